This is an optimization exercise on Yosys and OpenROAD, whose aim is small area, a short achievable clock period and few clock cycles, not a production implementation. Where RTL was checked, it was by simulation tests only, not by an equivalence proof against the original. The runs stand in the order in which they began. Some may have run side by side, so a run need not build on the results above it, and the first need not be the original design. The series may have gaps, and a smaller design here may also do less where the tests do not look. The RTL of runs 1 to 10, 16, 17, 20, 21, 23 and 25 was laid out without a check of its function.

`constraint.sdc`:
```
create_clock -name core_clock -period 6.0 [get_ports {clk}]
set_input_delay 1.2000 -clock core_clock [delete_from_list [all_inputs] [get_ports {clk}]]
set_output_delay 1.2000 -clock core_clock [all_outputs]
set_load 0.01 [all_outputs]
```
`design.v`:
```
module kmsig_transport (
    input              clk,
    input              rst,
    input              ev_valid,
    output             ev_ready,
    input      [2:0]   ev_type,
    input      [7:0]   ev_data,
    output reg         ans_valid,
    output reg [1:0]   ans_code,
    output reg [7:0]   ans_byte,
    input              init,
    input      [6:0]   init_addr,
    input              dis,
    input              ui_we,
    input      [1:0]   ui_wave,
    input      [63:0]  ui_freq,
    input      [1:0]   chg_clr,
    output             idle,
    output     [1:0]   wave,
    output     [63:0]  freq,
    output     [135:0] str0,
    output     [135:0] str1,
    output     [1:0]   chg
);
    localparam EV_ADDRW  = 3'd0;
    localparam EV_ADDRR  = 3'd1;
    localparam EV_RXBYTE = 3'd2;
    localparam EV_TXBYTE = 3'd3;
    localparam EV_TERM   = 3'd4;
    localparam EV_BUSERR = 3'd5;
    localparam ANS_NONE = 2'd0;
    localparam ANS_ACK  = 2'd1;
    localparam ANS_NACK = 2'd2;
    localparam ANS_OUT  = 2'd3;
    localparam BS_IDLE = 2'd0;
    localparam BS_RX   = 2'd1;
    localparam BS_TX   = 2'd2;
    localparam DS_IDLE = 2'd0;
    localparam DS_EXEC = 2'd1;
    localparam DS_DIV  = 2'd2;
    localparam RX_CAP = 8;
    localparam Q_CAP  = 4;
    localparam [63:0] MCLK  = 64'd25000000;
    localparam [63:0] M_MHZ = MCLK * 1000;
    localparam [63:0] DIV_D = M_MHZ >> 28;        
    localparam [63:0] DIV_H = DIV_D >> 1;         
    localparam [63:0] FMAX  = MCLK * 500;
    reg        armed;
    reg [6:0]  slave_addr;
    reg [1:0]  bus_state;
    reg [7:0]  rxbuf [0:RX_CAP-1];
    reg [3:0]  rxlen;
    reg [7:0]  txbuf [0:3];
    reg [2:0]  txlen;
    reg [2:0]  txidx;
    reg [31:0] q_mem [0:Q_CAP-1];
    reg [1:0]  q_wp;
    reg [1:0]  q_rp;
    reg [2:0]  q_cnt;
    reg [31:0] resp;
    reg        resp_valid;
    reg [1:0]  d_state;
    reg [31:0] d_word;
    reg [63:0] div_q;
    reg [6:0]  div_rem;
    reg [5:0]  div_cnt;
    reg [1:0]  wave_r;
    reg [63:0] freq_r;
    reg [7:0]  s0 [0:16];
    reg [7:0]  s1 [0:16];
    reg [1:0]  chg_r;
    function [1:0] enc_wave(input [1:0] idx);
        case (idx)
            2'd0:    enc_wave = 2'b10;    
            2'd1:    enc_wave = 2'b11;    
            2'd2:    enc_wave = 2'b01;    
            default: enc_wave = 2'b00;    
        endcase
    endfunction
    wire [2:0]  d_tag   = d_word[31:29];
    wire [1:0]  d_idx   = {d_word[5] | d_word[2], d_word[4] | d_word[1]};
    wire        d_sel   = d_word[25];
    wire [2:0]  d_slot  = d_word[23:21];
    wire [4:0]  d_off   = d_slot * 3;
    wire [63:0] f_sat   = (freq_r > FMAX) ? FMAX : freq_r;
    wire [63:0] f_div   = f_sat + DIV_H;
    wire [7:0]  div_try = {div_rem, div_q[63]};
    wire        div_ge  = div_try >= DIV_D[7:0];
    wire [7:0]  div_sub = div_try - DIV_D[7:0];
    wire [6:0]  div_rem_next = div_ge ? div_sub[6:0] : div_try[6:0];
    wire [63:0] div_q_next   = {div_q[62:0], div_ge};
    wire accept = ev_valid && ev_ready;
    wire ends_rx = (bus_state == BS_RX) &&
                   (ev_type == EV_TERM || ev_type == EV_ADDRW || ev_type == EV_ADDRR);
    wire [1:0] rx_words = (rxlen[1:0] == 2'd0) ? rxlen[3:2] : 2'd0;
    wire [31:0] word0 = {rxbuf[0], rxbuf[1], rxbuf[2], rxbuf[3]};
    wire [31:0] word1 = {rxbuf[4], rxbuf[5], rxbuf[6], rxbuf[7]};
    assign ev_ready = !(ends_rx && ({1'b0, q_cnt} + {2'b00, rx_words} > Q_CAP));
    wire enq = accept && ends_rx;
    wire [1:0] enq_n = enq ? rx_words : 2'd0;
    wire addr_match = armed && (ev_data[6:0] == slave_addr);
    wire pop = (d_state == DS_IDLE) && (q_cnt != 3'd0);
    integer i;
    always @(posedge clk) begin
        if (rst) begin
            armed      <= 1'b0;
            bus_state  <= BS_IDLE;
            rxlen      <= 4'd0;
            txlen      <= 3'd0;
            txidx      <= 3'd0;
            q_wp       <= 2'd0;
            q_rp       <= 2'd0;
            q_cnt      <= 3'd0;
            resp       <= 32'd0;
            resp_valid <= 1'b0;
            ans_valid  <= 1'b0;
            ans_code   <= ANS_NONE;
            ans_byte   <= 8'd0;
        end else begin
            ans_valid <= accept;
            if (accept) begin
                ans_code <= ANS_NONE;
                ans_byte <= 8'd0;
                if (enq) begin
                    if (rx_words != 2'd0)
                        q_mem[q_wp] <= word0;
                    if (rx_words == 2'd2)
                        q_mem[q_wp + 2'd1] <= word1;
                    q_wp  <= q_wp + rx_words;
                    rxlen <= 4'd0;
                end
                case (ev_type)
                    EV_ADDRW: begin
                        if (addr_match) begin
                            ans_code  <= ANS_ACK;
                            rxlen     <= 4'd0;
                            bus_state <= BS_RX;
                        end else begin
                            ans_code  <= ANS_NACK;
                            bus_state <= BS_IDLE;
                        end
                    end
                    EV_ADDRR: begin
                        if (addr_match) begin
                            ans_code  <= ANS_ACK;
                            txidx     <= 3'd0;
                            if (resp_valid) begin
                                txbuf[0] <= resp[7:0];
                                txbuf[1] <= resp[15:8];
                                txbuf[2] <= resp[23:16];
                                txbuf[3] <= resp[31:24];
                                txlen    <= 3'd4;
                            end else begin
                                txbuf[0] <= 8'h00;
                                txlen    <= 3'd1;
                            end
                            bus_state <= BS_TX;
                        end else begin
                            ans_code  <= ANS_NACK;
                            bus_state <= BS_IDLE;
                        end
                    end
                    EV_RXBYTE: begin
                        if (bus_state == BS_RX) begin
                            if (rxlen < RX_CAP) begin
                                rxbuf[rxlen[2:0]] <= ev_data;
                                rxlen    <= rxlen + 4'd1;
                                ans_code <= ANS_ACK;
                            end else begin
                                ans_code <= ANS_NACK;
                            end
                        end
                    end
                    EV_TXBYTE: begin
                        if (bus_state == BS_TX) begin
                            ans_code <= ANS_OUT;
                            if (txidx < txlen) begin
                                ans_byte <= txbuf[txidx[1:0]];
                                txidx    <= txidx + 3'd1;
                            end else begin
                                ans_byte <= 8'hFF;
                            end
                        end
                    end
                    EV_TERM: begin
                        bus_state <= BS_IDLE;
                    end
                    EV_BUSERR: begin
                        rxlen     <= 4'd0;
                        txlen     <= 3'd0;
                        txidx     <= 3'd0;
                        bus_state <= BS_IDLE;
                    end
                    default: ;
                endcase
            end
            q_cnt <= q_cnt + {1'b0, enq_n} - {2'b00, pop};
            if (pop)
                q_rp <= q_rp + 2'd1;
            if (dis)
                armed <= 1'b0;
            if (init) begin
                slave_addr <= init_addr;
                armed      <= 1'b1;
                bus_state  <= BS_IDLE;
                rxlen      <= 4'd0;
                txlen      <= 3'd0;
                txidx      <= 3'd0;
                q_wp       <= 2'd0;
                q_rp       <= 2'd0;
                q_cnt      <= 3'd0;
                resp       <= 32'd0;
                resp_valid <= 1'b0;
            end
            if (d_state == DS_DIV && div_cnt == 6'd63) begin
                resp       <= {1'b0, enc_wave(wave_r), div_q_next[28:0]};
                resp_valid <= 1'b1;
            end
        end
    end
    always @(posedge clk) begin
        if (rst) begin
            d_state <= DS_IDLE;
            wave_r  <= 2'd3;
            freq_r  <= 64'd0;
            chg_r   <= 2'b00;
            for (i = 0; i < 17; i = i + 1) begin
                s0[i] <= 8'h00;
                s1[i] <= 8'h00;
            end
        end else begin
            case (d_state)
                DS_IDLE: begin
                    if (pop) begin
                        d_word  <= q_mem[q_rp];
                        d_state <= DS_EXEC;
                    end
                end
                DS_EXEC: begin
                    d_state <= DS_IDLE;
                    case (d_tag)
                        3'd0: wave_r <= d_idx;
                        3'd1: freq_r <= {35'd0, d_word[28:0]} * DIV_D;
                        3'd5: begin
                            div_q   <= f_div;
                            div_rem <= 7'd0;
                            div_cnt <= 6'd0;
                            d_state <= DS_DIV;
                        end
                        3'd7: begin
                            if (d_slot <= 3'd4) begin
                                for (i = 0; i < 17; i = i + 1) begin
                                    if (d_sel == 1'b0) begin
                                        if (i == d_off)     s0[i] <= {1'b0, d_word[20:14]};
                                        if (i == d_off + 1) s0[i] <= {1'b0, d_word[13:7]};
                                        if (i == d_off + 2) s0[i] <= {1'b0, d_word[6:0]};
                                        if (i == d_off + 3) s0[i] <= 8'h00;
                                    end else begin
                                        if (i == d_off)     s1[i] <= {1'b0, d_word[20:14]};
                                        if (i == d_off + 1) s1[i] <= {1'b0, d_word[13:7]};
                                        if (i == d_off + 2) s1[i] <= {1'b0, d_word[6:0]};
                                        if (i == d_off + 3) s1[i] <= 8'h00;
                                    end
                                end
                            end
                        end
                        default: ;
                    endcase
                end
                DS_DIV: begin
                    div_q   <= div_q_next;
                    div_rem <= div_rem_next;
                    div_cnt <= div_cnt + 6'd1;
                    if (div_cnt == 6'd63)
                        d_state <= DS_IDLE;
                end
                default: d_state <= DS_IDLE;
            endcase
            if (ui_we) begin
                wave_r <= ui_wave;
                freq_r <= ui_freq;
            end
            chg_r <= (d_state == DS_EXEC && d_tag == 3'd7 && d_slot <= 3'd4)
                   ? ((chg_r | (2'b01 << d_sel)) & ~chg_clr)
                   : (chg_r & ~chg_clr);
        end
    end
    assign idle = (q_cnt == 3'd0) && (d_state == DS_IDLE);
    assign wave = wave_r;
    assign freq = freq_r;
    assign chg  = chg_r;
    genvar g;
    generate
        for (g = 0; g < 17; g = g + 1) begin : g_str
            assign str0[8*g +: 8] = s0[g];
            assign str1[8*g +: 8] = s1[g];
        end
    endgenerate
endmodule
```
`config.mk`:
```
export PLATFORM = sky130hd
export DESIGN_NAME = kmsig_transport
export DESIGN_NICKNAME = kmsig_transport
export VERILOG_FILES = /design/flow/design.v
export SDC_FILE = /design/flow/constraint.sdc
export NUM_CORES = 4
export LEC_CHECK = 0
export CAP_MARGIN = 20
export CORE_MARGIN = 2
export CORE_UTILIZATION = 40
export PLACE_DENSITY = 0.6
export SLEW_MARGIN = 20
```
`run.sh`:
```
#!/bin/bash
# synth_recipe.tcl (not shown) runs the flow's synth.tcl, then flattens the netlist and writes it again
# the make line also repeats each setting of config.mk as NAME=value (left out here)
make -C /OpenROAD-flow-scripts/flow DESIGN_CONFIG=/design/flow/config.mk WORK_HOME=/design/flow/orfs CLKGATE_MAP_FILE= SYNTH_SCRIPT=/design/flow/synth_recipe.tcl finish
```
==> results.cfg, run 1 <==
[yosys]
ys_types = 79
synthFlopType = dfxtp_1
yosysMostFrequentCell = nor2_1
seq_area_frac_synth_pct = 47.2
ys_seq_elements = 709
synth-edff-count = 339
post-synth-top-area-cell = edfxtp_1
syn-cell-area_um2 = 37300
synthArstFlopShare_pct = 0
netlist.area_leader.share_pct = 27.3
yosys_warnings = 4
avgSynthCellArea_um2 = 10.0
yosys-top-cells-count = nor2_1, dfxtp_1, a21oi_1
synthCells = 3729
synth_area_leaders = edfxtp_1, dfxtp_1, nor2_1, a21oi_1, ha_1

[clock_tree]
root_buffer = clkbuf_16
clk_pin_slew_ns = 0.06
insertion_delay_ns = 0.66
cts_hold_buf = 0
clockBufferDepth = 3
htreeDepth = 3
clock-sinks = 709
cts_made_buffers = 81
cts_tree = built
cts_resized = 0
post_cts_buffers = 0

[critical_path]
crit_end = freq_r[31]
r2r_start = d_word[14]
start_kind = flop
critPathKind = reg2reg
crit_arrival_ns = 5.89
crit_fanout = 7
crit_path_start = d_word[14]
end_kind = flop
r2r_end = freq_r[31]
required_ns = 6.57
reg2reg_depth = 16
r2r_slack_ns = 0.68

[sta]
hold_violations = 0
grt_setup_unrepaired = false
fmax_mhz = 188
min_period_ns = 5.32
post-route-period-util_pct = 88.7
worst-slew-pin-transition_ns = 1.02
skew_ns = 0.0231
slew_headroom_pct = 31.9
setup-tns-final_ns = 0
final_max_slew_viol_count = 0
setup_viol = 0

[floorplan]
std_cell_rows = 111
die_area_um2 = 95600
start_util_pct = 40.5
die_w_um = 309
core-area_um2 = 91900
ioPinCount = 445
die_height_um = 309

[finish]
area_delta_synth_final_pct = 20.9
drive_above_1_share_pct = 9.53
nets = 4344

[global_route]
grt-busiest-layer = met2
grt_pass1_vias = 27300
grtUsageMet1_pct = 31.6
antenna_found_initial = 5
use_met2_pct = 38.2
overflow = 0
grt_usage_pct = 23.3
gr-usage-met3_pct = 3.49
grt_pass1_wl_um = 171000
grt_max_degree = 206

[route]
wl_per_cell_um = 21.4
drt_iter0_markers = 2838
viasPerCell = 5.43
drt-total-wl_um = 114000
via_count = 29000
first_pass_iters = 6
drcViolationCount = 0
detail-route-antenna-nets = 0

[placed_design]
io_buffer_count = 410
hpwlAfterDp_um = 81700
finalWeightedCongestion = 0.917

[min_path]
hp-class = reg2reg

[run]
max-cap-violations = 0

[status]
status = timing/DRC/antenna clean
==> cells in the final DEF, fill, tap and decap left out, types with 32 or more instances in the layout <==
| master | n |
|---|---|
| conb_1 | 34 |
| nor3b_1 | 33 |
| clkdlybuf4s50_1 | 408 |
| mux4_2 | 32 |
| clkbuf_16 | 84 |
| and3_1 | 55 |
| nor2_1 | 609 |
| nand3_1 | 79 |
| fa_1 | 80 |
| o21ai_0 | 97 |
| mux2_2 | 94 |
| inv_1 | 163 |
| edfxtp_1 | 339 |
| xnor2_1 | 49 |
| mux2i_1 | 132 |
| ha_1 | 136 |
| nand2_1 | 232 |
| o211ai_1 | 70 |
| buf_4 | 63 |
| a211oi_1 | 76 |
| xor2_1 | 36 |
| dfxtp_1 | 368 |
| a22oi_1 | 43 |
| and2_1 | 52 |
| a21oi_1 | 358 |
==> through the flow <==
stage	worst slack (ns)	instance area, um^2	hold slack (ns)	utilization [%]	instances
final	0.679	45100	0.417	49.0	5347
after detailed placement	0.673	42400	0.410	46.1	5195
after floorplan	0.300	37400	0.400	-	3762
after CTS	0.646	45000	0.421	49.0	5345
after global routing	0.348	45100	0.427	49.0	5346
after global placement	0.705	42400	0.402	46.1	5195
==> state kept, by name, indices dropped and copies added (netlist names), 2 cells and up <==
name        cells
q_mem         128
txbuf          31
wave_r          2
q_wp            2
q_cnt           3
resp           31
ans_code        2
slave_addr      7
rxbuf          64
bus_state       2
d_state         2
txidx           3
div_rem         7
rxlen           4
txlen           2
div_cnt         6
d_word         32
s0            119
ans_byte        8
freq_r         64
s1            119
q_rp            2
chg_r           2
div_q          64
==> cell type report <==
| type | instances | area, um^2 |
|---|---|---|
| fillers | 8613 | 46900 |
| clock buffers | 110 | 2260 |
| multi-input cells | 2600 | 18000 |
| diodes | 1 | 2.50 |
| well taps | 1243 | 1560 |
| clock inverters | 40 | 427 |
| inverters | 169 | 634 |
| flip-flops and latches | 709 | 17600 |
| repair buffers | 475 | 4620 |
==> cell families after synthesis <==
family          Yosys count  synth area share, %
simple gates           1204                 14.5
compound gates          768                 12.7
flops                   709                 47.2
buf+inv                 453                 5.06
mux                     293                 9.68
fa+ha+maj               216                 8.86
xor+xnor                 85                 2.00
other cells               1               0.0101
==> routing by layer <==
layer | vias to the layer above | part of all wire, %
li1 | 13700 | -
met1 | 14100 | 43
met2 | 1021 | 47
met3 | 188 | 6.5
met4 | 2 | 3.0
met5 | - | 0.011
==> worst min-delay path by stage <==
stage	startpoint	cells past startpoint	to	slack (ns)
6_report	resp[11]	0	txbuf[1][3]	0.42
4_1_cts	resp[21]	0	txbuf[2][5]	0.42
5_1_grt	resp[15]	0	txbuf[1][7]	0.43
3_3_place_gp	resp[8]	0	txbuf[1][0]	0.40
2_1_floorplan	resp[8]	0	txbuf[1][0]	0.40
3_5_place_dp	resp[15]	0	txbuf[1][7]	0.41
==> worst max-delay path, cell delays in order (launching register included) <==
cell	delay (ns)
edfxtp_1	0.54
ha_1	0.37
fa_1	0.51
fa_1	0.55
inv_1	0.05
fa_1	0.50
inv_1	0.04
ha_1	0.36
nand3_1	0.23
or4_1	0.54
or3_1	0.35
nand2_1	0.11
o2111ai_1	0.18
a31oi_2	0.28
a21oi_1	0.11
or3_1	0.30
a311oi_1	0.21
Power of run 1 is not shown: the default activity estimate is doubtful for this run.
==> run 2, diff against run 1 <==
==> design.v (replaced) <==
module kmsig_transport (
    input              clk,
    input              rst,
    input              ev_valid,
    output             ev_ready,
    input      [2:0]   ev_type,
    input      [7:0]   ev_data,
    output reg         ans_valid,
    output reg [1:0]   ans_code,
    output reg [7:0]   ans_byte,
    input              init,
    input      [6:0]   init_addr,
    input              dis,
    input              ui_we,
    input      [1:0]   ui_wave,
    input      [63:0]  ui_freq,
    input      [1:0]   chg_clr,
    output             idle,
    output     [1:0]   wave,
    output     [63:0]  freq,
    output     [135:0] str0,
    output     [135:0] str1,
    output     [1:0]   chg
);
    localparam EV_ADDRW  = 3'd0;
    localparam EV_ADDRR  = 3'd1;
    localparam EV_RXBYTE = 3'd2;
    localparam EV_TXBYTE = 3'd3;
    localparam EV_TERM   = 3'd4;
    localparam EV_BUSERR = 3'd5;
    localparam ANS_NONE = 2'd0;
    localparam ANS_ACK  = 2'd1;
    localparam ANS_NACK = 2'd2;
    localparam ANS_OUT  = 2'd3;
    localparam BS_IDLE = 2'd0;
    localparam BS_RX   = 2'd1;
    localparam BS_TX   = 2'd2;
    localparam [7:0]  DIV_D = 8'd93;
    localparam [33:0] FMAX  = 34'd12500000000;
    localparam [33:0] XMAX  = 34'd12500000046;     
    localparam [27:0] RMAX  = 28'd134408602;       
    localparam K  = 6;
    localparam NC = 5;
    localparam NS = K * NC;
    reg        armed;
    reg [6:0]  slave_addr;
    reg [1:0]  bus_state;
    reg [7:0]  rxbuf [0:7];
    reg [3:0]  rxlen;
    reg [7:0]  txbuf [0:3];
    reg        tx4;           
    reg [2:0]  txidx;
    reg [30:0] resp;          
    reg        resp_valid;
    reg        pend1;         
    reg        busy;          
    reg [2:0]  div_cnt;
    reg [6:0]  div_rem;
    reg [27:0] fr;            
    reg [1:0]  wave_r;
    reg [63:0] freq_r;
    reg [6:0]  s0 [0:14];     
    reg [6:0]  s1 [0:14];
    reg [1:0]  chg_r;
    wire in_rx   = (bus_state == BS_RX);
    wire in_tx   = (bus_state == BS_TX);
    wire [1:0] rx_words = (rxlen[1:0] == 2'd0) ? rxlen[3:2] : 2'd0;
    wire rx_has_words = in_rx && (rx_words != 2'd0);
    assign ev_ready = !(busy && rx_has_words);
    wire accept  = ev_valid && ev_ready;
    wire is_addr = (ev_type == EV_ADDRW) || (ev_type == EV_ADDRR);
    wire ends_rx = (ev_type == EV_TERM) || is_addr;
    wire deliver = accept && ends_rx && rx_has_words;
    wire addr_match = armed && (ev_data[6:0] == slave_addr);
    wire [31:0] word0 = {rxbuf[0], rxbuf[1], rxbuf[2], rxbuf[3]};
    wire [31:0] word1 = {rxbuf[4], rxbuf[5], rxbuf[6], rxbuf[7]};
    wire        exec  = deliver || pend1;
    wire [31:0] w     = pend1 ? word1 : word0;
    wire [2:0]  tag   = w[31:29];
    wire        x_wave = exec && (tag == 3'd0);
    wire        x_freq = exec && (tag == 3'd1);
    wire        x_qry  = exec && (tag == 3'd5);
    wire        x_str  = exec && (tag == 3'd7) && (w[23:21] <= 3'd4);
    wire        sel    = w[25];
    wire [2:0]  slot   = w[23:21];
    function [1:0] enc_wave(input [1:0] idx);
        case (idx)
            2'd0:    enc_wave = 2'b10;    
            2'd1:    enc_wave = 2'b11;    
            2'd2:    enc_wave = 2'b01;    
            default: enc_wave = 2'b00;    
        endcase
    endfunction
    wire [35:0] f_cmd  = w[28:0] * 36'd93;
    wire [27:0] fr_cmd = (w[28:0] > {1'b0, RMAX}) ? RMAX : w[27:0];
    wire        f_sat = (|freq_r[63:34]) || (freq_r[33:0] > FMAX);
    wire [33:0] x     = f_sat ? XMAX : (freq_r[33:0] + 34'd46);
    wire [NS-1:0] xs  = x[NS-1:0];
    wire [6:0]  rem0  = (div_cnt == 3'd0) ? {{(41-NS){1'b0}}, x[33:NS]} : div_rem;
    wire [K-1:0] xbits = xs[NS-1 - K*div_cnt -: K];
    reg  [7:0]   dtry;
    reg  [6:0]   drem;
    reg  [K-1:0] dq;
    integer j;
    always @(*) begin
        drem = rem0;
        for (j = K - 1; j >= 0; j = j - 1) begin
            dtry = {drem, xbits[j]};
            dq[j] = (dtry >= DIV_D);
            drem = dq[j] ? (dtry - DIV_D) : dtry[6:0];
        end
    end
    always @(posedge clk) begin
        if (rst) begin
            armed      <= 1'b0;
            bus_state  <= BS_IDLE;
            rxlen      <= 4'd0;
            resp       <= 31'd0;
            resp_valid <= 1'b0;
            ans_valid  <= 1'b0;
            ans_code   <= ANS_NONE;
            ans_byte   <= 8'd0;
            pend1      <= 1'b0;
            busy       <= 1'b0;
        end else begin
            ans_valid <= accept;
            pend1     <= deliver && (rx_words == 2'd2);
            if (accept) begin
                ans_code <= ANS_NONE;
                case (ev_type)
                    EV_ADDRW, EV_ADDRR: begin
                        rxlen <= 4'd0;
                        if (addr_match) begin
                            ans_code  <= ANS_ACK;
                            bus_state <= (ev_type == EV_ADDRW) ? BS_RX : BS_TX;
                        end else begin
                            ans_code  <= ANS_NACK;
                            bus_state <= BS_IDLE;
                        end
                    end
                    EV_RXBYTE: begin
                        if (in_rx) begin
                            if (!rxlen[3]) begin
                                rxlen    <= rxlen + 4'd1;
                                ans_code <= ANS_ACK;
                            end else begin
                                ans_code <= ANS_NACK;
                            end
                        end
                    end
                    EV_TXBYTE: begin
                        if (in_tx)
                            ans_code <= ANS_OUT;
                    end
                    EV_TERM, EV_BUSERR: begin
                        bus_state <= BS_IDLE;
                    end
                    default: ;
                endcase
            end
            if (dis)
                armed <= 1'b0;
            if (init) begin
                armed      <= 1'b1;
                bus_state  <= BS_IDLE;
                resp       <= 31'd0;
                resp_valid <= 1'b0;
            end
            if (x_qry) begin
                resp       <= {enc_wave(wave_r), 1'b0, fr};
                resp_valid <= 1'b1;
            end
            if (ui_we)
                busy <= 1'b1;
            else if (busy && div_cnt == NC - 1)
                busy <= 1'b0;
        end
    end
    always @(posedge clk) begin
        if (init)
            slave_addr <= init_addr;
        if (accept && ev_type == EV_RXBYTE && in_rx && !rxlen[3])
            rxbuf[rxlen[2:0]] <= ev_data;
        if (accept && ev_type == EV_ADDRR && addr_match) begin
            txbuf[0] <= resp[7:0];
            txbuf[1] <= resp[15:8];
            txbuf[2] <= resp[23:16];
            txbuf[3] <= {1'b0, resp[30:24]};
            tx4      <= resp_valid;
            txidx    <= 3'd0;
        end
        if (accept && ev_type == EV_TXBYTE && in_tx) begin
            if (txidx == 3'd0 || (tx4 && !txidx[2])) begin
                ans_byte <= txbuf[txidx[1:0]];
                txidx    <= txidx + 3'd1;
            end else begin
                ans_byte <= 8'hFF;
            end
        end
        if (ui_we)
            div_cnt <= 3'd0;
        else if (busy) begin
            div_cnt <= div_cnt + 3'd1;
            div_rem <= drem;
        end
    end
    always @(posedge clk) begin
        if (rst) begin
            wave_r <= 2'd3;
            freq_r <= 64'd0;
            fr     <= 28'd0;
            chg_r  <= 2'b00;
        end else begin
            if (x_wave)
                wave_r <= {w[5] | w[2], w[4] | w[1]};
            if (x_freq) begin
                freq_r <= {28'd0, f_cmd};
                fr     <= fr_cmd;
            end
            if (busy)
                fr <= {fr[27-K:0], dq};
            if (ui_we) begin
                wave_r <= ui_wave;
                freq_r <= ui_freq;
            end
            chg_r <= (chg_r | ({1'b0, x_str} << sel)) & ~chg_clr;
        end
    end
    genvar g;
    generate
        for (g = 0; g < 15; g = g + 1) begin : g_str
            localparam [2:0] SL = g / 3;
            localparam       FI = g % 3;
            wire [6:0] fld = (FI == 0) ? w[20:14] : (FI == 1) ? w[13:7] : w[6:0];
            wire hit  = x_str && (slot == SL) && (g < 15);
            wire hitz = x_str && (FI == 0) && (g > 0) && (slot == SL - 3'd1);
            always @(posedge clk) begin
                if (rst) begin
                    s0[g] <= 7'd0;
                    s1[g] <= 7'd0;
                end else begin
                    if ((hit || hitz) && !sel) s0[g] <= hit ? fld : 7'd0;
                    if ((hit || hitz) &&  sel) s1[g] <= hit ? fld : 7'd0;
                end
            end
            assign str0[8*g +: 8] = {1'b0, s0[g]};
            assign str1[8*g +: 8] = {1'b0, s1[g]};
        end
    endgenerate
    assign str0[135:120] = 16'd0;
    assign str1[135:120] = 16'd0;
    assign idle = !pend1 && !busy;
    assign wave = wave_r;
    assign freq = freq_r;
    assign chg  = chg_r;
endmodule
==> run 2 against run 1 <==
Against the previous run: synthesized cell count is 48% lower; fmax is 4.1% lower; critical path depth is 2 higher; setup slack worse by 0.23 ns; largest cell class unchanged.
==> results.cfg, run 2 <==
[yosys]
synthCells = 1928
netlist.area_leader.share_pct = 31.7
synth_area_leaders = dfxtp_1, edfxtp_1, fa_1, ha_1, nor2_1
seq_area_frac_synth_pct = 43.2
post-synth-top-area-cell = dfxtp_1
yosysMostFrequentCell = nor2_1
yosys_warnings = 20
ys_seq_elements = 364
synthArstFlopShare_pct = 0
avgSynthCellArea_um2 = 9.60
synth-edff-count = 71
syn-cell-area_um2 = 18500
yosys-top-cells-count = nor2_1, dfxtp_1, a211oi_1
synthFlopType = dfxtp_1
ys_types = 74

[placed_design]
io_buffer_count = 374
placed_area_um2 = 22600
hpwlAfterDp_um = 41000
finalWeightedCongestion = 0.876

[status]
status = timing/DRC/antenna clean

[sta]
min_period_ns = 5.55
final_max_slew_viol_count = 0
setup_viol = 0
worst-slew-pin-transition_ns = 0.963
grt_setup_unrepaired = false
post-route-period-util_pct = 92.5
fmax_mhz = 180
slew_headroom_pct = 35.6
hold_violations = 0
skew_ns = 0.0183
setup-tns-final_ns = 0

[clock_tree]
clk_pin_slew_ns = 0.06
clock-sinks = 364
cts_resized = 0
cts_tree = built
root_buffer = clkbuf_16
clockBufferDepth = 3
post_cts_buffers = 0
insertion_delay_ns = 0.57
cts_hold_buf = 0
htreeDepth = 2
cts_made_buffers = 42

[route]
drt-total-wl_um = 56100
via_count = 15000
detail-route-antenna-nets = 0
first_pass_iters = 7
wl_per_cell_um = 19.4
drt_iter0_markers = 1127
viasPerCell = 5.18
drcViolationCount = 0

[floorplan]
core-area_um2 = 45600
die_height_um = 219
std_cell_rows = 78
die_area_um2 = 48000
die_w_um = 219
ioPinCount = 445
start_util_pct = 40.6

[critical_path]
cp_slowest_cell = dfxtp_2
start_kind = flop
required_ns = 6.49
r2r_start = pend1
path_delay_family = adder cells
r2r_end = freq_r[21]
crit_arrival_ns = 6.04
end_kind = flop
reg2reg_depth = 18
critPathKind = reg2reg
cp_cell_sequence = buf_12, mux2i_2, inv_1, ha_1, fa_1, fa_1, inv_1, fa_1, inv_1, ha_1, a21oi_1, o21a_1, o22ai_1, o21ai_0, mux2_2, a2111oi_0, a21oi_1, nor2_1
crit_fanout = 15
cp.buffers_inverters = 4
slowest_delay_ns = 0.58
r2r_slack_ns = 0.45

[min_path]
hp-class = reg2reg
hold_path_depth = 2
worstHoldStart = chg_r[0]
holdPathEnd = chg_r[0]

[finish]
multi_input_comb_area_um2 = 9230
nFillCells = 4189
seqCellArea_um2 = 8000
nets = 2545
num_antenna_cells = 0
final_common_cell = clkdlybuf4s50_1
final_cell_area_um2 = 24000
top_regs = s0: 105 flops, s1: 105 flops
layout_common_cells = clkdlybuf4s50_1, nor2_1, dfxtp_1
drive_above_1_share_pct = 6.75
area_delta_synth_final_pct = 29.4

[run]
max-cap-violations = 0

[global_route]
grt_max_degree = 164
antenna_found_initial = 4
grt_pass1_vias = 14200
grt_pass1_wl_um = 84000
grt_usage_pct = 22.9
overflow = 0
==> run 2: cell families after synthesis <==
group                    share of synthesized area [%]
other                                           0.0203
multiplexers                                      1.85
adder cells (fa/ha/maj)                           15.8
XOR/XNOR                                          1.56
flip-flops                                        43.2
AND/OR/NAND/NOR                                   12.2
AO/OA/AOI/OAI                                     16.5
buffers and inverters                             8.83
==> run 2: layout make-up <==
type	count	share of cell area [%]
Tap cell	600	3.13
Inverter	144	2.26
Multi-Input combinational cell	1296	38.5
Clock inverter	12	0.397
Timing Repair Buffer	418	17.1
Clock buffer	63	5.17
Sequential cell	364	33.4
==> run 2: per-layer routing <==
layer  GRT usage, %  part of all wire, %  wire [um]
met1           29.3                   42      23600
met2           39.6                   50      28000
met3           3.56                  5.5       3070
met4           6.87                  2.6       1450
met5              0               0.0089          5
==> run 2: worst max path at each step <==
stage / cells after the start / to / from
after global placement: 18 / freq_r[31] / pend1
after global routing: 16 / freq_r[31] / pend1
final: 18 / freq_r[21] / pend1
after floorplan: 22 / freq_r[32] / pend1
after CTS: 18 / freq_r[31] / pend1
after detailed placement: 18 / freq_r[31] / pend1
==> run 2: worst register-to-register path, cell delays in order (launching register included) <==
cell and delay, ns:
dfxtp_2 0.58, buf_12 0.26, mux2i_2 0.27, inv_1 0.14, ha_1 0.32, fa_1 0.53, fa_1 0.55, inv_1 0.05
fa_1 0.50, inv_1 0.04, ha_1 0.40, a21oi_1 0.28, o21a_1 0.20, o22ai_1 0.11, o21ai_0 0.29, mux2_2 0.37
a2111oi_0 0.39, a21oi_1 0.08, nor2_1 0.11
==> run 2: stage by stage <==
stage / util, % / hold slack (ns) / std cells / setup WS [ns]
after global routing: 52.6 / 0.485 / 2897 / 0.107
after detailed placement: 49.6 / 0.452 / 2822 / 0.490
after CTS: 52.6 / 0.463 / 2897 / 0.456
after global placement: 49.6 / 0.449 / 2822 / 0.589
final: 52.6 / 0.460 / 2897 / 0.452
after floorplan: - / 0.451 / 1997 / 0.297
Power of run 2 is not shown: the default activity estimate is doubtful for this run.
==> run 3, diff against run 2 <==
--- a/design.v
+++ b/design.v
@@ -58,4 +58,6 @@
     reg [6:0]  div_rem;
     reg [27:0] fr;            
+    reg [3:0]  m_cnt;         
+    reg [6:0]  m_carry;
     reg [1:0]  wave_r;
     reg [63:0] freq_r;
@@ -92,12 +94,20 @@
         endcase
     endfunction
-    wire [35:0] f_cmd  = w[28:0] * 36'd93;
     wire [27:0] fr_cmd = (w[28:0] > {1'b0, RMAX}) ? RMAX : w[27:0];
     wire        f_sat = (|freq_r[63:34]) || (freq_r[33:0] > FMAX);
     wire [33:0] x     = f_sat ? XMAX : (freq_r[33:0] + 34'd46);
-    wire [NS-1:0] xs  = x[NS-1:0];
-    wire [6:0]  rem0  = (div_cnt == 3'd0) ? {{(41-NS){1'b0}}, x[33:NS]} : div_rem;
-    wire [K-1:0] xbits = xs[NS-1 - K*div_cnt -: K];
+    reg  [6:0]   rem0;
+    reg  [K-1:0] xbits;
+    always @(*) begin
+        case (div_cnt)
+            3'd0:    begin rem0 = {3'd0, x[33:30]}; xbits = x[29:24]; end
+            3'd1:    begin rem0 = div_rem;          xbits = x[23:18]; end
+            3'd2:    begin rem0 = div_rem;          xbits = x[17:12]; end
+            3'd3:    begin rem0 = div_rem;          xbits = x[11:6];  end
+            default: begin rem0 = div_rem;          xbits = x[5:0];   end
+        endcase
+    end
     reg  [7:0]   dtry;
+    reg  [8:0]   ddif;
     reg  [6:0]   drem;
     reg  [K-1:0] dq;
@@ -106,9 +116,25 @@
         drem = rem0;
         for (j = K - 1; j >= 0; j = j - 1) begin
-            dtry = {drem, xbits[j]};
-            dq[j] = (dtry >= DIV_D);
-            drem = dq[j] ? (dtry - DIV_D) : dtry[6:0];
-        end
-    end
+            dtry  = {drem, xbits[j]};
+            ddif  = {1'b0, dtry} - {1'b0, DIV_D};
+            dq[j] = !ddif[8];
+            drem  = ddif[8] ? dtry[6:0] : ddif[6:0];
+        end
+    end
+    wire [3:0]  m_dig = freq_r[3:0];
+    reg  [10:0] m_tab;
+    always @(*) begin
+        case (m_dig)
+            4'd0:  m_tab = 11'd0;    4'd1:  m_tab = 11'd93;
+            4'd2:  m_tab = 11'd186;  4'd3:  m_tab = 11'd279;
+            4'd4:  m_tab = 11'd372;  4'd5:  m_tab = 11'd465;
+            4'd6:  m_tab = 11'd558;  4'd7:  m_tab = 11'd651;
+            4'd8:  m_tab = 11'd744;  4'd9:  m_tab = 11'd837;
+            4'd10: m_tab = 11'd930;  4'd11: m_tab = 11'd1023;
+            4'd12: m_tab = 11'd1116; 4'd13: m_tab = 11'd1209;
+            4'd14: m_tab = 11'd1302; default: m_tab = 11'd1395;
+        endcase
+    end
+    wire [10:0] m_sum = m_tab + {4'd0, m_carry};
     always @(posedge clk) begin
         if (rst) begin
@@ -120,8 +146,12 @@
             ans_valid  <= 1'b0;
             ans_code   <= ANS_NONE;
-            ans_byte   <= 8'd0;
             pend1      <= 1'b0;
             busy       <= 1'b0;
+            m_cnt      <= 4'd0;
         end else begin
+            if (x_freq)
+                m_cnt <= 4'd9;
+            else if (m_cnt != 4'd0)
+                m_cnt <= m_cnt - 4'd1;
             ans_valid <= accept;
             pend1     <= deliver && (rx_words == 2'd2);
@@ -198,4 +228,8 @@
             end
         end
+        if (x_freq)
+            m_carry <= 7'd0;
+        else
+            m_carry <= m_sum[10:4];
         if (ui_we)
             div_cnt <= 3'd0;
@@ -215,7 +249,8 @@
                 wave_r <= {w[5] | w[2], w[4] | w[1]};
             if (x_freq) begin
-                freq_r <= {28'd0, f_cmd};
+                freq_r <= {35'd0, w[28:0]};
                 fr     <= fr_cmd;
-            end
+            end else if (m_cnt != 4'd0)
+                freq_r[35:0] <= {m_sum[3:0], freq_r[35:4]};
             if (busy)
                 fr <= {fr[27-K:0], dq};
@@ -250,5 +285,5 @@
     assign str0[135:120] = 16'd0;
     assign str1[135:120] = 16'd0;
-    assign idle = !pend1 && !busy;
+    assign idle = !pend1 && !busy && (m_cnt == 4'd0);
     assign wave = wave_r;
     assign freq = freq_r;
==> run 3 against run 2 <==
Against the previous run: the layout now fails its checks (setup timing); fmax fell by 21%; via count up 41%; final area grew 32%; non-clock buffer count up 299; critical path type unchanged.
==> results.cfg, run 3 <==
[global_route]
overflow = 0
grt_usage_pct = 27.5
antenna_found_initial = 8
grt_pass1_vias = 20700
grt_max_degree = 172
grt_pass1_wl_um = 127000

[critical_path]
required_ns = 6.35
cp.buffers_inverters = 7
slowest_delay_ns = 0.43
end_kind = flop
critPathKind = reg2reg
crit_fanout = 5
path_delay_family = compound AO/OA/AOI/OAI gates
r2r_slack_ns = -1.02
reg2reg_depth = 34
cp_slowest_cell = a311oi_2
start_kind = flop
r2r_end = div_rem[3]
crit_arrival_ns = 7.37
r2r_start = freq_r[58]

[min_path]
holdPathEnd = txbuf[2][6]
hold_path_depth = 0
worstHoldStart = resp[22]
hp-class = reg2reg

[finish]
layout_common_cells = nor2_1, clkdlybuf4s50_1, dfxtp_1
area_delta_synth_final_pct = 38.5
seqCellArea_um2 = 11100
instances_no_fill = 3879
final_common_cell = nor2_1
top_regs = s0: 105 flops, s1: 105 flops
multi_input_comb_area_um2 = 11300
nFillCells = 5035
drive_above_1_share_pct = 19.5
nets = 3202

[sta]
final_max_slew_viol_count = 0
slew_headroom_pct = 31.5
worst-slew-pin-transition_ns = 1.03
worst_slack_ns = -1.02
min_period_ns = 7.02
setup-tns-final_ns = -7.68
hold_violations = 0
setup_viol = 9
fmax_mhz = 142
grt_setup_unrepaired = true
post-route-period-util_pct = 117
skew_ns = 0.0263

[placed_design]
io_buffer_count = 382
hpwlAfterDp_um = 61700
placed_cells = 3754
finalWeightedCongestion = 0.892

[yosys]
syn-cell-area_um2 = 22900
post-synth-top-area-cell = dfxtp_1
yosys_warnings = 4
synthArstFlopShare_pct = 0
synth-edff-count = 117
yosysMostFrequentCell = nor2_1
synth_area_leaders = dfxtp_1, edfxtp_1, a211oi_1, nor2_1, a21oi_1
seq_area_frac_synth_pct = 48.3
yosys-top-cells-count = nor2_1, dfxtp_1, a211oi_1
synthFlopType = dfxtp_1
avgSynthCellArea_um2 = 9.21
ys_types = 107
ys_seq_elements = 494
synthCells = 2487
netlist.area_leader.share_pct = 32.9

[route]
detail-route-antenna-nets = 0
drcViolationCount = 0
viasPerCell = 5.44
drt_iter0_markers = 1373
wl_per_cell_um = 21.6
drt-total-wl_um = 84000
first_pass_iters = 6
via_count = 21100

[floorplan]
die_height_um = 243
ioPinCount = 445
std_cell_rows = 87
die_area_um2 = 59200
start_util_pct = 40.6
core-area_um2 = 56500
die_w_um = 243

[clock_tree]
cts_hold_buf = 0
cts_made_buffers = 53
clk_pin_slew_ns = 0.06
clockBufferDepth = 3
cts_tree = built
htreeDepth = 2
insertion_delay_ns = 0.61
clock-sinks = 494
root_buffer = clkbuf_16

[run]
max-cap-violations = 0

[status]
so_faults = setup timing
status = finished with violations
[run 3: layout make-up]
type	count	share of cell area [%]
multi-input combinational	1764	35.6
clock buffer	80	4.92
timing repair buffer	717	20.1
antenna	2	0.0158
inverter	46	0.544
sequential	494	34.9
tap	756	2.98
clock inverter	20	0.840
[run 3: timing repair]
item,in CTS,in global routing
resized for setup,33,26
endpoints found under the setup margin,9,9
pin swaps,34,13
setup buffers,19,4
[run 3: worst max-delay path by stage]
| stage | startpoint | end | slack [ns] | cells past startpoint |
|---|---|---|---|---|
| global placement | freq_r[61] | div_rem[2] | -1.32 | 32 |
| global route | freq_r[58] | div_rem[3] | -1.37 | 33 |
| CTS | freq_r[58] | div_rem[1] | -1.02 | 31 |
| floorplan | freq_r[6] | div_rem[2] | -0.95 | 30 |
| detailed placement | freq_r[61] | div_rem[2] | -1.45 | 32 |
| finish | freq_r[58] | div_rem[3] | -1.02 | 34 |
[run 3: through the flow]
| stage | hold slack, ns | setup WS [ns] | cell area [um^2] | utilization, % |
|---|---|---|---|---|
| 2_1_floorplan | 0.408 | -0.949 | 23400 | - |
| 3_3_place_gp | 0.422 | -1.32 | 29400 | 52.0 |
| 3_5_place_dp | 0.415 | -1.45 | 29400 | 52.1 |
| 4_1_cts | 0.437 | -1.02 | 31600 | 55.9 |
| 5_1_grt | 0.443 | -1.37 | 31700 | 56.2 |
| 6_report | 0.432 | -1.02 | 31700 | 56.2 |
[run 3: kinds of logic (layout without fill, tap and decap cells)]
kind of cell	after synthesis	count (layout)	share of synthesized area (%)
DFF	494	494	48.3
AOI/OAI and AO/OA	643	643	20.2
other	1	64	0.0164
muxes	79	79	3.57
buffers and inverters	290	863	5.92
and+or+nand+nor	888	888	17.9
adders and majority gates	35	35	1.94
xor gates and xnor gates	57	57	2.18
[run 3: worst reg2reg max path: cells and delay by family, from the launching register on]
family | cells | cell delay, ns
buffers and inverters | 7 | 0.96
AO/OA/AOI/OAI | 12 | 2.89
multiplexers | 1 | 0.36
AND/OR/NAND/NOR | 10 | 1.55
adder cells (fa/ha/maj) | 2 | 0.38
XOR/XNOR | 2 | 0.33
flip-flops | 1 | 0.33
[run 3: per-layer routing]
metal / up-vias / track usage [%] / share of wire, %
met5: - / 0 / 0.080
met4: 10 / 7.06 / 2.4
met3: 122 / 7.28 / 7.4
met2: 663 / 45.0 / 46
met1: 10200 / 35.9 / 44
li1: 10100 / - / -
Power of run 3 is not shown: the default activity estimate is doubtful for this run.
==> run 4, diff against run 3 <==
==> design.v (replaced) <==
module kmsig_transport (
    input              clk,
    input              rst,
    input              ev_valid,
    output             ev_ready,
    input      [2:0]   ev_type,
    input      [7:0]   ev_data,
    output reg         ans_valid,
    output reg [1:0]   ans_code,
    output reg [7:0]   ans_byte,
    input              init,
    input      [6:0]   init_addr,
    input              dis,
    input              ui_we,
    input      [1:0]   ui_wave,
    input      [63:0]  ui_freq,
    input      [1:0]   chg_clr,
    output             idle,
    output     [1:0]   wave,
    output     [63:0]  freq,
    output     [135:0] str0,
    output     [135:0] str1,
    output     [1:0]   chg
);
    localparam EV_ADDRW  = 3'd0;
    localparam EV_ADDRR  = 3'd1;
    localparam EV_RXBYTE = 3'd2;
    localparam EV_TXBYTE = 3'd3;
    localparam EV_TERM   = 3'd4;
    localparam EV_BUSERR = 3'd5;
    localparam ANS_NONE = 2'd0;
    localparam ANS_ACK  = 2'd1;
    localparam ANS_NACK = 2'd2;
    localparam ANS_OUT  = 2'd3;
    localparam BS_IDLE = 2'd0;
    localparam BS_RX   = 2'd1;
    localparam BS_TX   = 2'd2;
    localparam [33:0] FMAX  = 34'd12500000000;
    localparam [27:0] RMAX  = 28'd134408602;       
    reg        armed;
    reg [6:0]  slave_addr;
    reg [1:0]  bus_state;
    reg [7:0]  rxbuf [0:7];
    reg [3:0]  rxlen;
    reg [7:0]  txbuf [0:3];
    reg        tx4;           
    reg [2:0]  txidx;
    reg [30:0] resp;          
    reg        resp_valid;    
    reg        pend1;         
    reg        busy;          
    reg [1:0]  div_cnt;
    reg [6:0]  div_rem;
    reg [27:0] fr;            
    reg [3:0]  m_cnt;         
    reg [6:0]  m_carry;
    reg [1:0]  wave_r;
    reg [63:0] freq_r;
    reg [6:0]  s0 [0:14];     
    reg [6:0]  s1 [0:14];
    reg [1:0]  chg_r;
    wire in_rx   = (bus_state == BS_RX);
    wire in_tx   = (bus_state == BS_TX);
    wire [1:0] rx_words = (rxlen[1:0] == 2'd0) ? rxlen[3:2] : 2'd0;
    wire rx_has_words = in_rx && (rx_words != 2'd0);
    assign ev_ready = !(busy && rx_has_words);
    wire accept  = ev_valid && ev_ready;
    wire is_addr = (ev_type == EV_ADDRW) || (ev_type == EV_ADDRR);
    wire ends_rx = (ev_type == EV_TERM) || is_addr;
    wire deliver = accept && ends_rx && rx_has_words;
    wire addr_match = armed && (ev_data[6:0] == slave_addr);
    wire [31:0] word0 = {rxbuf[0], rxbuf[1], rxbuf[2], rxbuf[3]};
    wire [31:0] word1 = {rxbuf[4], rxbuf[5], rxbuf[6], rxbuf[7]};
    wire        exec  = deliver || pend1;
    wire [31:0] w     = pend1 ? word1 : word0;
    wire [2:0]  tag   = w[31:29];
    wire        x_wave = exec && (tag == 3'd0);
    wire        x_freq = exec && (tag == 3'd1);
    wire        x_qry  = exec && (tag == 3'd5);
    wire        x_str  = exec && (tag == 3'd7) && (w[23:21] <= 3'd4);
    wire        sel    = w[25];
    wire [2:0]  slot   = w[23:21];
    function [1:0] enc_wave(input [1:0] idx);
        case (idx)
            2'd0:    enc_wave = 2'b10;    
            2'd1:    enc_wave = 2'b11;    
            2'd2:    enc_wave = 2'b01;    
            default: enc_wave = 2'b00;    
        endcase
    endfunction
    wire [27:0] fr_cmd = (w[28:0] > {1'b0, RMAX}) ? RMAX : w[27:0];
    wire        f_sat = (|freq_r[63:34]) || (freq_r[33:0] > FMAX);
    wire [33:0] x     = freq_r[33:0] + 34'd46;      
    reg  [6:0]  d_r;
    reg  [9:0]  d_x;
    always @(*) begin
        case (div_cnt)
            2'd0:    begin d_r = {3'd0, x[33:30]}; d_x = x[29:20]; end
            2'd1:    begin d_r = div_rem;          d_x = x[19:10]; end
            default: begin d_r = div_rem;          d_x = x[9:0];   end
        endcase
    end
    wire [10:0] d_u = {4'd0, d_r} + {1'b0, d_x};    
    reg  [3:0]  d_k;                                 
    reg  [10:0] d_m;                                 
    always @(*) begin
        if      (d_u >= 11'd1023) begin d_k = 4'd11; d_m = 11'd1023; end
        else if (d_u >= 11'd930)  begin d_k = 4'd10; d_m = 11'd930;  end
        else if (d_u >= 11'd837)  begin d_k = 4'd9;  d_m = 11'd837;  end
        else if (d_u >= 11'd744)  begin d_k = 4'd8;  d_m = 11'd744;  end
        else if (d_u >= 11'd651)  begin d_k = 4'd7;  d_m = 11'd651;  end
        else if (d_u >= 11'd558)  begin d_k = 4'd6;  d_m = 11'd558;  end
        else if (d_u >= 11'd465)  begin d_k = 4'd5;  d_m = 11'd465;  end
        else if (d_u >= 11'd372)  begin d_k = 4'd4;  d_m = 11'd372;  end
        else if (d_u >= 11'd279)  begin d_k = 4'd3;  d_m = 11'd279;  end
        else if (d_u >= 11'd186)  begin d_k = 4'd2;  d_m = 11'd186;  end
        else if (d_u >= 11'd93)   begin d_k = 4'd1;  d_m = 11'd93;   end
        else                      begin d_k = 4'd0;  d_m = 11'd0;    end
    end
    wire [10:0] d_rem = d_u - d_m;
    wire [9:0]  d_dig = {d_r, 3'd0} + {2'd0, d_r, 1'b0} + {3'd0, d_r} + {6'd0, d_k};
    wire        d_last = (div_cnt == 2'd2);
    wire [3:0]  m_dig = freq_r[3:0];
    localparam [15:0] MT0 = 16'haaaa;
    localparam [15:0] MT1 = 16'hcccc;
    localparam [15:0] MT2 = 16'h5a5a;
    localparam [15:0] MT3 = 16'h39c6;
    localparam [15:0] MT4 = 16'hf83e;
    localparam [15:0] MT5 = 16'had54;
    localparam [15:0] MT6 = 16'h9b32;
    localparam [15:0] MT7 = 16'h2da4;
    localparam [15:0] MT8 = 16'hce38;
    localparam [15:0] MT9 = 16'h0fc0;
    localparam [15:0] MT10 = 16'hf000;
    wire [10:0] m_tab = {MT10[m_dig], MT9[m_dig], MT8[m_dig], MT7[m_dig], MT6[m_dig], MT5[m_dig], MT4[m_dig], MT3[m_dig], MT2[m_dig], MT1[m_dig], MT0[m_dig]};
    wire [10:0] m_sum = m_tab + {4'd0, m_carry};
    always @(posedge clk) begin
        if (rst) begin
            armed      <= 1'b0;
            bus_state  <= BS_IDLE;
            resp_valid <= 1'b0;
            ans_valid  <= 1'b0;
            pend1      <= 1'b0;
            busy       <= 1'b1;       
            div_cnt    <= 2'd0;
            m_cnt      <= 4'd0;
        end else begin
            ans_valid <= accept;
            pend1     <= deliver && (rx_words == 2'd2);
            if (accept) begin
                case (ev_type)
                    EV_ADDRW, EV_ADDRR:
                        bus_state <= !addr_match ? BS_IDLE :
                                     (ev_type == EV_ADDRW) ? BS_RX : BS_TX;
                    EV_TERM, EV_BUSERR:
                        bus_state <= BS_IDLE;
                    default: ;
                endcase
            end
            if (dis)
                armed <= 1'b0;
            if (init) begin
                armed      <= 1'b1;
                bus_state  <= BS_IDLE;
                resp_valid <= 1'b0;
            end
            if (x_qry)
                resp_valid <= 1'b1;
            if (ui_we) begin
                busy    <= 1'b1;
                div_cnt <= 2'd0;
            end else if (busy) begin
                busy    <= !d_last;
                div_cnt <= div_cnt + 2'd1;
            end
            if (x_freq)
                m_cnt <= 4'd9;
            else if (m_cnt != 4'd0)
                m_cnt <= m_cnt - 4'd1;
        end
    end
    always @(posedge clk) begin
        if (init)
            slave_addr <= init_addr;
        if (accept) begin
            ans_code <= ANS_NONE;
            case (ev_type)
                EV_ADDRW, EV_ADDRR:
                    ans_code <= addr_match ? ANS_ACK : ANS_NACK;
                EV_RXBYTE:
                    if (in_rx)
                        ans_code <= rxlen[3] ? ANS_NACK : ANS_ACK;
                EV_TXBYTE:
                    if (in_tx)
                        ans_code <= ANS_OUT;
                default: ;
            endcase
        end
        if (accept && ev_type == EV_ADDRW)
            rxlen <= 4'd0;
        if (accept && ev_type == EV_RXBYTE && in_rx && !rxlen[3]) begin
            rxbuf[rxlen[2:0]] <= ev_data;
            rxlen <= rxlen + 4'd1;
        end
        if (accept && ev_type == EV_ADDRR && addr_match) begin
            txbuf[0] <= resp_valid ? resp[7:0] : 8'h00;
            txbuf[1] <= resp[15:8];
            txbuf[2] <= resp[23:16];
            txbuf[3] <= {1'b0, resp[30:24]};
            tx4      <= resp_valid;
            txidx    <= 3'd0;
        end
        if (accept && ev_type == EV_TXBYTE && in_tx) begin
            if (txidx == 3'd0 || (tx4 && !txidx[2])) begin
                ans_byte <= txbuf[txidx[1:0]];
                txidx    <= txidx + 3'd1;
            end else begin
                ans_byte <= 8'hFF;
            end
        end
        if (x_qry)
            resp <= {enc_wave(wave_r), 1'b0, fr};
        if (busy) begin
            div_rem <= d_rem[6:0];
            fr      <= (d_last && f_sat) ? RMAX : {fr[17:0], d_dig};
        end
        if (x_freq)
            fr <= fr_cmd;
        if (x_freq)
            m_carry <= 7'd0;
        else
            m_carry <= m_sum[10:4];
    end
    always @(posedge clk) begin
        if (rst) begin
            wave_r <= 2'd3;
            freq_r <= 64'd0;
            chg_r  <= 2'b00;
        end else begin
            if (x_wave)
                wave_r <= {w[5] | w[2], w[4] | w[1]};
            if (x_freq)
                freq_r <= {35'd0, w[28:0]};
            else if (m_cnt != 4'd0)
                freq_r[35:0] <= {m_sum[3:0], freq_r[35:4]};
            if (ui_we) begin
                wave_r <= ui_wave;
                freq_r <= ui_freq;
            end
            chg_r <= (chg_r | ({1'b0, x_str} << sel)) & ~chg_clr;
        end
    end
    genvar g;
    generate
        for (g = 0; g < 15; g = g + 1) begin : g_str
            localparam [2:0] SL = g / 3;
            localparam       FI = g % 3;
            wire [6:0] fld = (FI == 0) ? w[20:14] : (FI == 1) ? w[13:7] : w[6:0];
            wire hit  = x_str && (slot == SL);
            wire hitz = x_str && (FI == 0) && (g > 0) && (slot == SL - 3'd1);
            always @(posedge clk) begin
                if (rst) begin
                    s0[g] <= 7'd0;
                    s1[g] <= 7'd0;
                end else begin
                    if ((hit || hitz) && !sel) s0[g] <= hit ? fld : 7'd0;
                    if ((hit || hitz) &&  sel) s1[g] <= hit ? fld : 7'd0;
                end
            end
            assign str0[8*g +: 8] = {1'b0, s0[g]};
            assign str1[8*g +: 8] = {1'b0, s1[g]};
        end
    endgenerate
    assign str0[135:120] = 16'd0;
    assign str1[135:120] = 16'd0;
    assign idle = !pend1 && !busy && (m_cnt == 4'd0);
    assign wave = wave_r;
    assign freq = freq_r;
    assign chg  = chg_r;
endmodule
==> run 4 against run 3 <==
Against the previous run: clock skew increased by 0.0036 ns; the layout still fails its checks (setup timing); largest cell class is now sequential cells; critical path depth down 4; non-clock buffer count down 146; fmax increased by 14%.
==> results.cfg, run 4 <==
[clock_tree]
root_buffer = clkbuf_16
cts_tree = built
clk_pin_slew_ns = 0.06
htreeDepth = 2
clock-sinks = 482
insertion_delay_ns = 0.60
clockBufferDepth = 3
cts_hold_buf = 0
cts_made_buffers = 52

[route]
wl_per_cell_um = 22.2
drt-total-wl_um = 75600
via_count = 18300
first_pass_iters = 5
drt_iter0_markers = 1057
viasPerCell = 5.38
drcViolationCount = 0
detail-route-antenna-nets = 0

[yosys]
synth_area_leaders = dfxtp_1, edfxtp_1, a211oi_1, nor2_1, ha_1
netlist.area_leader.share_pct = 27.2
avgSynthCellArea_um2 = 10.0
yosysMostFrequentCell = nor2_1
seq_area_frac_synth_pct = 51.8
yosys-top-cells-count = nor2_1, dfxtp_1, a211oi_1
post-synth-top-area-cell = dfxtp_1
ys_types = 93
yosys_warnings = 4
synthFlopType = dfxtp_1
synthCells = 2205
syn-cell-area_um2 = 22100
synth-edff-count = 181
ys_seq_elements = 482
synthArstFlopShare_pct = 0

[global_route]
overflow = 0
grt_max_degree = 174
antenna_found_initial = 0
grt_usage_pct = 25.9
grt_pass1_vias = 18000
grt_pass1_wl_um = 113000

[finish]
final_common_cell = clkdlybuf4s50_1
area_delta_synth_final_pct = 33.2
top_regs = s0: 105 flops, s1: 105 flops
layout_common_cells = clkdlybuf4s50_1, nor2_1, dfxtp_1
final_cell_area_um2 = 29500
instances_no_fill = 3400
num_antenna_cells = 0
nets = 2820
drive_above_1_share_pct = 14.8

[sta]
worst-slew-pin-transition_ns = 1.04
setup_viol = 4
post-route-period-util_pct = 103
hold_violations = 0
skew_ns = 0.0298
fmax_mhz = 162
grt_setup_unrepaired = true
slew_headroom_pct = 28.5
whs_ns = 0.413
final_max_slew_viol_count = 0
min_period_ns = 6.18
worst_slack_ns = -0.177

[critical_path]
reg2reg_depth = 30
r2r_start = freq_r[1]
crit_arrival_ns = 6.49
crit_fanout = 4
r2r_slack_ns = -0.18
path_common_cell = a21oi_2
critPathKind = reg2reg
required_ns = 6.31
start_kind = flop
r2r_end = fr[9]
end_kind = flop
cp_slowest_cell = fa_1
slowest_delay_ns = 0.43

[placed_design]
io_buffer_count = 382
finalWeightedCongestion = 0.856
placed_area_um2 = 27400
placed_cells = 3288
hpwlAfterDp_um = 54600

[floorplan]
start_util_pct = 40.3
die_w_um = 239
ioPinCount = 445
die_height_um = 239
std_cell_rows = 86
die_area_um2 = 57300
core-area_um2 = 54900

[status]
status = finished with violations
so_faults = setup timing

[min_path]
holdPathEnd = txbuf[2][6]
hold_path_depth = 0
hp-class = reg2reg
worstHoldStart = resp[22]

[run]
max-cap-violations = 0
==> run 4: changes by cell type after synthesis, sizes merged, moves of 30 or more <==
cell / before / now
dfxtp: 377 / 301
nor2: 436 / 378
edfxtp: 117 / 181
a22o: 30 / 0
clkbuf: 154 / 124
a21oi: 159 / 127
nand3b: 34 / 2
nand2: 169 / 76
==> run 4: worst max path at each step <==
| stage | startpoint | endpoint | slack (ns) |
|---|---|---|---|
| 2_1_floorplan | freq_r[6] | fr[9] | -0.07 |
| 3_3_place_gp | freq_r[1] | fr[8] | -0.31 |
| 3_5_place_dp | freq_r[1] | fr[8] | -0.28 |
| 4_1_cts | freq_r[1] | fr[9] | -0.13 |
| 5_1_grt | freq_r[1] | fr[9] | -0.50 |
| 6_report | freq_r[1] | fr[9] | -0.18 |
==> run 4: per-layer routing <==
| layer | vias to the layer above | global-route usage (%) | wire length [um] |
|---|---|---|---|
| met5 | - | 0 | 0 |
| met4 | 0 | 5.59 | 1530 |
| met3 | 102 | 6.75 | 5350 |
| met2 | 544 | 43.0 | 35600 |
| met1 | 8925 | 34.1 | 33100 |
| li1 | 8709 | - | - |
==> run 4: logic make-up (layout without fill, tap and decap cells) <==
family	count (synthesis)	after routing	synth area share, %
and+or+nand+nor	706	706	15.0
DFF	482	482	51.8
buffers and inverters	296	726	6.92
other	1	62	0.0169
AOI/OAI and AO/OA	514	514	16.1
adders and majority gates	71	71	4.38
muxes	71	71	3.29
xor gates and xnor gates	64	64	2.53
==> run 4: critical path: cells and delay by family (launching register included) <==
kind	cells	cell delay, ns
AO/OA/AOI/OAI	13	2.53
buffers and inverters	3	0.26
flip-flops	1	0.35
AND/OR/NAND/NOR	7	0.82
XOR/XNOR	2	0.32
adder cells (fa/ha/maj)	5	1.64
==> run 4: stage by stage <==
stage	util, %	TNS (ns)	worst slack [ns]
after global routing	53.7	-2.25	-0.502
after detailed placement	49.9	-0.986	-0.278
after global placement	49.9	-0.995	-0.309
final	53.7	-0.385	-0.177
after CTS	53.4	-0.167	-0.127
after floorplan	-	-0.0693	-0.0693
==> run 4: timing repair <==
item                       in CTS  in global routing
setup endpoints to repair       7                 10
pin swaps                      37                 11
setup buffers                   7                 12
cloned                          0                  0
gates resized for setup        28                 18
==> run 4: final cells by class <==
cell class,instances,area (um^2)
timing repair buffer,571,5310
sequential,482,11500
clock inverter,17,195
multi-input combinational,1488,9820
tap,704,881
inverter,62,233
clock buffer,76,1570
fill,4803,25400
Power of run 4 is not shown: the default activity estimate is doubtful for this run.
==> run 5, diff against run 4 <==
--- a/config.mk
+++ b/config.mk
@@ -6,7 +6,9 @@
 export NUM_CORES = 4
 export LEC_CHECK = 0
+export ABC_CLOCK_PERIOD_IN_PS = 3000
 export CAP_MARGIN = 20
 export CORE_MARGIN = 2
 export CORE_UTILIZATION = 40
 export PLACE_DENSITY = 0.6
+export SETUP_SLACK_MARGIN = 2.5
 export SLEW_MARGIN = 20
==> run 5 against run 4 <==
Against the previous run: the layout still fails its checks (setup timing); setup slack lost 0.046 ns; critical path depth grew 2; final area grew 1.3%; via count grew 0.37%; global-route usage shrank 0.13 points; final cell count grew 0.62%; sequential share of layout area shrank 0.52 points; sequential cell count is the same; synthesized cell count is the same; hold slack gained 0.0021 ns; die area is the same; non-clock buffer count grew 15.
==> results.cfg, run 5 <==
[status]
status = finished with violations
so_faults = setup timing

[global_route]
antenna_found_initial = 1
grt_max_degree = 171
grt_pass1_vias = 17900
grt_pass1_wl_um = 112000
grt_usage_pct = 25.8
overflow = 0

[yosys]
synth_compound_area_share_pct = 16.1
synthArstFlopShare_pct = 0
synth-xor-area-share_pct = 2.53
synth_comb_area_leader = compound AO/OA/AOI/OAI gates
syn-cell-area_um2 = 22100
ys_seq_elements = 482
yosys-mux-area-fraction_pct = 3.29
yosysMostFrequentCell = nor2_1
seq_area_frac_synth_pct = 51.8
synthFlopType = dfxtp_1
synth_area_leaders = dfxtp_1, edfxtp_1, a211oi_1, nor2_1, ha_1
post-synth-top-area-cell = dfxtp_1
avgSynthCellArea_um2 = 10.0
yosys_warnings = 4
synthCells = 2205
synth_simple_gate_area_share_pct = 15.0
ys_types = 93
netlist.area_leader.share_pct = 27.2
yosys-top-cells-count = nor2_1, dfxtp_1, a211oi_1
synth-edff-count = 181
synth_adder_area_share_pct = 4.38

[finish]
nets = 2836
final_common_cell = clkdlybuf4s50_1
nFillCells = 4862
drive_above_1_share_pct = 16.2
final_cell_area_um2 = 29900
area_delta_synth_final_pct = 34.9
layout_common_cells = clkdlybuf4s50_1, nor2_1, dfxtp_1
num_antenna_cells = 0
top_regs = s0: 105 flops, s1: 105 flops
utilization_pct = 54.4

[route]
via_count = 18300
detail-route-antenna-nets = 0
drt-total-wl_um = 76100
first_pass_iters = 5
drcViolationCount = 0
wl_per_cell_um = 22.2
drt_iter0_markers = 1305
viasPerCell = 5.36

[sta]
setup_viol = 4
worst_slack_ns = -0.223
worst-slew-pin-transition_ns = 0.925
post-route-period-util_pct = 104
skew_ns = 0.0427
fmax_mhz = 161
min_period_ns = 6.22
hold_violations = 0
slew_headroom_pct = 36.6
setup-tns-final_ns = -0.709
final_max_slew_viol_count = 0
grt_setup_unrepaired = true

[floorplan]
die_height_um = 239
die_area_um2 = 57300
start_util_pct = 40.3
ioPinCount = 445
core-area_um2 = 54900
die_w_um = 239
std_cell_rows = 86

[clock_tree]
insertion_delay_ns = 0.63
clock-sinks = 482
htreeDepth = 2
clk_pin_slew_ns = 0.06
clockBufferDepth = 3
cts_made_buffers = 52
root_buffer = clkbuf_16
cts_tree = built
cts_hold_buf = 0

[critical_path]
crit_fanout = 3
slowest_delay_ns = 0.43
required_ns = 6.33
end_kind = flop
start_kind = flop
critPathKind = reg2reg
crit_arrival_ns = 6.55
cp_slowest_cell = fa_1

[placed_design]
finalWeightedCongestion = 0.868
placed_area_um2 = 27300
hpwlAfterDp_um = 54000
io_buffer_count = 382

[run]
max-cap-violations = 0

[min_path]
hp-class = reg2reg
==> run 5: kinds of logic (layout without fill, tap and decap cells) <==
logic type / count (synthesis) / count (layout)
AND/OR/NAND/NOR: 706 / 706
AO/OA/AOI/OAI: 514 / 514
flip-flops: 482 / 482
buffers and inverters: 296 / 747
adder cells (fa/ha/maj): 71 / 71
multiplexers: 71 / 71
XOR/XNOR: 64 / 64
other: 1 / 62
==> run 5: path summary, 6_finish.rpt <==
path	startpoint	end	slack, ns	depth (start not counted)
setup / recovery	freq_r[9]	fr[8]	-0.22	32
hold / removal	fr[26]	resp[26]	0.41	0
setup reg to reg	freq_r[9]	fr[8]	-0.22	32
hold reg to reg	fr[26]	resp[26]	0.41	0
==> run 5: layer usage <==
metal | share of wire, % | up-vias | wire [um] | GRT usage [%]
met5 | 0.011 | - | 8 | 0
met4 | 2.5 | 2 | 1930 | 7.61
met3 | 8.5 | 118 | 6440 | 7.83
met2 | 47 | 602 | 35500 | 41.6
met1 | 42 | 8896 | 32200 | 33.3
li1 | - | 8730 | - | -
==> run 5: critical path, delay by kind of cell (launching register included) <==
kind / cells / cell delay [ns]
and+or+nand+nor: 8 / 1.28
adders and majority gates: 6 / 1.67
xor gates and xnor gates: 2 / 0.35
DFF: 1 / 0.35
AOI/OAI and AO/OA: 11 / 1.73
buffers and inverters: 5 / 0.52
==> run 5: what timing repair did <==
item | in CTS | in global routing
gates cloned | 0 | 1
endpoints found under the setup margin | 281 | 217
pin swaps | 39 | 31
setup buffers | 29 | 11
resized for setup | 70 | 35
==> run 5: area by class of cell <==
class / count / area (um^2) / share of cell area [%]
repair buffers: 586 / 5480 / 18.3
clock inverters: 31 / 312 / 1.04
well taps: 704 / 881 / 2.95
clock buffers: 67 / 1440 / 4.81
multi-input cells: 1488 / 10000 / 33.6
repair inverters: 1 / 7.51 / 0.0251
inverters: 62 / 236 / 0.792
flip-flops and latches: 482 / 11500 / 38.4
==> run 5: metrics by stage <==
stage	hold WS, ns	setup WS (ns)	std cells
floorplan	0.400	-0.0693	2266
global placement	0.400	-0.105	3282
detailed placement	0.405	-0.290	3282
CTS	0.416	-0.101	3409
global route	0.428	-0.503	3421
finish	0.415	-0.223	3421
Power of run 5 is not shown: the default activity estimate is doubtful for this run.
==> run 6, diff against run 5 <==
--- a/design.v
+++ b/design.v
@@ -91,34 +91,50 @@
     wire [27:0] fr_cmd = (w[28:0] > {1'b0, RMAX}) ? RMAX : w[27:0];
     wire        f_sat = (|freq_r[63:34]) || (freq_r[33:0] > FMAX);
-    wire [33:0] x     = freq_r[33:0] + 34'd46;      
-    reg  [6:0]  d_r;
-    reg  [9:0]  d_x;
+    wire        c1    = (freq_r[9:0] >= 10'd978);
+    wire        c2    = c1 && (&freq_r[19:10]);
+    wire        c3    = c2 && (&freq_r[29:20]);
+    reg  [9:0]  d_x;         
+    reg         d_c;         
     always @(*) begin
         case (div_cnt)
-            2'd0:    begin d_r = {3'd0, x[33:30]}; d_x = x[29:20]; end
-            2'd1:    begin d_r = div_rem;          d_x = x[19:10]; end
-            default: begin d_r = div_rem;          d_x = x[9:0];   end
+            2'd1:    begin d_x = freq_r[29:20]; d_c = c2; end
+            2'd2:    begin d_x = freq_r[19:10]; d_c = c1; end
+            default: begin d_x = freq_r[9:0];   d_c = 1'b0; end
         endcase
     end
-    wire [10:0] d_u = {4'd0, d_r} + {1'b0, d_x};    
-    reg  [3:0]  d_k;                                 
-    reg  [10:0] d_m;                                 
+    wire        d_last = (div_cnt == 2'd3);
+    wire [7:0]  d_r  = d_last ? ({1'b0, div_rem} + 8'd46) : {1'b0, div_rem};
+    wire        d_wrap = (div_cnt == 2'd1) ? c3 : (div_cnt == 2'd2) ? c2 : c1;
+    wire [10:0] d_s  = {3'd0, d_r} + {1'b0, d_x} + {10'd0, d_c};
+    wire [10:0] d_u  = {d_s[10] & !d_wrap, d_s[9:0]};    
+    reg  [3:0]  d_k;                                     
+    reg  [6:0]  d_m;                                     
     always @(*) begin
-        if      (d_u >= 11'd1023) begin d_k = 4'd11; d_m = 11'd1023; end
-        else if (d_u >= 11'd930)  begin d_k = 4'd10; d_m = 11'd930;  end
-        else if (d_u >= 11'd837)  begin d_k = 4'd9;  d_m = 11'd837;  end
-        else if (d_u >= 11'd744)  begin d_k = 4'd8;  d_m = 11'd744;  end
-        else if (d_u >= 11'd651)  begin d_k = 4'd7;  d_m = 11'd651;  end
-        else if (d_u >= 11'd558)  begin d_k = 4'd6;  d_m = 11'd558;  end
-        else if (d_u >= 11'd465)  begin d_k = 4'd5;  d_m = 11'd465;  end
-        else if (d_u >= 11'd372)  begin d_k = 4'd4;  d_m = 11'd372;  end
-        else if (d_u >= 11'd279)  begin d_k = 4'd3;  d_m = 11'd279;  end
-        else if (d_u >= 11'd186)  begin d_k = 4'd2;  d_m = 11'd186;  end
-        else if (d_u >= 11'd93)   begin d_k = 4'd1;  d_m = 11'd93;   end
-        else                      begin d_k = 4'd0;  d_m = 11'd0;    end
-    end
-    wire [10:0] d_rem = d_u - d_m;
-    wire [9:0]  d_dig = {d_r, 3'd0} + {2'd0, d_r, 1'b0} + {3'd0, d_r} + {6'd0, d_k};
-    wire        d_last = (div_cnt == 2'd2);
+        if      (d_u >= 11'd1023) begin d_k = 4'd11; d_m = 7'd127; end
+        else if (d_u >= 11'd930)  begin d_k = 4'd10; d_m = 7'd34;  end
+        else if (d_u >= 11'd837)  begin d_k = 4'd9;  d_m = 7'd69;  end
+        else if (d_u >= 11'd744)  begin d_k = 4'd8;  d_m = 7'd104; end
+        else if (d_u >= 11'd651)  begin d_k = 4'd7;  d_m = 7'd11;  end
+        else if (d_u >= 11'd558)  begin d_k = 4'd6;  d_m = 7'd46;  end
+        else if (d_u >= 11'd465)  begin d_k = 4'd5;  d_m = 7'd81;  end
+        else if (d_u >= 11'd372)  begin d_k = 4'd4;  d_m = 7'd116; end
+        else if (d_u >= 11'd279)  begin d_k = 4'd3;  d_m = 7'd23;  end
+        else if (d_u >= 11'd186)  begin d_k = 4'd2;  d_m = 7'd58;  end
+        else if (d_u >= 11'd93)   begin d_k = 4'd1;  d_m = 7'd93;  end
+        else                      begin d_k = 4'd0;  d_m = 7'd0;   end
+    end
+    wire [6:0]  d_rem = d_u[6:0] - d_m;                  
+    localparam [127:0] RT0 = 128'h000000000aaaaaaaaaaaaaaaaaaaaaaa;
+    localparam [127:0] RT1 = 128'h00000000066666666666666666666666;
+    localparam [127:0] RT2 = 128'h0000000014b4b4b4b4b4b4b4b4b4b4b4;
+    localparam [127:0] RT3 = 128'h000000000d926d926d926d926d926d92;
+    localparam [127:0] RT4 = 128'h0000000016db4924b6db4924b6db4924;
+    localparam [127:0] RT5 = 128'h0000000018e38e38c71c71c738e38e38;
+    localparam [127:0] RT6 = 128'h000000001f03f03f07e07e07c0fc0fc0;
+    localparam [127:0] RT7 = 128'h000000001ffc003ff8007ff800fff000;
+    localparam [127:0] RT8 = 128'h000000001fffffc000007fffff000000;
+    localparam [127:0] RT9 = 128'h000000001fffffffffff800000000000;
+    wire [9:0]  d_r11 = {RT9[div_rem], RT8[div_rem], RT7[div_rem], RT6[div_rem], RT5[div_rem], RT4[div_rem], RT3[div_rem], RT2[div_rem], RT1[div_rem], RT0[div_rem]};
+    wire [9:0]  d_dig = d_r11 + {6'd0, d_k};
     wire [3:0]  m_dig = freq_r[3:0];
     localparam [15:0] MT0 = 16'haaaa;
@@ -222,6 +238,7 @@
             resp <= {enc_wave(wave_r), 1'b0, fr};
         if (busy) begin
-            div_rem <= d_rem[6:0];
-            fr      <= (d_last && f_sat) ? RMAX : {fr[17:0], d_dig};
+            div_rem <= (div_cnt == 2'd0) ? {2'd0, {1'b0, freq_r[33:30]} + {4'd0, c3}} : d_rem;
+            if (div_cnt != 2'd0)
+                fr  <= (d_last && f_sat) ? RMAX : {fr[17:0], d_dig};
         end
         if (x_freq)
--- a/config.mk
+++ b/config.mk
@@ -6,9 +6,7 @@
 export NUM_CORES = 4
 export LEC_CHECK = 0
-export ABC_CLOCK_PERIOD_IN_PS = 3000
 export CAP_MARGIN = 20
 export CORE_MARGIN = 2
 export CORE_UTILIZATION = 40
 export PLACE_DENSITY = 0.6
-export SETUP_SLACK_MARGIN = 2.5
 export SLEW_MARGIN = 20
==> run 6 against run 5 <==
Against the previous run: the run now finishes clean; final area down 3.5%; count of clock-buffer cells in the layout fell by 1; sequential share of layout area is 1.4 points higher; hold slack got worse by 0.036 ns; area after synthesis fell by 0.22%; critical endpoint is now div_rem[4]; largest cell class unchanged.
==> results.cfg, run 6 <==
[min_path]
hp-class = reg2reg
hold_path_depth = 0

[sta]
post-route-period-util_pct = 95.5
setup_viol = 0
fmax_mhz = 174
skew_ns = 0.0457
worst-slew-pin-transition_ns = 1.05
slew_headroom_pct = 28.2
final_max_slew_viol_count = 0
min_period_ns = 5.73
hold_violations = 0

[critical_path]
reg2reg_depth = 27
crit_fanout = 3
end_kind = flop
crit_arrival_ns = 6.05
required_ns = 6.32
critPathKind = reg2reg
start_kind = flop

[yosys]
netlist.area_leader.share_pct = 27.3
ys_types = 89
post-synth-top-area-cell = dfxtp_1
yosys-top-cells-count = nor2_1, dfxtp_1, a211oi_1
synth-edff-count = 181
synthArstFlopShare_pct = 0
synthFlopType = dfxtp_1
yosys_warnings = 4
syn-cell-area_um2 = 22100
ys_seq_elements = 482
avgSynthCellArea_um2 = 9.60
synth_area_leaders = dfxtp_1, edfxtp_1, nor2_1, a211oi_1, a21oi_1
seq_area_frac_synth_pct = 51.9
yosysMostFrequentCell = nor2_1
synthCells = 2302

[global_route]
grt_usage_pct = 24.8
grt_pass1_wl_um = 108000
overflow = 0
grt_max_degree = 168
antenna_found_initial = 2
grt_pass1_vias = 17500

[clock_tree]
cts_made_buffers = 53
cts_tree = built
clockBufferDepth = 3
insertion_delay_ns = 0.62
clk_pin_slew_ns = 0.06
htreeDepth = 2
root_buffer = clkbuf_16
clock-sinks = 482

[route]
first_pass_iters = 5
viasPerCell = 5.46
via_count = 18800
drt-total-wl_um = 73200
drcViolationCount = 0
drt_iter0_markers = 1522
detail-route-antenna-nets = 0
wl_per_cell_um = 21.3

[finish]
final_common_cell = nor2_1
area_delta_synth_final_pct = 30.4
num_antenna_cells = 0
nFillCells = 5127
layout_common_cells = nor2_1, clkdlybuf4s50_1, dfxtp_1
top_regs = s0: 105 flops, s1: 105 flops
utilization_pct = 52.5
drive_above_1_share_pct = 10.1
nets = 2837

[floorplan]
die_area_um2 = 57100
die_height_um = 239
core-area_um2 = 54900
start_util_pct = 40.3
ioPinCount = 445
die_w_um = 239
std_cell_rows = 86

[placed_design]
finalWeightedCongestion = 0.946
hpwlAfterDp_um = 52200
io_buffer_count = 382

[run]
max-cap-violations = 0

[status]
status = timing/DRC/antenna clean
run 6: cell count changes after synthesis, moves of 11 or more:
cell	previous run	this run
o2bb2ai_1	15	3
nor3_1	68	79
a21oi_1	126	145
o21ai_0	40	68
nand2_1	75	137
clkbuf_1	115	126
nor3b_1	30	3
inv_1	62	51
xor2_1	33	14
nor2_1	375	421
run 6: worst max-delay path, cell delays in order (launching register included):
cell and delay (ns):
dfxtp_2 0.33, nand3_2 0.08, or4_4 0.54, inv_1 0.07, a21oi_1 0.06, or3b_4 0.40
fa_2 0.42, fa_1 0.38, nand2b_1 0.17, a21oi_2 0.21, a31oi_1 0.13, buf_4 0.17
xnor2_1 0.13, a41oi_1 0.21, nor3_1 0.09, buf_4 0.14, or2_2 0.28, nand3_1 0.09
o21ai_1 0.08, nand3_2 0.12, ha_1 0.17, inv_1 0.06, ha_1 0.18, or3_1 0.32
a211oi_2 0.27, nor2_1 0.09, xnor2_1 0.18, o21ai_1 0.07
run 6: metal layers:
metal / part of all wire [%] / track usage (%) / vias to the layer above
li1: - / - / 8903
met1: 42 / 33.0 / 8997
met2: 48 / 41.0 / 713
met3: 6.8 / 4.24 / 135
met4: 3.3 / 8.43 / 2
met5: 0.016 / 0 / -
run 6: logic make-up (layout without fill, tap and decap cells):
family,Yosys count,count (layout),synth area share (%)
xor gates and xnor gates,48,48,1.90
DFF,482,482,51.9
buffers and inverters,280,647,5.97
muxes,74,74,3.49
and+or+nand+nor,795,795,16.0
other,1,62,0.0170
adders and majority gates,60,60,3.50
AOI/OAI and AO/OA,562,562,17.2
run 6: stage by stage:
stage | worst slack, ns | instance area [um^2] | TNS [ns] | hold WS, ns | cells
2_1_floorplan | 0.118 | 22300 | 0 | 0.400 | 2363
6_report | 0.268 | 28800 | 0 | 0.378 | 3434
5_1_grt | -0.00346 | 28800 | -0.00346 | 0.374 | 3434
4_1_cts | 0.0470 | 28700 | 0 | 0.364 | 3432
3_5_place_dp | -0.0299 | 26900 | -0.0621 | 0.405 | 3332
3_3_place_gp | -0.00818 | 26900 | -0.00818 | 0.401 | 3332
run 6: path summary, 6_finish.rpt:
check              from          end  slack, ns
max          freq_r[12]   div_rem[4]       0.27
min            resp[17]  txbuf[2][1]       0.38
max reg2reg  freq_r[12]   div_rem[4]       0.27
min reg2reg    resp[17]  txbuf[2][1]       0.38
run 6: layout make-up:
cell class	count	area (um^2)	area share (%)
Clock buffer	66	1400	4.84
Clock inverter	34	405	1.41
Inverter	52	199	0.690
Multi-Input combinational cell	1601	9790	34.0
Sequential cell	482	11500	39.8
Tap cell	704	881	3.06
Timing Repair Buffer	495	4690	16.3
run 6: repair_timing:
action	CTS	global route
hold buffers	0	0
hold endpoints to repair	0	0
setup buffers	0	2
pin swaps	0	8
setup endpoints to repair	3	11
gates resized for setup	1	25
Power of run 6 is not shown: the default activity estimate is doubtful for this run.
==> run 7, diff against run 6 <==
--- a/config.mk
+++ b/config.mk
@@ -6,7 +6,9 @@
 export NUM_CORES = 4
 export LEC_CHECK = 0
+export ABC_CLOCK_PERIOD_IN_PS = 3000
 export CAP_MARGIN = 20
 export CORE_MARGIN = 2
 export CORE_UTILIZATION = 40
 export PLACE_DENSITY = 0.6
+export SETUP_SLACK_MARGIN = 2.5
 export SLEW_MARGIN = 20
==> run 7 against run 6 <==
Against the previous run: non-clock buffer count up 80; die area did not move; register-to-register slack better by 0.28 ns; routed wire length is 5.0% higher; fmax rose by 5.0%; setup slack better by 0.28 ns; core utilization up 2.6 points; sequential cell count did not move; global-route usage rose by 0.71 points; final cell count grew 2.3%; largest cell class unchanged.
==> results.cfg, run 7 <==
[status]
status = timing/DRC/antenna clean

[critical_path]
r2r_slack_ns = 0.54
crit_fanout = 5
critPathKind = reg2reg
reg2reg_depth = 25
required_ns = 6.32
start_kind = flop
r2r_start = freq_r[15]
r2r_end = fr[6]
crit_arrival_ns = 5.78
end_kind = flop

[yosys]
netlist.area_leader.share_pct = 27.3
ys_seq_elements = 482
avgSynthCellArea_um2 = 9.60
synth-edff-count = 181
syn-cell-area_um2 = 22100
synth_area_leaders = dfxtp_1, edfxtp_1, nor2_1, a211oi_1, a21oi_1
ys_types = 89
post-synth-top-area-cell = dfxtp_1
seq_area_frac_synth_pct = 51.9
yosys_warnings = 4
yosys-top-cells-count = nor2_1, dfxtp_1, a211oi_1
synthCells = 2302
synthFlopType = dfxtp_1
yosysMostFrequentCell = nor2_1
synthArstFlopShare_pct = 0

[route]
wl_met1_um = 32100
viasPerCell = 5.52
highest_layer = met4
detail-route-antenna-nets = 0
via_count = 19400
drcViolationCount = 0
first_pass_iters = 5
wl_met3_um = 4520
drt-total-wl_um = 76900
route.met2.wl_um = 37000
wl_per_cell_um = 21.9
drt_iter0_markers = 1588

[global_route]
grt_pass1_wl_um = 111000
grt_max_degree = 183
antenna_found_initial = 1
grt_usage_pct = 25.6
grt_pass1_vias = 17900
overflow = 0

[clock_tree]
root_buffer = clkbuf_16
clock-sinks = 482
clk_pin_slew_ns = 0.06
cts_tree = built
cts_hold_buf = 0
cts_made_buffers = 52
clockBufferDepth = 3
htreeDepth = 2
insertion_delay_ns = 0.60

[sta]
slew_headroom_pct = 21.3
setup-tns-final_ns = 0
setup_viol = 0
final_max_slew_viol_count = 0
fmax_mhz = 183
worst-slew-pin-transition_ns = 1.15
min_period_ns = 5.46
skew_ns = 0.0219
grt_setup_unrepaired = true
hold_violations = 0
post-route-period-util_pct = 90.9

[min_path]
hp-class = reg2reg
worstHoldStart = resp[15]
holdPathEnd = txbuf[1][7]
hold_path_depth = 0

[floorplan]
die_w_um = 239
core-area_um2 = 54900
ioPinCount = 445
die_area_um2 = 57100
die_height_um = 239
std_cell_rows = 86
start_util_pct = 40.3

[finish]
top_regs = s0: 105 flops, s1: 105 flops
utilization_pct = 55.1
drive_above_1_share_pct = 15.9
area_delta_synth_final_pct = 37.0
layout_common_cells = nor2_1, clkdlybuf4s50_1, dfxtp_1
num_antenna_cells = 0
final_common_cell = nor2_1
nets = 2920
nFillCells = 4844

[placed_design]
io_buffer_count = 382
finalWeightedCongestion = 0.920
hpwlAfterDp_um = 53200

[run]
max-cap-violations = 0
==> run 7: cell counts after synthesis <==
Identical to the previous run, type by type.
==> run 7: worst max path at each step <==
stage                     startpoint          to  slack [ns]
after floorplan           freq_r[12]       fr[9]        0.65
after global placement    freq_r[11]       fr[6]        0.08
after detailed placement  freq_r[12]       fr[6]        0.07
after CTS                 freq_r[15]  div_rem[6]        0.42
after global routing      freq_r[15]       fr[4]        0.35
final                     freq_r[15]       fr[6]        0.54
==> run 7: per-stage QoR <==
step / cell area [um^2] / std cells / hold WS, ns / setup slack (ns)
finish: 30300 / 3514 / 0.412 / 0.543
detailed placement: 26800 / 3306 / 0.405 / 0.0660
global route: 30300 / 3514 / 0.423 / 0.347
CTS: 29300 / 3466 / 0.407 / 0.418
floorplan: 22500 / 2363 / 0.400 / 0.649
global placement: 26800 / 3306 / 0.402 / 0.0760
==> run 7: kinds of logic after synthesis <==
logic type,share of synthesized area [%]
muxes,3.49
and+or+nand+nor,16.0
DFF,51.9
other,0.0170
AOI/OAI and AO/OA,17.2
buffers and inverters,5.97
adders and majority gates,3.50
xor gates and xnor gates,1.90
==> run 7: worst max-delay path, stage by stage, from the launching register on <==
cell and delay [ns]:
dfxtp_4 0.36, nand3_4 0.07, or4_4 0.53, inv_2 0.07, a21oi_2 0.04, or3b_4 0.38, fa_2 0.38, fa_2 0.36
nand2b_4 0.16, a21oi_4 0.23, buf_6 0.13, a21boi_4 0.09, xor2_4 0.27, a41oi_4 0.15, nor3_4 0.18, or2_4 0.16
nand3_2 0.07, o21ai_2 0.18, nand3_2 0.16, buf_6 0.16, ha_4 0.16, ha_4 0.17, nor3_4 0.26, a211oi_1 0.14
xnor2_1 0.17, o2bb2ai_1 0.14
==> run 7: per-layer routing <==
| metal | track usage, % | up-vias |
|---|---|---|
| li1 | - | 9073 |
| met3 | 3.18 | 176 |
| met5 | 0 | - |
| met2 | 42.4 | 768 |
| met1 | 33.9 | 9379 |
| met4 | 10.3 | 0 |
==> run 7: area by class of cell <==
type                    count  area [um^2]  area share (%)
clock inverters            19          206           0.682
clock buffers              77         1440            4.74
repair buffers            575         5500            18.2
flip-flops and latches    482        11500            38.0
well taps                 704          881            2.91
inverters                  52          205           0.678
multi-input cells        1605        10600            34.9
==> run 7: repair_timing <==
action / CTS / global route
cloned: 4 / 2
setup endpoints to repair: 260 / 257
resized for setup: 79 / 110
pin swaps: 46 / 60
setup buffers: 60 / 46
hold endpoints to repair: 0 / 0
Power of run 7 is not shown: the default activity estimate is doubtful for this run.
==> run 8, diff against run 7 <==
--- a/design.v
+++ b/design.v
@@ -52,4 +52,6 @@
     reg [1:0]  div_cnt;
     reg [6:0]  div_rem;
+    reg [3:0]  div_a;         
+    reg [6:0]  div_b;         
     reg [27:0] fr;            
     reg [3:0]  m_cnt;         
@@ -91,38 +93,35 @@
     wire [27:0] fr_cmd = (w[28:0] > {1'b0, RMAX}) ? RMAX : w[27:0];
     wire        f_sat = (|freq_r[63:34]) || (freq_r[33:0] > FMAX);
-    wire        c1    = (freq_r[9:0] >= 10'd978);
-    wire        c2    = c1 && (&freq_r[19:10]);
-    wire        c3    = c2 && (&freq_r[29:20]);
-    reg  [9:0]  d_x;         
-    reg         d_c;         
+    reg  [9:0]  n_x;                     
     always @(*) begin
         case (div_cnt)
-            2'd1:    begin d_x = freq_r[29:20]; d_c = c2; end
-            2'd2:    begin d_x = freq_r[19:10]; d_c = c1; end
-            default: begin d_x = freq_r[9:0];   d_c = 1'b0; end
+            2'd0:    n_x = freq_r[29:20];
+            2'd1:    n_x = freq_r[19:10];
+            default: n_x = freq_r[9:0];
         endcase
     end
+    reg  [3:0]  n_a;                     
+    reg  [6:0]  n_m;                     
+    always @(*) begin
+        if      (n_x >= 10'd1023) begin n_a = 4'd11; n_m = 7'd127; end
+        else if (n_x >= 10'd930)  begin n_a = 4'd10; n_m = 7'd34;  end
+        else if (n_x >= 10'd837)  begin n_a = 4'd9;  n_m = 7'd69;  end
+        else if (n_x >= 10'd744)  begin n_a = 4'd8;  n_m = 7'd104; end
+        else if (n_x >= 10'd651)  begin n_a = 4'd7;  n_m = 7'd11;  end
+        else if (n_x >= 10'd558)  begin n_a = 4'd6;  n_m = 7'd46;  end
+        else if (n_x >= 10'd465)  begin n_a = 4'd5;  n_m = 7'd81;  end
+        else if (n_x >= 10'd372)  begin n_a = 4'd4;  n_m = 7'd116; end
+        else if (n_x >= 10'd279)  begin n_a = 4'd3;  n_m = 7'd23;  end
+        else if (n_x >= 10'd186)  begin n_a = 4'd2;  n_m = 7'd58;  end
+        else if (n_x >= 10'd93)   begin n_a = 4'd1;  n_m = 7'd93;  end
+        else                      begin n_a = 4'd0;  n_m = 7'd0;   end
+    end
+    wire [6:0]  n_b = n_x[6:0] - n_m;    
     wire        d_last = (div_cnt == 2'd3);
-    wire [7:0]  d_r  = d_last ? ({1'b0, div_rem} + 8'd46) : {1'b0, div_rem};
-    wire        d_wrap = (div_cnt == 2'd1) ? c3 : (div_cnt == 2'd2) ? c2 : c1;
-    wire [10:0] d_s  = {3'd0, d_r} + {1'b0, d_x} + {10'd0, d_c};
-    wire [10:0] d_u  = {d_s[10] & !d_wrap, d_s[9:0]};    
-    reg  [3:0]  d_k;                                     
-    reg  [6:0]  d_m;                                     
-    always @(*) begin
-        if      (d_u >= 11'd1023) begin d_k = 4'd11; d_m = 7'd127; end
-        else if (d_u >= 11'd930)  begin d_k = 4'd10; d_m = 7'd34;  end
-        else if (d_u >= 11'd837)  begin d_k = 4'd9;  d_m = 7'd69;  end
-        else if (d_u >= 11'd744)  begin d_k = 4'd8;  d_m = 7'd104; end
-        else if (d_u >= 11'd651)  begin d_k = 4'd7;  d_m = 7'd11;  end
-        else if (d_u >= 11'd558)  begin d_k = 4'd6;  d_m = 7'd46;  end
-        else if (d_u >= 11'd465)  begin d_k = 4'd5;  d_m = 7'd81;  end
-        else if (d_u >= 11'd372)  begin d_k = 4'd4;  d_m = 7'd116; end
-        else if (d_u >= 11'd279)  begin d_k = 4'd3;  d_m = 7'd23;  end
-        else if (d_u >= 11'd186)  begin d_k = 4'd2;  d_m = 7'd58;  end
-        else if (d_u >= 11'd93)   begin d_k = 4'd1;  d_m = 7'd93;  end
-        else                      begin d_k = 4'd0;  d_m = 7'd0;   end
-    end
-    wire [6:0]  d_rem = d_u[6:0] - d_m;                  
+    wire [7:0]  d_s  = {1'b0, div_rem} + {1'b0, div_b};        
+    wire [8:0]  d_s46 = {1'b0, d_s} + 9'd46;                    
+    wire        d_c1 = d_last ? (d_s46 >= 9'd93) : (d_s >= 8'd93);
+    wire        d_c2 = d_last && (d_s46 >= 9'd186);
+    wire [6:0]  d_rem = d_s[6:0] - (d_c1 ? 7'd93 : 7'd0);
     localparam [127:0] RT0 = 128'h000000000aaaaaaaaaaaaaaaaaaaaaaa;
     localparam [127:0] RT1 = 128'h00000000066666666666666666666666;
@@ -136,5 +135,5 @@
     localparam [127:0] RT9 = 128'h000000001fffffffffff800000000000;
     wire [9:0]  d_r11 = {RT9[div_rem], RT8[div_rem], RT7[div_rem], RT6[div_rem], RT5[div_rem], RT4[div_rem], RT3[div_rem], RT2[div_rem], RT1[div_rem], RT0[div_rem]};
-    wire [9:0]  d_dig = d_r11 + {6'd0, d_k};
+    wire [10:0] d_dig = {1'b0, d_r11} + {7'd0, div_a} + {9'd0, d_c2, d_c1 & !d_c2};
     wire [3:0]  m_dig = freq_r[3:0];
     localparam [15:0] MT0 = 16'haaaa;
@@ -238,7 +237,11 @@
             resp <= {enc_wave(wave_r), 1'b0, fr};
         if (busy) begin
-            div_rem <= (div_cnt == 2'd0) ? {2'd0, {1'b0, freq_r[33:30]} + {4'd0, c3}} : d_rem;
-            if (div_cnt != 2'd0)
-                fr  <= (d_last && f_sat) ? RMAX : {fr[17:0], d_dig};
+            div_a   <= n_a;
+            div_b   <= n_b;
+            div_rem <= (div_cnt == 2'd0) ? {3'd0, freq_r[33:30]} : d_rem;
+            if (d_last)
+                fr  <= f_sat ? RMAX : {fr[17:0] + {17'd0, d_dig[10]}, d_dig[9:0]};
+            else if (div_cnt != 2'd0)
+                fr  <= {fr[17:0], d_dig[9:0]};
         end
         if (x_freq)
==> run 8 against run 7 <==
Against the previous run: synthesized cell count down 0.13%; routed wire length up 2.5%; global-route usage about the same; still clean; non-clock buffer count down 52; via count down 1.9%; sequential share of layout area up 0.46 points; critical path depth down 2; highest routed layer is now met5; core utilization down 0.66 points; critical path type unchanged.
==> results.cfg, run 8 <==
[floorplan]
std_cell_rows = 87
start_util_pct = 40.5
die_height_um = 243
core-area_um2 = 56400
die_area_um2 = 59000
ioPinCount = 445
die_w_um = 243

[yosys]
yosysMostFrequentCell = nor2_1
synth_area_leaders = dfxtp_1, edfxtp_1, a211oi_1, nor2_1, ha_1
ys_types = 87
synthFlopType = dfxtp_1
ys_seq_elements = 493
yosys-top-cells-count = nor2_1, dfxtp_1, a211oi_1
netlist.area_leader.share_pct = 26.4
avgSynthCellArea_um2 = 9.94
seq_area_frac_synth_pct = 51.6
yosys_warnings = 4
synth-edff-count = 192
post-synth-top-area-cell = dfxtp_1
synthArstFlopShare_pct = 0
synthCells = 2299
syn-cell-area_um2 = 22800

[critical_path]
end_kind = flop
crit_fanout = 4
start_kind = flop
r2r_slack_ns = 0.69
crit_arrival_ns = 5.67
required_ns = 6.35
critPathKind = reg2reg

[placed_design]
hpwlAfterDp_um = 53900
finalWeightedCongestion = 0.860
io_buffer_count = 382
placed_cells = 3316

[finish]
nets = 2871
seqCellArea_um2 = 11800
final_common_cell = clkdlybuf4s50_1
multi_input_comb_area_um2 = 10900
top_regs = s0: 105 flops, s1: 105 flops
instances_no_fill = 3513
layout_common_cells = clkdlybuf4s50_1, nor2_1, dfxtp_1
area_delta_synth_final_pct = 34.5
nFillCells = 4939
drive_above_1_share_pct = 16.4

[clock_tree]
clock-sinks = 493
cts_made_buffers = 52
clk_pin_slew_ns = 0.06
root_buffer = clkbuf_16
cts_tree = built
htreeDepth = 2
insertion_delay_ns = 0.60
clockBufferDepth = 3

[min_path]
hp-class = reg2reg

[route]
drt_iter0_markers = 1603
detail-route-antenna-nets = 0
drcViolationCount = 0
drt-total-wl_um = 78800
first_pass_iters = 5
viasPerCell = 5.42
wl_per_cell_um = 22.4
via_count = 19000

[global_route]
grt_max_degree = 154
antenna_found_initial = 4
grt_pass1_wl_um = 115000
grt_pass1_vias = 18200
grt_usage_pct = 25.6
overflow = 0

[sta]
grt_setup_unrepaired = true
post-route-period-util_pct = 88.5
min_period_ns = 5.31
fmax_mhz = 188
final_max_slew_viol_count = 0
slew_headroom_pct = 23.3
hold_violations = 0
setup-tns-final_ns = 0
setup_viol = 0
skew_ns = 0.00898
worst-slew-pin-transition_ns = 1.13

[run]
max-cap-violations = 0

[status]
status = timing/DRC/antenna clean
[run 8: critical path, cell delays in order, from the launching register on]
cell and delay, ns:
edfxtp_1 0.41, ha_2 0.22, buf_4 0.13, buf_4 0.12, a211oi_2 0.27, o21ba_2 0.30
nor2_1 0.15, o31ai_4 0.27, buf_4 0.17, mux2i_4 0.06, a2111oi_4 0.46, fa_2 0.53
ha_4 0.17, a21o_1 0.18, a21oi_2 0.18, nor2b_2 0.07, o21ai_2 0.15, nor4_2 0.05
buf_4 0.19, buf_4 0.13, ha_2 0.18, ha_2 0.24, mux2_2 0.26, o22a_1 0.17
[run 8: final cells by class]
| cell class | count | share of cell area [%] |
|---|---|---|
| flip-flops and latches | 493 | 38.4 |
| well taps | 756 | 3.08 |
| clock buffers | 78 | 5.06 |
| diodes | 4 | 0.0326 |
| inverters | 83 | 1.08 |
| multi-input cells | 1556 | 35.4 |
| clock inverters | 20 | 0.648 |
| repair buffers | 523 | 16.3 |
[run 8: routing by layer]
| layer | vias to the layer above | routed length, um | track usage, % |
|---|---|---|---|
| met1 | 9291 | 33200 | 33.3 |
| met3 | 112 | 5990 | 6.38 |
| met5 | - | 15 | 0 |
| met2 | 634 | 37400 | 41.5 |
| li1 | 8985 | - | - |
| met4 | 2 | 2200 | 8.44 |
[run 8: logic make-up after synthesis]
family	Yosys count	synth area share [%]
other cells	1	0.0164
simple gates	717	14.4
xor+xnor	62	2.41
fa+ha+maj	70	4.03
compound gates	578	17.7
flops	493	51.6
mux	64	3.01
buf+inv	314	6.81
[run 8: repair_timing]
action / CTS / global route
setup buffers: 67 / 25
gates resized for setup: 146 / 52
pin swaps: 69 / 45
setup endpoints to repair: 274 / 79
hold buffers: 0 / 0
cloned: 3 / 0
endpoints found under the hold margin: 0 / 0
[run 8: final timing paths]
check        startpoint       end  cells past startpoint
max          div_rem[0]    fr[11]                     23
min              fr[23]  resp[23]                      0
max reg2reg  div_rem[0]    fr[11]                     23
min reg2reg      fr[23]  resp[23]                      0
[run 8: per-stage QoR]
step	hold WS (ns)	instance area, um^2	worst slack [ns]	utilization, %
finish	0.414	30700	0.687	54.5
global route	0.420	30700	0.378	54.5
CTS	0.415	30300	0.758	53.7
detailed placement	0.405	27300	0.205	48.4
global placement	0.403	27300	0.236	48.3
floorplan	0.400	23300	0.658	-
Power of run 8 is not shown: the default activity estimate is doubtful for this run.
==> run 9, diff against run 8 <==
--- a/design.v
+++ b/design.v
@@ -50,5 +50,6 @@
     reg        pend1;         
     reg        busy;          
-    reg [1:0]  div_cnt;
+    reg [2:0]  div_cnt;
+    reg        div_cy;        
     reg [6:0]  div_rem;
     reg [3:0]  div_a;         
@@ -95,5 +96,5 @@
     reg  [9:0]  n_x;                     
     always @(*) begin
-        case (div_cnt)
+        case (div_cnt[1:0])
             2'd0:    n_x = freq_r[29:20];
             2'd1:    n_x = freq_r[19:10];
@@ -118,5 +119,6 @@
     end
     wire [6:0]  n_b = n_x[6:0] - n_m;    
-    wire        d_last = (div_cnt == 2'd3);
+    wire        d_last = (div_cnt == 3'd3);
+    wire        d_fix  = (div_cnt == 3'd4);
     wire [7:0]  d_s  = {1'b0, div_rem} + {1'b0, div_b};        
     wire [8:0]  d_s46 = {1'b0, d_s} + 9'd46;                    
@@ -158,5 +160,5 @@
             pend1      <= 1'b0;
             busy       <= 1'b1;       
-            div_cnt    <= 2'd0;
+            div_cnt    <= 3'd0;
             m_cnt      <= 4'd0;
         end else begin
@@ -184,8 +186,8 @@
             if (ui_we) begin
                 busy    <= 1'b1;
-                div_cnt <= 2'd0;
+                div_cnt <= 3'd0;
             end else if (busy) begin
-                busy    <= !d_last;
-                div_cnt <= div_cnt + 2'd1;
+                busy    <= !d_fix;
+                div_cnt <= div_cnt + 3'd1;
             end
             if (x_freq)
@@ -239,8 +241,9 @@
             div_a   <= n_a;
             div_b   <= n_b;
-            div_rem <= (div_cnt == 2'd0) ? {3'd0, freq_r[33:30]} : d_rem;
-            if (d_last)
-                fr  <= f_sat ? RMAX : {fr[17:0] + {17'd0, d_dig[10]}, d_dig[9:0]};
-            else if (div_cnt != 2'd0)
+            div_rem <= (div_cnt == 3'd0) ? {3'd0, freq_r[33:30]} : d_rem;
+            div_cy  <= d_dig[10];
+            if (d_fix)
+                fr  <= f_sat ? RMAX : {fr[27:10] + {17'd0, div_cy}, fr[9:0]};
+            else if (div_cnt != 3'd0)
                 fr  <= {fr[17:0], d_dig[9:0]};
         end
==> flow/run.sh (new file) <==
#!/bin/bash
# The standard layout, with the ports buffered by the smallest buffer cell.
set -euo pipefail
bash standard.sh "BUFFER_PORTS_ARGS=-buffer_cell sky130_fd_sc_hd__buf_1" finish > standard_flow.log 2>&1
==> standard.sh (new file) <==
#!/bin/bash
# synth_recipe.tcl (not shown) runs the flow's synth.tcl, then flattens the netlist and writes it again
# the make line also repeats each setting of config.mk as NAME=value (left out here)
make -C /OpenROAD-flow-scripts/flow DESIGN_CONFIG=/design/flow/config.mk WORK_HOME=/design/flow/orfs CLKGATE_MAP_FILE= SYNTH_SCRIPT=/design/flow/synth_recipe.tcl "${@:-finish}"
removed: run.sh
==> run 9 against run 8 <==
Against the previous run: still clean; synthesized cell count rose by 4.0%; final area fell by 7.7%; non-clock buffer count fell by 13; global-route usage fell by 1.5 points; area after synthesis rose by 0.78%; critical endpoint is now fr[9].
==> results.cfg, run 9 <==
[yosys]
synthCells = 2390
synth-edff-count = 193
post-synth-top-area-cell = dfxtp_1
synthFlopType = dfxtp_1
yosysMostFrequentCell = nor2_1
netlist.area_leader.share_pct = 26.3
syn-cell-area_um2 = 23000
ys_seq_elements = 495
ys_types = 86
synth_area_leaders = dfxtp_1, edfxtp_1, nor2_1, a211oi_1, a21oi_1
yosys-top-cells-count = nor2_1, dfxtp_1, edfxtp_1
synthArstFlopShare_pct = 0
seq_area_frac_synth_pct = 51.4
avgSynthCellArea_um2 = 9.63
yosys_warnings = 4

[sta]
setup-tns-final_ns = 0
min_period_ns = 4.55
setup_viol = 0
hold_violations = 0
worst-slew-pin-transition_ns = 1.11
post-route-period-util_pct = 75.8
slew_headroom_pct = 24.3
final_max_slew_viol_count = 0
fmax_mhz = 220
skew_ns = 0.0249
grt_setup_unrepaired = true

[route]
wl_per_cell_um = 21.5
viasPerCell = 5.53
first_pass_iters = 5
drt-total-wl_um = 77500
detail-route-antenna-nets = 0
drt_iter0_markers = 1640
drcViolationCount = 0
via_count = 19900

[clock_tree]
clock-sinks = 495
cts_made_buffers = 51
root_buffer = clkbuf_16
cts_hold_buf = 0
htreeDepth = 2
clockBufferDepth = 3
clk_pin_slew_ns = 0.06
insertion_delay_ns = 0.61
cts_tree = built

[finish]
final_common_cell = nor2_1
layout_common_cells = nor2_1, buf_1, dfxtp_1
instances_no_fill = 3598
top_regs = s0: 105 flops, s1: 105 flops
drive_above_1_share_pct = 14.8
nFillCells = 5278
area_delta_synth_final_pct = 23.1
nets = 2959

[placed_design]
finalWeightedCongestion = 0.886
io_buffer_count = 382
hpwlAfterDp_um = 51800
placed_cells = 3401

[critical_path]
start_kind = flop
crit_fanout = 4
required_ns = 6.32
crit_arrival_ns = 4.87
end_kind = flop
critPathKind = reg2reg

[min_path]
hp-class = reg2reg

[global_route]
grtUsageMet1_pct = 31.8
grt_max_degree = 201
grt_pass1_wl_um = 110000
grt-busiest-layer = met2
overflow = 0
antenna_found_initial = 1
grt_pass1_vias = 18000
use_met2_pct = 38.7
gr-usage-met3_pct = 4.54
grt_usage_pct = 24.1

[floorplan]
die_w_um = 244
ioPinCount = 445
die_height_um = 244
start_util_pct = 40.7
die_area_um2 = 59500
core-area_um2 = 56600
std_cell_rows = 87

[status]
status = timing/DRC/antenna clean

[run]
max-cap-violations = 0
-- run 9: cell types whose count changed in the layout (fill, tap and decap cells not counted), sizes merged, moves of 25 or more --
cell           before  now
a211oi            222  181
nand2              88  126
nor2              391  458
a21oi             160  192
clkdlybuf4s50     379    0
nor3b              34    9
buf               143  508
-- run 9: repair_timing --
item,CTS,global route
pin swaps,26,67
endpoints found under the hold margin,0,0
setup buffers,39,52
endpoints found under the setup margin,91,146
gates cloned,3,5
gates resized for setup,53,122
-- run 9: layout make-up --
type	count	area (um^2)	area share (%)
Sequential cell	495	11900	41.8
Multi-Input combinational cell	1668	11000	38.9
Timing Repair Buffer	510	2580	9.09
Clock buffer	65	1400	4.94
Tap cell	756	946	3.34
Inverter	71	284	1.00
Clock inverter	31	259	0.914
Antenna cell	2	5.00	0.0177
-- run 9: worst paths after layout --
kind                                  from           to  slack (ns)  cells after the start
worst min register to register    resp[19]  txbuf[2][3]        0.41                      0
worst max-delay path            div_rem[0]        fr[9]        1.45                     21
worst max register to register  div_rem[0]        fr[9]        1.45                     21
worst min-delay path              resp[19]  txbuf[2][3]        0.41                      0
-- run 9: layer usage --
layer / share of wire [%] / wire, um
met5: 0 / 0
met4: 4.4 / 3410
met3: 6.7 / 5160
met2: 47 / 36600
met1: 42 / 32300
-- run 9: logic make-up (layout without fill, tap and decap cells) --
family	after synthesis	count (layout)	synth area share, %
xor gates and xnor gates	59	59	2.24
other	1	64	0.0163
muxes	48	48	2.23
DFF	495	495	51.4
and+or+nand+nor	831	838	16.6
adders and majority gates	71	71	4.04
buffers and inverters	295	677	6.23
AOI/OAI and AO/OA	590	590	17.2
-- run 9: through the flow --
step	utilization [%]	cell area [um^2]	hold WS, ns	worst slack [ns]
after floorplan	-	23500	0.400	1.66
after CTS	48.3	27300	0.409	1.48
after detailed placement	44.4	25100	0.405	0.968
after global routing	50.1	28300	0.427	1.21
final	50.1	28300	0.412	1.45
after global placement	44.4	25100	0.402	1.11
-- run 9: critical path, stage by stage (launching register included) --
cell	delay, ns
edfxtp_1	0.41
ha_2	0.21
fa_2	0.39
a211oi_4	0.26
nor2_1	0.08
xor2_1	0.24
buf_4	0.16
buf_6	0.10
nand2_4	0.05
nand4_1	0.09
o21ai_1	0.08
a221oi_2	0.24
buf_4	0.17
fa_1	0.45
ha_4	0.19
fa_2	0.33
a21o_1	0.19
a21oi_2	0.18
nor3b_2	0.08
nand3_1	0.13
xor2_1	0.15
o22ai_1	0.09
Power of run 9 is not shown: the default activity estimate is doubtful for this run.
==> run 10, diff against run 9 <==
==> run.sh (new file) <==
#!/bin/bash
# synth_recipe.tcl (not shown) runs the flow's synth.tcl, then flattens the netlist and writes it again
# the make line also repeats each setting of config.mk as NAME=value (left out here)
make -C /OpenROAD-flow-scripts/flow DESIGN_CONFIG=/design/flow/config.mk WORK_HOME=/design/flow/orfs CLKGATE_MAP_FILE= SYNTH_SCRIPT=/design/flow/synth_recipe.tcl finish
removed: flow/run.sh
removed: standard.sh
==> run 10 against run 9 <==
Against the previous run: first-iteration DRC count grew 2.6%; clock skew rose by 0.010 ns; hold slack better by 0.0072 ns; critical endpoint is now fr[7]; synthesized cell count stayed put; final area grew 8.6%; die area is the same; fmax decreased by 1.1%.
==> results.cfg, run 10 <==
[placed_design]
finalWeightedCongestion = 0.868
io_buffer_count = 382
placed_cells = 3397
place_ws_ns = 1.10
hpwlAfterDp_um = 53500

[critical_path]
slowest_delay_ns = 0.59
end_kind = flop
cp.buffers_inverters = 3
crit_fanout = 13
crit_cells = 19
start_kind = flop
cp_slowest_cell = edfxtp_1
cp_cell_sequence = ha_1, or2_2, o211ai_1, nor3b_2, buf_4, buf_4, nor2_1, o21ai_0, a221oi_2, buf_4, fa_2, ha_4, fa_2, a21o_1, a21oi_2, nor3b_2, xor2_1, o21ai_1, a21oi_1
crit_arrival_ns = 4.91
critPathKind = reg2reg
path_delay_family = adder cells
reg2reg_depth = 19
path_common_cell = buf_4
required_ns = 6.32

[route]
drt_iter0_markers = 1682
wl_per_cell_um = 22.1
drcViolationCount = 0
first_pass_iters = 5
viasPerCell = 5.47
drt-total-wl_um = 79500
detail-route-antenna-nets = 0
via_count = 19700

[global_route]
overflow = 0
antenna_found_initial = 2
grt_pass1_wl_um = 117000
grt_usage_pct = 25.4
grt_pass1_vias = 18600
grt_max_degree = 180

[yosys]
seq_area_frac_synth_pct = 51.4
avgSynthCellArea_um2 = 9.63
yosys_warnings = 4
synth_area_leaders = dfxtp_1, edfxtp_1, nor2_1, a211oi_1, a21oi_1
syn-cell-area_um2 = 23000
yosysMostFrequentCell = nor2_1
netlist.area_leader.share_pct = 26.3
ys_seq_elements = 495
synth-edff-count = 193
synthFlopType = dfxtp_1
post-synth-top-area-cell = dfxtp_1
yosys-top-cells-count = nor2_1, dfxtp_1, edfxtp_1
synthCells = 2390
synthArstFlopShare_pct = 0
ys_types = 86

[floorplan]
die_w_um = 244
std_cell_rows = 87
ioPinCount = 445
start_util_pct = 40.7
die_height_um = 244
die_area_um2 = 59500
core-area_um2 = 56600

[clock_tree]
cts_tree = built
cts_hold_buf = 0
insertion_delay_ns = 0.63
clk_pin_slew_ns = 0.07
cts_made_buffers = 54
htreeDepth = 2
root_buffer = clkbuf_16
clock-sinks = 495
clockBufferDepth = 3

[sta]
slew_headroom_pct = 10.3
grt_setup_unrepaired = true
worst_slack_ns = 1.40
min_period_ns = 4.60
worst-slew-pin-transition_ns = 1.32
whs_ns = 0.419
setup-tns-final_ns = 0
final_max_slew_viol_count = 0
skew_ns = 0.0350
hold_violations = 0
fmax_mhz = 218
post-route-period-util_pct = 76.6
setup_viol = 0

[run]
max-cap-violations = 0

[status]
status = timing/DRC/antenna clean

[finish]
nFillCells = 5081
nets = 2959
instances_no_fill = 3599
area_delta_synth_final_pct = 33.7
layout_common_cells = nor2_1, clkdlybuf4s50_1, dfxtp_1
drive_above_1_share_pct = 14.3
top_regs = s0: 105 flops, s1: 105 flops
final_common_cell = nor2_1

[min_path]
hp-class = reg2reg
hold_path_depth = 0
[run 10: area by class of cell]
type	count	area [um^2]	share of cell area [%]
well taps	756	946	3.07
inverters	71	278	0.902
multi-input cells	1669	10900	35.3
diodes	2	5.00	0.0163
clock inverters	34	449	1.46
repair buffers	506	4920	16.0
flip-flops and latches	495	11900	38.5
clock buffers	66	1480	4.80
[run 10: what timing repair did]
item / CTS / global route
resized for setup: 63 / 66
endpoints found under the setup margin: 234 / 148
setup buffers: 52 / 39
pin swaps: 25 / 51
cloned: 3 / 6
[run 10: kinds of logic (layout without fill, tap and decap cells)]
family	Yosys count	in the layout	share of synthesized area [%]
buffers and inverters	295	677	6.23
AO/OA/AOI/OAI	590	590	17.2
multiplexers	48	48	2.23
adder cells (fa/ha/maj)	71	71	4.04
XOR/XNOR	59	59	2.24
AND/OR/NAND/NOR	831	839	16.6
flip-flops	495	495	51.4
other	1	64	0.0163
[run 10: final timing paths]
check / startpoint / slack [ns] / end
setup reg to reg: div_rem[5] / 1.40 / fr[7]
setup / recovery: div_rem[5] / 1.40 / fr[7]
hold reg to reg: resp[21] / 0.42 / txbuf[2][5]
hold / removal: resp[21] / 0.42 / txbuf[2][5]
[run 10: routing by layer]
layer | vias to the layer above | track usage, % | wire (um)
li1 | 9288 | - | -
met1 | 9587 | 33.9 | 33800
met2 | 668 | 42.5 | 38600
met3 | 138 | 3.99 | 4910
met4 | 0 | 7.64 | 2240
met5 | - | 0 | 0
[run 10: per-stage QoR]
step / instance area (um^2) / utilization [%]
after floorplan: 23500 / -
after detailed placement: 27500 / 48.6
after global routing: 30800 / 54.4
after global placement: 27500 / 48.6
final: 30800 / 54.4
after CTS: 30100 / 53.2
Power of run 10 is not shown: the default activity estimate is doubtful for this run.
==> run 11, diff against run 10 <==
--- a/design.v
+++ b/design.v
@@ -52,4 +52,6 @@
     reg [2:0]  div_cnt;
     reg        div_cy;        
+    reg [2:0]  div_sel;       
+    reg        div_c;         
     reg [6:0]  div_rem;
     reg [3:0]  div_a;         
@@ -94,12 +96,7 @@
     wire [27:0] fr_cmd = (w[28:0] > {1'b0, RMAX}) ? RMAX : w[27:0];
     wire        f_sat = (|freq_r[63:34]) || (freq_r[33:0] > FMAX);
-    reg  [9:0]  n_x;                     
-    always @(*) begin
-        case (div_cnt[1:0])
-            2'd0:    n_x = freq_r[29:20];
-            2'd1:    n_x = freq_r[19:10];
-            default: n_x = freq_r[9:0];
-        endcase
-    end
+    wire [9:0]  n_x = ({10{div_sel[2]}} & freq_r[29:20]) |
+                      ({10{div_sel[1]}} & freq_r[19:10]) |
+                      ({10{div_sel[0]}} & freq_r[9:0]);     
     reg  [3:0]  n_a;                     
     reg  [6:0]  n_m;                     
@@ -137,5 +134,7 @@
     localparam [127:0] RT9 = 128'h000000001fffffffffff800000000000;
     wire [9:0]  d_r11 = {RT9[div_rem], RT8[div_rem], RT7[div_rem], RT6[div_rem], RT5[div_rem], RT4[div_rem], RT3[div_rem], RT2[div_rem], RT1[div_rem], RT0[div_rem]};
-    wire [10:0] d_dig = {1'b0, d_r11} + {7'd0, div_a} + {9'd0, d_c2, d_c1 & !d_c2};
+    wire [9:0]  d_p   = d_r11 + {6'd0, div_a};
+    wire [9:0]  fr_lo = fr[9:0] + {9'd0, div_c};
+    wire [27:0] fr_fx = fr + {26'd0, div_cy, div_c & !div_cy};
     wire [3:0]  m_dig = freq_r[3:0];
     localparam [15:0] MT0 = 16'haaaa;
@@ -238,13 +237,18 @@
         if (x_qry)
             resp <= {enc_wave(wave_r), 1'b0, fr};
+        if (rst || ui_we)
+            div_sel <= 3'b100;
+        else if (busy)
+            div_sel <= {1'b0, div_sel[2:1]};
         if (busy) begin
             div_a   <= n_a;
             div_b   <= n_b;
             div_rem <= (div_cnt == 3'd0) ? {3'd0, freq_r[33:30]} : d_rem;
-            div_cy  <= d_dig[10];
+            div_c   <= d_c1 && (div_cnt != 3'd0);
+            div_cy  <= d_c2;
             if (d_fix)
-                fr  <= f_sat ? RMAX : {fr[27:10] + {17'd0, div_cy}, fr[9:0]};
+                fr  <= f_sat ? RMAX : fr_fx;
             else if (div_cnt != 3'd0)
-                fr  <= {fr[17:0], d_dig[9:0]};
+                fr  <= {fr[17:10], fr_lo, d_p};
         end
         if (x_freq)
==> flow/run.sh (new file) <==
#!/bin/bash
# The standard layout, with the ports buffered by the smallest buffer cell.
set -euo pipefail
bash standard.sh "BUFFER_PORTS_ARGS=-buffer_cell sky130_fd_sc_hd__buf_1" finish > standard_flow.log 2>&1
==> standard.sh (new file) <==
#!/bin/bash
# synth_recipe.tcl (not shown) runs the flow's synth.tcl, then flattens the netlist and writes it again
# the make line also repeats each setting of config.mk as NAME=value (left out here)
make -C /OpenROAD-flow-scripts/flow DESIGN_CONFIG=/design/flow/config.mk WORK_HOME=/design/flow/orfs CLKGATE_MAP_FILE= SYNTH_SCRIPT=/design/flow/synth_recipe.tcl "${@:-finish}"
--- a/config.mk
+++ b/config.mk
@@ -6,9 +6,9 @@
 export NUM_CORES = 4
 export LEC_CHECK = 0
-export ABC_CLOCK_PERIOD_IN_PS = 3000
+export ABC_CLOCK_PERIOD_IN_PS = 2000
 export CAP_MARGIN = 20
 export CORE_MARGIN = 2
 export CORE_UTILIZATION = 40
 export PLACE_DENSITY = 0.6
-export SETUP_SLACK_MARGIN = 2.5
+export SETUP_SLACK_MARGIN = 3.0
 export SLEW_MARGIN = 20
removed: run.sh
==> run 11 against run 10 <==
Against the previous run: critical path type unchanged; via count increased by 3.6%; critical endpoint is now div_rem[6]; critical path depth up 4; fmax up 8.1%; still clean; count of clock-buffer cells in the layout is 2 higher; synthesized cell count decreased by 2.0%; sequential share of layout area increased by 2.0 points; final area decreased by 4.1%.
==> results.cfg, run 11 <==
[floorplan]
start_util_pct = 40.2
core-area_um2 = 57500
std_cell_rows = 88
ioPinCount = 445
die_height_um = 244
die_w_um = 244
die_area_um2 = 59800

[global_route]
overflow = 0
grt_usage_pct = 25.0
grt_pass1_wl_um = 115000
grt_max_degree = 156
antenna_found_initial = 1
grt_pass1_vias = 18600

[critical_path]
r2r_slack_ns = 1.75
path_delay_family = compound AO/OA/AOI/OAI gates
crit_path_start = div_rem[0]
crit_fanout = 5
critPathKind = reg2reg
crit_cells = 23
cp.buffers_inverters = 3
end_kind = flop
cp_slowest_cell = fa_2
slowest_delay_ns = 0.43
required_ns = 6.34
r2r_end = div_rem[6]
r2r_start = div_rem[0]
cp_cell_sequence = ha_2, inv_2, fa_2, nor2b_1, o21ai_1, a21boi_1, o21a_1, nor2_1, xnor2_2, o32ai_2, a2111oi_4, nor2_4, inv_2, ha_4, ha_4, inv_2, a21oi_2, o21bai_1, a21oi_1, nand2_1, xor2_2, o211ai_1, a21bo_1
start_kind = flop
path_common_cell = inv_2
reg2reg_depth = 23
crit_end = div_rem[6]
crit_arrival_ns = 4.59

[sta]
setup_viol = 0
post-route-period-util_pct = 70.8
grt_setup_unrepaired = true
final_max_slew_viol_count = 0
fmax_mhz = 235
hold_violations = 0
worst-slew-pin-transition_ns = 0.991
skew_ns = 0.0330
slew_headroom_pct = 33.7
setup-tns-final_ns = 0
min_period_ns = 4.25
worst_slack_ns = 1.75

[route]
detail-route-antenna-nets = 0
first_pass_iters = 8
wl_per_cell_um = 21.9
via_count = 20400
drt-total-wl_um = 79800
drcViolationCount = 0
viasPerCell = 5.60
drt_iter0_markers = 1877

[finish]
num_antenna_cells = 0
drive_above_1_share_pct = 17.9
area_delta_synth_final_pct = 27.7
utilization_pct = 51.4
nets = 2995
top_regs = s0: 105 flops, s1: 105 flops
final_cell_area_um2 = 29500
final_common_cell = buf_1
layout_common_cells = buf_1, nor2_1, dfxtp_1

[clock_tree]
cts_hold_buf = 0
insertion_delay_ns = 0.62
root_buffer = clkbuf_16
clockBufferDepth = 3
cts_tree = built
htreeDepth = 2
cts_made_buffers = 52
clock-sinks = 499
clk_pin_slew_ns = 0.06

[yosys]
synthCells = 2343
synthArstFlopShare_pct = 0
ys_seq_elements = 499
syn-cell-area_um2 = 23100
synth-edff-count = 194
post-synth-top-area-cell = dfxtp_1
yosysMostFrequentCell = nor2_1
yosys-top-cells-count = nor2_1, dfxtp_1, a211oi_1
synthFlopType = dfxtp_1
ys_types = 80
seq_area_frac_synth_pct = 51.6
avgSynthCellArea_um2 = 9.87
synth_area_leaders = dfxtp_1, edfxtp_1, a211oi_1, nor2_1, ha_1
yosys_warnings = 4
netlist.area_leader.share_pct = 26.4

[run]
max-cap-violations = 0

[placed_design]
hpwlAfterDp_um = 51700
io_buffer_count = 382
place_ws_ns = 1.28
placed_area_um2 = 25400
finalWeightedCongestion = 0.890

[min_path]
hp-class = reg2reg

[status]
status = timing/DRC/antenna clean
## run 11: layer usage
layer / up-vias / GRT usage, % / share of wire [%]
li1: 9359 / - / -
met1: 9926 / 33.5 / 42
met2: 908 / 40.0 / 47
met3: 198 / 4.13 / 6.8
met4: 0 / 10.6 / 4.3
met5: - / 0 / 0
## run 11: layout make-up
class,count,area (um^2)
Timing Repair inverter,1,7.51
Fill cell,5241,28000
Timing Repair Buffer,592,3410
Clock inverter,28,387
Multi-Input combinational cell,1622,11100
Inverter,66,263
Clock buffer,68,1400
Tap cell,765,957
Sequential cell,499,12000
## run 11: timing repair
item | in CTS | in global routing
gates resized for setup | 120 | 98
setup buffers | 104 | 51
pin swaps | 51 | 66
setup endpoints to repair | 292 | 300
cloned | 9 | 11
## run 11: how the worst min path moves through the flow
| stage | to | start | cells past startpoint |
|---|---|---|---|
| floorplan | txbuf[1][0] | resp[8] | 0 |
| global placement | txbuf[1][4] | resp[12] | 0 |
| detailed placement | txbuf[1][2] | resp[10] | 0 |
| CTS | txbuf[1][4] | resp[12] | 0 |
| global route | txbuf[1][0] | resp[8] | 0 |
| finish | txbuf[1][1] | resp[9] | 0 |
## run 11: worst register-to-register path, stage by stage, from the launching register on
cell       delay, ns
edfxtp_1        0.36
ha_2            0.20
inv_2           0.04
fa_2            0.43
nor2b_1         0.14
o21ai_1         0.08
a21boi_1        0.19
o21a_1          0.19
nor2_1          0.08
xnor2_2         0.27
o32ai_2         0.17
a2111oi_4       0.40
nor2_4          0.11
inv_2           0.09
ha_4            0.13
ha_4            0.13
inv_2           0.03
a21oi_2         0.10
o21bai_1        0.10
a21oi_1         0.16
nand2_1         0.12
xor2_2          0.18
o211ai_1        0.09
a21bo_1         0.22
## run 11: cells by family (layout without fill, tap and decap cells)
kind of cell / after synthesis / after routing / synth area share (%)
buffers and inverters: 297 / 755 / 6.15
adders and majority gates: 70 / 70 / 3.94
muxes: 76 / 76 / 3.42
other: 1 / 62 / 0.0162
AOI/OAI and AO/OA: 562 / 562 / 16.8
xor gates and xnor gates: 82 / 82 / 3.17
and+or+nand+nor: 756 / 770 / 14.9
DFF: 499 / 499 / 51.6
## run 11: stage by stage
step	hold slack (ns)	std cells
5_1_grt	0.429	3641
3_5_place_dp	0.405	3369
3_3_place_gp	0.404	3369
2_1_floorplan	0.400	2404
4_1_cts	0.420	3578
6_report	0.420	3641
Testbench counts for the RTL of run 11, summed over its fixed seeds: cycles 13,673.
Power of run 11 is not shown: the default activity estimate is doubtful for this run.
==> run 12, diff against run 11 <==
--- a/config.mk
+++ b/config.mk
@@ -6,9 +6,9 @@
 export NUM_CORES = 4
 export LEC_CHECK = 0
-export ABC_CLOCK_PERIOD_IN_PS = 2000
+export ABC_CLOCK_PERIOD_IN_PS = 3000
 export CAP_MARGIN = 20
 export CORE_MARGIN = 2
 export CORE_UTILIZATION = 40
 export PLACE_DENSITY = 0.6
-export SETUP_SLACK_MARGIN = 3.0
+export SETUP_SLACK_MARGIN = 2.5
 export SLEW_MARGIN = 20
==> run 12 against run 11 <==
Against the previous run: critical path depth decreased by 3; setup slack worse by 0.051 ns; highest routed layer is now met5; sequential share of layout area rose by 1.8 points; fmax is 1.2% lower; sequential cell count stayed put; area after synthesis stayed put; final cell count down 1.9%; final area shrank 4.1%; routed wire length fell by 4.9%; critical endpoint unchanged; largest cell class unchanged; still clean.
==> results.cfg, run 12 <==
[status]
status = timing/DRC/antenna clean

[sta]
worst-slew-pin-transition_ns = 0.948
setup_viol = 0
post-route-period-util_pct = 71.7
fmax_mhz = 232
grt_setup_unrepaired = true
slew_headroom_pct = 35.4
hold_violations = 0
setup-tns-final_ns = 0
final_max_slew_viol_count = 0
worst_slack_ns = 1.70
min_period_ns = 4.30
skew_ns = 0.0319

[floorplan]
start_util_pct = 40.2
die_height_um = 244
ioPinCount = 445
die_w_um = 244
die_area_um2 = 59800
std_cell_rows = 88
core-area_um2 = 57500

[min_path]
hp-class = reg2reg

[critical_path]
path_delay_family = compound AO/OA/AOI/OAI gates
critPathKind = reg2reg
required_ns = 6.34
start_kind = flop
cp_cell_sequence = ha_2, inv_2, fa_2, buf_6, xor2_4, ha_4, nand2_2, nor2_2, o22a_1, o32ai_2, a2111oi_4, nor2_4, buf_6, buf_4, ha_1, a21oi_1, nand2_1, xor2_1, o211ai_1, a21bo_1
crit_fanout = 6
crit_arrival_ns = 4.65
slowest_delay_ns = 0.39
end_kind = flop
cp.buffers_inverters = 4
path_common_cell = buf_6
cp_slowest_cell = a2111oi_4
r2r_slack_ns = 1.70

[yosys]
yosys-mux-area-fraction_pct = 3.42
ys_seq_elements = 499
synthArstFlopShare_pct = 0
synthCells = 2343
post-synth-top-area-cell = dfxtp_1
yosys_warnings = 4
synth_comb_area_leader = compound AO/OA/AOI/OAI gates
syn-cell-area_um2 = 23100
seq_area_frac_synth_pct = 51.6
synthFlopType = dfxtp_1
yosysMostFrequentCell = nor2_1
yosys-top-cells-count = nor2_1, dfxtp_1, a211oi_1
ys_types = 80
synth_simple_gate_area_share_pct = 14.9
synth-edff-count = 194
netlist.area_leader.share_pct = 26.4
synth_area_leaders = dfxtp_1, edfxtp_1, a211oi_1, nor2_1, ha_1
synth-xor-area-share_pct = 3.17
avgSynthCellArea_um2 = 9.87
synth_compound_area_share_pct = 16.8
synth_adder_area_share_pct = 3.94

[finish]
area_delta_synth_final_pct = 22.4
multi_input_comb_area_um2 = 10600
instances_no_fill = 3571
final_common_cell = buf_1
nets = 2919
utilization_pct = 49.2
nFillCells = 5342
layout_common_cells = buf_1, nor2_1, dfxtp_1
seqCellArea_um2 = 12000
drive_above_1_share_pct = 13.3
top_regs = s0: 105 flops, s1: 105 flops

[clock_tree]
cts_made_buffers = 53
clock-sinks = 499
htreeDepth = 2
clockBufferDepth = 3
insertion_delay_ns = 0.62
cts_tree = built
root_buffer = clkbuf_16
clk_pin_slew_ns = 0.06

[global_route]
antenna_found_initial = 2
overflow = 0
grt_pass1_vias = 18100
grt_max_degree = 196
grt_pass1_wl_um = 111000
grt_usage_pct = 24.2

[run]
max-cap-violations = 0

[route]
drt-total-wl_um = 75900
first_pass_iters = 7
detail-route-antenna-nets = 0
wl_per_cell_um = 21.2
drcViolationCount = 0
viasPerCell = 5.50
via_count = 19600
drt_iter0_markers = 1745

[placed_design]
finalWeightedCongestion = 0.916
io_buffer_count = 382
placed_cells = 3377
hpwlAfterDp_um = 52600
place_ws_ns = 1.31
## run 12: changes by cell type in the layout (fill, tap and decap cells not counted), moves of 10 or more
cell,change
buf_4,-30
a21oi_1,+20
a21oi_2,-19
buf_6,-17
and2_4,-10
## run 12: area by class of cell
class | instances | share of cell area (%)
clock buffers | 76 | 5.67
inverters | 66 | 0.915
repair buffers | 529 | 9.32
diodes | 4 | 0.0354
multi-input cells | 1609 | 37.5
well taps | 765 | 3.38
clock inverters | 23 | 0.933
flip-flops and latches | 499 | 42.3
## run 12: repair_timing
item | 4_1_cts | 5_1_grt
gates resized for setup | 53 | 62
endpoints found under the setup margin | 207 | 63
hold buffers | 0 | 0
cloned | 0 | 1
setup buffers | 35 | 55
pin swaps | 20 | 45
## run 12: logic make-up after synthesis
logic type,count (synthesis)
AOI/OAI and AO/OA,562
xor gates and xnor gates,82
adders and majority gates,70
buffers and inverters,297
DFF,499
muxes,76
other,1
and+or+nand+nor,756
## run 12: final timing paths
kind	startpoint	depth (start not counted)	end
setup reg to reg	div_rem[0]	20	div_rem[6]
setup / recovery	div_rem[0]	20	div_rem[6]
hold reg to reg	resp[9]	0	txbuf[1][1]
hold / removal	resp[9]	0	txbuf[1][1]
## run 12: routing by layer
layer	wire, um	up-vias	track usage, %
met5	14	-	0
met4	2890	2	9.45
met3	4950	164	4.37
met2	35900	740	39.3
met1	32100	9524	32.0
li1	-	9200	-
## run 12: through the flow
step	instance area, um^2	hold WS, ns
2_1_floorplan	23400	0.400
3_3_place_gp	25200	0.405
3_5_place_dp	25200	0.408
4_1_cts	27600	0.424
5_1_grt	28300	0.427
6_report	28300	0.421
## run 12: worst reg2reg max path, delay by kind of cell, from the launching register on
family / cells / cell delay [ns]
AOI/OAI and AO/OA: 6 / 1.21
adders and majority gates: 4 / 1.12
xor gates and xnor gates: 2 / 0.46
buffers and inverters: 4 / 0.45
and+or+nand+nor: 4 / 0.44
DFF: 1 / 0.36
Power of run 12 is not shown: the default activity estimate is doubtful for this run.
==> run 13, diff against run 12 <==
--- a/design.v
+++ b/design.v
@@ -57,4 +57,5 @@
     reg [3:0]  div_a;         
     reg [6:0]  div_b;         
+    reg [6:0]  div_b35;       
     reg [27:0] fr;            
     reg [3:0]  m_cnt;         
@@ -99,28 +100,50 @@
                       ({10{div_sel[1]}} & freq_r[19:10]) |
                       ({10{div_sel[0]}} & freq_r[9:0]);     
-    reg  [3:0]  n_a;                     
-    reg  [6:0]  n_m;                     
-    always @(*) begin
-        if      (n_x >= 10'd1023) begin n_a = 4'd11; n_m = 7'd127; end
-        else if (n_x >= 10'd930)  begin n_a = 4'd10; n_m = 7'd34;  end
-        else if (n_x >= 10'd837)  begin n_a = 4'd9;  n_m = 7'd69;  end
-        else if (n_x >= 10'd744)  begin n_a = 4'd8;  n_m = 7'd104; end
-        else if (n_x >= 10'd651)  begin n_a = 4'd7;  n_m = 7'd11;  end
-        else if (n_x >= 10'd558)  begin n_a = 4'd6;  n_m = 7'd46;  end
-        else if (n_x >= 10'd465)  begin n_a = 4'd5;  n_m = 7'd81;  end
-        else if (n_x >= 10'd372)  begin n_a = 4'd4;  n_m = 7'd116; end
-        else if (n_x >= 10'd279)  begin n_a = 4'd3;  n_m = 7'd23;  end
-        else if (n_x >= 10'd186)  begin n_a = 4'd2;  n_m = 7'd58;  end
-        else if (n_x >= 10'd93)   begin n_a = 4'd1;  n_m = 7'd93;  end
-        else                      begin n_a = 4'd0;  n_m = 7'd0;   end
-    end
-    wire [6:0]  n_b = n_x[6:0] - n_m;    
+    wire [4:0]  n_h = n_x[9:5];
+    wire [4:0]  n_l = n_x[4:0];
+    localparam [31:0] TQ0 = 32'h38e38e38;
+    localparam [31:0] TQ1 = 32'hc0fc0fc0;
+    localparam [31:0] TQ2 = 32'hfff000;
+    localparam [31:0] TQ3 = 32'hff000000;
+    localparam [31:0] TT0 = 32'h38e38e38;
+    localparam [31:0] TT1 = 32'hf81f81f8;
+    localparam [31:0] TT2 = 32'hc0e3f1c0;
+    localparam [31:0] TT3 = 32'hff03fe00;
+    localparam [31:0] TT4 = 32'hfffc0000;
+    localparam [31:0] TT5 = 32'h92492492;
+    localparam [31:0] TT6 = 32'h24924924;
+    localparam [31:0] TA0 = 32'hc71c71c7;
+    localparam [31:0] TA1 = 32'h3f03f03f;
+    localparam [31:0] TA2 = 32'h381c7e38;
+    localparam [31:0] TA3 = 32'h3fe07fc0;
+    localparam [31:0] TA4 = 32'h3fff8000;
+    localparam [31:0] TA5 = 32'hadb6db6d;
+    localparam [31:0] TA6 = 32'hf6db6db6;
+    localparam [31:0] TB0 = 32'h30820820;
+    localparam [31:0] TB1 = 32'h4804804;
+    localparam [31:0] TB2 = 32'h84020904;
+    localparam [31:0] TB3 = 32'h4900920;
+    localparam [31:0] TB4 = 32'h4924000;
+    localparam [31:0] TB5 = 32'h20000000;
+    localparam [31:0] TB6 = 32'h0;
+    wire [3:0]  n_q   = {TQ3[n_h], TQ2[n_h], TQ1[n_h], TQ0[n_h]};        
+    wire [6:0]  n_t   = {TT6[n_h], TT5[n_h], TT4[n_h], TT3[n_h], TT2[n_h], TT1[n_h], TT0[n_h]};        
+    wire [6:0]  n_t35 = {TA6[n_h], TA5[n_h], TA4[n_h], TA3[n_h], TA2[n_h], TA1[n_h], TA0[n_h]};        
+    wire [6:0]  n_t58 = {TB6[n_h], TB5[n_h], TB4[n_h], TB3[n_h], TB2[n_h], TB1[n_h], TB0[n_h]};        
+    wire [6:0]  n_s   = n_t + {2'd0, n_l};
+    wire [7:0]  n_s35 = {1'b0, n_t35} + {3'd0, n_l};
+    wire [6:0]  n_s58 = n_t58 + {2'd0, n_l};
+    wire        n_c   = n_s35[7];               
+    wire [3:0]  n_a   = n_q + {3'd0, n_c};      
+    wire [6:0]  n_b   = n_c ? n_s35[6:0] : n_s;  
+    wire [6:0]  n_b35 = n_c ? n_s58 : n_s35[6:0];  
     wire        d_last = (div_cnt == 3'd3);
     wire        d_fix  = (div_cnt == 3'd4);
-    wire [7:0]  d_s  = {1'b0, div_rem} + {1'b0, div_b};        
-    wire [8:0]  d_s46 = {1'b0, d_s} + 9'd46;                    
-    wire        d_c1 = d_last ? (d_s46 >= 9'd93) : (d_s >= 8'd93);
-    wire        d_c2 = d_last && (d_s46 >= 9'd186);
-    wire [6:0]  d_rem = d_s[6:0] - (d_c1 ? 7'd93 : 7'd0);
+    wire [7:0]  d_s0 = {1'b0, div_rem} + {1'b0, div_b};
+    wire [7:0]  d_s1 = {1'b0, div_rem} + {1'b0, div_b35};
+    wire        d_c  = d_s1[7];
+    wire [6:0]  d_rem = d_c ? d_s1[6:0] : d_s0[6:0];
+    wire        d_c1 = d_s0 >= 8'd47;
+    wire        d_c2 = d_s0 >= 8'd140;
     localparam [127:0] RT0 = 128'h000000000aaaaaaaaaaaaaaaaaaaaaaa;
     localparam [127:0] RT1 = 128'h00000000066666666666666666666666;
@@ -245,5 +268,6 @@
             div_b   <= n_b;
             div_rem <= (div_cnt == 3'd0) ? {3'd0, freq_r[33:30]} : d_rem;
-            div_c   <= d_c1 && (div_cnt != 3'd0);
+            div_b35 <= n_b35;
+            div_c   <= d_last ? d_c1 : (d_c && (div_cnt != 3'd0));
             div_cy  <= d_c2;
             if (d_fix)
==> run 13 against run 12 <==
Against the previous run: fmax increased by 21%; final area grew 2.5%; highest routed layer is now met4; still clean on timing, DRC and antenna; synthesized cell count grew 5.2%; final cell count is 2.7% higher; register-to-register slack improved by 0.75 ns; global-route usage is 0.24 points lower; area after synthesis increased by 5.3%; largest cell class unchanged; core utilization is 1.1 points lower; sequential share of layout area fell by 0.36 points; clock skew down 0.016 ns; routed wire length is 4.4% higher; first-iteration DRC count increased by 28%.
==> results.cfg, run 13 <==
[global_route]
grt_max_degree = 217
grt_pass1_wl_um = 116000
antenna_found_initial = 3
overflow = 0
grt_usage_pct = 23.9
grt_pass1_vias = 18800

[sta]
slew_headroom_pct = 20.6
setup_viol = 0
hold_violations = 0
worst-slew-pin-transition_ns = 1.19
fmax_mhz = 282
grt_setup_unrepaired = true
setup-tns-final_ns = 0
final_max_slew_viol_count = 0
post-route-period-util_pct = 59.2
skew_ns = 0.0162
min_period_ns = 3.55

[critical_path]
cp_cell_sequence = a222oi_1, buf_4, buf_4, buf_4, xor2_4, a221oi_2, nor2_1, ha_2, inv_1, fa_1, inv_1, a21oi_1, o21bai_1, buf_4, xor2_1, mux2_4
crit_arrival_ns = 3.92
crit_fanout = 7
start_kind = flop
path_common_cell = buf_4
required_ns = 6.37
critPathKind = reg2reg
slowest_delay_ns = 0.41
end_kind = flop
cp_slowest_cell = a222oi_1

[yosys]
yosys-top-cells-count = nor2_1, dfxtp_1, edfxtp_1
avgSynthCellArea_um2 = 9.89
synthCells = 2464
post-synth-top-area-cell = dfxtp_1
yosysMostFrequentCell = nor2_1
synthArstFlopShare_pct = 0
synth_area_leaders = dfxtp_1, edfxtp_1, a211oi_1, nor2_1, ha_1
netlist.area_leader.share_pct = 25.1
ys_types = 88
seq_area_frac_synth_pct = 49.8
synthFlopType = dfxtp_1
syn-cell-area_um2 = 24400
synth-edff-count = 201
yosys_warnings = 4
ys_seq_elements = 506

[finish]
drive_above_1_share_pct = 11.4
layout_common_cells = buf_1, nor2_1, dfxtp_1
top_regs = s0: 105 flops, s1: 105 flops
seqCellArea_um2 = 12200
nFillCells = 5686
area_delta_synth_final_pct = 19.1
final_common_cell = buf_1
nets = 3018
utilization_pct = 48.2
multi_input_comb_area_um2 = 11400

[min_path]
hp-class = reg2reg

[clock_tree]
root_buffer = clkbuf_16
clk_pin_slew_ns = 0.06
clockBufferDepth = 3
clock-sinks = 506
cts_tree = built
insertion_delay_ns = 0.62
cts_made_buffers = 55
htreeDepth = 2

[route]
drt_iter0_markers = 2235
drt-total-wl_um = 79200
drcViolationCount = 0
first_pass_iters = 7
viasPerCell = 5.63
wl_per_cell_um = 21.6
detail-route-antenna-nets = 0
via_count = 20600

[floorplan]
ioPinCount = 445
start_util_pct = 40.4
die_w_um = 251
die_area_um2 = 62900
core-area_um2 = 60200
std_cell_rows = 90
die_height_um = 251

[status]
status = timing/DRC/antenna clean

[run]
max-cap-violations = 0

[placed_design]
finalWeightedCongestion = 0.868
io_buffer_count = 382
hpwlAfterDp_um = 55200
## run 13: cell count changes after synthesis, moves of 17 or more
cell,delta
nor2_1,+19
ha_1,+17
nand2_1,+30
nand3b_1,-30
and3_1,+23
a21oi_1,-23
o311ai_0,+30
nor3_1,-38
## run 13: stage by stage
| step | area (um^2) | hold slack, ns | cells | setup slack [ns] |
|---|---|---|---|---|
| 3_3_place_gp | 26400 | 0.402 | 3503 | 1.81 |
| 2_1_floorplan | 24700 | 0.400 | 2525 | 2.16 |
| 6_report | 29000 | 0.414 | 3666 | 2.45 |
| 4_1_cts | 28500 | 0.417 | 3633 | 2.43 |
| 5_1_grt | 29000 | 0.423 | 3665 | 2.28 |
| 3_5_place_dp | 26400 | 0.405 | 3503 | 1.61 |
## run 13: kinds of logic (layout without fill, tap and decap cells)
kind of cell / after synthesis / count (layout) / synth area share (%)
and+or+nand+nor: 800 / 804 / 15.2
AOI/OAI and AO/OA: 586 / 586 / 17.1
DFF: 506 / 506 / 49.8
buffers and inverters: 307 / 661 / 5.95
muxes: 92 / 92 / 4.03
adders and majority gates: 90 / 90 / 4.86
xor gates and xnor gates: 82 / 82 / 3.01
other: 1 / 63 / 0.0154
## run 13: cell type report
class                           count  area share [%]
Timing Repair Buffer              484            8.02
Clock inverter                     19           0.660
Clock buffer                       84            5.62
Antenna cell                        1         0.00862
Tap cell                          782            3.37
Sequential cell                   506            41.9
Inverter                           74           0.957
Multi-Input combinational cell   1716            39.4
## run 13: metal layers
layer | track usage (%) | wire (um)
met1 | 33.2 | 34000
met2 | 37.9 | 36700
met3 | 4.64 | 6410
met4 | 6.98 | 2120
met5 | 0 | 0
## run 13: worst paths after layout
kind / from / end / slack, ns / depth (start not counted)
setup / recovery: div_sel[0] / div_b35[4] / 2.45 / 16
hold / removal: resp[8] / txbuf[1][0] / 0.41 / 0
setup reg to reg: div_sel[0] / div_b35[4] / 2.45 / 16
hold reg to reg: resp[8] / txbuf[1][0] / 0.41 / 0
## run 13: critical path, delay by kind of cell, from the launching register on
family                     cells  cell delay, ns
AOI/OAI and AO/OA              4            0.77
buffers and inverters          6            0.78
DFF                            1            0.37
muxes                          1            0.26
xor gates and xnor gates       2            0.28
adders and majority gates      2            0.64
and+or+nand+nor                1            0.21
## run 13: timing repair
action                     CTS  global route
pin swaps                   11            22
setup buffers               22            31
cloned                       5             1
resized for setup           32            60
hold buffers                 0             0
setup endpoints to repair   99            92
Testbench counts for the RTL of run 13, summed over its fixed seeds: cycles 13,673.
Power of run 13 is not shown: the default activity estimate is doubtful for this run.
==> run 14, diff against run 13 <==
--- a/config.mk
+++ b/config.mk
@@ -9,6 +9,6 @@
 export CAP_MARGIN = 20
 export CORE_MARGIN = 2
-export CORE_UTILIZATION = 40
-export PLACE_DENSITY = 0.6
+export CORE_UTILIZATION = 60
+export PLACE_DENSITY = 0.7
 export SETUP_SLACK_MARGIN = 2.5
 export SLEW_MARGIN = 20
==> run 14 against run 13 <==
Against the previous run: still clean; hold slack lost 0.0036 ns; core utilization grew 23 points; synthesized cell count is the same; die area shrank 33%; final cell count shrank 7.1%; first-iteration DRC count grew 9.9%; critical endpoint is now div_b35[6]; highest routed layer unchanged.
==> results.cfg, run 14 <==
[route]
drcViolationCount = 0
drt_iter0_markers = 2457
wl_per_cell_um = 21.9
drt-total-wl_um = 74700
viasPerCell = 6.13
first_pass_iters = 7
via_count = 20900
detail-route-antenna-nets = 0

[clock_tree]
clock-sinks = 506
htreeDepth = 2
insertion_delay_ns = 0.60
cts_hold_buf = 0
cts_tree = built
clk_pin_slew_ns = 0.06
root_buffer = clkbuf_16
cts_made_buffers = 51
clockBufferDepth = 3

[yosys]
synthArstFlopShare_pct = 0
yosysMostFrequentCell = nor2_1
synthFlopType = dfxtp_1
avgSynthCellArea_um2 = 9.89
yosys-top-cells-count = nor2_1, dfxtp_1, edfxtp_1
seq_area_frac_synth_pct = 49.8
post-synth-top-area-cell = dfxtp_1
synth-edff-count = 201
netlist.area_leader.share_pct = 25.1
ys_types = 88
syn-cell-area_um2 = 24400
yosys_warnings = 4
ys_seq_elements = 506
synth_area_leaders = dfxtp_1, edfxtp_1, a211oi_1, nor2_1, ha_1
synthCells = 2464

[sta]
grt_setup_unrepaired = true
setup_viol = 0
min_period_ns = 3.55
skew_ns = 0.0153
fmax_mhz = 281
slew_headroom_pct = 25.4
hold_violations = 0
worst-slew-pin-transition_ns = 1.12
final_max_slew_viol_count = 0
setup-tns-final_ns = 0
post-route-period-util_pct = 59.2
whs_ns = 0.411

[floorplan]
die_height_um = 206
die_area_um2 = 42200
core-area_um2 = 39900
die_w_um = 206
std_cell_rows = 73
ioPinCount = 445
start_util_pct = 61.0

[placed_design]
hpwlAfterDp_um = 51300
placed_area_um2 = 26000
io_buffer_count = 382
finalWeightedCongestion = 0.944

[finish]
top_regs = s0: 105 flops, s1: 105 flops
nets = 3020
layout_common_cells = nor2_1, buf_1, dfxtp_1
area_delta_synth_final_pct = 17.3
final_common_cell = nor2_1
drive_above_1_share_pct = 11.3
final_cell_area_um2 = 28600
num_antenna_cells = 0

[global_route]
grt-busiest-layer = met2
gr-usage-met3_pct = 5.31
grtUsageMet1_pct = 48.2
grt_pass1_vias = 18600
use_met2_pct = 52.1
grt_pass1_wl_um = 109000
antenna_found_initial = 0
grt_usage_pct = 33.7
overflow = 0
grt_max_degree = 218

[critical_path]
end_kind = flop
start_kind = flop
crit_fanout = 19
critPathKind = reg2reg
r2r_end = div_b35[6]
crit_arrival_ns = 3.92
reg2reg_depth = 15
cp_cell_sequence = a222oi_1, buf_4, nor2_1, a221oi_1, nor2_1, ha_1, inv_1, fa_1, inv_1, a21oi_1, o21bai_1, a21oi_1, nor3b_2, a211o_1, a21o_1
r2r_slack_ns = 2.45
required_ns = 6.36
r2r_start = freq_r[17]
slowest_delay_ns = 0.41
cp_slowest_cell = dfxtp_1

[min_path]
holdPathEnd = txbuf[1][2]
hp-class = reg2reg
worstHoldStart = resp[10]
hold_path_depth = 0

[run]
max-cap-violations = 0

[status]
status = timing/DRC/antenna clean
## run 14: changes by cell type in the layout (fill, tap and decap cells not counted), moves of 4 or more
cell and change:
nand2_1 +5, buf_4 +12, nor2_2 -5, nand2_2 -4
## run 14: timing repair
action                     4_1_cts  5_1_grt
setup buffers                   15       45
setup endpoints to repair       88       51
gates cloned                     2        2
gates resized for setup         18       69
pin swaps                        7       35
## run 14: layer usage
layer	up-vias	routed length, um
met5	-	0
met4	0	2600
met3	168	6730
met2	1083	34200
met1	10000	31100
li1	9605	-
## run 14: final cells by class
cell class	count	area, um^2
multi-input cells	1714	11400
well taps	525	657
clock buffers	80	1580
fillers	3057	11300
flip-flops and latches	506	12200
clock inverters	14	170
inverters	74	278
repair buffers	492	2320
## run 14: stage by stage
stage,utilization [%],setup slack (ns),cells
after floorplan,-,2.16,2525
after global placement,65.2,1.97,3246
after detailed placement,65.2,1.79,3247
after CTS,70.1,2.43,3358
after global routing,71.6,2.29,3405
final,71.6,2.45,3405
## run 14: cells by family (layout without fill, tap and decap cells)
family | count (synthesis) | count (layout) | share of synthesized area [%]
xor gates and xnor gates | 82 | 82 | 3.01
AOI/OAI and AO/OA | 586 | 586 | 17.1
other | 1 | 62 | 0.0154
and+or+nand+nor | 800 | 802 | 15.2
muxes | 92 | 92 | 4.03
DFF | 506 | 506 | 49.8
adders and majority gates | 90 | 90 | 4.86
buffers and inverters | 307 | 660 | 5.95
## run 14: worst max-delay path, delay by kind of cell (launching register included)
kind / cells / cell delay [ns]
AOI/OAI and AO/OA: 7 / 1.64
and+or+nand+nor: 3 / 0.37
buffers and inverters: 3 / 0.48
adders and majority gates: 2 / 0.41
DFF: 1 / 0.41
## run 14: worst max path at each step
| stage | startpoint | slack, ns | endpoint |
|---|---|---|---|
| 2_1_floorplan | div_sel[0] | 2.16 | div_a[2] |
| 3_3_place_gp | ev_type[1] | 1.97 | s1[6][0] |
| 3_5_place_dp | ev_type[1] | 1.79 | s1[7][4] |
| 4_1_cts | freq_r[8] | 2.43 | div_b35[6] |
| 5_1_grt | div_sel[1] | 2.29 | div_b35[6] |
| 6_report | freq_r[17] | 2.45 | div_b35[6] |
Power of run 14 is not shown: the default activity estimate is doubtful for this run.
==> run 15, diff against run 14 <==
--- a/config.mk
+++ b/config.mk
@@ -9,6 +9,9 @@
 export CAP_MARGIN = 20
 export CORE_MARGIN = 2
-export CORE_UTILIZATION = 60
-export PLACE_DENSITY = 0.7
+export CORE_UTILIZATION = 40
+export CTS_BUF_LIST = sky130_fd_sc_hd__clkbuf_8
+export CTS_CLUSTER_DIAMETER = 50
+export CTS_CLUSTER_SIZE = 20
+export PLACE_DENSITY = 0.6
 export SETUP_SLACK_MARGIN = 2.5
 export SLEW_MARGIN = 20
==> run 15 against run 14 <==
Against the previous run: routed wire length up 5.6%; fmax up 1.8%; largest cell class unchanged; still clean on timing, DRC and antenna; highest routed layer is now met5; non-clock buffer count down 17; register-to-register slack better by 0.06 ns; final area down 0.76%; final cell count up 7.3%.
==> results.cfg, run 15 <==
[status]
status = timing/DRC/antenna clean

[clock_tree]
clockBufferDepth = 3
insertion_delay_ns = 0.72
clk_pin_slew_ns = 0.11
cts_made_buffers = 54
root_buffer = clkbuf_8
cts_tree = built
clock-sinks = 506
cts_hold_buf = 0
htreeDepth = 2

[yosys]
synthArstFlopShare_pct = 0
yosysMostFrequentCell = nor2_1
synthFlopType = dfxtp_1
synth_comb_area_leader = compound AO/OA/AOI/OAI gates
ys_seq_elements = 506
ys_types = 88
synth_area_leaders = dfxtp_1, edfxtp_1, a211oi_1, nor2_1, ha_1
syn-cell-area_um2 = 24400
yosys_warnings = 4
avgSynthCellArea_um2 = 9.89
yosys-mux-area-fraction_pct = 4.03
synthCells = 2464
synth-xor-area-share_pct = 3.01
synth-edff-count = 201
synth_simple_gate_area_share_pct = 15.2
yosys-top-cells-count = nor2_1, dfxtp_1, edfxtp_1
netlist.area_leader.share_pct = 25.1
post-synth-top-area-cell = dfxtp_1
seq_area_frac_synth_pct = 49.8
synth_compound_area_share_pct = 17.1
synth_adder_area_share_pct = 4.86

[sta]
whs_ns = 0.379
post-route-period-util_pct = 58.2
setup-tns-final_ns = 0
slew_headroom_pct = 22.1
grt_setup_unrepaired = true
hold_violations = 0
fmax_mhz = 287
setup_viol = 0
final_max_slew_viol_count = 0
skew_ns = 0.0576
min_period_ns = 3.49
worst-slew-pin-transition_ns = 1.17

[floorplan]
core-area_um2 = 60200
start_util_pct = 40.4
die_height_um = 251
die_w_um = 251
die_area_um2 = 62900
ioPinCount = 445
std_cell_rows = 90

[placed_design]
hpwlAfterDp_um = 55200
io_buffer_count = 382
finalWeightedCongestion = 0.868

[run]
max-cap-violations = 0

[global_route]
grt_pass1_wl_um = 115000
grt_pass1_vias = 18700
grt_usage_pct = 23.8
grt_max_degree = 217
overflow = 0
antenna_found_initial = 4

[min_path]
hp-class = reg2reg

[route]
wl_per_cell_um = 21.6
first_pass_iters = 6
detail-route-antenna-nets = 0
drcViolationCount = 0
via_count = 20700
drt-total-wl_um = 78800
viasPerCell = 5.66
drt_iter0_markers = 2391

[critical_path]
start_kind = flop
critPathKind = reg2reg
end_kind = flop
required_ns = 6.44
crit_arrival_ns = 3.93
crit_fanout = 7

[finish]
utilization_pct = 47.1
layout_common_cells = nor2_1, buf_1, dfxtp_1
nFillCells = 5756
top_regs = s0: 105 flops, s1: 105 flops
nets = 3006
drive_above_1_share_pct = 11.5
area_delta_synth_final_pct = 16.4
-- run 15: kinds of logic (layout without fill, tap and decap cells) --
family,Yosys count,in the layout
and+or+nand+nor,800,802
DFF,506,506
muxes,92,92
buffers and inverters,307,651
other,1,63
adders and majority gates,90,90
xor gates and xnor gates,82,82
AOI/OAI and AO/OA,586,586
-- run 15: layer usage --
| metal | global-route usage [%] | up-vias | share of wire, % | wire, um |
|---|---|---|---|---|
| li1 | - | 9564 | - | - |
| met1 | 32.9 | 10100 | 43 | 34200 |
| met2 | 37.2 | 872 | 45 | 35800 |
| met3 | 4.86 | 169 | 7.7 | 6080 |
| met4 | 8.43 | 6 | 3.5 | 2730 |
| met5 | 0 | - | 0.047 | 37 |
-- run 15: final timing paths --
kind / slack [ns] / startpoint / cells past startpoint / to
worst max-delay path: 2.51 / div_sel[0] / 17 / div_b35[6]
worst min-delay path: 0.38 / resp[8] / 0 / txbuf[1][0]
worst max register to register: 2.51 / div_sel[0] / 17 / div_b35[6]
worst min register to register: 0.38 / resp[8] / 0 / txbuf[1][0]
-- run 15: through the flow --
step	area (um^2)	instances	setup slack (ns)
3_3_place_gp	26400	3503	1.81
4_1_cts	28000	3628	2.40
3_5_place_dp	26400	3503	1.61
6_report	28300	3654	2.51
5_1_grt	28300	3654	2.31
2_1_floorplan	24700	2525	2.16
-- run 15: worst max-delay path, cell delays in order, from the launching register on --
cell      delay, ns
dfxtp_4        0.38
a222oi_1       0.41
buf_4          0.23
buf_6          0.13
xor2_4         0.16
a21oi_2        0.04
a21oi_1        0.13
o21ai_1        0.08
nor2_1         0.17
ha_2           0.22
inv_2          0.05
fa_2           0.40
inv_2          0.06
a21oi_2        0.04
o21bai_1       0.20
a21oi_2        0.11
a211o_1        0.26
a21o_1         0.17
-- run 15: cell type report --
cell class	instances	area [um^2]	share of cell area, %
well taps	782	978	3.45
flip-flops and latches	506	12200	42.9
diodes	1	2.50	0.00883
inverters	74	278	0.980
repair buffers	475	2220	7.83
clock buffers	56	771	2.72
multi-input cells	1714	11300	40.0
clock inverters	46	584	2.06
-- run 15: what timing repair did --
action | in CTS | in global routing
gates cloned | 3 | 2
gates resized for setup | 28 | 45
setup endpoints to repair | 98 | 75
pin swaps | 10 | 20
setup buffers | 20 | 23
Power of run 15 is not shown: the default activity estimate is doubtful for this run.
==> run 16, diff against run 15 <==
--- a/design.v
+++ b/design.v
@@ -8,5 +8,5 @@
     output reg         ans_valid,
     output reg [1:0]   ans_code,
-    output reg [7:0]   ans_byte,
+    output     [7:0]   ans_byte,
     input              init,
     input      [6:0]   init_addr,
@@ -45,5 +45,6 @@
     reg [7:0]  txbuf [0:3];
     reg        tx4;           
-    reg [2:0]  txidx;
+    reg [2:0]  txidx;         
+    reg        tx_ff;         
     reg [30:0] resp;          
     reg        resp_valid;    
@@ -251,10 +252,7 @@
         end
         if (accept && ev_type == EV_TXBYTE && in_tx) begin
-            if (txidx == 3'd0 || (tx4 && !txidx[2])) begin
-                ans_byte <= txbuf[txidx[1:0]];
-                txidx    <= txidx + 3'd1;
-            end else begin
-                ans_byte <= 8'hFF;
-            end
+            tx_ff <= !(txidx == 3'd0 || (tx4 && !txidx[2]));
+            if (txidx == 3'd0 || (tx4 && !txidx[2]))
+                txidx <= txidx + 3'd1;
         end
         if (x_qry)
@@ -310,12 +308,8 @@
             wire hit  = x_str && (slot == SL);
             wire hitz = x_str && (FI == 0) && (g > 0) && (slot == SL - 3'd1);
+            wire [6:0] dat = (hit && !rst) ? fld : 7'd0;
             always @(posedge clk) begin
-                if (rst) begin
-                    s0[g] <= 7'd0;
-                    s1[g] <= 7'd0;
-                end else begin
-                    if ((hit || hitz) && !sel) s0[g] <= hit ? fld : 7'd0;
-                    if ((hit || hitz) &&  sel) s1[g] <= hit ? fld : 7'd0;
-                end
+                if (rst || ((hit || hitz) && !sel)) s0[g] <= dat;
+                if (rst || ((hit || hitz) &&  sel)) s1[g] <= dat;
             end
             assign str0[8*g +: 8] = {1'b0, s0[g]};
@@ -325,4 +319,6 @@
     assign str0[135:120] = 16'd0;
     assign str1[135:120] = 16'd0;
+    wire [1:0] tx_prev = txidx[1:0] - 2'd1;
+    assign ans_byte = tx_ff ? 8'hFF : txbuf[tx_prev];
     assign idle = !pend1 && !busy && (m_cnt == 4'd0);
     assign wave = wave_r;
==> config.mk (replaced) <==
export PLATFORM = sky130hd
export DESIGN_NAME = kmsig_transport
export DESIGN_NICKNAME = kmsig_transport
export VERILOG_FILES = /design/flow/design.v
export SDC_FILE = /design/flow/constraint.sdc
export NUM_CORES = 4
export LEC_CHECK = 0
export ABC_CLOCK_PERIOD_IN_PS = 2500
export CAP_MARGIN = 20
export CORE_MARGIN = 2
export CORE_UTILIZATION = 40
export CTS_CLUSTER_DIAMETER = 80
export CTS_CLUSTER_SIZE = 30
export PLACE_DENSITY = 0.6
export SETUP_SLACK_MARGIN = 3.0
export SLEW_MARGIN = 20
==> run 16 against run 15 <==
Against the previous run: fmax shrank 1.7%; final cell count shrank 7.9%; die area shrank 2.3%; clock skew shrank 0.022 ns; first-iteration DRC count shrank 29%; core utilization grew 2.3 points; hold slack gained 0.034 ns.
==> results.cfg, run 16 <==
[yosys]
synthArstFlopShare_pct = 0
synthCells = 2083
avgSynthCellArea_um2 = 11.4
ys_types = 78
ys_seq_elements = 499
netlist.area_leader.share_pct = 51.0
synthFlopType = edfxtp_1
synth-edff-count = 404
post-synth-top-area-cell = edfxtp_1
yosysMostFrequentCell = edfxtp_1
syn-cell-area_um2 = 23800
yosys_warnings = 4
seq_area_frac_synth_pct = 59.0
synth_area_leaders = edfxtp_1, dfxtp_1, ha_1, nor2_1, a21oi_1
yosys-top-cells-count = edfxtp_1, nor2_1, a21oi_1

[critical_path]
slowest_delay_ns = 0.38
start_kind = flop
critPathKind = reg2reg
crit_arrival_ns = 3.90
r2r_slack_ns = 2.45
cp_slowest_cell = dfxtp_4
cp_cell_sequence = a222oi_1, buf_4, buf_4, buf_4, mux2_2, o32ai_1, ha_1, inv_1, o21bai_4, a21oi_2, or2_4, buf_12, nor2_4, mux2_2
path_delay_family = compound AO/OA/AOI/OAI gates
reg2reg_depth = 14
cp.buffers_inverters = 5
r2r_start = div_sel[0]
path_common_cell = buf_4
crit_fanout = 8
r2r_end = div_b35[3]
end_kind = flop
required_ns = 6.35

[floorplan]
core-area_um2 = 58900
die_height_um = 248
std_cell_rows = 89
die_area_um2 = 61400
start_util_pct = 40.4
die_w_um = 248
ioPinCount = 445

[finish]
top_regs = s0: 105 flops, s1: 105 flops
layout_common_cells = edfxtp_1, buf_1, nor2_1
final_cell_area_um2 = 29100
area_delta_synth_final_pct = 22.2
drive_above_1_share_pct = 16.8
nets = 2750
final_common_cell = edfxtp_1

[sta]
setup_viol = 0
setup-tns-final_ns = 0
hold_violations = 0
post-route-period-util_pct = 59.2
final_max_slew_viol_count = 0
whs_ns = 0.413
grt_setup_unrepaired = true
fmax_mhz = 282
slew_headroom_pct = 19.9
worst-slew-pin-transition_ns = 1.18
min_period_ns = 3.55
skew_ns = 0.0358

[route]
via_count = 18700
first_pass_iters = 8
drt_iter0_markers = 1703
wl_per_cell_um = 22.8
detail-route-antenna-nets = 0
drcViolationCount = 0
viasPerCell = 5.56
drt-total-wl_um = 76800

[clock_tree]
root_buffer = clkbuf_16
clk_pin_slew_ns = 0.11
cts_hold_buf = 0
clockBufferDepth = 3
cts_tree = built
clock-sinks = 499
cts_made_buffers = 27
insertion_delay_ns = 0.60
htreeDepth = 1

[min_path]
hold_path_depth = 0
worstHoldStart = resp[10]
hp-class = reg2reg
holdPathEnd = txbuf[1][2]

[placed_design]
io_buffer_count = 382
finalWeightedCongestion = 0.890
hpwlAfterDp_um = 52600
placed_area_um2 = 26000

[global_route]
antenna_found_initial = 3
grt_pass1_wl_um = 109000
grt_pass1_vias = 17400
grt_usage_pct = 23.6
overflow = 0
grt_max_degree = 81

[run]
max-cap-violations = 0

[status]
status = timing/DRC/antenna clean
[run 16: cell types whose count changed in the layout (fill, tap and decap cells not counted), sizes merged, moves of 27 or more]
cell,delta
a211oi,-155
a21oi,+33
buf,+89
dfxtp,-210
edfxtp,+203
inv,-29
nand3b,+28
nor2,-128
nor3,+40
o311ai,-27
[run 16: kinds of logic (layout without fill, tap and decap cells)]
group,Yosys count,after routing,synth area share (%)
simple gates,714,720,14.5
compound gates,407,407,11.2
flops,499,499,59.0
fa+ha+maj,88,88,4.88
other cells,1,64,0.0158
xor+xnor,85,85,3.13
mux,53,53,2.27
buf+inv,236,676,5.06
[run 16: layout make-up]
type / count / area (um^2)
antenna: 2 / 5.00
sequential: 499 / 14100
fill: 5301 / 29800
timing repair buffer: 567 / 3100
clock buffer: 31 / 691
inverter: 60 / 241
clock inverter: 18 / 274
multi-input combinational: 1415 / 9690
tap: 773 / 967
[run 16: worst reg2reg max path: cells and delay by family, from the launching register on]
family	cells	cell delay [ns]
and+or+nand+nor	2	0.44
muxes	2	0.69
DFF	1	0.38
adders and majority gates	1	0.19
buffers and inverters	5	0.74
AOI/OAI and AO/OA	4	0.87
[run 16: layer usage]
metal | vias up | share of wire, % | GRT usage [%]
met5 | - | 0.016 | 0
met4 | 2 | 3.1 | 7.33
met3 | 137 | 7.8 | 4.22
met2 | 857 | 49 | 40.1
met1 | 9227 | 40 | 30.5
li1 | 8501 | - | -
[run 16: stage by stage]
stage | utilization, % | worst slack, ns | std cells
finish | 49.3 | 2.45 | 3365
global route | 49.3 | 2.35 | 3365
global placement | 44.0 | 1.87 | 3153
detailed placement | 44.1 | 1.76 | 3154
CTS | 48.1 | 2.58 | 3312
floorplan | - | 2.39 | 2144
[run 16: worst max-delay path by stage]
stage,start,to,cells after the start
floorplan,div_sel[0],div_a[1],17
global placement,ev_type[1],fr[9],8
detailed placement,ev_type[1],fr[9],8
CTS,div_sel[0],div_a[2],17
global route,div_sel[0],div_a[2],18
finish,div_sel[0],div_b35[3],14
[run 16: timing repair]
| item | CTS | global route |
|---|---|---|
| setup endpoints to repair | 515 | 367 |
| pin swaps | 56 | 59 |
| gates cloned | 9 | 3 |
| resized for setup | 148 | 77 |
| setup buffers | 100 | 48 |
| endpoints found under the hold margin | 0 | 0 |
Power of run 16 is not shown: the default activity estimate is doubtful for this run.
==> run 17, diff against run 16 <==
--- a/config.mk
+++ b/config.mk
@@ -6,11 +6,11 @@
 export NUM_CORES = 4
 export LEC_CHECK = 0
-export ABC_CLOCK_PERIOD_IN_PS = 2500
+export ABC_CLOCK_PERIOD_IN_PS = 3000
 export CAP_MARGIN = 20
 export CORE_MARGIN = 2
 export CORE_UTILIZATION = 40
 export CTS_CLUSTER_DIAMETER = 80
-export CTS_CLUSTER_SIZE = 30
+export CTS_CLUSTER_SIZE = 25
 export PLACE_DENSITY = 0.6
-export SETUP_SLACK_MARGIN = 3.0
+export SETUP_SLACK_MARGIN = 2.5
 export SLEW_MARGIN = 20
==> run 17 against run 16 <==
Against the previous run: still clean; first-iteration DRC count grew 30%; setup slack lost 0.072 ns; synthesized cell count is the same; routed wire length shrank 2.7%; final cell count shrank 1.5%; critical path type unchanged; highest routed layer unchanged.
==> results.cfg, run 17 <==
[status]
status = timing/DRC/antenna clean

[route]
wl_per_cell_um = 22.6
via_count = 18500
viasPerCell = 5.57
drcViolationCount = 0
drt_iter0_markers = 2215
drt-total-wl_um = 74800
detail-route-antenna-nets = 0
first_pass_iters = 7

[critical_path]
r2r_end = div_b[6]
r2r_slack_ns = 2.38
reg2reg_depth = 16
r2r_start = freq_r[9]
critPathKind = reg2reg
required_ns = 6.36
crit_fanout = 5
start_kind = flop
crit_arrival_ns = 3.98
end_kind = flop

[sta]
grt_setup_unrepaired = true
min_period_ns = 3.62
skew_ns = 0.0478
slew_headroom_pct = 15.9
post-route-period-util_pct = 60.4
fmax_mhz = 276
setup_viol = 0
hold_violations = 0
final_max_slew_viol_count = 0
setup-tns-final_ns = 0
worst-slew-pin-transition_ns = 1.23

[min_path]
worstHoldStart = resp[9]
hp-class = reg2reg
hold_path_depth = 0
holdPathEnd = txbuf[1][1]

[finish]
area_delta_synth_final_pct = 17.7
final_common_cell = edfxtp_1
drive_above_1_share_pct = 11.7
layout_common_cells = edfxtp_1, buf_1, nor2_1
nets = 2697
top_regs = s0: 105 flops, s1: 105 flops

[yosys]
netlist.area_leader.share_pct = 51.0
yosys-top-cells-count = edfxtp_1, nor2_1, a21oi_1
synthArstFlopShare_pct = 0
synthCells = 2083
synth-edff-count = 404
syn-cell-area_um2 = 23800
yosys_warnings = 4
avgSynthCellArea_um2 = 11.4
synth_area_leaders = edfxtp_1, dfxtp_1, ha_1, nor2_1, a21oi_1
yosysMostFrequentCell = edfxtp_1
post-synth-top-area-cell = edfxtp_1
ys_seq_elements = 499
seq_area_frac_synth_pct = 59.0
synthFlopType = edfxtp_1
ys_types = 78

[clock_tree]
root_buffer = clkbuf_16
clk_pin_slew_ns = 0.10
cts_tree = built
cts_made_buffers = 30
clockBufferDepth = 3
cts_hold_buf = 0
htreeDepth = 1
clock-sinks = 499
insertion_delay_ns = 0.62

[floorplan]
std_cell_rows = 89
start_util_pct = 40.4
die_area_um2 = 61400
core-area_um2 = 58900
die_w_um = 248
ioPinCount = 445
die_height_um = 248

[placed_design]
io_buffer_count = 382
hpwlAfterDp_um = 53200
finalWeightedCongestion = 0.911

[global_route]
grt_max_degree = 134
grt_usage_pct = 23.3
overflow = 0
antenna_found_initial = 9
grt_pass1_vias = 17000
grt_pass1_wl_um = 107000

[run]
max-cap-violations = 0
[run 17: worst max path at each step]
stage	from	cells past startpoint	endpoint
3_5_place_dp	ev_type[1]	7	s0[4][2]
3_3_place_gp	ev_type[1]	7	s0[5][2]
6_report	freq_r[9]	16	div_b[6]
4_1_cts	div_sel[0]	17	div_a[2]
5_1_grt	freq_r[9]	16	div_b[6]
2_1_floorplan	ev_type[1]	6	s0[13][0]
[run 17: what timing repair did]
item	CTS	global route
setup buffers	40	53
pin swaps	18	35
setup endpoints to repair	213	197
gates resized for setup	46	66
cloned	4	0
[run 17: stage by stage]
stage | instances | hold WS [ns] | setup WS, ns | area (um^2) | utilization (%)
finish | 3315 | 0.428 | 2.38 | 28000 | 47.5
global route | 3313 | 0.433 | 2.31 | 28000 | 47.5
CTS | 3260 | 0.431 | 2.41 | 27400 | 46.5
detailed placement | 3161 | 0.406 | 1.73 | 25800 | 43.8
global placement | 3161 | 0.404 | 1.86 | 25800 | 43.8
floorplan | 2144 | 0.400 | 2.17 | 24100 | -
[run 17: layout make-up]
cell class | instances | area, um^2
fill | 5380 | 30900
clock inverter | 14 | 239
inverter | 60 | 229
sequential | 499 | 14100
antenna | 2 | 5.00
tap | 773 | 967
timing repair buffer | 516 | 2500
multi-input combinational | 1410 | 9150
clock buffer | 41 | 823
[run 17: cell families after synthesis]
family | synth area share, %
buffers and inverters | 5.06
AO/OA/AOI/OAI | 11.2
XOR/XNOR | 3.13
AND/OR/NAND/NOR | 14.5
flip-flops | 59.0
other | 0.0158
adder cells (fa/ha/maj) | 4.88
multiplexers | 2.27
[run 17: routing by layer]
layer,track usage [%],vias to the layer above,routed length (um)
li1,-,8389,-
met1,30.7,9036,30300
met2,37.9,895,35000
met3,5.69,147,7010
met4,6.87,14,2430
met5,0,-,91
[run 17: worst max-delay path, stage by stage (launching register included)]
cell      delay, ns
dfxtp_4        0.39
a222oi_1       0.45
buf_4          0.25
buf_4          0.13
xnor2_1        0.24
a211oi_1       0.13
a211oi_2       0.33
ha_2           0.25
inv_1          0.05
fa_2           0.35
inv_1          0.06
a21oi_1        0.05
nor2_1         0.16
o21a_1         0.21
o21ai_2        0.08
xor2_1         0.14
mux2i_1        0.09
Power of run 17 is not shown: the default activity estimate is doubtful for this run.
==> run 18, diff against run 17 <==
--- a/design.v
+++ b/design.v
@@ -8,5 +8,5 @@
     output reg         ans_valid,
     output reg [1:0]   ans_code,
-    output     [7:0]   ans_byte,
+    output reg [7:0]   ans_byte,
     input              init,
     input      [6:0]   init_addr,
@@ -45,6 +45,5 @@
     reg [7:0]  txbuf [0:3];
     reg        tx4;           
-    reg [2:0]  txidx;         
-    reg        tx_ff;         
+    reg [2:0]  txidx;
     reg [30:0] resp;          
     reg        resp_valid;    
@@ -252,7 +251,10 @@
         end
         if (accept && ev_type == EV_TXBYTE && in_tx) begin
-            tx_ff <= !(txidx == 3'd0 || (tx4 && !txidx[2]));
-            if (txidx == 3'd0 || (tx4 && !txidx[2]))
-                txidx <= txidx + 3'd1;
+            if (txidx == 3'd0 || (tx4 && !txidx[2])) begin
+                ans_byte <= txbuf[txidx[1:0]];
+                txidx    <= txidx + 3'd1;
+            end else begin
+                ans_byte <= 8'hFF;
+            end
         end
         if (x_qry)
@@ -308,8 +310,12 @@
             wire hit  = x_str && (slot == SL);
             wire hitz = x_str && (FI == 0) && (g > 0) && (slot == SL - 3'd1);
-            wire [6:0] dat = (hit && !rst) ? fld : 7'd0;
             always @(posedge clk) begin
-                if (rst || ((hit || hitz) && !sel)) s0[g] <= dat;
-                if (rst || ((hit || hitz) &&  sel)) s1[g] <= dat;
+                if (rst) begin
+                    s0[g] <= 7'd0;
+                    s1[g] <= 7'd0;
+                end else begin
+                    if ((hit || hitz) && !sel) s0[g] <= hit ? fld : 7'd0;
+                    if ((hit || hitz) &&  sel) s1[g] <= hit ? fld : 7'd0;
+                end
             end
             assign str0[8*g +: 8] = {1'b0, s0[g]};
@@ -319,6 +325,4 @@
     assign str0[135:120] = 16'd0;
     assign str1[135:120] = 16'd0;
-    wire [1:0] tx_prev = txidx[1:0] - 2'd1;
-    assign ans_byte = tx_ff ? 8'hFF : txbuf[tx_prev];
     assign idle = !pend1 && !busy && (m_cnt == 4'd0);
     assign wave = wave_r;
==> run 18 against run 17 <==
Against the previous run: first-iteration DRC count up 2.0%; via count up 11%; routed wire length up 4.6%; fmax up 3.2%; core utilization down 0.90 points; non-clock buffer count down 34; clock skew down 0.0089 ns; setup slack better by 0.11 ns.
==> results.cfg, run 18 <==
[min_path]
worstHoldStart = resp[27]
hp-class = reg2reg

[yosys]
synth-edff-count = 201
synthFlopType = dfxtp_1
post-synth-top-area-cell = dfxtp_1
yosys_warnings = 4
syn-cell-area_um2 = 24400
ys_seq_elements = 506
yosys-top-cells-count = nor2_1, dfxtp_1, edfxtp_1
synth_compound_area_share_pct = 17.1
yosysMostFrequentCell = nor2_1
ys_types = 88
synth_area_leaders = dfxtp_1, edfxtp_1, a211oi_1, nor2_1, ha_1
synth_simple_gate_area_share_pct = 15.2
synth-xor-area-share_pct = 3.01
synthArstFlopShare_pct = 0
synth_comb_area_leader = compound AO/OA/AOI/OAI gates
seq_area_frac_synth_pct = 49.8
netlist.area_leader.share_pct = 25.1
synth_adder_area_share_pct = 4.86
yosys-mux-area-fraction_pct = 4.03
synthCells = 2464
avgSynthCellArea_um2 = 9.89

[route]
detail-route-antenna-nets = 0
via_count = 20500
route.met2.wl_um = 36200
viasPerCell = 5.67
drt_iter0_markers = 2259
drcViolationCount = 0
first_pass_iters = 7
drt-total-wl_um = 78200
highest_layer = met5
wl_met3_um = 5750
wl_per_cell_um = 21.7
wl_met1_um = 34300

[sta]
fmax_mhz = 285
setup-tns-final_ns = 0
post-route-period-util_pct = 58.5
min_period_ns = 3.51
hold_violations = 0
worst-slew-pin-transition_ns = 1.18
setup_viol = 0
slew_headroom_pct = 21.5
final_max_slew_viol_count = 0
whs_ns = 0.416
grt_setup_unrepaired = true
skew_ns = 0.0390

[global_route]
grt_max_degree = 217
antenna_found_initial = 4
overflow = 0
grt_pass1_wl_um = 115000
grt_usage_pct = 23.5
grt_pass1_vias = 18400

[critical_path]
end_kind = flop
crit_arrival_ns = 3.89
critPathKind = reg2reg
r2r_start = div_sel[0]
crit_path_start = div_sel[0]
required_ns = 6.38
start_kind = flop
crit_fanout = 8

[run]
max-cap-violations = 0

[placed_design]
placed_area_um2 = 26400
hpwlAfterDp_um = 55200
finalWeightedCongestion = 0.868
io_buffer_count = 382

[finish]
final_cell_area_um2 = 28100
nets = 2988
final_common_cell = buf_1
drive_above_1_share_pct = 10.4
area_delta_synth_final_pct = 15.3
layout_common_cells = buf_1, nor2_1, dfxtp_1
num_antenna_cells = 0
top_regs = s0: 105 flops, s1: 105 flops

[floorplan]
core-area_um2 = 60200
std_cell_rows = 90
ioPinCount = 445
die_area_um2 = 62900
die_height_um = 251
die_w_um = 251
start_util_pct = 40.4

[clock_tree]
cts_made_buffers = 29
htreeDepth = 1
cts_tree = built
insertion_delay_ns = 0.63
root_buffer = clkbuf_16
cts_hold_buf = 0
clk_pin_slew_ns = 0.10
clock-sinks = 506
clockBufferDepth = 3

[status]
status = timing/DRC/antenna clean
## run 18: cell type report
cell class	instances	area (um^2)
clock inverter	14	215
tap	782	978
inverter	74	278
timing repair buffer	482	2280
fill	5748	32200
multi-input combinational	1714	11400
sequential	506	12200
clock buffer	37	777
## run 18: through the flow
| step | util [%] | setup WS (ns) | cells |
|---|---|---|---|
| finish | 46.6 | 2.49 | 3609 |
| CTS | 45.9 | 2.42 | 3579 |
| detailed placement | 43.8 | 1.61 | 3503 |
| global route | 46.6 | 2.34 | 3609 |
| global placement | 43.8 | 1.81 | 3503 |
| floorplan | - | 2.16 | 2525 |
## run 18: cell families (layout without fill, tap and decap cells)
| kind of cell | Yosys count | in the layout |
|---|---|---|
| XOR/XNOR | 82 | 82 |
| flip-flops | 506 | 506 |
| other | 1 | 62 |
| multiplexers | 92 | 92 |
| AND/OR/NAND/NOR | 800 | 802 |
| buffers and inverters | 307 | 607 |
| AO/OA/AOI/OAI | 586 | 586 |
| adder cells (fa/ha/maj) | 90 | 90 |
## run 18: final timing paths
| kind | endpoint | slack (ns) | cells past startpoint |
|---|---|---|---|
| worst max register to register | div_b[6] | 2.49 | 19 |
| worst max-delay path | div_b[6] | 2.49 | 19 |
| worst min register to register | txbuf[3][3] | 0.42 | 0 |
| worst min-delay path | txbuf[3][3] | 0.42 | 0 |
## run 18: critical path, cell delays in order (launching register included)
cell      delay (ns)
dfxtp_4         0.38
a222oi_1        0.41
buf_4           0.23
buf_6           0.12
xor2_4          0.16
buf_4           0.14
buf_6           0.09
a21oi_2         0.03
a211oi_2        0.25
o21ai_2         0.13
ha_2            0.21
inv_2           0.06
fa_2            0.22
inv_2           0.04
a21oi_2         0.11
o21ai_1         0.09
and2_1          0.17
o21ai_1         0.16
xnor2_1         0.15
o21ai_2         0.08
## run 18: layer usage
| layer | vias up | GRT usage [%] |
|---|---|---|
| met5 | - | 0 |
| met4 | 2 | 5.61 |
| met3 | 102 | 3.35 |
| met2 | 870 | 37.8 |
| met1 | 9988 | 33.3 |
| li1 | 9509 | - |
## run 18: what timing repair did
action	in CTS	in global routing
setup buffers	22	30
gates resized for setup	33	56
setup endpoints to repair	99	88
cloned	3	0
pin swaps	10	29
Testbench counts for the RTL of run 18, summed over its fixed seeds: cycles 13,673.
Power of run 18 is not shown: the default activity estimate is doubtful for this run.
==> run 19, diff against run 18 <==
--- a/design.v
+++ b/design.v
@@ -8,5 +8,5 @@
     output reg         ans_valid,
     output reg [1:0]   ans_code,
-    output reg [7:0]   ans_byte,
+    output     [7:0]   ans_byte,
     input              init,
     input      [6:0]   init_addr,
@@ -43,7 +43,10 @@
     reg [7:0]  rxbuf [0:7];
     reg [3:0]  rxlen;
+    reg        wr1;           
+    reg        wr2;           
     reg [7:0]  txbuf [0:3];
     reg        tx4;           
-    reg [2:0]  txidx;
+    reg [2:0]  txidx;         
+    reg        tx_ff;         
     reg [30:0] resp;          
     reg        resp_valid;    
@@ -52,5 +55,5 @@
     reg [2:0]  div_cnt;
     reg        div_cy;        
-    reg [2:0]  div_sel;       
+    reg [9:0]  div_x;         
     reg        div_c;         
     reg [6:0]  div_rem;
@@ -68,6 +71,5 @@
     wire in_rx   = (bus_state == BS_RX);
     wire in_tx   = (bus_state == BS_TX);
-    wire [1:0] rx_words = (rxlen[1:0] == 2'd0) ? rxlen[3:2] : 2'd0;
-    wire rx_has_words = in_rx && (rx_words != 2'd0);
+    wire rx_has_words = wr1 || wr2;
     assign ev_ready = !(busy && rx_has_words);
     wire accept  = ev_valid && ev_ready;
@@ -77,7 +79,6 @@
     wire addr_match = armed && (ev_data[6:0] == slave_addr);
     wire [31:0] word0 = {rxbuf[0], rxbuf[1], rxbuf[2], rxbuf[3]};
-    wire [31:0] word1 = {rxbuf[4], rxbuf[5], rxbuf[6], rxbuf[7]};
     wire        exec  = deliver || pend1;
-    wire [31:0] w     = pend1 ? word1 : word0;
+    wire [31:0] w     = word0;
     wire [2:0]  tag   = w[31:29];
     wire        x_wave = exec && (tag == 3'd0);
@@ -97,7 +98,5 @@
     wire [27:0] fr_cmd = (w[28:0] > {1'b0, RMAX}) ? RMAX : w[27:0];
     wire        f_sat = (|freq_r[63:34]) || (freq_r[33:0] > FMAX);
-    wire [9:0]  n_x = ({10{div_sel[2]}} & freq_r[29:20]) |
-                      ({10{div_sel[1]}} & freq_r[19:10]) |
-                      ({10{div_sel[0]}} & freq_r[9:0]);     
+    wire [9:0]  n_x = div_x;
     wire [4:0]  n_h = n_x[9:5];
     wire [4:0]  n_l = n_x[4:0];
@@ -181,4 +180,6 @@
             ans_valid  <= 1'b0;
             pend1      <= 1'b0;
+            wr1        <= 1'b0;
+            wr2        <= 1'b0;
             busy       <= 1'b1;       
             div_cnt    <= 3'd0;
@@ -186,5 +187,16 @@
         end else begin
             ans_valid <= accept;
-            pend1     <= deliver && (rx_words == 2'd2);
+            pend1     <= deliver && wr2;
+            if (accept) begin
+                if (ev_type == EV_RXBYTE) begin
+                    if (in_rx && !rxlen[3]) begin
+                        wr1 <= (rxlen == 4'd3);
+                        wr2 <= (rxlen == 4'd7);
+                    end
+                end else if (ends_rx || ev_type == EV_BUSERR) begin
+                    wr1 <= 1'b0;
+                    wr2 <= 1'b0;
+                end
+            end
             if (accept) begin
                 case (ev_type)
@@ -203,4 +215,6 @@
                 bus_state  <= BS_IDLE;
                 resp_valid <= 1'b0;
+                wr1        <= 1'b0;
+                wr2        <= 1'b0;
             end
             if (x_qry)
@@ -242,4 +256,10 @@
             rxlen <= rxlen + 4'd1;
         end
+        if (deliver && wr2) begin
+            rxbuf[0] <= rxbuf[4];
+            rxbuf[1] <= rxbuf[5];
+            rxbuf[2] <= rxbuf[6];
+            rxbuf[3] <= rxbuf[7];
+        end
         if (accept && ev_type == EV_ADDRR && addr_match) begin
             txbuf[0] <= resp_valid ? resp[7:0] : 8'h00;
@@ -251,17 +271,16 @@
         end
         if (accept && ev_type == EV_TXBYTE && in_tx) begin
-            if (txidx == 3'd0 || (tx4 && !txidx[2])) begin
-                ans_byte <= txbuf[txidx[1:0]];
-                txidx    <= txidx + 3'd1;
-            end else begin
-                ans_byte <= 8'hFF;
-            end
+            tx_ff <= !(txidx == 3'd0 || (tx4 && !txidx[2]));
+            if (txidx == 3'd0 || (tx4 && !txidx[2]))
+                txidx <= txidx + 3'd1;
         end
         if (x_qry)
             resp <= {enc_wave(wave_r), 1'b0, fr};
-        if (rst || ui_we)
-            div_sel <= 3'b100;
+        if (rst)
+            div_x <= 10'd0;
+        else if (ui_we)
+            div_x <= ui_freq[29:20];
         else if (busy)
-            div_sel <= {1'b0, div_sel[2:1]};
+            div_x <= (div_cnt == 3'd0) ? freq_r[19:10] : freq_r[9:0];
         if (busy) begin
             div_a   <= n_a;
@@ -310,12 +329,8 @@
             wire hit  = x_str && (slot == SL);
             wire hitz = x_str && (FI == 0) && (g > 0) && (slot == SL - 3'd1);
+            wire [6:0] dat = (hit && !rst) ? fld : 7'd0;
             always @(posedge clk) begin
-                if (rst) begin
-                    s0[g] <= 7'd0;
-                    s1[g] <= 7'd0;
-                end else begin
-                    if ((hit || hitz) && !sel) s0[g] <= hit ? fld : 7'd0;
-                    if ((hit || hitz) &&  sel) s1[g] <= hit ? fld : 7'd0;
-                end
+                if (rst || ((hit || hitz) && !sel)) s0[g] <= dat;
+                if (rst || ((hit || hitz) &&  sel)) s1[g] <= dat;
             end
             assign str0[8*g +: 8] = {1'b0, s0[g]};
@@ -325,4 +340,6 @@
     assign str0[135:120] = 16'd0;
     assign str1[135:120] = 16'd0;
+    wire [1:0] tx_prev = txidx[1:0] - 2'd1;
+    assign ans_byte = tx_ff ? 8'hFF : txbuf[tx_prev];
     assign idle = !pend1 && !busy && (m_cnt == 4'd0);
     assign wave = wave_r;
==> run 19 against run 18 <==
Against the previous run: register-to-register slack gained 0.15 ns; core utilization shrank 0.58 points; count of clock-buffer cells in the layout grew 3; sequential cell count grew 2; die area grew 0.80%; global-route usage shrank 1.1 points; area after synthesis grew 0.82%; largest cell class unchanged; highest routed layer is now met4.
==> results.cfg, run 19 <==
[yosys]
post-synth-top-area-cell = edfxtp_1
yosys-top-cells-count = edfxtp_1, nor2_1, nand2_1
netlist.area_leader.share_pct = 49.4
synthCells = 2128
synthArstFlopShare_pct = 0
seq_area_frac_synth_pct = 57.9
ys_types = 96
synth_area_leaders = edfxtp_1, dfxtp_1, ha_1, mux2i_1, and3_1
yosysMostFrequentCell = edfxtp_1
yosys_warnings = 4
synth-edff-count = 404
ys_seq_elements = 508
avgSynthCellArea_um2 = 11.5
synthFlopType = edfxtp_1
syn-cell-area_um2 = 24600

[sta]
worst-slew-pin-transition_ns = 0.991
slew_headroom_pct = 33.3
final_max_slew_viol_count = 0
whs_ns = 0.421
min_period_ns = 3.39
setup-tns-final_ns = 0
post-route-period-util_pct = 56.5
fmax_mhz = 295
skew_ns = 0.0451
grt_setup_unrepaired = true
hold_violations = 0
setup_viol = 0

[finish]
final_common_cell = edfxtp_1
nFillCells = 5680
layout_common_cells = edfxtp_1, buf_1, nor2_1
top_regs = s0: 105 flops, s1: 105 flops
area_delta_synth_final_pct = 13.6
nets = 2647
drive_above_1_share_pct = 7.87

[floorplan]
core-area_um2 = 60600
die_w_um = 252
start_util_pct = 40.5
die_area_um2 = 63400
std_cell_rows = 90
die_height_um = 252
ioPinCount = 445

[route]
drt_iter0_markers = 1700
drt-total-wl_um = 73200
drcViolationCount = 0
detail-route-antenna-nets = 0
viasPerCell = 5.44
first_pass_iters = 6
via_count = 17800
wl_per_cell_um = 22.3

[global_route]
grt_pass1_wl_um = 106000
grt_max_degree = 87
antenna_found_initial = 8
grt_pass1_vias = 16800
overflow = 0
grt_usage_pct = 22.4

[clock_tree]
cts_made_buffers = 34
clockBufferDepth = 3
cts_tree = built
insertion_delay_ns = 0.59
clk_pin_slew_ns = 0.08
clock-sinks = 508
root_buffer = clkbuf_16
htreeDepth = 2

[placed_design]
finalWeightedCongestion = 0.903
io_buffer_count = 382
hpwlAfterDp_um = 52400

[critical_path]
cp.buffers_inverters = 1
crit_arrival_ns = 3.83
required_ns = 6.44
end_kind = flop
cp_cell_sequence = buf_1, a2bb2oi_2, a31oi_2, nor4b_4, nor2_2, and2_2, mux2i_1, nor2_1
crit_fanout = 30
start_kind = input pin
critPathKind = in2reg
cp_slowest_cell = and2_2
slowest_delay_ns = 0.86
path_delay_family = simple AND/OR/NAND/NOR gates

[status]
status = timing/DRC/antenna clean

[min_path]
hp-class = reg2reg

[run]
max-cap-violations = 0
run 19: changes by cell type after synthesis, moves of 76 or more:
| cell | before | now |
|---|---|---|
| o21ai_0 | 51 | 127 |
| dfxtp_1 | 305 | 104 |
| a211oi_1 | 195 | 11 |
| nor2_1 | 387 | 157 |
| edfxtp_1 | 201 | 404 |
| and3_1 | 37 | 114 |
run 19: final timing paths:
path	startpoint	endpoint	slack (ns)	cells past startpoint
worst max-delay path	ev_type[0]	freq_r[21]	2.61	8
worst min register to register	resp[17]	txbuf[2][1]	0.42	0
worst min-delay path	resp[17]	txbuf[2][1]	0.42	0
worst max register to register	div_x[6]	div_a[2]	2.64	16
run 19: final cells by class:
cell class	instances	area (um^2)	share of cell area [%]
Timing Repair Buffer	428	1830	6.57
Tap cell	782	978	3.51
Sequential cell	508	14200	51.0
Timing Repair inverter	2	10.0	0.0359
Multi-Input combinational cell	1395	9310	33.4
Inverter	98	379	1.36
Clock inverter	19	235	0.843
Antenna cell	4	10.0	0.0359
Clock buffer	40	916	3.28
run 19: cell families after synthesis:
kind of cell / after synthesis / synth area share (%)
flops: 508 / 57.9
other cells: 1 / 0.0153
buf+inv: 286 / 5.81
compound gates: 428 / 11.2
simple gates: 646 / 13.7
fa+ha+maj: 88 / 4.73
mux: 88 / 3.79
xor+xnor: 83 / 2.96
run 19: stage by stage:
step,cells,area [um^2],util [%],worst slack (ns)
5_1_grt,3275,27900,46.1,2.43
3_3_place_gp,3189,26400,43.6,1.74
2_1_floorplan,2189,24800,-,1.88
6_report,3276,27900,46.1,2.61
3_5_place_dp,3189,26400,43.6,1.69
4_1_cts,3251,27600,45.6,2.40
run 19: what timing repair did:
action / 4_1_cts / 5_1_grt
pin swaps: 2 / 2
gates cloned: 0 / 2
endpoints found under the setup margin: 132 / 92
gates resized for setup: 16 / 29
hold buffers: 0 / 0
setup buffers: 3 / 16
run 19: layer usage:
metal,track usage (%),share of wire [%],vias to the layer above
li1,-,-,8296
met2,36.8,49,680
met3,4.02,7.3,102
met4,6.75,2.7,0
met1,30.1,41,8747
met5,0,0,-
Testbench counts for the RTL of run 19, summed over its fixed seeds: cycles 13,673.
Power of run 19 is not shown: the default activity estimate is doubtful for this run.
==> run 20, diff against run 19 <==
--- a/design.v
+++ b/design.v
@@ -60,5 +60,4 @@
     reg [3:0]  div_a;         
     reg [6:0]  div_b;         
-    reg [6:0]  div_b35;       
     reg [27:0] fr;            
     reg [3:0]  m_cnt;         
@@ -119,28 +118,17 @@
     localparam [31:0] TA5 = 32'hadb6db6d;
     localparam [31:0] TA6 = 32'hf6db6db6;
-    localparam [31:0] TB0 = 32'h30820820;
-    localparam [31:0] TB1 = 32'h4804804;
-    localparam [31:0] TB2 = 32'h84020904;
-    localparam [31:0] TB3 = 32'h4900920;
-    localparam [31:0] TB4 = 32'h4924000;
-    localparam [31:0] TB5 = 32'h20000000;
-    localparam [31:0] TB6 = 32'h0;
     wire [3:0]  n_q   = {TQ3[n_h], TQ2[n_h], TQ1[n_h], TQ0[n_h]};        
     wire [6:0]  n_t   = {TT6[n_h], TT5[n_h], TT4[n_h], TT3[n_h], TT2[n_h], TT1[n_h], TT0[n_h]};        
     wire [6:0]  n_t35 = {TA6[n_h], TA5[n_h], TA4[n_h], TA3[n_h], TA2[n_h], TA1[n_h], TA0[n_h]};        
-    wire [6:0]  n_t58 = {TB6[n_h], TB5[n_h], TB4[n_h], TB3[n_h], TB2[n_h], TB1[n_h], TB0[n_h]};        
     wire [6:0]  n_s   = n_t + {2'd0, n_l};
     wire [7:0]  n_s35 = {1'b0, n_t35} + {3'd0, n_l};
-    wire [6:0]  n_s58 = n_t58 + {2'd0, n_l};
     wire        n_c   = n_s35[7];               
     wire [3:0]  n_a   = n_q + {3'd0, n_c};      
     wire [6:0]  n_b   = n_c ? n_s35[6:0] : n_s;  
-    wire [6:0]  n_b35 = n_c ? n_s58 : n_s35[6:0];  
     wire        d_last = (div_cnt == 3'd3);
     wire        d_fix  = (div_cnt == 3'd4);
     wire [7:0]  d_s0 = {1'b0, div_rem} + {1'b0, div_b};
-    wire [7:0]  d_s1 = {1'b0, div_rem} + {1'b0, div_b35};
-    wire        d_c  = d_s1[7];
-    wire [6:0]  d_rem = d_c ? d_s1[6:0] : d_s0[6:0];
+    wire        d_c  = d_s0 >= 8'd93;
+    wire [6:0]  d_rem = d_s0[6:0] + (d_c ? 7'd35 : 7'd0);      
     wire        d_c1 = d_s0 >= 8'd47;
     wire        d_c2 = d_s0 >= 8'd140;
@@ -287,5 +275,4 @@
             div_b   <= n_b;
             div_rem <= (div_cnt == 3'd0) ? {3'd0, freq_r[33:30]} : d_rem;
-            div_b35 <= n_b35;
             div_c   <= d_last ? d_c1 : (d_c && (div_cnt != 3'd0));
             div_cy  <= d_c2;
--- a/config.mk
+++ b/config.mk
@@ -13,4 +13,4 @@
 export CTS_CLUSTER_SIZE = 25
 export PLACE_DENSITY = 0.6
-export SETUP_SLACK_MARGIN = 2.5
+export SETUP_SLACK_MARGIN = 2.8
 export SLEW_MARGIN = 20
==> run 20 against run 19 <==
Against the previous run: still clean; register-to-register slack improved by 0.09 ns; final cell count shrank 1.2%; core utilization increased by 1.3 points; via count fell by 1.1%; hold slack improved by 0.0060 ns; first-iteration DRC count decreased by 6.6%; clock skew down 0.021 ns; final area shrank 1.8%; die area down 4.0%; sequential cell count is 7 lower; critical path depth decreased by 2; synthesized cell count fell by 1.9%; largest cell class unchanged; highest routed layer is now met5.
==> results.cfg, run 20 <==
[status]
status = timing/DRC/antenna clean

[clock_tree]
insertion_delay_ns = 0.62
root_buffer = clkbuf_16
cts_tree = built
clock-sinks = 501
clk_pin_slew_ns = 0.10
clockBufferDepth = 3
cts_made_buffers = 30
htreeDepth = 1

[finish]
drive_above_1_share_pct = 9.79
nFillCells = 5360
final_common_cell = edfxtp_1
top_regs = s0: 105 flops, s1: 105 flops
nets = 2618
layout_common_cells = edfxtp_1, buf_1, nand2_1
area_delta_synth_final_pct = 16.3

[floorplan]
start_util_pct = 40.7
die_height_um = 247
std_cell_rows = 88
die_area_um2 = 60900
die_w_um = 247
core-area_um2 = 57900
ioPinCount = 445

[yosys]
avgSynthCellArea_um2 = 11.3
seq_area_frac_synth_pct = 59.4
ys_seq_elements = 501
yosys_warnings = 4
synthFlopType = edfxtp_1
synth_simple_gate_area_share_pct = 14.1
post-synth-top-area-cell = edfxtp_1
ys_types = 83
synthArstFlopShare_pct = 0
synth_area_leaders = edfxtp_1, dfxtp_1, ha_1, nand2_1, a21oi_1
yosys-mux-area-fraction_pct = 2.14
synthCells = 2087
synth_adder_area_share_pct = 4.31
yosys-top-cells-count = edfxtp_1, nand2_1, nor2_1
syn-cell-area_um2 = 23600
synth_comb_area_leader = simple AND/OR/NAND/NOR gates
synth_compound_area_share_pct = 11.6
yosysMostFrequentCell = edfxtp_1
synth-xor-area-share_pct = 2.94
netlist.area_leader.share_pct = 50.6
synth-edff-count = 397

[run]
max-cap-violations = 0

[placed_design]
hpwlAfterDp_um = 51300
finalWeightedCongestion = 0.880
place_ws_ns = 1.90
io_buffer_count = 382

[critical_path]
start_kind = flop
r2r_start = div_rem[0]
critPathKind = reg2out
crit_arrival_ns = 2.30
end_kind = primary output
required_ns = 4.80
r2r_slack_ns = 2.73
reg2reg_depth = 15
r2r_end = div_rem[6]
crit_fanout = 4

[sta]
hold_violations = 0
setup-tns-final_ns = 0
worst-slew-pin-transition_ns = 1.07
worst_slack_ns = 2.50
final_max_slew_viol_count = 0
fmax_mhz = 285
slew_headroom_pct = 28.4
post-route-period-util_pct = 58.4
skew_ns = 0.0241
min_period_ns = 3.50
grt_setup_unrepaired = true
setup_viol = 0

[global_route]
overflow = 0
antenna_found_initial = 6
grt_pass1_vias = 16600
grt_max_degree = 98
grt_usage_pct = 22.7
grt_pass1_wl_um = 105000

[min_path]
hp-class = reg2reg
worstHoldStart = resp[22]
holdPathEnd = txbuf[2][6]
hold_path_depth = 0

[route]
first_pass_iters = 5
drcViolationCount = 0
drt_iter0_markers = 1588
via_count = 17600
drt-total-wl_um = 72400
detail-route-antenna-nets = 0
viasPerCell = 5.45
wl_per_cell_um = 22.4
run 20: worst max path at each step:
stage | start | to | cells after the start
2_1_floorplan | div_rem[0] | div_rem[6] | 15
3_3_place_gp | ev_type[1] | s1[5][2] | 7
3_5_place_dp | ev_type[0] | s1[5][2] | 7
4_1_cts | txidx[0] | ans_byte[5] | 6
5_1_grt | txidx[0] | ans_byte[5] | 6
6_report | txidx[0] | ans_byte[5] | 6
run 20: timing repair:
action	in CTS	in global routing
setup buffers	26	22
endpoints found under the setup margin	198	336
gates cloned	2	2
pin swaps	34	29
resized for setup	63	56
hold buffers	0	0
run 20: cells by family after synthesis:
| logic type | after synthesis |
|---|---|
| fa+ha+maj | 77 |
| simple gates | 683 |
| compound gates | 430 |
| xor+xnor | 79 |
| other cells | 1 |
| mux | 46 |
| flops | 501 |
| buf+inv | 270 |
run 20: stage by stage:
step | hold WS [ns] | cells | cell area [um^2] | util, %
after floorplan | 0.400 | 2148 | 23900 | -
after global placement | 0.404 | 3129 | 25400 | 43.9
after detailed placement | 0.406 | 3129 | 25500 | 44.0
after CTS | 0.429 | 3211 | 26900 | 46.5
after global routing | 0.436 | 3236 | 27400 | 47.3
final | 0.427 | 3237 | 27400 | 47.3
run 20: layer usage:
metal  vias up  track usage, %  wire length [um]
li1       8120               -                 -
met1      8557            29.6             29100
met2       788            37.7             34800
met3       157            4.30              5270
met4         6            8.58              3200
met5         -               0                40
run 20: worst max-delay path, stage by stage, from the launching register on:
cell,delay (ns)
dfxtp_4,0.41
inv_6,0.05
ha_4,0.18
a222oi_1,0.49
nand2_1,0.17
a21o_1,0.24
buf_2,0.16
run 20: final cells by class:
type | instances | area (um^2) | area share [%]
Inverter | 94 | 365 | 1.33
Clock buffer | 40 | 831 | 3.03
Sequential cell | 501 | 14000 | 51.2
Timing Repair Buffer | 441 | 2040 | 7.46
Antenna cell | 1 | 2.50 | 0.00913
Multi-Input combinational cell | 1380 | 8970 | 32.7
Tap cell | 765 | 957 | 3.49
Timing Repair inverter | 1 | 7.51 | 0.0274
Clock inverter | 14 | 204 | 0.744
Power of run 20 is not shown: the default activity estimate is doubtful for this run.
==> run 21, diff against run 20 <==
--- a/config.mk
+++ b/config.mk
@@ -6,5 +6,5 @@
 export NUM_CORES = 4
 export LEC_CHECK = 0
-export ABC_CLOCK_PERIOD_IN_PS = 3000
+export ABC_AREA = 1
 export CAP_MARGIN = 20
 export CORE_MARGIN = 2
==> run 21 against run 20 <==
Against the previous run: clock skew shrank 0.0019 ns; routed wire length is 0.61% higher; non-clock buffer count is 2 higher; fmax rose by 2.2%; global-route usage grew 0.19 points; setup slack better by 0.074 ns; count of clock-buffer cells in the layout shrank 5; critical endpoint is now div_rem[6]; area after synthesis is 0.23% lower.
==> results.cfg, run 21 <==
[status]
status = timing/DRC/antenna clean

[sta]
worst-slew-pin-transition_ns = 1.05
grt_setup_unrepaired = true
hold_violations = 0
worst_slack_ns = 2.57
whs_ns = 0.426
setup-tns-final_ns = 0
skew_ns = 0.0222
fmax_mhz = 292
slew_headroom_pct = 30.1
setup_viol = 0
final_max_slew_viol_count = 0
post-route-period-util_pct = 57.2
min_period_ns = 3.43

[floorplan]
core-area_um2 = 57900
die_area_um2 = 60700
start_util_pct = 40.6
die_height_um = 246
die_w_um = 246
ioPinCount = 445
std_cell_rows = 88

[clock_tree]
htreeDepth = 1
clock-sinks = 501
clk_pin_slew_ns = 0.09
root_buffer = clkbuf_16
cts_hold_buf = 0
clockBufferDepth = 3
cts_tree = built
cts_made_buffers = 27
insertion_delay_ns = 0.61

[finish]
final_cell_area_um2 = 27200
final_common_cell = nand2_1
drive_above_1_share_pct = 9.87
nFillCells = 5576
layout_common_cells = nand2_1, edfxtp_1, buf_1
area_delta_synth_final_pct = 15.6
multi_input_comb_area_um2 = 8400
seqCellArea_um2 = 14000
top_regs = s0: 105 flops, s1: 105 flops
nets = 2924

[route]
drcViolationCount = 0
wl_per_cell_um = 20.6
drt-total-wl_um = 72800
drt_iter0_markers = 1688
via_count = 18700
first_pass_iters = 5
viasPerCell = 5.27
detail-route-antenna-nets = 0

[global_route]
grt_usage_pct = 22.9
antenna_found_initial = 1
grt_pass1_vias = 17600
grt_max_degree = 68
overflow = 0
grt_pass1_wl_um = 106000

[placed_design]
placed_area_um2 = 25400
finalWeightedCongestion = 0.901
hpwlAfterDp_um = 54300
place_ws_ns = 1.37
io_buffer_count = 382

[critical_path]
r2r_slack_ns = 2.57
reg2reg_depth = 19
critPathKind = reg2reg
end_kind = flop
cp_slowest_cell = edfxtp_1
r2r_end = div_rem[6]
crit_fanout = 3
slowest_delay_ns = 0.49
start_kind = flop
cp_cell_sequence = ha_4, fa_2, buf_4, xor2_4, inv_1, nor2_2, o21ai_0, o21ai_1, a21oi_2, inv_2, ha_4, inv_2, fa_2, inv_2, nand2_2, nor2_1, a21oi_2, o21ai_1, a21oi_1
crit_arrival_ns = 3.79
required_ns = 6.36
path_common_cell = inv_2
r2r_start = div_rem[0]

[yosys]
post-synth-top-area-cell = edfxtp_1
ys_types = 60
yosys_warnings = 4
synth-edff-count = 397
synthCells = 2371
seq_area_frac_synth_pct = 59.6
synthFlopType = edfxtp_1
synthArstFlopShare_pct = 0
syn-cell-area_um2 = 23500
netlist.area_leader.share_pct = 50.7
synth_area_leaders = edfxtp_1, dfxtp_1, nand2_1, nor2_1, inv_1
avgSynthCellArea_um2 = 9.91
yosys-top-cells-count = nand2_1, edfxtp_1, nor2_1
yosysMostFrequentCell = nand2_1
ys_seq_elements = 501

[min_path]
worstHoldStart = resp[11]
holdPathEnd = txbuf[1][3]
hold_path_depth = 0
hp-class = reg2reg

[run]
max-cap-violations = 0
## run 21: cell types whose count changed after synthesis, moves of 21 or more
cell      before  now
nand3_1       25   97
and3_1        55    1
clkbuf_1      85   49
mux2i_1       38    0
nor2_1       163  248
a31oi_1       15   39
xnor2_1       43   11
inv_1         94  240
nand2b_1      21    0
o21ai_0      104  179
and2_1        76    0
nand2_1      204  453
a21o_1        27    1
## run 21: worst max path at each step
stage	start	to	slack [ns]	cells past startpoint
6_report	div_rem[0]	div_rem[6]	2.57	19
5_1_grt	div_rem[0]	div_rem[5]	2.37	20
4_1_cts	div_rem[0]	div_rem[5]	2.61	20
3_5_place_dp	ev_type[2]	freq_r[16]	1.37	11
3_3_place_gp	ev_type[2]	freq_r[11]	1.48	11
2_1_floorplan	ev_valid	s0[10][0]	2.49	9
## run 21: metrics by stage
stage / utilization (%) / cells
2_1_floorplan: - / 2432
3_3_place_gp: 43.8 / 3446
3_5_place_dp: 43.9 / 3447
4_1_cts: 46.0 / 3520
5_1_grt: 46.9 / 3540
6_report: 46.9 / 3541
## run 21: logic make-up after synthesis
group	share of synthesized area [%]
xor gates and xnor gates	1.45
AOI/OAI and AO/OA	10.0
and+or+nand+nor	16.7
DFF	59.6
adders and majority gates	4.32
buffers and inverters	7.94
other	0.0160
## run 21: what timing repair did
| item | CTS | global route |
|---|---|---|
| pin swaps | 24 | 42 |
| resized for setup | 47 | 100 |
| setup endpoints to repair | 70 | 82 |
| setup buffers | 24 | 20 |
## run 21: layer usage
metal / wire length, um / GRT usage (%)
met5: 0 / 0
met4: 2340 / 7.09
met3: 4940 / 3.62
met2: 35600 / 38.2
met1: 29900 / 30.7
## run 21: area by class of cell
cell class	instances	share of cell area, %
Timing Repair Buffer	443	7.03
Clock buffer	35	2.75
Sequential cell	501	51.6
Tap cell	765	3.52
Antenna cell	1	0.00921
Multi-Input combinational cell	1527	30.9
Clock inverter	14	0.566
Inverter	255	3.59
## run 21: worst max-delay path: cells and delay by family, from the launching register on
kind | cells | cell delay (ns)
fa+ha+maj | 4 | 1.09
compound gates | 6 | 0.60
xor+xnor | 1 | 0.20
buf+inv | 5 | 0.51
simple gates | 3 | 0.30
flops | 1 | 0.49
Power of run 21 is not shown: the default activity estimate is doubtful for this run.
==> run 22, diff against run 21 <==
--- a/design.v
+++ b/design.v
@@ -49,4 +49,5 @@
     reg [2:0]  txidx;         
     reg        tx_ff;         
+    reg [1:0]  tx_last;       
     reg [30:0] resp;          
     reg        resp_valid;    
@@ -260,4 +261,5 @@
         if (accept && ev_type == EV_TXBYTE && in_tx) begin
             tx_ff <= !(txidx == 3'd0 || (tx4 && !txidx[2]));
+            tx_last <= txidx[1:0];
             if (txidx == 3'd0 || (tx4 && !txidx[2]))
                 txidx <= txidx + 3'd1;
@@ -327,6 +329,5 @@
     assign str0[135:120] = 16'd0;
     assign str1[135:120] = 16'd0;
-    wire [1:0] tx_prev = txidx[1:0] - 2'd1;
-    assign ans_byte = tx_ff ? 8'hFF : txbuf[tx_prev];
+    assign ans_byte = tx_ff ? 8'hFF : txbuf[tx_last];
     assign idle = !pend1 && !busy && (m_cnt == 4'd0);
     assign wave = wave_r;
--- a/config.mk
+++ b/config.mk
@@ -6,5 +6,5 @@
 export NUM_CORES = 4
 export LEC_CHECK = 0
-export ABC_AREA = 1
+export ABC_CLOCK_PERIOD_IN_PS = 3000
 export CAP_MARGIN = 20
 export CORE_MARGIN = 2
==> run 22 against run 21 <==
Against the previous run: die area increased by 0.93%; sequential share of layout area decreased by 0.33 points; core utilization decreased by 0.23 points; still clean on timing, DRC and antenna; routed wire length decreased by 3.2%; clock skew increased by 0.020 ns; sequential cell count increased by 2; critical path type is now reg2out; highest routed layer unchanged.
==> results.cfg, run 22 <==
[status]
status = timing/DRC/antenna clean

[global_route]
grt_pass1_vias = 16300
grt_usage_pct = 22.0
antenna_found_initial = 6
grt_pass1_wl_um = 102000
overflow = 0
grt_max_degree = 93

[sta]
post-route-period-util_pct = 54.8
final_max_slew_viol_count = 0
skew_ns = 0.0425
setup-tns-final_ns = 0
slew_headroom_pct = 27.9
grt_setup_unrepaired = true
setup_viol = 0
hold_violations = 0
fmax_mhz = 304
worst-slew-pin-transition_ns = 1.08
min_period_ns = 3.29

[route]
first_pass_iters = 6
drcViolationCount = 0
viasPerCell = 5.42
drt_iter0_markers = 1585
drt-total-wl_um = 70500
wl_per_cell_um = 21.8
detail-route-antenna-nets = 0
via_count = 17500

[clock_tree]
root_buffer = clkbuf_16
insertion_delay_ns = 0.62
htreeDepth = 1
cts_tree = built
cts_made_buffers = 30
cts_hold_buf = 0
clockBufferDepth = 3
clk_pin_slew_ns = 0.10
clock-sinks = 503

[yosys]
seq_area_frac_synth_pct = 59.3
avgSynthCellArea_um2 = 11.4
yosysMostFrequentCell = edfxtp_1
ys_seq_elements = 503
synth-edff-count = 399
synthArstFlopShare_pct = 0
synth_simple_gate_area_share_pct = 15.1
netlist.area_leader.share_pct = 50.5
synth_area_leaders = edfxtp_1, dfxtp_1, ha_1, a21oi_1, and2_1
yosys-top-cells-count = edfxtp_1, nand2_1, nor2_1
synth_compound_area_share_pct = 10.4
synthCells = 2080
yosys_warnings = 4
synth_adder_area_share_pct = 4.11
post-synth-top-area-cell = edfxtp_1
syn-cell-area_um2 = 23700
ys_types = 81
yosys-mux-area-fraction_pct = 2.50
synthFlopType = edfxtp_1
synth_comb_area_leader = simple AND/OR/NAND/NOR gates
synth-xor-area-share_pct = 3.10

[critical_path]
cp_slowest_cell = mux4_2
slowest_delay_ns = 0.49
path_delay_family = multiplexers
cp.buffers_inverters = 2
start_kind = flop
r2r_slack_ns = 2.74
required_ns = 4.80
end_kind = primary output
crit_arrival_ns = 2.09
crit_fanout = 10
cp_cell_sequence = buf_12, mux4_2, or2_2, buf_2
critPathKind = reg2out

[finish]
seqCellArea_um2 = 14100
nets = 2602
top_regs = s0: 105 flops, s1: 105 flops
drive_above_1_share_pct = 9.79
layout_common_cells = edfxtp_1, buf_1, nand2_1
area_delta_synth_final_pct = 15.7
multi_input_comb_area_um2 = 8970
nFillCells = 5434
final_common_cell = edfxtp_1

[placed_design]
finalWeightedCongestion = 0.900
io_buffer_count = 382
hpwlAfterDp_um = 50600

[floorplan]
die_area_um2 = 61300
die_w_um = 248
start_util_pct = 40.4
die_height_um = 248
core-area_um2 = 58800
ioPinCount = 445
std_cell_rows = 89

[min_path]
hp-class = reg2reg

[run]
max-cap-violations = 0
-- run 22: cell count changes after synthesis, sizes merged, moves of 79 or more --
cell | before | now
nand2 | 463 | 155
inv | 249 | 100
nor2 | 258 | 155
and2 | 0 | 102
o21ai | 187 | 91
nand3 | 100 | 21
-- run 22: final timing paths --
| check | depth (start not counted) | endpoint | startpoint |
|---|---|---|---|
| max | 4 | ans_byte[0] | tx_last[0] |
| min | 0 | txbuf[1][0] | resp[8] |
| max reg2reg | 13 | div_rem[6] | div_rem[1] |
| min reg2reg | 0 | txbuf[1][0] | resp[8] |
-- run 22: area by class of cell --
class,count,share of cell area [%]
antenna,2,0.0182
clock buffer,41,3.04
clock inverter,15,0.848
inverter,100,1.39
multi-input combinational,1359,32.7
sequential,503,51.3
tap,773,3.52
timing repair buffer,443,7.21
-- run 22: cells by family after synthesis --
family / Yosys count
flip-flops: 503
AO/OA/AOI/OAI: 388
XOR/XNOR: 84
AND/OR/NAND/NOR: 704
multiplexers: 47
other: 1
buffers and inverters: 279
adder cells (fa/ha/maj): 74
-- run 22: repair_timing --
action	4_1_cts	5_1_grt
setup buffers	15	29
gates resized for setup	43	43
setup endpoints to repair	182	273
pin swaps	6	19
-- run 22: layer usage --
metal  global-route usage [%]  part of all wire (%)
met1                     30.2                    42
met4                     4.83                   2.4
met5                        0                     0
met3                     3.15                   7.5
met2                     37.1                    48
-- run 22: through the flow --
stage / setup WS, ns / util [%] / instance area, um^2 / instances / hold WS [ns]
after global routing: 2.61 / 46.7 / 27400 / 3234 / 0.444
after detailed placement: 1.65 / 43.7 / 25700 / 3134 / 0.405
after global placement: 1.77 / 43.7 / 25700 / 3134 / 0.407
after CTS: 2.67 / 45.9 / 27000 / 3205 / 0.428
after floorplan: 2.53 / - / 24100 / 2141 / 0.400
final: 2.71 / 46.7 / 27500 / 3236 / 0.427
Testbench counts for the RTL of run 22, summed over its fixed seeds: cycles 13,673.
Power of run 22 is not shown: the default activity estimate is doubtful for this run.
==> run 23, diff against run 22 <==
--- a/design.v
+++ b/design.v
@@ -160,6 +160,9 @@
     localparam [15:0] MT9 = 16'h0fc0;
     localparam [15:0] MT10 = 16'hf000;
+    wire [3:0]  m_dig1 = freq_r[7:4];
+    wire [10:0] m_tab1 = {MT10[m_dig1], MT9[m_dig1], MT8[m_dig1], MT7[m_dig1], MT6[m_dig1], MT5[m_dig1], MT4[m_dig1], MT3[m_dig1], MT2[m_dig1], MT1[m_dig1], MT0[m_dig1]};
     wire [10:0] m_tab = {MT10[m_dig], MT9[m_dig], MT8[m_dig], MT7[m_dig], MT6[m_dig], MT5[m_dig], MT4[m_dig], MT3[m_dig], MT2[m_dig], MT1[m_dig], MT0[m_dig]};
     wire [10:0] m_sum = m_tab + {4'd0, m_carry};
+    wire [10:0] m_sum1 = m_tab1 + {4'd0, m_sum[10:4]};
     always @(posedge clk) begin
         if (rst) begin
@@ -217,5 +220,5 @@
             end
             if (x_freq)
-                m_cnt <= 4'd9;
+                m_cnt <= 4'd5;
             else if (m_cnt != 4'd0)
                 m_cnt <= m_cnt - 4'd1;
@@ -289,5 +292,5 @@
             m_carry <= 7'd0;
         else
-            m_carry <= m_sum[10:4];
+            m_carry <= m_sum1[10:4];
     end
     always @(posedge clk) begin
@@ -302,5 +305,5 @@
                 freq_r <= {35'd0, w[28:0]};
             else if (m_cnt != 4'd0)
-                freq_r[35:0] <= {m_sum[3:0], freq_r[35:4]};
+                freq_r[39:0] <= {m_sum1[3:0], m_sum[3:0], freq_r[39:8]};
             if (ui_we) begin
                 wave_r <= ui_wave;
--- a/config.mk
+++ b/config.mk
@@ -6,5 +6,5 @@
 export NUM_CORES = 4
 export LEC_CHECK = 0
-export ABC_CLOCK_PERIOD_IN_PS = 3000
+export ABC_AREA = 1
 export CAP_MARGIN = 20
 export CORE_MARGIN = 2
==> run 23 against run 22 <==
Against the previous run: synthesized cell count up 18%; global-route usage is 0.49 points higher; clock skew down 0.020 ns; routed wire length up 3.1%; via count rose by 8.7%; critical endpoint is now m_carry[3]; highest routed layer unchanged.
==> results.cfg, run 23 <==
[floorplan]
die_area_um2 = 61700
std_cell_rows = 89
start_util_pct = 40.5
ioPinCount = 445
die_height_um = 248
core-area_um2 = 59000
die_w_um = 248

[route]
detail-route-antenna-nets = 0
drt-total-wl_um = 72700
drcViolationCount = 0
viasPerCell = 5.23
drt_iter0_markers = 1958
first_pass_iters = 6
wl_per_cell_um = 19.9
via_count = 19100

[yosys]
yosys-top-cells-count = nand2_1, edfxtp_1, nor2_1
syn-cell-area_um2 = 23900
synth-edff-count = 399
post-synth-top-area-cell = edfxtp_1
synthCells = 2447
synthArstFlopShare_pct = 0
synth_area_leaders = edfxtp_1, dfxtp_1, nand2_1, ha_1, nor2_1
ys_types = 53
synthFlopType = edfxtp_1
netlist.area_leader.share_pct = 50.1
ys_seq_elements = 503
seq_area_frac_synth_pct = 58.8
avgSynthCellArea_um2 = 9.77
yosysMostFrequentCell = nand2_1
yosys_warnings = 4

[finish]
final_common_cell = nand2_1
area_delta_synth_final_pct = 17.3
nets = 3030
nFillCells = 5595
top_regs = s0: 105 flops, s1: 105 flops
layout_common_cells = nand2_1, edfxtp_1, buf_1
num_antenna_cells = 0
utilization_pct = 47.5
final_cell_area_um2 = 28000
drive_above_1_share_pct = 9.64

[critical_path]
critPathKind = reg2reg
r2r_end = m_carry[3]
reg2reg_depth = 22
r2r_slack_ns = 2.46
end_kind = flop
r2r_start = freq_r[1]
start_kind = flop
required_ns = 6.49
crit_fanout = 4
crit_arrival_ns = 4.03

[global_route]
grt_pass1_vias = 18600
antenna_found_initial = 0
grt_max_degree = 79
grt_pass1_wl_um = 109000
overflow = 0
grt_usage_pct = 22.5

[clock_tree]
insertion_delay_ns = 0.62
clockBufferDepth = 3
cts_hold_buf = 0
htreeDepth = 1
cts_tree = built
root_buffer = clkbuf_16
clk_pin_slew_ns = 0.09
cts_made_buffers = 29
clock-sinks = 503

[sta]
hold_violations = 0
setup-tns-final_ns = 0
slew_headroom_pct = 24.4
final_max_slew_viol_count = 0
fmax_mhz = 282
setup_viol = 0
min_period_ns = 3.54
grt_setup_unrepaired = true
skew_ns = 0.0228
worst-slew-pin-transition_ns = 1.12
post-route-period-util_pct = 59.0
whs_ns = 0.427

[run]
max-cap-violations = 0

[placed_design]
placed_area_um2 = 26000
hpwlAfterDp_um = 54300
io_buffer_count = 382
finalWeightedCongestion = 0.920

[min_path]
worstHoldStart = resp[15]
hp-class = reg2reg
hold_path_depth = 0
holdPathEnd = txbuf[1][7]

[status]
status = timing/DRC/antenna clean
## run 23: cell count changes in the layout (fill, tap and decap cells not counted), sizes merged, moves of 35 or more
cell   previous run  this run
nand2           155       474
inv             107       244
o21ai            91       211
nor2            155       261
nand3            21       122
and2            102         2
nor3            101        44
a31oi            10        47
xnor2            50        15
## run 23: worst max-delay path by stage
stage	cells past startpoint	from	slack [ns]	endpoint
finish	22	freq_r[1]	2.46	m_carry[3]
global route	24	freq_r[1]	2.27	m_carry[6]
detailed placement	8	ui_we	2.05	freq_r[1]
CTS	24	freq_r[1]	2.62	m_carry[6]
global placement	8	ui_we	2.09	freq_r[26]
floorplan	7	ev_valid	2.63	s0[13][0]
## run 23: final cells by class
cell class | instances | area, um^2 | share of cell area (%)
Timing Repair inverter | 2 | 12.5 | 0.0446
Sequential cell | 503 | 14100 | 50.3
Multi-Input combinational cell | 1605 | 8890 | 31.7
Clock buffer | 41 | 802 | 2.86
Inverter | 246 | 960 | 3.42
Tap cell | 773 | 967 | 3.45
Timing Repair Buffer | 464 | 2100 | 7.48
Clock inverter | 13 | 215 | 0.768
## run 23: kinds of logic after synthesis
| logic type | count (synthesis) | synth area share [%] |
|---|---|---|
| and+or+nand+nor | 953 | 16.5 |
| buffers and inverters | 400 | 7.50 |
| xor gates and xnor gates | 53 | 1.94 |
| adders and majority gates | 87 | 4.80 |
| AOI/OAI and AO/OA | 449 | 10.4 |
| other | 1 | 0.0157 |
| DFF | 503 | 58.8 |
| muxes | 1 | 0.0419 |
## run 23: per-stage QoR
step           setup WS [ns]  std cells
2_1_floorplan           2.63       2508
3_3_place_gp            2.09       3530
3_5_place_dp            2.05       3530
4_1_cts                 2.62       3612
5_1_grt                 2.27       3647
6_report                2.46       3647
## run 23: critical path, stage by stage, from the launching register on
cell and delay (ns):
dfxtp_4 0.40, inv_6 0.04, ha_4 0.26, a21oi_2 0.05
xor2_1 0.16, ha_1 0.37, nand2_1 0.08, o21ai_2 0.19
a21oi_2 0.07, o21bai_1 0.23, xnor2_1 0.16, inv_1 0.09
ha_4 0.27, a21oi_2 0.14, nand2_2 0.08, nand2_4 0.08
nand2_2 0.05, a21oi_2 0.16, nor2_1 0.06, o21ai_1 0.12
nand2_1 0.11, xor2_1 0.18, nor2_1 0.05
## run 23: per-layer routing
layer	GRT usage, %	part of all wire [%]	vias to the layer above
li1	-	-	9056
met1	29.0	41	9088
met2	38.1	49	757
met3	2.37	5.7	170
met4	10.3	4.9	0
met5	0	0	-
## run 23: what timing repair did
action                     CTS  global route
gates resized for setup     51            97
setup buffers               28            33
gates cloned                 0             2
pin swaps                   36            44
setup endpoints to repair   91            94
Power of run 23 is not shown: the default activity estimate is doubtful for this run.
==> run 24, diff against run 23 <==
--- a/design.v
+++ b/design.v
@@ -160,9 +160,6 @@
     localparam [15:0] MT9 = 16'h0fc0;
     localparam [15:0] MT10 = 16'hf000;
-    wire [3:0]  m_dig1 = freq_r[7:4];
-    wire [10:0] m_tab1 = {MT10[m_dig1], MT9[m_dig1], MT8[m_dig1], MT7[m_dig1], MT6[m_dig1], MT5[m_dig1], MT4[m_dig1], MT3[m_dig1], MT2[m_dig1], MT1[m_dig1], MT0[m_dig1]};
     wire [10:0] m_tab = {MT10[m_dig], MT9[m_dig], MT8[m_dig], MT7[m_dig], MT6[m_dig], MT5[m_dig], MT4[m_dig], MT3[m_dig], MT2[m_dig], MT1[m_dig], MT0[m_dig]};
     wire [10:0] m_sum = m_tab + {4'd0, m_carry};
-    wire [10:0] m_sum1 = m_tab1 + {4'd0, m_sum[10:4]};
     always @(posedge clk) begin
         if (rst) begin
@@ -220,5 +217,5 @@
             end
             if (x_freq)
-                m_cnt <= 4'd5;
+                m_cnt <= 4'd9;
             else if (m_cnt != 4'd0)
                 m_cnt <= m_cnt - 4'd1;
@@ -292,5 +289,5 @@
             m_carry <= 7'd0;
         else
-            m_carry <= m_sum1[10:4];
+            m_carry <= m_sum[10:4];
     end
     always @(posedge clk) begin
@@ -305,5 +302,5 @@
                 freq_r <= {35'd0, w[28:0]};
             else if (m_cnt != 4'd0)
-                freq_r[39:0] <= {m_sum1[3:0], m_sum[3:0], freq_r[39:8]};
+                freq_r[35:0] <= {m_sum[3:0], freq_r[35:4]};
             if (ui_we) begin
                 wave_r <= ui_wave;
==> run 24 against run 23 <==
Against the previous run: synthesized cell count shrank 4.5%; critical endpoint is now div_rem[5]; die area fell by 2.0%; largest cell class unchanged; setup slack better by 0.26 ns; non-clock buffer count down 25; sequential share of layout area grew 1.8 points; fmax grew 7.8%; global-route usage is 0.19 points higher; final cell count down 3.6%; core utilization shrank 0.73 points; sequential cell count did not move; first-iteration DRC count decreased by 26%; critical path depth shrank 6.
==> results.cfg, run 24 <==
[run]
max-cap-violations = 0

[yosys]
ys_seq_elements = 503
yosys-top-cells-count = nand2_1, edfxtp_1, nor2_1
yosysMostFrequentCell = nand2_1
synthFlopType = edfxtp_1
synth-edff-count = 399
synth_area_leaders = edfxtp_1, dfxtp_1, nand2_1, nor2_1, inv_1
synthArstFlopShare_pct = 0
synthCells = 2336
yosys_warnings = 4
seq_area_frac_synth_pct = 60.1
netlist.area_leader.share_pct = 51.2
ys_types = 58
post-synth-top-area-cell = edfxtp_1
syn-cell-area_um2 = 23400
avgSynthCellArea_um2 = 10.0

[floorplan]
die_height_um = 246
std_cell_rows = 88
die_w_um = 246
ioPinCount = 445
die_area_um2 = 60500
core-area_um2 = 57800
start_util_pct = 40.5

[global_route]
grt_max_degree = 80
grt_usage_pct = 22.7
grt_pass1_wl_um = 105000
overflow = 0
grt_pass1_vias = 17600
antenna_found_initial = 1

[critical_path]
crit_fanout = 3
cp_cell_sequence = ha_4, fa_2, a21oi_2, o21ai_2, a21o_1, a21oi_2, xor2_2, o21ai_2, buf_6, ha_4, a21oi_2, nor3_1, inv_1, nor2_2, o21ai_1, a21oi_1
r2r_slack_ns = 2.72
crit_arrival_ns = 3.75
end_kind = flop
critPathKind = reg2reg
cp_slowest_cell = edfxtp_1
slowest_delay_ns = 0.44
path_common_cell = a21oi_2
required_ns = 6.47
start_kind = flop

[finish]
drive_above_1_share_pct = 8.19
area_delta_synth_final_pct = 15.5
top_regs = s0: 105 flops, s1: 105 flops
layout_common_cells = nand2_1, edfxtp_1, buf_1
final_common_cell = nand2_1
nets = 2888

[clock_tree]
cts_hold_buf = 0
cts_tree = built
insertion_delay_ns = 0.63
root_buffer = clkbuf_16
htreeDepth = 1
cts_made_buffers = 31
clock-sinks = 503
clk_pin_slew_ns = 0.10
clockBufferDepth = 3

[route]
via_count = 18500
drt_iter0_markers = 1458
drcViolationCount = 0
first_pass_iters = 5
drt-total-wl_um = 72100
viasPerCell = 5.26
detail-route-antenna-nets = 0
wl_per_cell_um = 20.5

[min_path]
hp-class = reg2reg

[sta]
skew_ns = 0.0324
worst-slew-pin-transition_ns = 1.07
setup_viol = 0
fmax_mhz = 305
setup-tns-final_ns = 0
hold_violations = 0
min_period_ns = 3.28
slew_headroom_pct = 27.9
final_max_slew_viol_count = 0
grt_setup_unrepaired = true
post-route-period-util_pct = 54.7

[placed_design]
hpwlAfterDp_um = 53700
finalWeightedCongestion = 0.942
io_buffer_count = 382

[status]
status = timing/DRC/antenna clean
[run 24: cell types whose count changed in the layout (fill, tap and decap cells not counted), moves of 6 or more]
cell	before	now
nand3_1	117	110
ha_4	12	4
xor2_1	34	28
a21oi_2	14	7
o21ai_0	154	132
nor2_1	247	238
nor3_2	4	10
buf_4	73	53
nand2_1	455	415
buf_6	10	3
nor3_1	38	44
[run 24: final timing paths]
path                               endpoint  startpoint  cells after the start
worst max-delay path             div_rem[5]  div_rem[0]                     16
worst min-delay path            txbuf[1][5]    resp[13]                      0
worst max register to register   div_rem[5]  div_rem[0]                     16
worst min register to register  txbuf[1][5]    resp[13]                      0
[run 24: timing repair]
| item | 4_1_cts | 5_1_grt |
|---|---|---|
| pin swaps | 10 | 23 |
| setup endpoints to repair | 35 | 63 |
| cloned | 0 | 1 |
| resized for setup | 31 | 62 |
| setup buffers | 17 | 18 |
[run 24: cell type report]
cell class	count	area, um^2
fill	5480	30800
clock inverter	19	246
antenna	1	2.50
inverter	243	931
tap	765	957
timing repair inverter	1	5.00
sequential	503	14100
clock buffer	39	806
multi-input combinational	1504	8120
timing repair buffer	439	1890
[run 24: worst max-delay path: cells and delay by family, from the launching register on]
| kind | cells | cell delay [ns] |
|---|---|---|
| AOI/OAI and AO/OA | 8 | 1.05 |
| adders and majority gates | 3 | 0.84 |
| DFF | 1 | 0.44 |
| and+or+nand+nor | 2 | 0.33 |
| buffers and inverters | 2 | 0.26 |
| xor gates and xnor gates | 1 | 0.21 |
[run 24: logic make-up (layout without fill, tap and decap cells)]
kind of cell / count (synthesis) / after routing / synth area share, %
AOI/OAI and AO/OA: 420 / 420 / 10.0
xor gates and xnor gates: 44 / 44 / 1.65
adders and majority gates: 73 / 73 / 4.13
buffers and inverters: 390 / 741 / 7.61
DFF: 503 / 503 / 60.1
muxes: 1 / 1 / 0.0428
other: 1 / 63 / 0.0160
and+or+nand+nor: 904 / 904 / 16.5
[run 24: metrics by stage]
stage	cells	utilization, %	hold slack, ns	worst slack [ns]	instance area [um^2]
4_1_cts	3492	46.1	0.418	2.78	26700
3_3_place_gp	3416	43.9	0.408	2.07	25300
5_1_grt	3514	46.8	0.415	2.56	27000
2_1_floorplan	2397	-	0.400	2.56	23700
6_report	3514	46.8	0.417	2.72	27000
3_5_place_dp	3417	43.9	0.405	2.22	25400
[run 24: per-layer routing]
| layer | track usage, % | part of all wire [%] |
|---|---|---|
| met1 | 29.8 | 42 |
| met2 | 37.9 | 49 |
| met3 | 3.26 | 5.7 |
| met4 | 8.65 | 3.8 |
| met5 | 0 | 0 |
Testbench counts for the RTL of run 24, summed over its fixed seeds: cycles 13,673.
Power of run 24 is not shown: the default activity estimate is doubtful for this run.
==> run 25, diff against run 24 <==
--- a/design.v
+++ b/design.v
@@ -8,5 +8,5 @@
     output reg         ans_valid,
     output reg [1:0]   ans_code,
-    output     [7:0]   ans_byte,
+    output reg [7:0]   ans_byte,
     input              init,
     input      [6:0]   init_addr,
@@ -48,6 +48,4 @@
     reg        tx4;           
     reg [2:0]  txidx;         
-    reg        tx_ff;         
-    reg [1:0]  tx_last;       
     reg [30:0] resp;          
     reg        resp_valid;    
@@ -260,8 +258,10 @@
         end
         if (accept && ev_type == EV_TXBYTE && in_tx) begin
-            tx_ff <= !(txidx == 3'd0 || (tx4 && !txidx[2]));
-            tx_last <= txidx[1:0];
-            if (txidx == 3'd0 || (tx4 && !txidx[2]))
-                txidx <= txidx + 3'd1;
+            if (txidx == 3'd0 || (tx4 && !txidx[2])) begin
+                ans_byte <= txbuf[txidx[1:0]];
+                txidx    <= txidx + 3'd1;
+            end else begin
+                ans_byte <= 8'hFF;
+            end
         end
         if (x_qry)
@@ -329,5 +329,4 @@
     assign str0[135:120] = 16'd0;
     assign str1[135:120] = 16'd0;
-    assign ans_byte = tx_ff ? 8'hFF : txbuf[tx_last];
     assign idle = !pend1 && !busy && (m_cnt == 4'd0);
     assign wave = wave_r;
--- a/config.mk
+++ b/config.mk
@@ -13,4 +13,4 @@
 export CTS_CLUSTER_SIZE = 25
 export PLACE_DENSITY = 0.6
-export SETUP_SLACK_MARGIN = 2.8
+export SETUP_SLACK_MARGIN = 3.0
 export SLEW_MARGIN = 20
==> run 25 against run 24 <==
Against the previous run: die area rose by 1.9%; area after synthesis rose by 1.9%; routed wire length rose by 2.5%; largest cell class unchanged; hold slack got worse by 0.0080 ns; clock skew rose by 0.0090 ns; still clean; non-clock buffer count rose by 16; count of clock-buffer cells in the layout rose by 4; global-route usage fell by 0.19 points; final cell count rose by 3.2%; critical path type unchanged; setup slack got worse by 0.017 ns; sequential cell count rose by 5; fmax fell by 0.52%.
==> results.cfg, run 25 <==
[clock_tree]
insertion_delay_ns = 0.58
cts_hold_buf = 0
cts_tree = built
clockBufferDepth = 3
clk_pin_slew_ns = 0.09
clock-sinks = 508
cts_made_buffers = 34
root_buffer = clkbuf_16
htreeDepth = 2

[yosys]
post-synth-top-area-cell = edfxtp_1
ys_seq_elements = 508
synth-edff-count = 404
syn-cell-area_um2 = 23900
synthArstFlopShare_pct = 0
ys_types = 61
seq_area_frac_synth_pct = 59.6
netlist.area_leader.share_pct = 50.9
synth_area_leaders = edfxtp_1, dfxtp_1, nand2_1, nor2_1, o21ai_0
avgSynthCellArea_um2 = 9.85
synthCells = 2422
yosys_warnings = 4
yosysMostFrequentCell = nand2_1
synthFlopType = edfxtp_1
yosys-top-cells-count = nand2_1, edfxtp_1, nor2_1

[sta]
fmax_mhz = 303
setup_viol = 0
final_max_slew_viol_count = 0
slew_headroom_pct = 36.9
post-route-period-util_pct = 55.0
worst-slew-pin-transition_ns = 0.944
min_period_ns = 3.30
setup-tns-final_ns = 0
hold_violations = 0
whs_ns = 0.409
grt_setup_unrepaired = true
skew_ns = 0.0413

[placed_design]
io_buffer_count = 382
placed_cells = 3505
placed_area_um2 = 25800
finalWeightedCongestion = 0.926
hpwlAfterDp_um = 53500

[critical_path]
r2r_start = div_rem[0]
r2r_end = div_rem[6]
r2r_slack_ns = 2.70
start_kind = flop
reg2reg_depth = 18
critPathKind = reg2reg
end_kind = flop
crit_fanout = 3
crit_arrival_ns = 3.70
required_ns = 6.40

[route]
drt-total-wl_um = 73800
drt_iter0_markers = 1822
via_count = 18900
wl_per_cell_um = 20.4
viasPerCell = 5.22
drcViolationCount = 0
detail-route-antenna-nets = 0
first_pass_iters = 6

[min_path]
hold_path_depth = 0
holdPathEnd = txbuf[2][3]
worstHoldStart = resp[19]
hp-class = reg2reg

[floorplan]
start_util_pct = 40.4
ioPinCount = 445
core-area_um2 = 59000
die_area_um2 = 61600
die_w_um = 248
std_cell_rows = 89
die_height_um = 248

[global_route]
grt_usage_pct = 22.5
grt_pass1_vias = 17800
grt_pass1_wl_um = 105000
overflow = 0
grt_max_degree = 70
antenna_found_initial = 0

[finish]
drive_above_1_share_pct = 10.3
layout_common_cells = nand2_1, edfxtp_1, buf_1
final_common_cell = nand2_1
final_cell_area_um2 = 28100
instances_no_fill = 3628
nets = 2997
top_regs = s0: 105 flops, s1: 105 flops
area_delta_synth_final_pct = 17.8
nFillCells = 5557

[run]
max-cap-violations = 0

[status]
status = timing/DRC/antenna clean
-- run 25: area by class of cell --
type / instances / area, um^2 / area share, %
Timing Repair inverter: 3 / 17.5 / 0.0623
Timing Repair Buffer: 455 / 2080 / 7.41
Antenna cell: 1 / 2.50 / 0.00890
Clock buffer: 43 / 906 / 3.22
Clock inverter: 18 / 268 / 0.953
Tap cell: 773 / 967 / 3.44
Multi-Input combinational cell: 1581 / 8640 / 30.7
Sequential cell: 508 / 14200 / 50.7
Inverter: 246 / 986 / 3.51
-- run 25: metrics by stage --
step / util (%) / setup slack [ns]
CTS: 46.4 / 2.67
global route: 47.6 / 2.51
detailed placement: 43.7 / 2.02
floorplan: - / 2.68
global placement: 43.7 / 2.08
finish: 47.6 / 2.70
-- run 25: critical path, cell delays in order, from the launching register on --
cell and delay [ns]:
edfxtp_1 0.45, ha_4 0.20, fa_2 0.40, nand3_2 0.10, nand3_4 0.10, a21o_1 0.18
a21oi_2 0.18, xnor2_2 0.15, o21ai_2 0.08, nand2_2 0.10, buf_6 0.12, inv_2 0.03
fa_2 0.36, inv_2 0.08, nand2_4 0.06, nor2_4 0.12, a21oi_2 0.07, or2_4 0.23
a21oi_2 0.12
-- run 25: worst max path at each step --
stage                     startpoint         end  slack (ns)  cells past startpoint
after detailed placement  ev_type[2]  freq_r[16]        2.02                      9
after global placement    ev_type[2]   freq_r[5]        2.08                      9
after global routing      div_rem[0]  div_rem[6]        2.51                     18
after floorplan             ev_valid   s0[13][0]        2.68                      8
final                     div_rem[0]  div_rem[6]        2.70                     18
after CTS                   m_cnt[0]        idle        2.67                      7
-- run 25: logic make-up after synthesis --
logic type	share of synthesized area, %
buf+inv	7.73
xor+xnor	1.65
fa+ha+maj	4.21
compound gates	9.03
other cells	0.0157
flops	59.6
simple gates	17.7
mux	0.126
-- run 25: metal layers --
metal,GRT usage (%),wire (um),up-vias,part of all wire [%]
li1,-,-,8916,-
met1,29.6,30800,9176,42
met2,37.5,35900,691,49
met3,3.34,4100,156,5.5
met4,8.86,3060,0,4.1
met5,0,0,-,0
-- run 25: repair_timing --
action | in CTS | in global routing
pin swaps | 24 | 60
cloned | 1 | 6
setup endpoints to repair | 116 | 242
gates resized for setup | 61 | 116
setup buffers | 24 | 30
Power of run 25 is not shown: the default activity estimate is doubtful for this run.
==> run 26, diff against run 25 <==
--- a/design.v
+++ b/design.v
@@ -128,6 +128,7 @@
     wire        d_fix  = (div_cnt == 3'd4);
     wire [7:0]  d_s0 = {1'b0, div_rem} + {1'b0, div_b};
-    wire        d_c  = d_s0 >= 8'd93;
-    wire [6:0]  d_rem = d_s0[6:0] + (d_c ? 7'd35 : 7'd0);      
+    wire [7:0]  d_s1 = {1'b0, div_rem} + {1'b0, div_b} + 8'd35;
+    wire        d_c  = d_s1[7];                            
+    wire [6:0]  d_rem = d_c ? d_s1[6:0] : d_s0[6:0];
     wire        d_c1 = d_s0 >= 8'd47;
     wire        d_c2 = d_s0 >= 8'd140;
--- a/config.mk
+++ b/config.mk
@@ -9,8 +9,8 @@
 export CAP_MARGIN = 20
 export CORE_MARGIN = 2
-export CORE_UTILIZATION = 40
+export CORE_UTILIZATION = 55
 export CTS_CLUSTER_DIAMETER = 80
 export CTS_CLUSTER_SIZE = 25
-export PLACE_DENSITY = 0.6
-export SETUP_SLACK_MARGIN = 3.0
+export PLACE_DENSITY = 0.7
+export SETUP_SLACK_MARGIN = 2.8
 export SLEW_MARGIN = 20
==> run 26 against run 25 <==
Against the previous run: routed wire length fell by 9.5%; die area fell by 27%; register-to-register slack improved by 0.25 ns; global-route usage rose by 6.6 points; sequential share of layout area rose by 2.4 points; count of clock-buffer cells in the layout fell by 5.
==> results.cfg, run 26 <==
[status]
status = timing/DRC/antenna clean

[finish]
num_antenna_cells = 0
nets = 2938
final_common_cell = nand2_1
area_delta_synth_final_pct = 12.9
layout_common_cells = nand2_1, edfxtp_1, buf_1
drive_above_1_share_pct = 6.41
top_regs = s0: 105 flops, s1: 105 flops

[yosys]
post-synth-top-area-cell = edfxtp_1
yosys_warnings = 4
synthArstFlopShare_pct = 0
synthCells = 2400
synthFlopType = edfxtp_1
seq_area_frac_synth_pct = 59.8
syn-cell-area_um2 = 23800
yosys-top-cells-count = nand2_1, edfxtp_1, inv_1
synth_area_leaders = edfxtp_1, dfxtp_1, nand2_1, o21ai_0, inv_1
ys_types = 60
ys_seq_elements = 508
yosysMostFrequentCell = nand2_1
avgSynthCellArea_um2 = 9.90
netlist.area_leader.share_pct = 51.1
synth-edff-count = 404

[placed_design]
io_buffer_count = 382
hpwlAfterDp_um = 49400
finalWeightedCongestion = 0.923

[floorplan]
start_util_pct = 55.4
die_area_um2 = 44900
die_w_um = 212
ioPinCount = 445
core-area_um2 = 42900
die_height_um = 212
std_cell_rows = 76

[sta]
setup_viol = 0
final_max_slew_viol_count = 0
grt_setup_unrepaired = true
slew_headroom_pct = 29.2
post-route-period-util_pct = 51.0
worst-slew-pin-transition_ns = 1.06
fmax_mhz = 327
skew_ns = 0.0213
setup-tns-final_ns = 0
hold_violations = 0
min_period_ns = 3.06

[critical_path]
end_kind = primary output
cp_cell_sequence = inv_1, ha_2, inv_1, nor3_4, inv_2, nor3_2, buf_4
required_ns = 4.80
path_delay_family = buffers and inverters
r2r_slack_ns = 2.95
slowest_delay_ns = 0.33
cp_slowest_cell = dfxtp_1
r2r_start = div_x[5]
cp.buffers_inverters = 4
critPathKind = reg2out
crit_arrival_ns = 1.86
crit_fanout = 3
reg2reg_depth = 17
crit_cells = 7
start_kind = flop
r2r_end = div_a[2]
path_common_cell = inv_1

[min_path]
hold_path_depth = 0
hp-class = reg2reg
holdPathEnd = txbuf[2][2]
worstHoldStart = resp[18]

[route]
drt_iter0_markers = 1906
first_pass_iters = 6
detail-route-antenna-nets = 0
viasPerCell = 5.56
via_count = 18800
wl_per_cell_um = 19.8
drcViolationCount = 0
drt-total-wl_um = 66800

[clock_tree]
htreeDepth = 1
insertion_delay_ns = 0.61
clk_pin_slew_ns = 0.10
root_buffer = clkbuf_16
clock-sinks = 508
cts_tree = built
cts_made_buffers = 28
cts_hold_buf = 0
clockBufferDepth = 3

[global_route]
antenna_found_initial = 0
grt_pass1_vias = 17600
grt_usage_pct = 29.1
grt_max_degree = 82
grt_pass1_wl_um = 100000
overflow = 0

[run]
max-cap-violations = 0
[run 26: cell types whose count changed in the layout (fill, tap and decap cells not counted), moves of 10 or more]
cell | before | now
ha_1 | 56 | 66
a31oi_1 | 20 | 39
nor2_1 | 240 | 230
nand2_1 | 496 | 470
nand3_1 | 127 | 113
inv_1 | 210 | 236
ha_4 | 10 | 0
buf_4 | 59 | 47
o21ai_0 | 137 | 160
nor3_1 | 19 | 44
[run 26: layout make-up]
| cell class | count | area (um^2) |
|---|---|---|
| fillers | 3555 | 16100 |
| multi-input cells | 1550 | 8100 |
| flip-flops and latches | 508 | 14200 |
| clock buffers | 38 | 769 |
| repair inverters | 1 | 7.51 |
| clock inverters | 14 | 204 |
| well taps | 585 | 732 |
| inverters | 253 | 961 |
| repair buffers | 430 | 1820 |
[run 26: worst reg2reg max path: cells and delay by family (launching register included)]
kind                     cells  cell delay (ns)
adder cells (fa/ha/maj)      4             0.88
AO/OA/AOI/OAI                5             0.85
AND/OR/NAND/NOR              5             0.44
flip-flops                   1             0.38
buffers and inverters        2             0.14
XOR/XNOR                     1             0.12
[run 26: worst max path at each step]
stage                    start        end
floorplan             ev_valid   s0[4][0]
global placement    ev_type[0]  freq_r[8]
detailed placement  ev_type[0]  freq_r[6]
CTS                   m_cnt[0]       idle
global route        div_rem[0]      fr[9]
finish                m_cnt[0]       idle
[run 26: cells by family (layout without fill, tap and decap cells)]
| kind of cell | Yosys count | count (layout) | synth area share (%) |
|---|---|---|---|
| buf+inv | 403 | 736 | 7.61 |
| simple gates | 953 | 953 | 17.0 |
| compound gates | 417 | 417 | 9.72 |
| xor+xnor | 44 | 44 | 1.76 |
| flops | 508 | 508 | 59.8 |
| fa+ha+maj | 74 | 74 | 4.09 |
| other cells | 1 | 62 | 0.0158 |
[run 26: routing by layer]
metal | vias to the layer above | global-route usage (%) | wire length (um)
met5 | - | 0 | 0
met4 | 0 | 12.5 | 3190
met3 | 183 | 3.92 | 5310
met2 | 891 | 46.7 | 31500
met1 | 8920 | 40.0 | 26800
li1 | 8810 | - | -
[run 26: timing repair]
item	CTS	global route
setup endpoints to repair	78	110
gates resized for setup	14	33
cloned	0	1
setup buffers	3	29
endpoints found under the hold margin	0	0
pin swaps	2	3
[run 26: through the flow]
stage / cell area (um^2) / util (%) / hold slack (ns) / cells / setup slack [ns]
2_1_floorplan: 24000 / - / 0.400 / 2461 / 2.59
3_3_place_gp: 25400 / 59.3 / 0.407 / 3293 / 1.61
4_1_cts: 26500 / 61.8 / 0.403 / 3349 / 2.80
5_1_grt: 26800 / 62.5 / 0.429 / 3379 / 2.72
6_report: 26800 / 62.5 / 0.407 / 3379 / 2.94
3_5_place_dp: 25500 / 59.4 / 0.405 / 3294 / 1.46
Testbench counts for the RTL of run 26, summed over its fixed seeds: cycles 13,673.
Power of run 26 is not shown: the default activity estimate is doubtful for this run.
==> run 27, diff against run 26 <==
--- a/config.mk
+++ b/config.mk
@@ -9,8 +9,8 @@
 export CAP_MARGIN = 20
 export CORE_MARGIN = 2
-export CORE_UTILIZATION = 55
+export CORE_UTILIZATION = 40
 export CTS_CLUSTER_DIAMETER = 80
 export CTS_CLUSTER_SIZE = 25
-export PLACE_DENSITY = 0.7
+export PLACE_DENSITY = 0.6
 export SETUP_SLACK_MARGIN = 2.8
 export SLEW_MARGIN = 20
==> run 27 against run 26 <==
Against the previous run: routed wire length up 5.9%; first-iteration DRC count down 21%; sequential cell count unchanged; critical path depth up 2; synthesized cell count unchanged; sequential share of layout area down 0.46 points; non-clock buffer count down 10; final cell count up 5.4%; largest cell class unchanged; setup slack worse by 0.040 ns; hold slack better by 0.019 ns; critical path type is now in2reg; clock skew up 0.011 ns.
==> results.cfg, run 27 <==
[status]
status = timing/DRC/antenna clean

[route]
drt-total-wl_um = 70700
highest_layer = met5
drt_iter0_markers = 1498
detail-route-antenna-nets = 0
wl_met3_um = 4580
first_pass_iters = 7
route.met2.wl_um = 34100
wl_per_cell_um = 19.9
via_count = 18600
drcViolationCount = 0
wl_met1_um = 29000
viasPerCell = 5.22

[sta]
post-route-period-util_pct = 51.6
final_max_slew_viol_count = 0
fmax_mhz = 323
skew_ns = 0.0327
grt_setup_unrepaired = true
setup-tns-final_ns = 0
hold_violations = 0
min_period_ns = 3.10
slew_headroom_pct = 35.4
setup_viol = 0
worst-slew-pin-transition_ns = 0.968

[yosys]
post-synth-top-area-cell = edfxtp_1
yosys_warnings = 4
avgSynthCellArea_um2 = 9.90
synthFlopType = edfxtp_1
netlist.area_leader.share_pct = 51.1
synthArstFlopShare_pct = 0
seq_area_frac_synth_pct = 59.8
yosysMostFrequentCell = nand2_1
ys_types = 60
synth-edff-count = 404
ys_seq_elements = 508
synthCells = 2400
synth_area_leaders = edfxtp_1, dfxtp_1, nand2_1, o21ai_0, inv_1
syn-cell-area_um2 = 23800
yosys-top-cells-count = nand2_1, edfxtp_1, inv_1

[finish]
instances_no_fill = 3560
top_regs = s0: 105 flops, s1: 105 flops
num_antenna_cells = 0
drive_above_1_share_pct = 6.21
nets = 2929
final_common_cell = nand2_1
layout_common_cells = nand2_1, edfxtp_1, buf_1
final_cell_area_um2 = 27100
area_delta_synth_final_pct = 13.9

[critical_path]
crit_arrival_ns = 3.35
critPathKind = in2reg
r2r_end = div_a[2]
crit_fanout = 31
required_ns = 6.26
r2r_start = div_x[6]
r2r_slack_ns = 3.00
end_kind = flop
reg2reg_depth = 19
start_kind = input pin

[floorplan]
core-area_um2 = 58900
std_cell_rows = 89
die_height_um = 248
die_area_um2 = 61400
die_w_um = 248
start_util_pct = 40.3
ioPinCount = 445

[global_route]
grt_pass1_vias = 17300
grt_usage_pct = 22.0
grt_max_degree = 68
grt_pass1_wl_um = 103000
antenna_found_initial = 4
overflow = 0

[clock_tree]
insertion_delay_ns = 0.64
root_buffer = clkbuf_16
cts_made_buffers = 30
htreeDepth = 1
clock-sinks = 508
clk_pin_slew_ns = 0.10
cts_tree = built
clockBufferDepth = 3

[min_path]
hold_path_depth = 0
worstHoldStart = resp[9]
hp-class = reg2reg
holdPathEnd = txbuf[1][1]

[run]
max-cap-violations = 0

[placed_design]
io_buffer_count = 382
hpwlAfterDp_um = 53300
placed_cells = 3481
finalWeightedCongestion = 0.932
placed_area_um2 = 25700
run 27: changes by cell type in the layout (fill, tap and decap cells not counted), sizes merged:
| cell | change |
|---|---|
| buf | -10 |
| clkbuf | +2 |
| clkinvlp | -3 |
| inv | +4 |
run 27: metal layers:
metal	vias to the layer above	GRT usage (%)
li1	8791	-
met1	8947	29.0
met2	683	36.0
met3	165	3.75
met4	8	9.19
met5	-	0
run 27: worst max-delay path, stage by stage:
cell and delay (ns):
buf_1 0.19, inv_1 0.09, nand2_1 0.07, nand2_1 0.05, nor4_1 0.26, nand2_1 0.13, inv_1 0.11, nand4_1 0.50
clkinvlp_4 0.74
run 27: how the worst max path moves through the flow:
stage,from,endpoint
2_1_floorplan,ev_valid,s0[4][0]
3_3_place_gp,ev_data[3],txbuf[2][7]
3_5_place_dp,ev_data[3],txbuf[3][2]
4_1_cts,m_cnt[0],idle
5_1_grt,div_cnt[0],fr[9]
6_report,ev_data[3],txbuf[1][7]
run 27: cells by family after synthesis:
logic type / count (synthesis) / synth area share, %
xor+xnor: 44 / 1.76
buf+inv: 403 / 7.61
other cells: 1 / 0.0158
fa+ha+maj: 74 / 4.09
compound gates: 417 / 9.72
flops: 508 / 59.8
simple gates: 953 / 17.0
run 27: cell type report:
class                      count  area (um^2)
fill                        5598        31900
sequential                   508        14200
inverter                     253          958
clock buffer                  40          820
clock inverter                16          224
timing repair buffer         420         1720
multi-input combinational   1550         8130
tap                          773          967
run 27: repair_timing:
action                                  CTS  global route
setup buffers                             4            19
pin swaps                                 2             8
resized for setup                        12            34
endpoints found under the setup margin   46            88
hold buffers                              0             0
run 27: through the flow:
stage / setup WS (ns) / hold WS [ns] / utilization [%]
after floorplan: 2.59 / 0.400 / -
after global placement: 2.12 / 0.408 / 43.6
after detailed placement: 2.06 / 0.405 / 43.6
after CTS: 2.75 / 0.423 / 45.5
after global routing: 2.72 / 0.418 / 45.9
final: 2.90 / 0.427 / 45.9
Power of run 27 is not shown: the default activity estimate is doubtful for this run.
==> run 28, diff against run 27 <==
--- a/config.mk
+++ b/config.mk
@@ -13,4 +13,4 @@
 export CTS_CLUSTER_SIZE = 25
 export PLACE_DENSITY = 0.6
-export SETUP_SLACK_MARGIN = 2.8
+export SETUP_SLACK_MARGIN = 3.1
 export SLEW_MARGIN = 20
==> run 28 against run 27 <==
Against the previous run: still clean; sequential cell count did not move; non-clock buffer count rose by 34; fmax rose by 4.0%; setup slack improved by 0.12 ns; register-to-register slack improved by 0.15 ns; final area rose by 2.1%; core utilization rose by 0.96 points; count of clock-buffer cells in the layout rose by 2; sequential share of layout area fell by 1.0 points; critical path depth fell by 2; critical path type is now reg2out; highest routed layer unchanged.
==> results.cfg, run 28 <==
[status]
status = timing/DRC/antenna clean

[clock_tree]
cts_tree = built
htreeDepth = 1
clk_pin_slew_ns = 0.10
clock-sinks = 508
cts_hold_buf = 0
insertion_delay_ns = 0.62
clockBufferDepth = 3
cts_made_buffers = 30
root_buffer = clkbuf_16

[global_route]
grt_pass1_wl_um = 106000
grt_max_degree = 82
overflow = 0
grt_pass1_vias = 18100
antenna_found_initial = 7
grt_usage_pct = 22.5

[finish]
layout_common_cells = nand2_1, edfxtp_1, buf_1
seqCellArea_um2 = 14200
final_common_cell = nand2_1
nFillCells = 5537
drive_above_1_share_pct = 9.46
multi_input_comb_area_um2 = 8370
top_regs = s0: 105 flops, s1: 105 flops
final_cell_area_um2 = 27600
nets = 2964
area_delta_synth_final_pct = 16.2

[floorplan]
ioPinCount = 445
start_util_pct = 40.3
std_cell_rows = 89
core-area_um2 = 58900
die_area_um2 = 61400
die_w_um = 248
die_height_um = 248

[sta]
final_max_slew_viol_count = 0
fmax_mhz = 336
skew_ns = 0.0275
post-route-period-util_pct = 49.7
setup-tns-final_ns = 0
min_period_ns = 2.98
hold_violations = 0
setup_viol = 0
grt_setup_unrepaired = true
slew_headroom_pct = 29.8
worst-slew-pin-transition_ns = 1.04
worst_slack_ns = 3.02

[yosys]
synth_area_leaders = edfxtp_1, dfxtp_1, nand2_1, o21ai_0, inv_1
synth-edff-count = 404
post-synth-top-area-cell = edfxtp_1
ys_seq_elements = 508
ys_types = 60
netlist.area_leader.share_pct = 51.1
syn-cell-area_um2 = 23800
yosysMostFrequentCell = nand2_1
yosys_warnings = 4
avgSynthCellArea_um2 = 9.90
synthArstFlopShare_pct = 0
yosys-top-cells-count = nand2_1, edfxtp_1, inv_1
seq_area_frac_synth_pct = 59.8
synthFlopType = edfxtp_1
synthCells = 2400

[min_path]
hp-class = reg2reg
worstHoldStart = resp[21]
holdPathEnd = txbuf[2][5]
hold_path_depth = 0

[route]
drcViolationCount = 0
detail-route-antenna-nets = 0
first_pass_iters = 6
via_count = 18900
drt_iter0_markers = 1789
wl_per_cell_um = 20.0
drt-total-wl_um = 72100
viasPerCell = 5.26

[critical_path]
reg2reg_depth = 16
r2r_start = div_x[5]
crit_fanout = 3
slowest_delay_ns = 0.35
r2r_slack_ns = 3.15
critPathKind = reg2out
crit_arrival_ns = 1.78
required_ns = 4.80
start_kind = flop
end_kind = primary output
cp_cell_sequence = inv_2, ha_4, inv_2, nor3_4, inv_2, nor3_2, buf_4
r2r_end = div_b[6]
cp_slowest_cell = dfxtp_2
path_common_cell = inv_2

[placed_design]
finalWeightedCongestion = 0.957
place_ws_ns = 2.27
io_buffer_count = 382
placed_area_um2 = 25700
hpwlAfterDp_um = 53100

[run]
max-cap-violations = 0
==> run 28: worst max-delay path by stage <==
stage	startpoint	endpoint	depth (start not counted)
finish	m_cnt[1]	idle	7
global route	ev_type[0]	s1[11][6]	10
CTS	m_cnt[1]	idle	7
detailed placement	ev_type[0]	freq_r[34]	10
global placement	ev_type[0]	s0[13][2]	8
floorplan	ev_valid	s0[13][0]	7
==> run 28: kinds of logic after synthesis <==
group                    share of synthesized area (%)
buffers and inverters                             7.61
AND/OR/NAND/NOR                                   17.0
AO/OA/AOI/OAI                                     9.72
XOR/XNOR                                          1.76
flip-flops                                        59.8
adder cells (fa/ha/maj)                           4.09
other                                           0.0158
==> run 28: layer usage <==
metal / vias up / part of all wire, % / track usage [%]
met1: 9085 / 40 / 29.6
met3: 190 / 6.7 / 3.33
met5: - / 0.055 / 0
met4: 6 / 4.9 / 10.6
li1: 8850 / - / -
met2: 783 / 48 / 36.7
==> run 28: stage by stage <==
| step | utilization, % | std cells | hold slack [ns] |
|---|---|---|---|
| after CTS | 45.9 | 3561 | 0.424 |
| after global routing | 46.9 | 3595 | 0.425 |
| after global placement | 43.6 | 3475 | 0.405 |
| after detailed placement | 43.6 | 3475 | 0.405 |
| final | 46.9 | 3598 | 0.420 |
| after floorplan | - | 2461 | 0.400 |
==> run 28: repair_timing <==
item,in CTS,in global routing
setup buffers,29,33
gates cloned,1,0
resized for setup,46,80
setup endpoints to repair,80,513
pin swaps,8,36
==> run 28: final cells by class <==
class	count	area share (%)
sequential	508	51.6
multi-input combinational	1550	30.3
timing repair buffer	454	7.30
inverter	253	3.55
tap	773	3.50
clock buffer	42	2.92
clock inverter	14	0.784
timing repair inverter	1	0.0272
antenna	3	0.0272
==> run 28: critical path, delay by kind of cell, from the launching register on <==
| kind | cells | cell delay [ns] |
|---|---|---|
| adder cells (fa/ha/maj) | 1 | 0.13 |
| AND/OR/NAND/NOR | 2 | 0.32 |
| buffers and inverters | 4 | 0.35 |
| flip-flops | 1 | 0.35 |
Power of run 28 is not shown: the default activity estimate is doubtful for this run.
==> run 29, diff against run 28 <==
--- a/config.mk
+++ b/config.mk
@@ -10,6 +10,6 @@
 export CORE_MARGIN = 2
 export CORE_UTILIZATION = 40
-export CTS_CLUSTER_DIAMETER = 80
-export CTS_CLUSTER_SIZE = 25
+export CTS_CLUSTER_DIAMETER = 90
+export CTS_CLUSTER_SIZE = 32
 export PLACE_DENSITY = 0.6
 export SETUP_SLACK_MARGIN = 3.1
==> run 29 against run 28 <==
Against the previous run: final area hardly changed; clock skew rose by 0.0056 ns; critical path type unchanged; non-clock buffer count up 5; final cell count shrank 0.19%; largest cell class unchanged; sequential cell count is the same; register-to-register slack better by 0.05 ns; first-iteration DRC count is 0.89% lower.
==> results.cfg, run 29 <==
[status]
status = timing/DRC/antenna clean

[placed_design]
finalWeightedCongestion = 0.957
placed_cells = 3475
placed_area_um2 = 25700
io_buffer_count = 382
hpwlAfterDp_um = 53100
place_ws_ns = 2.27

[route]
drcViolationCount = 0
detail-route-antenna-nets = 0
viasPerCell = 5.27
drt-total-wl_um = 72300
wl_per_cell_um = 20.1
via_count = 18900
first_pass_iters = 6
drt_iter0_markers = 1773

[finish]
layout_common_cells = nand2_1, edfxtp_1, buf_1
final_cell_area_um2 = 27600
nets = 2964
final_common_cell = nand2_1
top_regs = s0: 105 flops, s1: 105 flops
multi_input_comb_area_um2 = 8460
nFillCells = 5503
area_delta_synth_final_pct = 16.3
seqCellArea_um2 = 14200
instances_no_fill = 3591
drive_above_1_share_pct = 9.88

[global_route]
grt_pass1_vias = 18000
grt_pass1_wl_um = 106000
antenna_found_initial = 7
grt_max_degree = 82
overflow = 0
grt_usage_pct = 22.5

[sta]
worst-slew-pin-transition_ns = 0.957
fmax_mhz = 337
slew_headroom_pct = 36.1
skew_ns = 0.0332
setup_viol = 0
min_period_ns = 2.97
grt_setup_unrepaired = true
post-route-period-util_pct = 49.5
setup-tns-final_ns = 0
final_max_slew_viol_count = 0
hold_violations = 0
worst_slack_ns = 3.03

[clock_tree]
cts_tree = built
htreeDepth = 1
clock-sinks = 508
clockBufferDepth = 3
clk_pin_slew_ns = 0.11
cts_made_buffers = 25
root_buffer = clkbuf_16
insertion_delay_ns = 0.62
cts_hold_buf = 0

[yosys]
ys_seq_elements = 508
ys_types = 60
synth_area_leaders = edfxtp_1, dfxtp_1, nand2_1, o21ai_0, inv_1
synth-edff-count = 404
synthFlopType = edfxtp_1
seq_area_frac_synth_pct = 59.8
post-synth-top-area-cell = edfxtp_1
synthCells = 2400
yosys_warnings = 4
netlist.area_leader.share_pct = 51.1
syn-cell-area_um2 = 23800
avgSynthCellArea_um2 = 9.90
yosysMostFrequentCell = nand2_1
yosys-top-cells-count = nand2_1, edfxtp_1, inv_1
synthArstFlopShare_pct = 0

[run]
max-cap-violations = 0

[floorplan]
std_cell_rows = 89
die_area_um2 = 61400
start_util_pct = 40.3
ioPinCount = 445
die_w_um = 248
core-area_um2 = 58900
die_height_um = 248

[min_path]
hold_path_depth = 0
hp-class = reg2reg

[critical_path]
required_ns = 4.80
crit_arrival_ns = 1.77
critPathKind = reg2out
start_kind = flop
reg2reg_depth = 16
crit_fanout = 3
end_kind = primary output
[run 29: cell count changes in the layout (fill, tap and decap cells not counted), moves of 3 or more]
cell / previous run / this run
clkbuf_1: 11 / 0
o21ai_4: 5 / 15
buf_4: 66 / 72
o21ai_2: 12 / 7
clkbuf_16: 30 / 26
clkinv_8: 4 / 0
o21ai_0: 159 / 155
nand2_1: 460 / 457
nand2_2: 23 / 26
[run 29: per-layer routing]
metal  GRT usage [%]  up-vias  share of wire [%]
li1                -     8846                  -
met1            29.7     9146                 41
met2            37.0      737                 49
met3            3.16      172                6.2
met4            9.88        6                4.6
met5               0        -              0.064
[run 29: worst paths after layout]
path,end,slack (ns),startpoint
worst max-delay path,idle,3.03,m_cnt[1]
worst max register to register,div_a[2],3.20,div_x[8]
worst min-delay path,txbuf[2][5],0.42,resp[21]
worst min register to register,txbuf[2][5],0.42,resp[21]
[run 29: layout make-up]
class | instances | share of cell area, %
clock inverters | 18 | 1.03
repair buffers | 459 | 7.34
repair inverters | 1 | 0.0272
diodes | 3 | 0.0272
inverters | 253 | 3.52
clock buffers | 26 | 2.36
well taps | 773 | 3.50
multi-input cells | 1550 | 30.6
flip-flops and latches | 508 | 51.5
[run 29: metrics by stage]
step | util [%] | hold slack [ns]
after CTS | 45.7 | 0.423
after global placement | 43.6 | 0.405
final | 46.9 | 0.422
after global routing | 46.9 | 0.439
after floorplan | - | 0.400
after detailed placement | 43.6 | 0.405
[run 29: what timing repair did]
item / in CTS / in global routing
resized for setup: 40 / 102
gates cloned: 1 / 0
setup endpoints to repair: 89 / 518
setup buffers: 27 / 40
pin swaps: 9 / 34
[run 29: kinds of logic (layout without fill, tap and decap cells)]
family | after synthesis | after routing | synth area share [%]
XOR/XNOR | 44 | 44 | 1.76
flip-flops | 508 | 508 | 59.8
other | 1 | 65 | 0.0158
buffers and inverters | 403 | 757 | 7.61
adder cells (fa/ha/maj) | 74 | 74 | 4.09
AND/OR/NAND/NOR | 953 | 953 | 17.0
AO/OA/AOI/OAI | 417 | 417 | 9.72
[run 29: worst max-delay path: stages (launching register included)]
cell	delay, ns
dfxtp_2	0.35
inv_2	0.07
ha_4	0.13
inv_2	0.04
nor3_4	0.15
inv_2	0.07
nor3_2	0.17
buf_4	0.17
Power of run 29 is not shown: the default activity estimate is doubtful for this run.
==> run 30, diff against run 29 <==
--- a/config.mk
+++ b/config.mk
@@ -11,6 +11,6 @@
 export CORE_UTILIZATION = 40
 export CTS_CLUSTER_DIAMETER = 90
-export CTS_CLUSTER_SIZE = 32
+export CTS_CLUSTER_SIZE = 28
 export PLACE_DENSITY = 0.6
-export SETUP_SLACK_MARGIN = 3.1
+export SETUP_SLACK_MARGIN = 3.3
 export SLEW_MARGIN = 20
==> run 30 against run 29 <==
Against the previous run: sequential share of layout area shrank 2.0 points; critical path depth grew 12; still clean on timing, DRC and antenna; via count grew 2.5%; core utilization grew 1.9 points; register-to-register slack lost 0.06 ns; clock skew shrank 0.00053 ns; largest cell class unchanged; first-iteration DRC count shrank 0.11%; non-clock buffer count grew 48.
==> results.cfg, run 30 <==
[critical_path]
path_delay_family = adder cells
crit_fanout = 6
cp_cell_sequence = inv_4, ha_4, inv_4, nand2_4, nand2_2, nand2_2, o21ai_1, o22ai_1, ha_1, a21o_1, a31oi_4, nor2_2, o21ai_1, nand2_1, nand2_4, inv_6, ha_4, ha_4, xnor2_1
r2r_slack_ns = 3.14
cp_slowest_cell = dfxtp_4
end_kind = flop
slowest_delay_ns = 0.41
path_common_cell = ha_4
crit_arrival_ns = 3.22
critPathKind = reg2reg
start_kind = flop
cp.buffers_inverters = 3
required_ns = 6.36

[route]
detail-route-antenna-nets = 0
viasPerCell = 5.32
drt_iter0_markers = 1771
wl_per_cell_um = 20.6
first_pass_iters = 5
via_count = 19400
drt-total-wl_um = 75200
drcViolationCount = 0

[yosys]
ys_seq_elements = 508
yosysMostFrequentCell = nand2_1
netlist.area_leader.share_pct = 51.1
synth_area_leaders = edfxtp_1, dfxtp_1, nand2_1, o21ai_0, inv_1
synth_adder_area_share_pct = 4.09
synth-xor-area-share_pct = 1.76
ys_types = 60
post-synth-top-area-cell = edfxtp_1
synth_compound_area_share_pct = 9.72
seq_area_frac_synth_pct = 59.8
yosys_warnings = 4
synthCells = 2400
syn-cell-area_um2 = 23800
yosys-top-cells-count = nand2_1, edfxtp_1, inv_1
yosys-mux-area-fraction_pct = 0
synth_comb_area_leader = simple AND/OR/NAND/NOR gates
synthFlopType = edfxtp_1
synthArstFlopShare_pct = 0
synth_simple_gate_area_share_pct = 17.0
avgSynthCellArea_um2 = 9.90
synth-edff-count = 404

[sta]
min_period_ns = 2.86
skew_ns = 0.0326
final_max_slew_viol_count = 0
grt_setup_unrepaired = true
fmax_mhz = 350
slew_headroom_pct = 23.5
post-route-period-util_pct = 47.6
setup_viol = 0
hold_violations = 0
worst-slew-pin-transition_ns = 1.15
setup-tns-final_ns = 0

[floorplan]
start_util_pct = 40.3
die_w_um = 248
ioPinCount = 445
die_height_um = 248
core-area_um2 = 58900
die_area_um2 = 61400
std_cell_rows = 89

[global_route]
grt_max_degree = 81
antenna_found_initial = 6
grt_pass1_vias = 17800
grt_pass1_wl_um = 108000
overflow = 0
grt_usage_pct = 23.1

[finish]
final_cell_area_um2 = 28800
nFillCells = 5447
top_regs = s0: 105 flops, s1: 105 flops
nets = 3019
final_common_cell = nand2_1
layout_common_cells = nand2_1, edfxtp_1, buf_1
drive_above_1_share_pct = 14.5
area_delta_synth_final_pct = 21.1

[min_path]
hp-class = reg2reg

[clock_tree]
root_buffer = clkbuf_16
cts_tree = built
cts_hold_buf = 0
clockBufferDepth = 3
cts_made_buffers = 26
htreeDepth = 1
insertion_delay_ns = 0.63
clock-sinks = 508
clk_pin_slew_ns = 0.11

[placed_design]
io_buffer_count = 382
placed_area_um2 = 25900
hpwlAfterDp_um = 53600
finalWeightedCongestion = 0.900

[run]
max-cap-violations = 0

[status]
status = timing/DRC/antenna clean
## run 30: routing by layer
metal	share of wire, %	wire length, um	global-route usage, %
met5	0.084	63	0
met4	4.1	3080	8.33
met3	6.5	4870	3.77
met2	49	36600	38.3
met1	41	30600	30.6
## run 30: cell families after synthesis
family                     count (synthesis)
other                                      1
adders and majority gates                 74
DFF                                      508
AOI/OAI and AO/OA                        417
xor gates and xnor gates                  44
and+or+nand+nor                          953
buffers and inverters                    403
## run 30: worst paths after layout
| check | start | depth (start not counted) | end |
|---|---|---|---|
| max | div_x[6] | 19 | div_a[2] |
| min | resp[11] | 0 | txbuf[1][3] |
| max reg2reg | div_x[6] | 19 | div_a[2] |
| min reg2reg | resp[11] | 0 | txbuf[1][3] |
## run 30: final cells by class
cell class | count | area (um^2) | area share [%]
sequential | 508 | 14200 | 49.5
clock buffer | 38 | 802 | 2.79
tap | 773 | 967 | 3.36
timing repair buffer | 507 | 2630 | 9.12
inverter | 253 | 995 | 3.46
timing repair inverter | 2 | 15.0 | 0.0522
antenna | 1 | 2.50 | 0.00870
multi-input combinational | 1555 | 9010 | 31.3
clock inverter | 9 | 100 | 0.348
## run 30: worst reg2reg max path: stages (launching register included)
cell and delay (ns):
dfxtp_4 0.41, inv_4 0.06, ha_4 0.17, inv_4 0.07, nand2_4 0.05, nand2_2 0.06, nand2_2 0.06, o21ai_1 0.07
o22ai_1 0.10, ha_1 0.34, a21o_1 0.20, a31oi_4 0.19, nor2_2 0.06, o21ai_1 0.12, nand2_1 0.10, nand2_4 0.10
inv_6 0.04, ha_4 0.16, ha_4 0.15, xnor2_1 0.11
## run 30: what timing repair did
item	CTS	global route
resized for setup	104	153
pin swaps	39	88
setup endpoints to repair	461	538
setup buffers	60	55
gates cloned	5	4
## run 30: through the flow
step,instances,utilization [%],hold slack (ns),worst slack [ns]
after floorplan,2461,-,0.400,3.14
after global placement,3474,43.9,0.406,1.78
after detailed placement,3474,43.9,0.405,1.64
after CTS,3586,47.0,0.424,3.01
after global routing,3645,48.8,0.426,3.01
final,3646,48.8,0.423,3.14
Power of run 30 is not shown: the default activity estimate is doubtful for this run.
==> run 31, diff against run 30 <==
--- a/config.mk
+++ b/config.mk
@@ -11,6 +11,6 @@
 export CORE_UTILIZATION = 40
 export CTS_CLUSTER_DIAMETER = 90
-export CTS_CLUSTER_SIZE = 28
+export CTS_CLUSTER_SIZE = 32
 export PLACE_DENSITY = 0.6
-export SETUP_SLACK_MARGIN = 3.3
+export SETUP_SLACK_MARGIN = 3.0
 export SLEW_MARGIN = 20
==> run 31 against run 30 <==
Against the previous run: still clean on timing, DRC and antenna; first-iteration DRC count is 10% lower; count of clock-buffer cells in the layout is 11 lower; clock skew shrank 0.0065 ns; core utilization is 2.5 points lower.
==> results.cfg, run 31 <==
[status]
status = timing/DRC/antenna clean

[global_route]
grt_pass1_vias = 17600
overflow = 0
grt_usage_pct = 22.5
antenna_found_initial = 6
grt_max_degree = 68
grt_pass1_wl_um = 105000

[yosys]
seq_area_frac_synth_pct = 59.8
ys_seq_elements = 508
yosysMostFrequentCell = nand2_1
post-synth-top-area-cell = edfxtp_1
yosys_warnings = 4
synth_area_leaders = edfxtp_1, dfxtp_1, nand2_1, o21ai_0, inv_1
synthFlopType = edfxtp_1
synthArstFlopShare_pct = 0
syn-cell-area_um2 = 23800
synthCells = 2400
avgSynthCellArea_um2 = 9.90
ys_types = 60
netlist.area_leader.share_pct = 51.1
synth-edff-count = 404
yosys-top-cells-count = nand2_1, edfxtp_1, inv_1

[sta]
setup-tns-final_ns = 0
setup_viol = 0
post-route-period-util_pct = 48.9
fmax_mhz = 341
grt_setup_unrepaired = true
final_max_slew_viol_count = 0
slew_headroom_pct = 28.1
min_period_ns = 2.94
worst-slew-pin-transition_ns = 1.08
hold_violations = 0
worst_slack_ns = 3.06
skew_ns = 0.0262

[finish]
final_common_cell = nand2_1
seqCellArea_um2 = 14200
nFillCells = 5577
layout_common_cells = nand2_1, edfxtp_1, buf_1
area_delta_synth_final_pct = 14.9
top_regs = s0: 105 flops, s1: 105 flops
multi_input_comb_area_um2 = 8230
drive_above_1_share_pct = 8.44
nets = 2955

[critical_path]
crit_fanout = 65
end_kind = flop
crit_arrival_ns = 3.35
cp_slowest_cell = nand2_1
cp_cell_sequence = clkbuf_2, inv_2, nand2_1, nor2_1
critPathKind = in2reg
slowest_delay_ns = 0.82
required_ns = 6.42
start_kind = input pin

[floorplan]
std_cell_rows = 89
core-area_um2 = 58900
die_area_um2 = 61400
ioPinCount = 445
start_util_pct = 40.3
die_height_um = 248
die_w_um = 248

[clock_tree]
cts_made_buffers = 25
insertion_delay_ns = 0.62
htreeDepth = 1
clockBufferDepth = 3
clk_pin_slew_ns = 0.11
cts_tree = built
root_buffer = clkbuf_16
clock-sinks = 508
cts_hold_buf = 0

[route]
drt-total-wl_um = 72300
viasPerCell = 5.25
drt_iter0_markers = 1586
drcViolationCount = 0
first_pass_iters = 6
wl_per_cell_um = 20.2
via_count = 18800
detail-route-antenna-nets = 0

[placed_design]
hpwlAfterDp_um = 54200
finalWeightedCongestion = 0.914
io_buffer_count = 382
place_ws_ns = 1.68

[min_path]
hp-class = reg2reg

[run]
max-cap-violations = 0
[run 31: cell count changes in the layout (fill, tap and decap cells not counted), sizes merged, moves of 2 or more]
cell / change
inv: +9
clkbuf: -14
buf: -54
nand2: -2
o21ai: -3
[run 31: cell type report]
class	instances	share of cell area, %
repair inverters	2	0.0458
well taps	773	3.54
multi-input cells	1550	30.1
inverters	253	3.54
clock buffers	27	2.32
repair buffers	449	7.22
clock inverters	19	0.999
flip-flops and latches	508	52.2
diodes	1	0.00917
[run 31: worst max-delay path: cells and delay by family]
kind | cells | cell delay (ns)
and+or+nand+nor | 2 | 1.24
buffers and inverters | 2 | 0.83
[run 31: worst paths after layout]
check / start / end / slack [ns] / cells after the start
max reg2reg: div_x[5] / div_a[2] / 3.13 / 17
min reg2reg: resp[16] / txbuf[2][0] / 0.42 / 0
min: resp[16] / txbuf[2][0] / 0.42 / 0
max: rst / s1[13][2] / 3.06 / 4
[run 31: logic make-up (layout without fill, tap and decap cells)]
kind of cell,count (synthesis),after routing,synth area share (%)
other,1,63,0.0158
adders and majority gates,74,74,4.09
AOI/OAI and AO/OA,417,417,9.72
and+or+nand+nor,953,953,17.0
xor gates and xnor gates,44,44,1.76
DFF,508,508,59.8
buffers and inverters,403,750,7.61
[run 31: layer usage]
layer	vias to the layer above	wire length [um]	share of wire, %	GRT usage [%]
li1	8850	-	-	-
met1	9116	29700	41	29.5
met2	701	35500	49	37.9
met3	146	4470	6.2	3.33
met4	8	2660	3.7	7.80
met5	-	42	0.058	0
[run 31: per-stage QoR]
step	utilization, %	hold slack, ns	cells	area [um^2]
2_1_floorplan	-	0.400	2461	24000
3_3_place_gp	43.7	0.408	3487	25700
3_5_place_dp	43.7	0.405	3487	25700
4_1_cts	45.6	0.431	3554	26900
5_1_grt	46.3	0.437	3582	27300
6_report	46.3	0.422	3582	27300
[run 31: timing repair]
| item | in CTS | in global routing |
|---|---|---|
| gates resized for setup | 27 | 68 |
| pin swaps | 5 | 21 |
| setup buffers | 21 | 25 |
| cloned | 0 | 2 |
| setup endpoints to repair | 70 | 209 |
Power of run 31 is not shown: the default activity estimate is doubtful for this run.
==> run 32, diff against run 31 <==
--- a/config.mk
+++ b/config.mk
@@ -13,4 +13,4 @@
 export CTS_CLUSTER_SIZE = 32
 export PLACE_DENSITY = 0.6
-export SETUP_SLACK_MARGIN = 3.0
+export SETUP_SLACK_MARGIN = 3.2
 export SLEW_MARGIN = 20
==> run 32 against run 31 <==
Against the previous run: synthesized cell count unchanged; final cell count up 0.87%; routed wire length up 3.8%; non-clock buffer count up 28; hold slack worse by 0.0045 ns; first-iteration DRC count up 2.3%; still clean on timing, DRC and antenna; critical path depth up 4; sequential share of layout area down 1.4 points; sequential cell count unchanged; global-route usage up 0.42 points; via count up 2.0%.
==> results.cfg, run 32 <==
[finish]
area_delta_synth_final_pct = 18.0
nFillCells = 5479
final_common_cell = nand2_1
drive_above_1_share_pct = 12.1
layout_common_cells = nand2_1, edfxtp_1, buf_1
nets = 2985
top_regs = s0: 105 flops, s1: 105 flops

[critical_path]
reg2reg_depth = 19
path_common_cell = nand2_2
critPathKind = in2reg
slowest_delay_ns = 0.73
required_ns = 6.24
cp_slowest_cell = o21ai_2
crit_fanout = 14
r2r_slack_ns = 3.12
end_kind = flop
start_kind = input pin
r2r_start = div_x[6]
crit_arrival_ns = 3.15
cp.buffers_inverters = 2
cp_cell_sequence = buf_1, a21oi_1, nand3_2, nand2_2, nand2_2, nor2_1, inv_1, o21ai_2
r2r_end = div_a[2]
path_delay_family = compound AO/OA/AOI/OAI gates

[route]
drt_iter0_markers = 1622
drcViolationCount = 0
via_count = 19200
detail-route-antenna-nets = 0
viasPerCell = 5.31
wl_per_cell_um = 20.8
drt-total-wl_um = 75100
first_pass_iters = 6

[sta]
grt_setup_unrepaired = true
setup_viol = 0
final_max_slew_viol_count = 0
setup-tns-final_ns = 0
hold_violations = 0
fmax_mhz = 345
slew_headroom_pct = 36.5
post-route-period-util_pct = 48.3
skew_ns = 0.0339
min_period_ns = 2.90
worst-slew-pin-transition_ns = 0.950

[yosys]
netlist.area_leader.share_pct = 51.1
synthCells = 2400
post-synth-top-area-cell = edfxtp_1
synth-edff-count = 404
ys_types = 60
syn-cell-area_um2 = 23800
synthArstFlopShare_pct = 0
ys_seq_elements = 508
synth_area_leaders = edfxtp_1, dfxtp_1, nand2_1, o21ai_0, inv_1
yosysMostFrequentCell = nand2_1
avgSynthCellArea_um2 = 9.90
yosys-top-cells-count = nand2_1, edfxtp_1, inv_1
seq_area_frac_synth_pct = 59.8
yosys_warnings = 4
synthFlopType = edfxtp_1

[global_route]
antenna_found_initial = 4
grt_pass1_wl_um = 107000
grt_max_degree = 68
grt_pass1_vias = 17900
overflow = 0
grt_usage_pct = 22.9

[clock_tree]
insertion_delay_ns = 0.62
clock-sinks = 508
root_buffer = clkbuf_16
clockBufferDepth = 3
cts_made_buffers = 24
clk_pin_slew_ns = 0.11
htreeDepth = 1
cts_tree = built

[placed_design]
io_buffer_count = 382
hpwlAfterDp_um = 54900
finalWeightedCongestion = 0.916

[min_path]
worstHoldStart = resp[17]
hold_path_depth = 0
hp-class = reg2reg
holdPathEnd = txbuf[2][1]

[floorplan]
core-area_um2 = 58900
start_util_pct = 40.3
die_height_um = 248
std_cell_rows = 89
ioPinCount = 445
die_area_um2 = 61400
die_w_um = 248

[status]
status = timing/DRC/antenna clean

[run]
max-cap-violations = 0
run 32: cell type report:
cell class	instances	area (um^2)	area share, %
antenna	4	10.0	0.0357
clock buffer	30	653	2.33
clock inverter	13	183	0.651
inverter	253	992	3.54
multi-input combinational	1553	8720	31.1
sequential	508	14200	50.8
tap	773	967	3.45
timing repair buffer	477	2260	8.05
timing repair inverter	2	15.0	0.0535
run 32: cell families after synthesis:
kind of cell	Yosys count	share of synthesized area [%]
buf+inv	403	7.61
flops	508	59.8
xor+xnor	44	1.76
other cells	1	0.0158
simple gates	953	17.0
fa+ha+maj	74	4.09
compound gates	417	9.72
run 32: worst max-delay path by stage:
stage	from	to	slack (ns)	depth (start not counted)
6_report	ev_type[0]	s1[13][3]	3.10	8
5_1_grt	ev_type[0]	s1[13][4]	2.95	8
4_1_cts	ev_type[0]	freq_r[19]	3.02	11
3_5_place_dp	ev_type[0]	freq_r[19]	1.68	11
3_3_place_gp	ev_type[0]	freq_r[13]	1.82	11
2_1_floorplan	ev_valid	s0[4][0]	2.96	7
run 32: routing by layer:
layer	share of wire [%]	vias up	global-route usage, %
li1	-	8916	-
met1	41	9313	30.5
met2	49	810	37.8
met3	6.6	146	3.37
met4	3.5	4	8.51
met5	0.021	-	0
run 32: metrics by stage:
stage                     util, %  cell area [um^2]  worst slack (ns)  instances  hold slack [ns]
after floorplan                 -             24100              2.96       2461            0.400
after global placement       43.7             25800              1.82       3476            0.409
after detailed placement     43.7             25800              1.68       3476            0.405
after CTS                    46.2             27200              3.02       3560            0.411
after global routing         47.6             28000              2.95       3611            0.423
final                        47.6             28000              3.10       3613            0.417
run 32: repair_timing:
action / 4_1_cts / 5_1_grt
endpoints found under the setup margin: 186 / 446
gates resized for setup: 82 / 114
setup buffers: 40 / 44
pin swaps: 21 / 57
gates cloned: 1 / 5
hold buffers: 0 / 0
run 32: worst reg2reg max path, cell delays in order, from the launching register on:
cell and delay, ns:
dfxtp_4 0.41, inv_4 0.06, ha_4 0.17, inv_4 0.05, nand2_2 0.05, nand2_2 0.07
nand2_2 0.07, o21ai_2 0.07, o22ai_2 0.09, ha_1 0.35, a21o_1 0.19, a31oi_4 0.16
nor2_2 0.06, o21ai_1 0.15, nand2_1 0.11, nand2_4 0.10, inv_4 0.05, ha_4 0.17
ha_4 0.16, xnor2_2 0.12
Power of run 32 is not shown: the default activity estimate is doubtful for this run.

## re-timing with driven ports
The flow's constraints put no driver on any port. The routed layouts listed below were extracted and timed again, unchanged, in two steps.
Step 1: set_driving_cell puts a clkbuf_16 on clk and a buf_2 on each other input, an assumption about the parent block.
Step 2 moves the port delays by t, midway between the first and last clock arrival at a register: inputs arrive t later, outputs are due t later. That takes back most of the time a late clock gives input paths.
a / b / c = no drivers / after step 1 / after step 2; a / b = the first two.
run	t, ns	slack for setup (ns)	hold slack, ns	worst setup path at the end	clock arrival spread, ns
run 1	0.721	0.679 / 0.679 / 0.679	0.417 / 0.417 / 0.417	register to register	0.027 / 0.026
run 2	0.613	0.452 / 0.451 / 0.451	0.460 / 0.460 / 0.460	register to register	0.020 / 0.020
run 3	0.651	-1.023 / -1.023 / -1.023	0.432 / 0.432 / 0.432	register to register	0.027 / 0.027
run 4	0.645	-0.177 / -0.177 / -0.177	0.413 / 0.413 / 0.413	register to register	0.031 / 0.031
run 5	0.664	-0.223 / -0.223 / -0.223	0.415 / 0.415 / 0.415	register to register	0.044 / 0.044
run 6	0.659	0.268 / 0.268 / 0.268	0.378 / 0.378 / 0.378	register to register	0.046 / 0.046
run 7	0.652	0.543 / 0.543 / 0.543	0.412 / 0.412 / 0.412	register to register	0.024 / 0.024
run 8	0.656	0.687 / 0.687 / 0.687	0.414 / 0.414 / 0.414	register to register	0.011 / 0.012
run 9	0.661	1.453 / 1.453 / 1.453	0.412 / 0.412 / 0.412	register to register	0.030 / 0.031
run 10	0.672	1.404 / 1.404 / 1.404	0.419 / 0.419 / 0.419	register to register	0.035 / 0.035
run 11	0.667	1.749 / 1.749 / 1.749	0.420 / 0.420 / 0.420	register to register	0.038 / 0.038
run 12	0.662	1.698 / 1.698 / 1.698	0.421 / 0.421 / 0.421	register to register	0.032 / 0.032
run 13	0.667	2.450 / 2.450 / 2.018	0.414 / 0.414 / 0.414	input to register	0.018 / 0.018
run 14	0.655	2.446 / 2.446 / 2.070	0.411 / 0.411 / 0.411	input to register	0.018 / 0.019
run 15	0.748	2.510 / 2.510 / 1.987	0.379 / 0.379 / 0.379	input to register	0.066 / 0.066
run 16	0.649	2.449 / 2.449 / 2.449	0.413 / 0.413 / 0.413	register to register	0.042 / 0.042
run 17	0.658	2.376 / 2.376 / 2.108	0.428 / 0.428 / 0.428	input to register	0.048 / 0.048
run 18	0.668	2.490 / 2.490 / 2.024	0.416 / 0.416 / 0.416	input to register	0.041 / 0.041
run 19	0.623	2.609 / 2.638 / 2.022	0.421 / 0.421 / 0.421	input to register	0.052 / 0.052
run 20	0.669	2.496 / 2.435 / 2.358	0.427 / 0.427 / 0.427	input to register	0.027 / 0.026
run 21	0.665	2.570 / 2.570 / 2.309	0.426 / 0.426 / 0.426	input to register	0.027 / 0.028
run 22	0.657	2.709 / 2.650 / 2.364	0.427 / 0.427 / 0.427	input to register	0.043 / 0.043
run 23	0.664	2.460 / 2.460 / 2.341	0.427 / 0.427 / 0.427	input to register	0.024 / 0.024
run 24	0.679	2.716 / 2.716 / 2.277	0.417 / 0.417 / 0.417	input to register	0.033 / 0.033
run 25	0.620	2.699 / 2.699 / 2.525	0.409 / 0.409 / 0.409	input to register	0.047 / 0.046
run 26	0.663	2.943 / 2.883 / 2.336	0.407 / 0.407 / 0.407	input to register	0.028 / 0.028
run 27	0.681	2.903 / 2.869 / 2.261	0.427 / 0.427 / 0.427	input to register	0.033 / 0.033
run 28	0.665	3.021 / 2.964 / 2.395	0.420 / 0.420 / 0.420	input to register	0.028 / 0.028
run 29	0.668	3.030 / 2.968 / 2.503	0.422 / 0.422 / 0.422	input to register	0.035 / 0.036
run 30	0.665	3.142 / 3.086 / 2.705	0.423 / 0.423 / 0.423	input to register	0.034 / 0.035
run 31	0.667	3.064 / 3.027 / 2.443	0.422 / 0.422 / 0.422	input to register	0.030 / 0.030
run 32	0.655	3.099 / 3.079 / 2.478	0.417 / 0.417 / 0.417	input to register	0.038 / 0.037
The setup slack of run 27, which loses most, moves by -0.034 ns with the drivers and by -0.642 ns with both steps.
